Source: an optimization exercise on an open RTL-to-GDS flow (aim: small area, a short achievable clock period and few clock cycles). Production flows keep margins and buffers that such runs may drop.
Where RTL was checked, it was by simulation tests only, not by an equivalence proof against the original.
Order is by start time. A run may have started before the one above it ended, and the first run may already hold edits.
The series may have gaps, and a smaller design here may also do less where the tests do not look.
For runs 2 to 7, 11 to 19 and 31, only the layout was checked, not whether the RTL still works.

===== flow/constraint.sdc =====
create_clock -name core_clock -period 9.0 [get_ports {clk}]
set_input_delay 1.8000 -clock core_clock [delete_from_list [all_inputs] [get_ports {clk}]]
set_output_delay 1.8000 -clock core_clock [all_outputs]
set_load 0.01 [all_outputs]

===== flow/run.sh =====
#!/bin/bash
# synth_recipe.tcl (not shown) runs the flow's synth.tcl, then flattens the netlist and writes it again
# the make line also repeats each setting of config.mk as NAME=value (left out here)
make -C /OpenROAD-flow-scripts/flow DESIGN_CONFIG=/design/flow/config.mk WORK_HOME=/design/flow/orfs CLKGATE_MAP_FILE= SYNTH_SCRIPT=/design/flow/synth_recipe.tcl finish

===== flow/design.v =====
module pecf_table (
    input  wire [7:0]  idx,
    output reg  [15:0] entry
);
    always @(*) begin
        case (idx)
            8'h00: entry = 16'h0000;
            8'h01: entry = 16'hC599;
            8'h02: entry = 16'hCEAB;
            8'h03: entry = 16'h0B32;
            8'h04: entry = 16'hD8CF;
            8'h05: entry = 16'h1D56;
            8'h06: entry = 16'h1664;
            8'h07: entry = 16'hD3FD;
            8'h08: entry = 16'hF407;
            8'h09: entry = 16'h319E;
            8'h0A: entry = 16'h3AAC;
            8'h0B: entry = 16'hFF35;
            8'h0C: entry = 16'h2CC8;
            8'h0D: entry = 16'hE951;
            8'h0E: entry = 16'hE263;
            8'h0F: entry = 16'h27FA;
            8'h10: entry = 16'hAD97;
            8'h11: entry = 16'h680E;
            8'h12: entry = 16'h633C;
            8'h13: entry = 16'hA6A5;
            8'h14: entry = 16'h7558;
            8'h15: entry = 16'hB0C1;
            8'h16: entry = 16'hBBF3;
            8'h17: entry = 16'h7E6A;
            8'h18: entry = 16'h5990;
            8'h19: entry = 16'h9C09;
            8'h1A: entry = 16'h973B;
            8'h1B: entry = 16'h52A2;
            8'h1C: entry = 16'h815F;
            8'h1D: entry = 16'h44C6;
            8'h1E: entry = 16'h4FF4;
            8'h1F: entry = 16'h8A6D;
            8'h20: entry = 16'h5B2E;
            8'h21: entry = 16'h9EB7;
            8'h22: entry = 16'h9585;
            8'h23: entry = 16'h501C;
            8'h24: entry = 16'h83E1;
            8'h25: entry = 16'h4678;
            8'h26: entry = 16'h4D4A;
            8'h27: entry = 16'h88D3;
            8'h28: entry = 16'hAF29;
            8'h29: entry = 16'h6AB0;
            8'h2A: entry = 16'h6182;
            8'h2B: entry = 16'hA41B;
            8'h2C: entry = 16'h77E6;
            8'h2D: entry = 16'hB27F;
            8'h2E: entry = 16'hB94D;
            8'h2F: entry = 16'h7CD4;
            8'h30: entry = 16'hF6B9;
            8'h31: entry = 16'h3320;
            8'h32: entry = 16'h3812;
            8'h33: entry = 16'hFD8B;
            8'h34: entry = 16'h2E76;
            8'h35: entry = 16'hEBEF;
            8'h36: entry = 16'hE0DD;
            8'h37: entry = 16'h2544;
            8'h38: entry = 16'h02BE;
            8'h39: entry = 16'hC727;
            8'h3A: entry = 16'hCC15;
            8'h3B: entry = 16'h098C;
            8'h3C: entry = 16'hDA71;
            8'h3D: entry = 16'h1FE8;
            8'h3E: entry = 16'h14DA;
            8'h3F: entry = 16'hD143;
            8'h40: entry = 16'hF3C5;
            8'h41: entry = 16'h365C;
            8'h42: entry = 16'h3D6E;
            8'h43: entry = 16'hF8F7;
            8'h44: entry = 16'h2B0A;
            8'h45: entry = 16'hEE93;
            8'h46: entry = 16'hE5A1;
            8'h47: entry = 16'h2038;
            8'h48: entry = 16'h07C2;
            8'h49: entry = 16'hC25B;
            8'h4A: entry = 16'hC969;
            8'h4B: entry = 16'h0CF0;
            8'h4C: entry = 16'hDF0D;
            8'h4D: entry = 16'h1A94;
            8'h4E: entry = 16'h11A6;
            8'h4F: entry = 16'hD43F;
            8'h50: entry = 16'h5E52;
            8'h51: entry = 16'h9BCB;
            8'h52: entry = 16'h90F9;
            8'h53: entry = 16'h5560;
            8'h54: entry = 16'h869D;
            8'h55: entry = 16'h4304;
            8'h56: entry = 16'h4836;
            8'h57: entry = 16'h8DAF;
            8'h58: entry = 16'hAA55;
            8'h59: entry = 16'h6FCC;
            8'h5A: entry = 16'h64FE;
            8'h5B: entry = 16'hA167;
            8'h5C: entry = 16'h729A;
            8'h5D: entry = 16'hB703;
            8'h5E: entry = 16'hBC31;
            8'h5F: entry = 16'h79A8;
            8'h60: entry = 16'hA8EB;
            8'h61: entry = 16'h6D72;
            8'h62: entry = 16'h6640;
            8'h63: entry = 16'hA3D9;
            8'h64: entry = 16'h7024;
            8'h65: entry = 16'hB5BD;
            8'h66: entry = 16'hBE8F;
            8'h67: entry = 16'h7B16;
            8'h68: entry = 16'h5CEC;
            8'h69: entry = 16'h9975;
            8'h6A: entry = 16'h9247;
            8'h6B: entry = 16'h57DE;
            8'h6C: entry = 16'h8423;
            8'h6D: entry = 16'h41BA;
            8'h6E: entry = 16'h4A88;
            8'h6F: entry = 16'h8F11;
            8'h70: entry = 16'h057C;
            8'h71: entry = 16'hC0E5;
            8'h72: entry = 16'hCBD7;
            8'h73: entry = 16'h0E4E;
            8'h74: entry = 16'hDDB3;
            8'h75: entry = 16'h182A;
            8'h76: entry = 16'h1318;
            8'h77: entry = 16'hD681;
            8'h78: entry = 16'hF17B;
            8'h79: entry = 16'h34E2;
            8'h7A: entry = 16'h3FD0;
            8'h7B: entry = 16'hFA49;
            8'h7C: entry = 16'h29B4;
            8'h7D: entry = 16'hEC2D;
            8'h7E: entry = 16'hE71F;
            8'h7F: entry = 16'h2286;
            8'h80: entry = 16'hA213;
            8'h81: entry = 16'h678A;
            8'h82: entry = 16'h6CB8;
            8'h83: entry = 16'hA921;
            8'h84: entry = 16'h7ADC;
            8'h85: entry = 16'hBF45;
            8'h86: entry = 16'hB477;
            8'h87: entry = 16'h71EE;
            8'h88: entry = 16'h5614;
            8'h89: entry = 16'h938D;
            8'h8A: entry = 16'h98BF;
            8'h8B: entry = 16'h5D26;
            8'h8C: entry = 16'h8EDB;
            8'h8D: entry = 16'h4B42;
            8'h8E: entry = 16'h4070;
            8'h8F: entry = 16'h85E9;
            8'h90: entry = 16'h0F84;
            8'h91: entry = 16'hCA1D;
            8'h92: entry = 16'hC12F;
            8'h93: entry = 16'h04B6;
            8'h94: entry = 16'hD74B;
            8'h95: entry = 16'h12D2;
            8'h96: entry = 16'h19E0;
            8'h97: entry = 16'hDC79;
            8'h98: entry = 16'hFB83;
            8'h99: entry = 16'h3E1A;
            8'h9A: entry = 16'h3528;
            8'h9B: entry = 16'hF0B1;
            8'h9C: entry = 16'h234C;
            8'h9D: entry = 16'hE6D5;
            8'h9E: entry = 16'hEDE7;
            8'h9F: entry = 16'h287E;
            8'hA0: entry = 16'hF93D;
            8'hA1: entry = 16'h3CA4;
            8'hA2: entry = 16'h3796;
            8'hA3: entry = 16'hF20F;
            8'hA4: entry = 16'h21F2;
            8'hA5: entry = 16'hE46B;
            8'hA6: entry = 16'hEF59;
            8'hA7: entry = 16'h2AC0;
            8'hA8: entry = 16'h0D3A;
            8'hA9: entry = 16'hC8A3;
            8'hAA: entry = 16'hC391;
            8'hAB: entry = 16'h0608;
            8'hAC: entry = 16'hD5F5;
            8'hAD: entry = 16'h106C;
            8'hAE: entry = 16'h1B5E;
            8'hAF: entry = 16'hDEC7;
            8'hB0: entry = 16'h54AA;
            8'hB1: entry = 16'h9133;
            8'hB2: entry = 16'h9A01;
            8'hB3: entry = 16'h5F98;
            8'hB4: entry = 16'h8C65;
            8'hB5: entry = 16'h49FC;
            8'hB6: entry = 16'h42CE;
            8'hB7: entry = 16'h8757;
            8'hB8: entry = 16'hA0AD;
            8'hB9: entry = 16'h6534;
            8'hBA: entry = 16'h6E06;
            8'hBB: entry = 16'hAB9F;
            8'hBC: entry = 16'h7862;
            8'hBD: entry = 16'hBDFB;
            8'hBE: entry = 16'hB6C9;
            8'hBF: entry = 16'h7350;
            8'hC0: entry = 16'h51D6;
            8'hC1: entry = 16'h944F;
            8'hC2: entry = 16'h9F7D;
            8'hC3: entry = 16'h5AE4;
            8'hC4: entry = 16'h8919;
            8'hC5: entry = 16'h4C80;
            8'hC6: entry = 16'h47B2;
            8'hC7: entry = 16'h822B;
            8'hC8: entry = 16'hA5D1;
            8'hC9: entry = 16'h6048;
            8'hCA: entry = 16'h6B7A;
            8'hCB: entry = 16'hAEE3;
            8'hCC: entry = 16'h7D1E;
            8'hCD: entry = 16'hB887;
            8'hCE: entry = 16'hB3B5;
            8'hCF: entry = 16'h762C;
            8'hD0: entry = 16'hFC41;
            8'hD1: entry = 16'h39D8;
            8'hD2: entry = 16'h32EA;
            8'hD3: entry = 16'hF773;
            8'hD4: entry = 16'h248E;
            8'hD5: entry = 16'hE117;
            8'hD6: entry = 16'hEA25;
            8'hD7: entry = 16'h2FBC;
            8'hD8: entry = 16'h0846;
            8'hD9: entry = 16'hCDDF;
            8'hDA: entry = 16'hC6ED;
            8'hDB: entry = 16'h0374;
            8'hDC: entry = 16'hD089;
            8'hDD: entry = 16'h1510;
            8'hDE: entry = 16'h1E22;
            8'hDF: entry = 16'hDBBB;
            8'hE0: entry = 16'h0AF8;
            8'hE1: entry = 16'hCF61;
            8'hE2: entry = 16'hC453;
            8'hE3: entry = 16'h01CA;
            8'hE4: entry = 16'hD237;
            8'hE5: entry = 16'h17AE;
            8'hE6: entry = 16'h1C9C;
            8'hE7: entry = 16'hD905;
            8'hE8: entry = 16'hFEFF;
            8'hE9: entry = 16'h3B66;
            8'hEA: entry = 16'h3054;
            8'hEB: entry = 16'hF5CD;
            8'hEC: entry = 16'h2630;
            8'hED: entry = 16'hE3A9;
            8'hEE: entry = 16'hE89B;
            8'hEF: entry = 16'h2D02;
            8'hF0: entry = 16'hA76F;
            8'hF1: entry = 16'h62F6;
            8'hF2: entry = 16'h69C4;
            8'hF3: entry = 16'hAC5D;
            8'hF4: entry = 16'h7FA0;
            8'hF5: entry = 16'hBA39;
            8'hF6: entry = 16'hB10B;
            8'hF7: entry = 16'h7492;
            8'hF8: entry = 16'h5368;
            8'hF9: entry = 16'h96F1;
            8'hFA: entry = 16'h9DC3;
            8'hFB: entry = 16'h585A;
            8'hFC: entry = 16'h8BA7;
            8'hFD: entry = 16'h4E3E;
            8'hFE: entry = 16'h450C;
            8'hFF: entry = 16'h8095;
            default: entry = 16'h0000;
        endcase
    end
endmodule
module pecf_step (
    input  wire [15:0] rem_in,
    input  wire [7:0]  data,
    output wire [15:0] rem_out
);
    wire [7:0]  idx = rem_in[14:7] ^ data;
    wire [15:0] entry;
    pecf_table u_table (
        .idx   (idx),
        .entry (entry)
    );
    assign rem_out = {rem_in[7:0], 8'h00} ^ entry;
endmodule
module pecf_tx (
    input  wire       clk,
    input  wire       rst,
    input  wire       tx_valid,
    input  wire [7:0] tx_data,
    input  wire       tx_last,
    output wire       tx_ready,
    output wire       out_valid,
    output wire [7:0] out_data,
    input  wire       out_ready
);
    localparam [15:0] SEED = 16'h0010;
    localparam [1:0] S_PAY = 2'd0,
                     S_HI  = 2'd1,
                     S_LO  = 2'd2;
    reg  [1:0]  state;
    reg  [15:0] rem;
    reg         obuf_valid;
    reg  [7:0]  obuf_data;
    wire [15:0] rem_next;
    wire [15:0] pec = {rem[14:0], 1'b0};
    pecf_step u_step (
        .rem_in  (rem),
        .data    (tx_data),
        .rem_out (rem_next)
    );
    wire can_load = !obuf_valid || out_ready;
    assign tx_ready  = (state == S_PAY) && can_load;
    assign out_valid = obuf_valid;
    assign out_data  = obuf_data;
    always @(posedge clk) begin
        if (rst) begin
            state      <= S_PAY;
            rem        <= SEED;
            obuf_valid <= 1'b0;
            obuf_data  <= 8'h00;
        end else begin
            if (obuf_valid && out_ready)
                obuf_valid <= 1'b0;
            case (state)
                S_PAY: begin
                    if (tx_valid && can_load) begin
                        obuf_valid <= 1'b1;
                        obuf_data  <= tx_data;
                        rem        <= rem_next;
                        if (tx_last)
                            state <= S_HI;
                    end
                end
                S_HI: begin
                    if (can_load) begin
                        obuf_valid <= 1'b1;
                        obuf_data  <= pec[15:8];
                        state      <= S_LO;
                    end
                end
                S_LO: begin
                    if (can_load) begin
                        obuf_valid <= 1'b1;
                        obuf_data  <= pec[7:0];
                        rem        <= SEED;
                        state      <= S_PAY;
                    end
                end
                default: state <= S_PAY;
            endcase
        end
    end
endmodule
module pecf_rx (
    input  wire        clk,
    input  wire        rst,
    input  wire        rx_start,
    input  wire        rx_valid,
    input  wire [7:0]  rx_data,
    output reg         blk_valid,
    output reg  [3:0]  blk_dev,
    output reg  [15:0] blk_code0,
    output reg  [15:0] blk_code1,
    output reg  [15:0] blk_code2,
    output reg         blk_pec_ok,
    output reg         pec_err
);
    localparam [15:0] SEED = 16'h0010;
    reg  [2:0]  pos;         
    reg  [3:0]  dev;         
    reg  [15:0] rem;
    reg  [47:0] payload;     
    reg  [7:0]  pec_hi;
    wire [15:0] rem_next;
    wire [15:0] calc_pec = {rem[14:0], 1'b0};
    wire        match    = (calc_pec == {pec_hi, rx_data});
    pecf_step u_step (
        .rem_in  (rem),
        .data    (rx_data),
        .rem_out (rem_next)
    );
    always @(posedge clk) begin
        if (rst) begin
            pos        <= 3'd0;
            dev        <= 4'd0;
            rem        <= SEED;
            payload    <= 48'd0;
            pec_hi     <= 8'h00;
            blk_valid  <= 1'b0;
            blk_dev    <= 4'd0;
            blk_code0  <= 16'h0000;
            blk_code1  <= 16'h0000;
            blk_code2  <= 16'h0000;
            blk_pec_ok <= 1'b0;
            pec_err    <= 1'b0;
        end else begin
            blk_valid <= 1'b0;
            if (rx_start) begin
                pos     <= 3'd0;
                dev     <= 4'd0;
                rem     <= SEED;
                pec_err <= 1'b0;
            end else if (rx_valid) begin
                pos <= pos + 3'd1;
                if (pos < 3'd6) begin
                    rem                 <= rem_next;
                    payload[pos*8 +: 8] <= rx_data;
                end else if (pos == 3'd6) begin
                    pec_hi <= rx_data;
                end else begin
                    blk_valid  <= 1'b1;
                    blk_dev    <= dev;
                    blk_code0  <= payload[15:0];
                    blk_code1  <= payload[31:16];
                    blk_code2  <= payload[47:32];
                    blk_pec_ok <= match;
                    if (!match)
                        pec_err <= 1'b1;
                    dev <= dev + 4'd1;
                    rem <= SEED;
                end
            end
        end
    end
endmodule
module pecf_scale (
    input  wire [15:0] code,
    input  wire [22:0] noise_floor_uv,
    output wire [22:0] uv
);
    wire [22:0] scaled = code * 23'd100;
    assign uv = (scaled < noise_floor_uv) ? 23'd0 : scaled;
endmodule
module pecf_link (
    input  wire        clk,
    input  wire        rst,
    input  wire        tx_valid,
    input  wire [7:0]  tx_data,
    input  wire        tx_last,
    output wire        tx_ready,
    output wire        out_valid,
    output wire [7:0]  out_data,
    input  wire        out_ready,
    input  wire        rx_start,
    input  wire        rx_valid,
    input  wire [7:0]  rx_data,
    input  wire [22:0] noise_floor_uv,
    output wire        blk_valid,
    output wire [3:0]  blk_dev,
    output wire [15:0] blk_code0,
    output wire [15:0] blk_code1,
    output wire [15:0] blk_code2,
    output wire        blk_pec_ok,
    output wire        pec_err,
    output wire [22:0] blk_uv0,
    output wire [22:0] blk_uv1,
    output wire [22:0] blk_uv2
);
    pecf_tx u_tx (
        .clk       (clk),
        .rst       (rst),
        .tx_valid  (tx_valid),
        .tx_data   (tx_data),
        .tx_last   (tx_last),
        .tx_ready  (tx_ready),
        .out_valid (out_valid),
        .out_data  (out_data),
        .out_ready (out_ready)
    );
    pecf_rx u_rx (
        .clk        (clk),
        .rst        (rst),
        .rx_start   (rx_start),
        .rx_valid   (rx_valid),
        .rx_data    (rx_data),
        .blk_valid  (blk_valid),
        .blk_dev    (blk_dev),
        .blk_code0  (blk_code0),
        .blk_code1  (blk_code1),
        .blk_code2  (blk_code2),
        .blk_pec_ok (blk_pec_ok),
        .pec_err    (pec_err)
    );
    pecf_scale u_scale0 (
        .code           (blk_code0),
        .noise_floor_uv (noise_floor_uv),
        .uv             (blk_uv0)
    );
    pecf_scale u_scale1 (
        .code           (blk_code1),
        .noise_floor_uv (noise_floor_uv),
        .uv             (blk_uv1)
    );
    pecf_scale u_scale2 (
        .code           (blk_code2),
        .noise_floor_uv (noise_floor_uv),
        .uv             (blk_uv2)
    );
endmodule

===== flow/config.mk =====
export PLATFORM = sky130hd
export DESIGN_NAME = pecf_link
export DESIGN_NICKNAME = pecf_link
export VERILOG_FILES = /design/flow/design.v
export SDC_FILE = /design/flow/constraint.sdc
export NUM_CORES = 4
export LEC_CHECK = 0
export CAP_MARGIN = 20
export CORE_MARGIN = 2
export CORE_UTILIZATION = 40
export SLEW_MARGIN = 20

==> summary.txt, run 1 <==
status complete, no violations; cts bufs inserted 17; Slew Limit Headroom 30.4%; Routability Congestion slightly above 0.9; Post-Route WL 37000 um; Final Hold Viols 0; CTS max path bufs 2; Skew-Pair Late Insertion Delay 0.42 ns; fin nets 2075; crit path capture type output pin; Routed Antenna Nets 0; first drt pass iteration count 5; setup bufs post-CTS 0; worst min path class reg -> reg; Core ar. 33400 sq um; Crit path arrival time approximately 6.3 ns; Site Rows 67; antenna cells 0; M1 WL roughly 17000 um; Synth cell types 68; Die Span Y 188 um; # H-tree levels 4; PostCTS Resize Cnt 0; drt wl/cell 16.7 um; Syn Inst Count 1626; initial DRC count 500; Max Clk Rate 123 MHz; Synth Warn # 3; max layer used met4; CTS tree built; die width 188 um; Post-Syn Area between 10000 and 15000 sq um; GR Overflow Total 0; overall global routing resource usage 20.9%; RSZ-0062 raised after global routing false; DR vias ~12000; DR WL met3 1780 um; number of global-route vias before repair between 10000 and 15000; Post-synth EDFFs 0; top_reg_cell synth dfxtp_1; IO buf count about 170; CP Launch Type register; setup TNS 0 ns; DR vias/cell 5.20; area grow syn2layout 19.8%; detailed placement HPWL 29600 um; CTS hold repair buffers 0; Total Die Area 35400 sq um; Reg clk slew, reported paths 0.06 ns; Setup CP Type reg -> out; Max Slew Vio Count 0; Final setup viols 0; Initial Util 40.5%; Avg Synthesized Cell Area 8.34 sq um; clk_skew approximately 0.011 ns; ys async rst share 0%; Seq/Total Area, Yosys roughly a quarter; CTS sink cnt 159; max-cap violation count 0; CTS root buffer clkbuf_16; met2 wire length 17600 um; Residual DRC 0; crit path time final 8.14 ns; fin crit share 90.5%; global-route wire length before repair 59600 um; worst-margin pin slew 1.04 ns; Synth Register Bits 159; worst-path maximum fanout 20; share of layout cells above drive strength 1 3.27%; Critical Path RT 7.20 ns; largest net degree at the start of global routing 90; initial antenna violation count 0; # IOs 180
-- routing by layer --
| metal | GRT usage (%) | up-vias |
|---|---|---|
| li1 | - | 5819 |
| met1 | 27.5 | 5418 |
| met2 | 35.7 | 296 |
| met3 | 3.20 | 38 |
| met4 | 5.03 | 0 |
| met5 | 0 | - |
-- registers in the layout (all words and copies together) (netlist names), 2 cells and up --
signal and count:
u_rx.blk_code1 16, u_rx.pos 3, u_rx.blk_code2 16, u_rx.blk_dev 4, u_tx.rem 15, u_rx.dev 4, u_rx.blk_code0 16, u_rx.rem 15
u_tx.obuf_data 8, u_rx.payload 48, u_rx.pec_hi 8, u_tx.state 2
-- cell families after synthesis --
| kind of cell | Yosys count | share of synthesized area (%) |
|---|---|---|
| muxes | 21 | 1.56 |
| other | 1 | 0.0277 |
| AOI/OAI and AO/OA | 345 | 16.9 |
| buffers and inverters | 255 | 7.47 |
| DFF | 159 | 23.5 |
| and+or+nand+nor | 446 | 15.5 |
| adders and majority gates | 266 | 26.4 |
| xor gates and xnor gates | 133 | 8.65 |
-- cell usage in the layout, fill, tap and decap left out, drive strengths merged, types with 10 or more instances in the layout --
cell | synthesis | routed
a21o | 25 | 25
a21oi | 123 | 123
a22o | 12 | 12
a22oi | 36 | 36
a32oi | 24 | 24
and2 | 23 | 23
clkbuf | 41 | 19
clkdlybuf4s50 | 0 | 172
dfxtp | 159 | 159
fa | 33 | 33
ha | 233 | 233
inv | 187 | 189
mux2i | 20 | 20
nand2 | 157 | 157
nand3 | 21 | 21
nand4 | 12 | 12
nor2 | 130 | 130
nor2b | 37 | 37
nor3 | 19 | 19
o211ai | 10 | 10
o21a | 22 | 22
o21ai | 37 | 37
xnor2 | 88 | 88
xor2 | 45 | 45
-- worst paths after layout --
kind	from	endpoint	slack [ns]	depth (start not counted)
worst max register to register	u_rx.pos[1]$_SDFFE_PP0P_	u_rx.payload[32]$_SDFFE_PP0P_	6.20	8
worst max-delay path	u_rx.blk_code1[7]$_SDFFE_PP0P_	blk_uv1[14]	0.86	20
worst min-delay path	u_rx.payload[36]$_SDFFE_PP0P_	u_rx.blk_code2[4]$_SDFFE_PP0P_	0.45	2
worst min register to register	u_rx.payload[36]$_SDFFE_PP0P_	u_rx.blk_code2[4]$_SDFFE_PP0P_	0.45	2
-- cell usage after synthesis (12+ instances only) --
master,n,area (sq um)
nor2b_1,37,231
a21oi_1,122,611
nand4_1,12,75.1
o21a_1,22,165
xor2_1,45,394
a21o_1,25,188
nand2_1,157,589
o21ai_0,37,185
mux2i_1,20,200
a32oi_1,24,210
fa_1,33,661
clkbuf_1,41,154
nor3_1,18,90.1
nand3_1,21,105
nor2_1,130,488
a22oi_1,36,270
ha_1,233,2920
a22o_1,12,105
inv_1,187,702
and2_1,23,144
xnor2_1,87,762
dfxtp_1,159,3180
-- critical path, cell delays in order (launching register included) --
cell,delay [ns]
dfxtp_1,0.50
ha_1,0.30
ha_1,0.28
inv_1,0.05
fa_1,0.51
inv_1,0.05
ha_1,0.36
and3_1,0.24
a31o_2,0.25
a211o_1,0.36
a221oi_1,0.37
xnor2_1,0.15
ha_1,0.31
nand3_1,0.09
or3_1,0.43
nor3_1,0.35
o311a_1,0.29
nor4_2,0.07
buf_4,0.21
nor3_1,0.17
clkdlybuf4s50_1,0.57
-- through the flow --
| stage | hold slack [ns] | cell area (sq um) | instances | utilization, % | setup WS [ns] |
|---|---|---|---|---|---|
| floorplan | 0.432 | 13600 | 1631 | - | 2.39 |
| global placement | 0.438 | 15600 | 2191 | 46.7 | 1.61 |
| global route | 0.471 | 16200 | 2224 | 48.6 | 0.502 |
| finish | 0.453 | 16200 | 2224 | 48.6 | 0.856 |
| CTS | 0.455 | 16200 | 2224 | 48.6 | 0.908 |
| detailed placement | 0.443 | 15700 | 2192 | 46.8 | 1.36 |
-- cell type report --
type	count	area [sq um]
Tap cell	448	561
Sequential cell	159	3180
Inverter	187	702
Multi-Input combinational cell	1217	9410
Timing Repair Buffer	181	1810
Clock inverter	13	139
Clock buffer	19	443
Fill cell	3249	17200
Testbench counts, summed over its fixed seeds: cycles 35,024.
Power of run 1 is not shown: the default activity estimate is doubtful for this run.
==> run 2: changes to the inputs <==
==> flow/design.v (replaced) <==
module pecf_table (
    input  wire [7:0]  idx,
    output wire [14:0] entry
);
    assign entry = ({15{idx[0]}} & 15'h4599) ^
                   ({15{idx[1]}} & 15'h4EAB) ^
                   ({15{idx[2]}} & 15'h58CF) ^
                   ({15{idx[3]}} & 15'h7407) ^
                   ({15{idx[4]}} & 15'h2D97) ^
                   ({15{idx[5]}} & 15'h5B2E) ^
                   ({15{idx[6]}} & 15'h73C5) ^
                   ({15{idx[7]}} & 15'h2213);
endmodule
module pecf_step (
    input  wire [14:0] rem_in,
    input  wire [7:0]  data,
    output wire [14:0] rem_out
);
    wire [14:0] entry;
    pecf_table u_table (
        .idx   (rem_in[14:7] ^ data),
        .entry (entry)
    );
    assign rem_out = {rem_in[6:0], 8'h00} ^ entry;
endmodule
module pecf_tx (
    input  wire       clk,
    input  wire       rst,
    input  wire       tx_valid,
    input  wire [7:0] tx_data,
    input  wire       tx_last,
    output wire       tx_ready,
    output wire       out_valid,
    output wire [7:0] out_data,
    input  wire       out_ready
);
    localparam [14:0] SEED = 15'h0010;
    reg         pec_hi;      
    reg         pec_lo;      
    reg  [14:0] rem;
    wire        pay = !(pec_hi || pec_lo);
    wire [14:0] rem_next;
    assign out_valid = pay ? tx_valid : 1'b1;
    assign out_data  = pay ? tx_data  : rem[14:7];
    assign tx_ready  = pay && out_ready;
    wire take = out_valid && out_ready;
    pecf_step u_step (
        .rem_in  (rem),
        .data    (out_data),
        .rem_out (rem_next)
    );
    always @(posedge clk) begin
        if (rst) begin
            pec_hi <= 1'b0;
            pec_lo <= 1'b0;
            rem    <= SEED;
        end else if (take) begin
            pec_hi <= pay && tx_last;
            pec_lo <= pec_hi;
            rem    <= pec_lo ? SEED : rem_next;
        end
    end
endmodule
module pecf_rx (
    input  wire        clk,
    input  wire        rst,
    input  wire        rx_start,
    input  wire        rx_valid,
    input  wire [7:0]  rx_data,
    output reg         blk_valid,
    output reg  [3:0]  blk_dev,
    output wire [15:0] blk_code0,
    output wire [15:0] blk_code1,
    output wire [15:0] blk_code2,
    output wire        blk_pec_ok,
    output wire        pec_err
);
    localparam [14:0] SEED = 15'h0010;
    reg  [2:0]  pos;         
    reg  [14:0] rem;
    reg  [47:0] payload;     
    reg         err;         
    wire [14:0] rem_next;
    pecf_step u_step (
        .rem_in  ((pos == 3'd0) ? SEED : rem),
        .data    (rx_data),
        .rem_out (rem_next)
    );
    assign blk_code0  = payload[15:0];
    assign blk_code1  = payload[31:16];
    assign blk_code2  = payload[47:32];
    assign blk_pec_ok = (rem == 15'd0);
    assign pec_err    = err || !blk_pec_ok;
    always @(posedge clk) begin
        if (rx_valid) begin
            rem <= rem_next;
            if (pos < 3'd6)
                payload[pos*8 +: 8] <= rx_data;
        end
    end
    always @(posedge clk) begin
        blk_valid <= rx_valid && (pos == 3'd7);
        if (rst || rx_start) begin
            pos     <= 3'd0;
            blk_dev <= 4'd0;
            err     <= 1'b0;
        end else begin
            if (rx_valid)
                pos <= pos + 3'd1;
            if (blk_valid) begin
                blk_dev <= blk_dev + 4'd1;
                if (!blk_pec_ok)
                    err <= 1'b1;
            end
        end
    end
endmodule
module pecf_scale (
    input  wire [15:0] code,
    input  wire [22:0] noise_floor_uv,
    output wire [22:0] uv
);
    wire [22:0] scaled = code * 23'd100;
    assign uv = (scaled < noise_floor_uv) ? 23'd0 : scaled;
endmodule
module pecf_link (
    input  wire        clk,
    input  wire        rst,
    input  wire        tx_valid,
    input  wire [7:0]  tx_data,
    input  wire        tx_last,
    output wire        tx_ready,
    output wire        out_valid,
    output wire [7:0]  out_data,
    input  wire        out_ready,
    input  wire        rx_start,
    input  wire        rx_valid,
    input  wire [7:0]  rx_data,
    input  wire [22:0] noise_floor_uv,
    output wire        blk_valid,
    output wire [3:0]  blk_dev,
    output wire [15:0] blk_code0,
    output wire [15:0] blk_code1,
    output wire [15:0] blk_code2,
    output wire        blk_pec_ok,
    output wire        pec_err,
    output wire [22:0] blk_uv0,
    output wire [22:0] blk_uv1,
    output wire [22:0] blk_uv2
);
    pecf_tx u_tx (
        .clk       (clk),
        .rst       (rst),
        .tx_valid  (tx_valid),
        .tx_data   (tx_data),
        .tx_last   (tx_last),
        .tx_ready  (tx_ready),
        .out_valid (out_valid),
        .out_data  (out_data),
        .out_ready (out_ready)
    );
    pecf_rx u_rx (
        .clk        (clk),
        .rst        (rst),
        .rx_start   (rx_start),
        .rx_valid   (rx_valid),
        .rx_data    (rx_data),
        .blk_valid  (blk_valid),
        .blk_dev    (blk_dev),
        .blk_code0  (blk_code0),
        .blk_code1  (blk_code1),
        .blk_code2  (blk_code2),
        .blk_pec_ok (blk_pec_ok),
        .pec_err    (pec_err)
    );
    pecf_scale u_scale0 (
        .code           (blk_code0),
        .noise_floor_uv (noise_floor_uv),
        .uv             (blk_uv0)
    );
    pecf_scale u_scale1 (
        .code           (blk_code1),
        .noise_floor_uv (noise_floor_uv),
        .uv             (blk_uv1)
    );
    pecf_scale u_scale2 (
        .code           (blk_code2),
        .noise_floor_uv (noise_floor_uv),
        .uv             (blk_uv2)
    );
endmodule
==> run 2 against run 1 <==
  * Core utilization is 0.69 points higher
  * Still clean on timing, DRC and antenna
  * Die area is 17% lower
  * Synthesized area is 17% lower
  * Sequential share of layout area is 2.0 points lower
  * Worst hold slack better by 0.016 ns
  * Global-route usage is 0.41 points lower
  * Critical endpoint is now blk_uv2[5]
  * Count of clock-buffer cells in the layout is 6 lower
  * Synthesized cell count is 24% lower
  * Non-clock buffer count is 3 lower
==> summary.txt, run 2 <==
area leader, netlist ha_1; initial antenna violation count 0; adder-cell share of the synthesized area 31.2%; setup TNS 0 ns; Post-Syn Area ~11000 sq um; antenna cells 0; Post-synth EDFFs 63; initial DRC count around 390; drt wl/cell 16.9 um; worst-margin pin slew 1.01 ns; # IOs 180; fin crit share between 80 and 90%; CTS root buffer clkbuf_16; IO buf count between 150 and 200; clk_skew 0.00654 ns; xor and xnor area share after synthesis 11.5%; register bank with the most flops u_rx.payload; detailed placement HPWL 24500 um; complex-gate fraction of the synthesized area a little over an eighth; Final setup viols 0; Max Slew Vio Count 0; crit path time final ~7.9 ns; DR vias between 9000 and 10000; Area contributors post-synth ha_1 (25%), edfxtp_1 (17%), xnor2_1 (8.4%), inv_1 (6.4%), fa_1 (5.9%); Reg clk slew, reported paths 0.06 ns; max-cap violation count 0; Site Rows 61; share of layout cells above drive strength 1 3.28%; ys async rst share 0%; CTS sink cnt between 80 and 90; Residual DRC 0; CP Launch Type register; first drt pass iteration count 5; Core ar. 27800 sq um; Initial Util 40.6%; PostCTS Resize Cnt 0; Post-synth top cells ha_1 (228), inv_1 (192), xnor2_1 (108), nor2_1 (67), edfxtp_1 (63); post-synthesis mux area share 1.24%; top-area cell type share of the netlist area 25.3%; Routability Congestion 0.885; fin nets 1706; area share of and/or/nand/nor cells after synthesis a little over an eighth; Setup CP Type reg -> out; Routed Antenna Nets 0; CTS hold repair buffers 0; Synth cell types between 60 and 70; DR vias/cell about 5.1; worst-path maximum fanout 21; overall global routing resource usage 20.4%; area of the multi-input gates 8010 sq um; global-route wire length before repair 46900 um; Critical Path RT ~7.2 ns; filler instances 2683; top_reg_cell synth edfxtp_1; Max Clk Rate approximately 130 MHz; commonest cells after routing, fill and taps aside ha_1 (228), inv_1 (192), clkdlybuf4s50_1 (173); crit path capture type output pin; flip-flop and latch area ~2400 sq um; CTS tree built; Die Span Y roughly 170 um; Avg Synthesized Cell Area 9.08 sq um; Final Hold Viols 0; Slew Limit Headroom 32.2%; CTS max path bufs 2; setup bufs post-CTS 0; Skew-Pair Late Insertion Delay 0.35 ns; GR Overflow Total 0; RSZ-0062 raised after global routing false; max reg flops 48; most common cell after layout, fill and taps aside ha_1; cts bufs inserted 9; status complete, no violations; worst min path class reg -> reg; number of global-route vias before repair between 8000 and 9000; Post-Route WL 30100 um; Crit path arrival time 6.12 ns; largest net degree at the start of global routing 49; Seq/Total Area, Yosys 21.4%; area grow syn2layout 21.4%; Syn Inst Count 1241; combinational family with the most area after synthesis adder cells; Total Die Area 29500 sq um; die width 172 um; count leader, synth ha_1; Synth Warn # 2; Regs by FF count u_rx.payload: 48 flops, u_rx.rem: 15 flops, u_tx.rem: 15 flops; Synth Register Bits 89; # H-tree levels 3
## run 2: changes by cell type after synthesis, moves of 33 or more
cell / previous run / this run
dfxtp_1: 159 / 26
nand2_1: 157 / 47
a21oi_1: 122 / 57
edfxtp_1: 0 / 63
nor2_1: 130 / 67
a22oi_1: 36 / 2
a22o_1: 12 / 45
## run 2: area by class of cell
cell class / instances / area share [%]
multi-input combinational: 929 / 58.5
inverter: 192 / 5.27
clock inverter: 3 / 0.128
timing repair buffer: 178 / 12.9
sequential: 89 / 17.6
clock buffer: 13 / 2.07
tap: 378 / 3.46
## run 2: cells by family after synthesis
family / Yosys count
compound gates: 224
xor+xnor: 142
fa+ha+maj: 261
buf+inv: 228
flops: 89
mux: 13
other cells: 1
simple gates: 283
## run 2: final timing paths
| kind | endpoint | slack, ns | startpoint | depth (start not counted) |
|---|---|---|---|---|
| setup / recovery | blk_uv2[5] | 1.08 | u_rx.payload[34]$_DFFE_PP_ | 20 |
| hold / removal | u_rx.err$_SDFFE_PP0P_ | 0.47 | u_rx.err$_SDFFE_PP0P_ | 2 |
| setup reg to reg | u_rx.payload[9]$_DFFE_PP_ | 5.93 | u_rx.pos[0]$_SDFFE_PP0P_ | 9 |
| hold reg to reg | u_rx.err$_SDFFE_PP0P_ | 0.47 | u_rx.err$_SDFFE_PP0P_ | 2 |
## run 2: through the flow
stage	utilization (%)	setup slack (ns)	cells	hold slack [ns]	area, sq um
final	49.2	1.08	1782	0.469	13700
after global routing	49.2	0.655	1782	0.504	13700
after CTS	49.2	1.11	1782	0.472	13700
after detailed placement	48.2	1.50	1766	0.459	13400
after global placement	48.2	1.66	1766	0.448	13400
after floorplan	-	2.68	1246	0.429	11300
## run 2: worst max-delay path: stages, from the launching register on
cell	delay, ns
edfxtp_1	0.49
ha_1	0.35
ha_1	0.32
fa_1	0.46
ha_1	0.35
nor2b_1	0.16
o31a_1	0.30
o21a_1	0.20
a21oi_1	0.27
o211ai_1	0.12
o41a_1	0.14
nand3_1	0.08
ha_1	0.24
a21o_1	0.18
a21oi_1	0.13
nor2_1	0.06
a211oi_1	0.20
o21ai_0	0.13
a31oi_2	0.81
nor2b_1	0.21
clkdlybuf4s50_1	0.55
## run 2: layer usage
layer,global-route usage (%),wire length [um],vias up
li1,-,-,4570
met1,26.0,13400,4289
met2,35.4,14400,221
met3,2.70,1400,46
met4,7.53,910,0
met5,0,0,-
Power of run 2 is not shown: the default activity estimate is doubtful for this run.
==> run 3: changes to the inputs <==
--- a/flow/design.v
+++ b/flow/design.v
@@ -67,19 +67,24 @@
     input  wire        rx_start,
     input  wire        rx_valid,
     input  wire [7:0]  rx_data,
+    input  wire [22:0] noise_floor_uv,
     output reg         blk_valid,
     output reg  [3:0]  blk_dev,
     output wire [15:0] blk_code0,
     output wire [15:0] blk_code1,
     output wire [15:0] blk_code2,
     output wire        blk_pec_ok,
-    output wire        pec_err
+    output wire        pec_err,
+    output wire [22:0] blk_uv0,
+    output wire [22:0] blk_uv1,
+    output wire [22:0] blk_uv2
 );
     localparam [14:0] SEED = 15'h0010;
     reg  [2:0]  pos;         
     reg  [14:0] rem;
     reg  [47:0] payload;     
     reg         err;         
+    reg  [2:0]  low;         
     wire [14:0] rem_next;
     pecf_step u_step (
         .rem_in  ((pos == 3'd0) ? SEED : rem),
@@ -91,12 +96,21 @@
     assign blk_code2  = payload[47:32];
     assign blk_pec_ok = (rem == 15'd0);
     assign pec_err    = err || !blk_pec_ok;
+    wire [22:0] top_uv;
+    pecf_scale u_scale0 (.code(low[0] ? 16'd0 : blk_code0), .uv(blk_uv0));
+    pecf_scale u_scale1 (.code(low[1] ? 16'd0 : blk_code1), .uv(blk_uv1));
+    pecf_scale u_scale2 (.code(blk_code2), .uv(top_uv));
+    assign blk_uv2 = low[2] ? 23'd0 : top_uv;
+    wire top_low = (top_uv < noise_floor_uv);
     always @(posedge clk) begin
         if (rx_valid) begin
             rem <= rem_next;
-            if (pos < 3'd6)
-                payload[pos*8 +: 8] <= rx_data;
+            if (!(pos[2] && pos[1]))
+                payload <= {rx_data, payload[47:8]};
         end
+        if (pos == 3'd2) low[0] <= top_low;
+        if (pos == 3'd4) low[1] <= top_low;
+        if (pos == 3'd6) low[2] <= top_low;
     end
     always @(posedge clk) begin
         blk_valid <= rx_valid && (pos == 3'd7);
@@ -117,11 +131,10 @@
 endmodule
 module pecf_scale (
     input  wire [15:0] code,
-    input  wire [22:0] noise_floor_uv,
     output wire [22:0] uv
 );
-    wire [22:0] scaled = code * 23'd100;
-    assign uv = (scaled < noise_floor_uv) ? 23'd0 : scaled;
+    wire [20:0] x25 = ({code, 4'b0} + {code, 3'b0}) + code;
+    assign uv = {x25, 2'b00};
 endmodule
 module pecf_link (
     input  wire        clk,
@@ -160,32 +173,21 @@
         .out_ready (out_ready)
     );
     pecf_rx u_rx (
-        .clk        (clk),
-        .rst        (rst),
-        .rx_start   (rx_start),
-        .rx_valid   (rx_valid),
-        .rx_data    (rx_data),
-        .blk_valid  (blk_valid),
-        .blk_dev    (blk_dev),
-        .blk_code0  (blk_code0),
-        .blk_code1  (blk_code1),
-        .blk_code2  (blk_code2),
-        .blk_pec_ok (blk_pec_ok),
-        .pec_err    (pec_err)
-    );
-    pecf_scale u_scale0 (
-        .code           (blk_code0),
+        .clk            (clk),
+        .rst            (rst),
+        .rx_start       (rx_start),
+        .rx_valid       (rx_valid),
+        .rx_data        (rx_data),
         .noise_floor_uv (noise_floor_uv),
-        .uv             (blk_uv0)
-    );
-    pecf_scale u_scale1 (
-        .code           (blk_code1),
-        .noise_floor_uv (noise_floor_uv),
-        .uv             (blk_uv1)
-    );
-    pecf_scale u_scale2 (
-        .code           (blk_code2),
-        .noise_floor_uv (noise_floor_uv),
-        .uv             (blk_uv2)
+        .blk_valid      (blk_valid),
+        .blk_dev        (blk_dev),
+        .blk_code0      (blk_code0),
+        .blk_code1      (blk_code1),
+        .blk_code2      (blk_code2),
+        .blk_pec_ok     (blk_pec_ok),
+        .pec_err        (pec_err),
+        .blk_uv0        (blk_uv0),
+        .blk_uv1        (blk_uv1),
+        .blk_uv2        (blk_uv2)
     );
 endmodule
==> run 3 against run 2 <==
  * Setup slack better by 2.0 ns
  * Global-route usage fell by 2.6 points
  * Core utilization rose by 3.0 points
  * Flip-flop and latch count rose by 3
  * Wire length down 37%
  * Synthesized cell count down 34%
  * Critical path type unchanged
  * Register-to-register slack worse by 1.2 ns
==> summary.txt, run 3 <==
commonest cells after routing, fill and taps aside clkdlybuf4s50_1 (173), xnor2_1 (99), ha_1 (87); Final Hold Viols 0; min-delay src u_rx.payload[15]$_DFFE_PP_; PostCTS Resize Cnt 0; dpl cells around 1300; die width roughly 150 um; Routability Congestion 0.831; initial antenna violation count 0; count leader, synth xnor2_1; global-route wire length before repair 31500 um; cts bufs inserted 9; status complete, no violations; Min Hold Slack roughly 0.47 ns; crit path time final 5.89 ns; IO buf count ~170; antenna cells 0; Post-synth EDFFs 66; CTS root buffer clkbuf_16; register bank with the most flops u_rx.payload; worst-path maximum fanout 16; Syn Inst Count 822; CTS hold repair buffers 0; M1 WL 8920 um; slowest stage delay, CP 0.60 ns; largest net degree at the start of global routing 49; fin crit share roughly two thirds; Post-Syn Area 8270 sq um; worst min path class reg -> reg; Routed Antenna Nets 0; # H-tree levels 3; Reg-to-Reg Start u_rx.payload[32]$_DFFE_PP_; Max Slew Vio Count 0; most common cell after layout, fill and taps aside clkdlybuf4s50_1; ys async rst share 0%; max reg flops 48; Critical Path RT approximately 7.2 ns; crit path capture type output pin; Core ar. 20200 sq um; Initial Util 40.9%; DR vias/cell 4.89; critical path's slowest cell edfxtp_1; Synth Warn # 2; number of global-route vias before repair 6278; top_reg_cell synth edfxtp_1; first drt pass iteration count 4; CTS max path bufs 2; clk_skew 0.00816 ns; Cell Chain, Critical Path nor2b_1 > fa_1 > ha_1 > a211oi_1 > o211ai_1 > a31oi_1 > o21ai_1 > a21oi_1 > xnor2_1 > clkdlybuf4s50_1; Synth Register Bits 92; # IOs 180; area grow syn2layout 27.9%; detailed placement HPWL 15500 um; Avg Synthesized Cell Area 10.1 sq um; overall global routing resource usage 17.8%; R2R cell count 14; hold depth 0; initial DRC count 199; share of layout cells above drive strength 1 5.02%; Setup CP Type reg -> out; Crit path arrival time 4.09 ns; DR vias 6192; CTS tree built; area leader, netlist edfxtp_1; critical path launch point u_rx.low[0]$_DFFE_PN_; final core occ 52.3%; setup bufs post-CTS 0; max layer used met4; worst-margin pin slew ~0.73 ns; Site Rows 52; Residual DRC 0; max-cap violation count 0; Total Die Area 21800 sq um; Reg clk slew, reported paths about 0.060 ns; CP Launch Type register; setup TNS 0 ns; Max Clk Rate 170 MHz; CTS sink cnt between 90 and 100; Final setup viols 0; Synth cell types 73; filler instances 1883; DR WL met3 676 um; Seq/Total Area, Yosys between 30% and 40%; Post-synth top cells xnor2_1 (99), ha_1 (87), edfxtp_1 (66), nand2_1 (61), nor2b_1 (58); RSZ-0062 raised after global routing false; Area contributors post-synth edfxtp_1 (24%), ha_1 (13%), xnor2_1 (10%), fa_1 (9.4%), dfxtp_1 (6.3%); met2 wire length 9210 um; GR Overflow Total 0; Final Non-Filler Cells 1267; Die Span Y 148 um; Post-Route WL around 19000 um; Skew-Pair Late Insertion Delay 0.34 ns; top-area cell type share of the netlist area 24.0%; Regs by FF count u_rx.payload: 48 flops, u_rx.rem: 15 flops, u_tx.rem: 15 flops; fin nets 1164; drt wl/cell between 10 and 15 um; Slew Limit Headroom 51.1%
-- run 3: changes by cell type after synthesis, sizes merged, moves of 7 or more --
cell and change:
and2 -19, a22o -44, mux2 -7, ha -141
clkbuf -17, a21oi -20, nand3b +8, nand3 -23
inv -138, a21o -10, nand4 -7, nand2 +14
-- run 3: routing by layer --
layer,global-route usage [%],vias to the layer above
li1,-,3152
met1,24.0,2909
met2,30.5,123
met3,3.06,8
met4,3.27,0
met5,0,-
-- run 3: cells by family after synthesis --
group | synth area share [%]
adders and majority gates | 22.6
DFF | 30.3
AOI/OAI and AO/OA | 11.4
and+or+nand+nor | 14.9
xor gates and xnor gates | 15.6
other | 0.0453
muxes | 1.10
buffers and inverters | 4.05
-- run 3: path summary, 6_finish.rpt --
kind                               end  slack, ns
max                        blk_uv0[21]       3.11
min          u_rx.payload[7]$_DFFE_PP_       0.47
max reg2reg      u_rx.low[0]$_DFFE_PN_       4.69
min reg2reg  u_rx.payload[7]$_DFFE_PP_       0.47
-- run 3: layout make-up --
class                      count  area (sq um)  area share [%]
clock buffer                  12           268            2.53
clock inverter                 4          52.6           0.497
inverter                      54           203            1.92
multi-input combinational    659          5460            51.6
sequential                    92          2500            23.7
tap                          270           338            3.19
timing repair buffer         176          1750            16.6
-- run 3: worst max-delay path, delay by kind of cell (launching register included) --
kind                       cells  cell delay (ns)
adders and majority gates      2             0.83
AOI/OAI and AO/OA              5             1.23
buffers and inverters          1             0.56
DFF                            1             0.60
xor gates and xnor gates       1             0.14
and+or+nand+nor                1             0.40
-- run 3: stage by stage --
stage          setup WS (ns)  cell area, sq um
2_1_floorplan           3.15              8290
6_report                3.11             10600
4_1_cts                 3.10             10600
3_3_place_gp            3.54             10300
5_1_grt                 2.80             10600
3_5_place_dp            3.51             10300
Power of run 3 is not shown: the default activity estimate is doubtful for this run.
==> run 4: changes to the inputs <==
--- a/flow/design.v
+++ b/flow/design.v
@@ -84,7 +84,8 @@
     reg  [14:0] rem;
     reg  [47:0] payload;     
     reg         err;         
-    reg  [2:0]  low;         
+    reg         low2;        
+    reg  [22:0] uv0, uv1;    
     wire [14:0] rem_next;
     pecf_step u_step (
         .rem_in  ((pos == 3'd0) ? SEED : rem),
@@ -97,20 +98,21 @@
     assign blk_pec_ok = (rem == 15'd0);
     assign pec_err    = err || !blk_pec_ok;
     wire [22:0] top_uv;
-    pecf_scale u_scale0 (.code(low[0] ? 16'd0 : blk_code0), .uv(blk_uv0));
-    pecf_scale u_scale1 (.code(low[1] ? 16'd0 : blk_code1), .uv(blk_uv1));
-    pecf_scale u_scale2 (.code(blk_code2), .uv(top_uv));
-    assign blk_uv2 = low[2] ? 23'd0 : top_uv;
-    wire top_low = (top_uv < noise_floor_uv);
+    pecf_scale u_scale (.code(blk_code2), .uv(top_uv));
+    wire        top_low = (top_uv < noise_floor_uv);
+    wire [22:0] top_clamped = top_low ? 23'd0 : top_uv;
+    assign blk_uv0 = uv0;
+    assign blk_uv1 = uv1;
+    assign blk_uv2 = low2 ? 23'd0 : top_uv;
     always @(posedge clk) begin
         if (rx_valid) begin
             rem <= rem_next;
             if (!(pos[2] && pos[1]))
                 payload <= {rx_data, payload[47:8]};
         end
-        if (pos == 3'd2) low[0] <= top_low;
-        if (pos == 3'd4) low[1] <= top_low;
-        if (pos == 3'd6) low[2] <= top_low;
+        if (pos == 3'd2) uv0  <= top_clamped;
+        if (pos == 3'd4) uv1  <= top_clamped;
+        if (pos == 3'd6) low2 <= top_low;
     end
     always @(posedge clk) begin
         blk_valid <= rx_valid && (pos == 3'd7);
==> flow/flow/run.sh (new file) <==
#!/bin/bash
# The standard layout, except that the port buffers are made as the smallest
# buffer cell (buf_1) instead of the resizer's default pick; the repair steps
# still resize them where timing or slew asks for it.
set -euo pipefail
cd "$(dirname "$0")/.."
bash standard.sh BUFFER_PORTS_ARGS="-buffer_cell sky130_fd_sc_hd__buf_1" finish > standard_flow.log 2>&1
==> flow/standard.sh (new file) <==
#!/bin/bash
# synth_recipe.tcl (not shown) runs the flow's synth.tcl, then flattens the netlist and writes it again
# the make line also repeats each setting of config.mk as NAME=value (left out here)
make -C /OpenROAD-flow-scripts/flow DESIGN_CONFIG=/design/flow/config.mk WORK_HOME=/design/flow/orfs CLKGATE_MAP_FILE= SYNTH_SCRIPT=/design/flow/synth_recipe.tcl "${@:-finish}"
removed: flow/run.sh
==> run 4 against run 3 <==
  * Via count decreased by 16%
  * Largest cell class is now sequential cells
  * Synthesized area decreased by 11%
  * Synthesized cell count decreased by 22%
  * Wire length decreased by 13%
  * Core utilization decreased by 3.0 points
  * Sequential share of layout area increased by 18 points
  * Die area decreased by 11%
==> summary.txt, run 4 <==
status complete, no violations; max-cap violation count 0; Max Clk Rate 178 MHz; detailed placement HPWL around 12000 um; CTS tree built; share of layout cells above drive strength 1 7.04%; critical path's slowest cell edfxtp_1; worst-path maximum fanout 7; Avg Synthesized Cell Area 11.4 sq um; Post-synth EDFFs between 100 and 150; setup TNS 0 ns; Synth Register Bits 132; Post-Route WL 16400 um; Final setup viols 0; Slew Limit Headroom 37.7%; most common cell after layout, fill and taps aside buf_1; most used cell, CP fa_1; Regs by FF count u_rx.payload: 48 flops, u_rx.uv0: 21 flops, u_rx.uv1: 21 flops; DR vias 5180; cts bufs inserted 17; ys async rst share 0%; largest net degree at the start of global routing 49; crit path capture type output pin; CP Launch Type register; Routed Antenna Nets 0; Synth cell types 57; initial DRC count 285; Crit path arrival time 3.82 ns; Worst path top cell family by delay compound AO/OA/AOI/OAI gates; CTS hold repair buffers 0; number of global-route vias before repair approximately 5000; initial antenna violation count 0; Core ar. 18000 sq um; # H-tree levels 4; CTS sink cnt 132; Die Span Y 140 um; Syn Inst Count between 600 and 700; Final Hold Viols 0; Synth Warn # 2; Cell Chain, Critical Path fa_1 > ha_1 > fa_1 > a21o_1 > a21oi_1 > o21ai_1 > a211o_1 > a31oi_1 > nor2_1 > buf_1; # IOs 180; max reg flops 48; IO buf count 173; Routability Congestion 0.798; drt wl/cell approximately 15 um; global-route wire length before repair 26000 um; filler instances ~1700; fin crit share a little over 60%; Total Die Area 19500 sq um; Residual DRC 0; GR Overflow Total 0; Initial Util 40.9%; worst-margin pin slew 0.935 ns; Max Slew Vio Count 0; worst min path class reg -> reg; Critical Path RT 7.20 ns; area grow syn2layout 20.4%; PostCTS Resize Cnt 0; Buf/Inv on CP 1; setup bufs post-CTS 0; antenna cells 0; count leader, synth edfxtp_1; register bank with the most flops u_rx.payload; commonest cells after routing, fill and taps aside buf_1 (173), edfxtp_1 (106), xnor2_1 (79); fin nets 931; overall global routing resource usage 16.9%; Area contributors post-synth edfxtp_1 (43%), xnor2_1 (9.4%), ha_1 (8.0%), dfxtp_1 (7.1%), nor2_1 (3.7%); die width 140 um; Post-Syn Area 7370 sq um; CTS max path bufs 2; Setup CP Type reg -> out; top-area cell type share of the netlist area 43.2%; Site Rows 49; Post-synth top cells edfxtp_1 (106), xnor2_1 (79), nor2_1 (73), ha_1 (47), inv_1 (45); slowest stage delay, CP 0.52 ns; Seq/Total Area, Yosys around half; first drt pass iteration count 5; crit path time final ~5.6 ns; top_reg_cell synth edfxtp_1; Skew-Pair Late Insertion Delay approximately 0.42 ns; clk_skew 0.00923 ns; RSZ-0062 raised after global routing false; Reg clk slew, reported paths 0.06 ns; CTS root buffer clkbuf_16; area leader, netlist edfxtp_1; DR vias/cell slightly below 5
run 4: changes by cell type after synthesis, moves of 9 or more:
cell,previous run,this run
fa_1,39,13
o21ai_1,18,6
o21ai_0,15,5
nand2_1,61,42
nor2_1,56,73
a21oi_1,36,17
inv_1,54,45
nor2b_1,58,16
xnor2_1,99,79
edfxtp_1,66,106
ha_1,87,47
run 4: cell type report:
class                           count  area [sq um]  area share, %
Inverter                           45           169           1.90
Sequential cell                   132          3700           41.7
Multi-Input combinational cell    450          3430           38.7
Timing Repair Buffer              179           694           7.82
Clock inverter                     15           164           1.85
Tap cell                          229           287           3.23
Clock buffer                       17           425           4.79
run 4: stage by stage:
step,util (%),instances,hold WS [ns],cell area (sq um),setup WS (ns)
floorplan,-,649,0.429,7390,3.15
global placement,46.0,1035,0.427,8280,3.89
detailed placement,46.0,1035,0.434,8290,3.83
CTS,49.2,1067,0.449,8870,3.36
global route,49.2,1067,0.457,8870,3.15
finish,49.2,1067,0.450,8870,3.38
run 4: per-layer routing:
layer / track usage, % / share of wire, %
met5: 0 / 0
met4: 4.58 / 1.0
met3: 4.61 / 5.2
met2: 28.2 / 48
met1: 21.7 / 45
run 4: path summary, 6_finish.rpt:
kind | startpoint | end | slack [ns] | cells past startpoint
worst max-delay path | u_rx.payload[32]$_DFFE_PP_ | blk_uv2[22] | 3.38 | 10
worst min-delay path | u_rx.payload[31]$_DFFE_PP_ | u_rx.payload[23]$_DFFE_PP_ | 0.45 | 0
worst max register to register | u_rx.payload[32]$_DFFE_PP_ | u_rx.uv0[7]$_DFFE_PN_ | 3.96 | 16
worst min register to register | u_rx.payload[31]$_DFFE_PP_ | u_rx.payload[23]$_DFFE_PP_ | 0.45 | 0
run 4: kinds of logic (layout without fill, tap and decap cells):
| group | count (synthesis) | count (layout) | synth area share (%) |
|---|---|---|---|
| DFF | 132 | 132 | 50.2 |
| buffers and inverters | 67 | 256 | 3.78 |
| muxes | 6 | 6 | 0.815 |
| and+or+nand+nor | 189 | 189 | 12.3 |
| xor gates and xnor gates | 113 | 113 | 14.2 |
| adders and majority gates | 60 | 60 | 11.5 |
| AOI/OAI and AO/OA | 76 | 76 | 7.09 |
| other | 1 | 6 | 0.0509 |
run 4: worst register-to-register path, stage by stage (launching register included):
cell and delay (ns):
edfxtp_1 0.52, fa_1 0.52, ha_1 0.23, fa_1 0.41, a21o_1 0.19, a21oi_1 0.26
o21ai_1 0.23, a211o_1 0.31, a31oi_1 0.43, inv_1 0.09, ha_1 0.33, nand4_1 0.13
or3_1 0.39, a211oi_1 0.35, nor4_4 0.12, buf_4 0.22, nor2b_1 0.17
Power of run 4 is not shown: the default activity estimate is doubtful for this run.
==> run 5: changes to the inputs <==
--- a/flow/design.v
+++ b/flow/design.v
@@ -84,8 +84,7 @@
     reg  [14:0] rem;
     reg  [47:0] payload;     
     reg         err;         
-    reg         low2;        
-    reg  [22:0] uv0, uv1;    
+    reg  [22:0] uv0, uv1, uv2;   
     wire [14:0] rem_next;
     pecf_step u_step (
         .rem_in  ((pos == 3'd0) ? SEED : rem),
@@ -103,7 +102,7 @@
     wire [22:0] top_clamped = top_low ? 23'd0 : top_uv;
     assign blk_uv0 = uv0;
     assign blk_uv1 = uv1;
-    assign blk_uv2 = low2 ? 23'd0 : top_uv;
+    assign blk_uv2 = uv2;
     always @(posedge clk) begin
         if (rx_valid) begin
             rem <= rem_next;
@@ -112,7 +111,7 @@
         end
         if (pos == 3'd2) uv0  <= top_clamped;
         if (pos == 3'd4) uv1  <= top_clamped;
-        if (pos == 3'd6) low2 <= top_low;
+        if (pos == 3'd6) uv2  <= top_clamped;
     end
     always @(posedge clk) begin
         blk_valid <= rx_valid && (pos == 3'd7);
==> run 5 against run 4 <==
  * Still clean
  * Core utilization rose by 0.29 points
  * Maximum frequency rose by 11%
  * Cell count fell by 0.19%
  * Die area rose by 5.3%
  * Non-clock buffer count did not move
  * Register-to-register slack barely moved
  * Via count fell by 1.2%
  * Synthesized area rose by 5.4%
  * Wire length rose by 4.9%
  * Flip-flop and latch count rose by 20
  * Clock skew rose by 0.010 ns
  * Critical endpoint is now u_rx.uv1[2]$_DFFE_PN_
==> summary.txt, run 5 <==
CP Depth 18; worst min path class reg -> reg; antenna cells 0; # IOs 180; global-route wire length before repair between 20000 and 30000 um; CTS sink cnt 152; Post-synth top cells edfxtp_1 (126), xnor2_1 (70), ha_1 (47), nand2_1 (39); PostCTS Resize Cnt 0; # H-tree levels 4; top-area cell type share of the netlist area 48.7%; Synth cell types 54; commonest cells after routing, fill and taps aside buf_1 (173), edfxtp_1 (126), xnor2_1 (70); first drt pass iteration count 5; worst-path maximum fanout 13; Total Die Area 20600 sq um; Initial Util 41.1%; Max Slew Vio Count 0; register bank with the most flops u_rx.payload; setup TNS 0 ns; crit path capture type register; Site Rows 50; fin nets 898; Core ar. 18900 sq um; DR vias/cell a little under 5; R2R cell count 18; top_reg_cell synth edfxtp_1; max-cap violation count 0; Reg clk slew, reported paths 0.07 ns; Syn Inst Count about 600; fin crit share 56.0%; Routability Congestion 0.878; Area contributors post-synth edfxtp_1 (49%), xnor2_1 (7.9%), ha_1 (7.6%), dfxtp_1 (6.7%), xor2_1 (3.9%); Final Hold Viols 0; critical path's slowest cell nor4_2; count leader, synth edfxtp_1; status complete, no violations; Residual DRC 0; R2R Setup Slk just under 4 ns; CTS tree built; cts bufs inserted 17; hold depth 0; CP Launch Type register; Post-Route WL around 17000 um; clk_skew 0.0195 ns; Avg Synthesized Cell Area 12.8 sq um; slowest stage delay, CP ~0.65 ns; max reg flops 48; GR Overflow Total 0; Post-Syn Area 7770 sq um; drt wl/cell 16.2 um; CTS max path bufs 2; Post-synth EDFFs between 100 and 150; RSZ-0062 raised after global routing false; CTS root buffer clkbuf_16; Routed Antenna Nets 0; area grow syn2layout 20.4%; share of layout cells above drive strength 1 8.07%; Max Clk Rate 198 MHz; Slew Limit Headroom 40.1%; Skew-Pair Late Insertion Delay approximately 0.43 ns; Synth Register Bits ~150; CTS hold repair buffers 0; Worst path top cell family by delay adder cells; Seq/Total Area, Yosys 55.4%; IO buf count about 170; Die Span Y 143 um; initial antenna violation count 0; detailed placement HPWL 13100 um; DR vias 5120; initial DRC count 232; setup bufs post-CTS 0; ys async rst share 0%; overall global routing resource usage about 17%; Crit path arrival time about 5.2 ns; largest net degree at the start of global routing 49; number of global-route vias before repair 5036; most common cell after layout, fill and taps aside buf_1; die width 143 um; Cell Chain, Critical Path fa_1 > ha_1 > inv_1 > fa_1 > nor2b_1 > o21ai_0 > a21oi_1 > o21ai_0 > a21boi_0 > nor2_1 > ha_1 > a21o_1 > a21o_1 > a21oi_1 > nor3_1 > nor4_2 > buf_4 > nor2b_1; Final setup viols 0; worst-margin pin slew 0.899 ns; Synth Warn # 2; Setup CP Type reg -> reg; Buf/Inv on CP 2; area leader, netlist edfxtp_1; Critical Path RT 9.16 ns; crit path time final 5.04 ns
run 5: changes by cell type after synthesis, sizes merged, moves of 10 or more:
cell,before,now
nand3b,10,0
xnor2,85,73
nor2,73,31
edfxtp,106,126
inv,45,35
o21ai,11,22
run 5: cell families (layout without fill, tap and decap cells):
family,after synthesis,after routing,share of synthesized area [%]
multiplexers,14,14,1.93
flip-flops,152,152,55.4
other,1,6,0.0482
adder cells (fa/ha/maj),60,60,10.9
buffers and inverters,54,246,2.98
XOR/XNOR,110,110,13.0
AO/OA/AOI/OAI,84,84,7.37
AND/OR/NAND/NOR,133,133,8.37
run 5: routing by layer:
layer  wire length (um)  track usage (%)  up-vias
met5                  0                0        -
met4                199             4.33        0
met3                956             4.57       16
met2               8490             28.8      151
met1               7590             21.4     2447
li1                   -                -     2506
run 5: worst register-to-register path, delay by kind of cell, from the launching register on:
kind / cells / cell delay, ns
adders and majority gates: 4 / 1.50
AOI/OAI and AO/OA: 7 / 1.33
and+or+nand+nor: 5 / 1.06
buffers and inverters: 2 / 0.41
DFF: 1 / 0.50
run 5: through the flow:
step           instances  setup slack, ns  area, sq um  utilization, %  hold WS [ns]
2_1_floorplan        613             3.15         7790               -         0.429
3_3_place_gp        1033             4.19         8730            46.2         0.434
3_5_place_dp        1033             4.05         8730            46.2         0.435
4_1_cts             1065             3.97         9360            49.5         0.452
5_1_grt             1065             3.57         9360            49.5         0.469
6_report            1065             3.96         9360            49.5         0.453
run 5: worst paths after layout:
| path | endpoint | start |
|---|---|---|
| hold / removal | u_rx.payload[16]$_DFFE_PP_ | u_rx.payload[24]$_DFFE_PP_ |
| hold reg to reg | u_rx.payload[16]$_DFFE_PP_ | u_rx.payload[24]$_DFFE_PP_ |
| setup reg to reg | u_rx.uv1[2]$_DFFE_PN_ | u_rx.payload[32]$_DFFE_PP_ |
| setup / recovery | u_rx.uv1[2]$_DFFE_PN_ | u_rx.payload[32]$_DFFE_PP_ |
run 5: final cells by class:
cell class | instances | area [sq um]
fillers | 1753 | 9540
flip-flops and latches | 152 | 4300
multi-input cells | 407 | 3280
repair buffers | 179 | 694
clock buffers | 17 | 425
well taps | 260 | 325
clock inverters | 15 | 199
inverters | 35 | 131
Power of run 5 is not shown: the default activity estimate is doubtful for this run.
==> run 6: changes to the inputs <==
--- a/flow/design.v
+++ b/flow/design.v
@@ -84,7 +84,7 @@
     reg  [14:0] rem;
     reg  [47:0] payload;     
     reg         err;         
-    reg  [22:0] uv0, uv1, uv2;   
+    reg  [20:0] x_top, x_mid, x_bot;   
     wire [14:0] rem_next;
     pecf_step u_step (
         .rem_in  ((pos == 3'd0) ? SEED : rem),
@@ -98,20 +98,22 @@
     assign pec_err    = err || !blk_pec_ok;
     wire [22:0] top_uv;
     pecf_scale u_scale (.code(blk_code2), .uv(top_uv));
-    wire        top_low = (top_uv < noise_floor_uv);
-    wire [22:0] top_clamped = top_low ? 23'd0 : top_uv;
-    assign blk_uv0 = uv0;
-    assign blk_uv1 = uv1;
-    assign blk_uv2 = uv2;
+    wire [20:0] x_clamped = ({x_top, 2'b00} < noise_floor_uv) ? 21'd0 : x_top;
+    assign blk_uv0 = {x_bot, 2'b00};
+    assign blk_uv1 = {x_mid, 2'b00};
+    assign blk_uv2 = {x_top, 2'b00};
     always @(posedge clk) begin
         if (rx_valid) begin
             rem <= rem_next;
             if (!(pos[2] && pos[1]))
                 payload <= {rx_data, payload[47:8]};
         end
-        if (pos == 3'd2) uv0  <= top_clamped;
-        if (pos == 3'd4) uv1  <= top_clamped;
-        if (pos == 3'd6) uv2  <= top_clamped;
+        if (pos != 3'd0 && pos != 3'd1)
+            x_top <= pos[0] ? x_clamped : top_uv[22:2];
+        if (rx_valid && (pos == 3'd3 || pos == 3'd5)) begin
+            x_mid <= x_clamped;
+            x_bot <= x_mid;
+        end
     end
     always @(posedge clk) begin
         blk_valid <= rx_valid && (pos == 3'd7);
--- a/flow/config.mk
+++ b/flow/config.mk
@@ -7,5 +7,6 @@
 export LEC_CHECK = 0
 export CAP_MARGIN = 20
 export CORE_MARGIN = 2
-export CORE_UTILIZATION = 40
+export CORE_UTILIZATION = 55
+export CTS_BUF_LIST = sky130_fd_sc_hd__clkbuf_8
 export SLEW_MARGIN = 20
==> run 6 against run 5 <==
  * Count of clock-buffer cells in the layout unchanged
  * Synthesized cell count is 10% higher
  * Register-to-register slack better by 1.7 ns
  * Highest routed layer unchanged
  * Still clean
  * Clock skew decreased by 0.0060 ns
==> summary.txt, run 6 <==
fin nets 949; Critical Path RT 9.16 ns; setup bufs post-CTS 0; CTS hold repair buffers 0; # IOs 180; share of layout cells above drive strength 1 5.48%; GR Overflow Total 0; Synth Register Bits 152; most common cell after layout, fill and taps aside buf_1; Reg clk slew, reported paths roughly 0.08 ns; worst-margin pin slew between 1 and 1.5 ns; global-route wire length before repair 26800 um; largest net degree at the start of global routing 49; adder-cell share of the synthesized area 10.5%; Synth Warn # 2; Routed Antenna Nets 0; RSZ-0062 raised after global routing false; R2R Setup Slk 5.69 ns; area leader, netlist edfxtp_1; number of global-route vias before repair 5254; max reg flops 48; Max Clk Rate 239 MHz; crit path capture type register; DR vias 5501; Core ar. 14000 sq um; worst-path maximum fanout 42; min-delay src u_rx.payload[29]$_DFFE_PP_; Residual DRC 0; CTS root buffer clkbuf_8; CTS sink cnt 152; commonest cells after routing, fill and taps aside buf_1 (173), edfxtp_1 (126), xnor2_1 (83); Max Slew Vio Count 0; critical path launch point noise_floor_uv[18]; IO buf count approximately 170; Synth cell types 48; status complete, no violations; register bank with the most flops u_rx.payload; Routability Congestion 0.903; R2R cell count 11; initial DRC count 355; detailed placement HPWL 12100 um; Reg-to-Reg Start u_rx.payload[36]$_DFFE_PP_; area share of and/or/nand/nor cells after synthesis 10.7%; Post-Syn Area 7970 sq um; CTS max path bufs 2; Min Hold Slack ~0.45 ns; first drt pass iteration count 5; clk_skew 0.0135 ns; fin crit share a little under half; Die Span Y 124 um; setup TNS 0 ns; max-cap violation count 0; Total Die Area 15500 sq um; Initial Util 56.9%; xor and xnor area share after synthesis 13.3%; post-synthesis mux area share less than 1%; Skew-Pair Late Insertion Delay between 0.4 and 0.5 ns; top_reg_cell synth edfxtp_1; DR vias/cell 5.30; hold depth 0; top-area cell type share of the netlist area 47.5%; Syn Inst Count around 670; count leader, synth edfxtp_1; Final Hold Viols 0; Final setup viols 0; combinational family with the most area after synthesis XOR/XNOR gates; Post-synth top cells edfxtp_1 (126), xnor2_1 (83), nand2_1 (73), nor2_1 (47), ha_1 (46); crit path time final 4.18 ns; drt wl/cell ~16 um; cts bufs inserted 17; Site Rows 43; ys async rst share 0%; Area contributors post-synth edfxtp_1 (47%), xnor2_1 (9.1%), ha_1 (7.2%), dfxtp_1 (6.5%), nand2_1 (3.4%); RR Endpoint u_rx.x_top[16]$_DFFE_PP_; antenna cells 0; area grow syn2layout 15.6%; PostCTS Resize Cnt 0; Post-synth EDFFs about 130; complex-gate fraction of the synthesized area 7.65%; worst min path class reg -> reg; Post-Route WL roughly 16000 um; Setup CP Type in -> reg; CP Launch Type input pin; CTS tree built; # H-tree levels 4; Avg Synthesized Cell Area 11.9 sq um; overall global routing resource usage between 20% and 30%; die width 124 um; initial antenna violation count 0; Crit path arrival time roughly 4.3 ns; Seq/Total Area, Yosys 54.0%; Slew Limit Headroom 26.7%; hold endpoint u_rx.payload[21]$_DFFE_PP_
[run 6: cell types whose count changed after synthesis, sizes merged, moves of 7 or more]
cell	change
xnor2	+11
nor2	+16
o21ai	-7
xor2	-9
nand2	+33
mux2	-8
nand3b	+8
clkbuf	+10
o22ai	+17
[run 6: logic make-up (layout without fill, tap and decap cells)]
kind of cell    Yosys count  count (layout)
other cells               1               6
mux                       6               6
xor+xnor                114             114
compound gates           94              94
buf+inv                  59             242
simple gates            184             184
flops                   152             152
fa+ha+maj                59              59
[run 6: critical path, cell delays in order]
cell and delay [ns]:
buf_1 0.08, inv_1 0.04, ha_1 0.30, a211oi_1 0.23, o21ai_0 0.15, a221o_1 0.35
a221o_1 0.31, a31oi_4 0.87, o22ai_1 0.21
[run 6: layer usage]
metal / vias to the layer above / global-route usage, % / share of wire (%)
met5: - / 0 / 0
met4: 0 / 6.41 / 0.97
met3: 13 / 5.11 / 6.1
met2: 210 / 33.0 / 46
met1: 2603 / 30.5 / 47
li1: 2675 / - / -
[run 6: through the flow]
step	setup WS (ns)	instance area, sq um	utilization, %	instances
6_report	4.82	9210	65.8	1037
5_1_grt	4.74	9210	65.8	1037
4_1_cts	4.85	9190	65.7	1036
3_5_place_dp	4.39	8800	62.9	1004
3_3_place_gp	4.49	8800	62.9	1004
2_1_floorplan	2.90	7990	-	674
[run 6: cell type report]
class | count | area [sq um]
Clock buffer | 17 | 234
Clock inverter | 15 | 160
Fill cell | 1122 | 4780
Inverter | 33 | 124
Multi-Input combinational cell | 463 | 3470
Sequential cell | 152 | 4300
Tap cell | 180 | 225
Timing Repair Buffer | 177 | 692
[run 6: worst max path at each step]
| stage | endpoint | slack [ns] |
|---|---|---|
| 2_1_floorplan | u_rx.payload[0]$_DFFE_PP_ | 2.90 |
| 3_3_place_gp | u_rx.x_top[10]$_DFFE_PP_ | 4.49 |
| 3_5_place_dp | u_rx.x_top[7]$_DFFE_PP_ | 4.39 |
| 4_1_cts | out_valid | 4.85 |
| 5_1_grt | u_rx.x_top[17]$_DFFE_PP_ | 4.74 |
| 6_report | u_rx.x_top[12]$_DFFE_PP_ | 4.82 |
Power of run 6 is not shown: the default activity estimate is doubtful for this run.
==> run 7: changes to the inputs <==
--- a/flow/config.mk
+++ b/flow/config.mk
@@ -7,6 +7,5 @@
 export LEC_CHECK = 0
 export CAP_MARGIN = 20
 export CORE_MARGIN = 2
-export CORE_UTILIZATION = 55
-export CTS_BUF_LIST = sky130_fd_sc_hd__clkbuf_8
+export CORE_UTILIZATION = 40
 export SLEW_MARGIN = 20
==> run 7 against run 6 <==
  * Still clean on timing, DRC and antenna
  * Synthesized area unchanged
  * Synthesized cell count unchanged
  * Cell count increased by 8.3%
  * First-iteration DRC count decreased by 30%
  * Die area increased by 36%
  * Core utilization decreased by 17 points
  * Sequential share of layout area decreased by 1.5 points
==> summary.txt, run 7 <==
overall global routing resource usage 16.1%; Core ar. 19500 sq um; drt wl/cell 14.9 um; DR vias/cell 4.79; register bank with the most flops u_rx.payload; fin crit share between 40% and 50%; Final setup viols 0; Max Clk Rate between 200 and 250 MHz; CTS tree built; dpl cells around 1100; crit path time final 4.15 ns; number of global-route vias before repair 5128; Reg clk slew, reported paths roughly 0.06 ns; ys async rst share 0%; worst-margin pin slew 0.890 ns; detailed placement HPWL 12200 um; Synth Warn # 2; most common cell after layout, fill and taps aside buf_1; commonest cells after routing, fill and taps aside buf_1 (173), edfxtp_1 (126), xnor2_1 (83); fin nets 950; Area contributors post-synth edfxtp_1 (47%), xnor2_1 (9.1%), ha_1 (7.2%), dfxtp_1 (6.5%), nand2_1 (3.4%); setup bufs post-CTS 0; PostCTS Resize Cnt 0; CTS sink cnt about 150; max reg flops 48; die width between 100 and 150 um; CTS hold repair buffers 0; Residual DRC 0; area leader, netlist edfxtp_1; Post-Syn Area between 7000 and 8000 sq um; share of layout cells above drive strength 1 between 5 and 6%; Initial Util 40.8%; area of the multi-input gates 3470 sq um; Crit path arrival time 2.35 ns; Final Hold Viols 0; Site Rows 51; Setup CP Type in -> out; Place WS between 4 and 5 ns; Slew Limit Headroom a little over 40%; Critical Path RT 7.20 ns; Synth cell types 48; clk_skew 0.00748 ns; DR vias 5376; # H-tree levels 4; filler instances around 1800; count leader, synth edfxtp_1; Syn Inst Count 669; CP Launch Type input pin; Avg Synthesized Cell Area around 12 sq um; RSZ-0062 raised after global routing false; Post-synth top cells edfxtp_1 (126), xnor2_1 (83), nand2_1 (73), nor2_1 (47), ha_1 (46); Die Span Y 145 um; antenna cells 0; Routed Antenna Nets 0; Skew-Pair Late Insertion Delay 0.42 ns; CTS root buffer clkbuf_16; initial DRC count between 200 and 300; GR Overflow Total 0; worst-path maximum fanout 3; max-cap violation count 0; area grow syn2layout 19.4%; Final Non-Filler Cells 1123; Post-Route WL 16700 um; final setup margin 4.85 ns; Total Die Area 21100 sq um; # IOs 180; IO buf count 173; global-route wire length before repair 27000 um; finished layout cell area 9510 sq um; first drt pass iteration count 4; worst min path class reg -> reg; Synth Register Bits 152; top_reg_cell synth edfxtp_1; largest net degree at the start of global routing 49; Post-synth EDFFs 126; flip-flop and latch area between 4000 and 5000 sq um; Seq/Total Area, Yosys 54.0%; initial antenna violation count 0; dpl cell area approximately 9000 sq um; crit path capture type output pin; Routability Congestion 0.786; cts bufs inserted 17; setup TNS 0 ns; Max Slew Vio Count 0; status complete, no violations; top-area cell type share of the netlist area 47.5%; CTS max path bufs 2
-- run 7: cell counts after synthesis --
No cell type changed its count.
-- run 7: final cells by class --
cell class,instances,share of cell area (%)
flip-flops and latches,152,45.3
clock buffers,17,4.47
clock inverters,15,1.57
multi-input cells,463,36.5
well taps,265,3.49
inverters,33,1.30
repair buffers,178,7.43
-- run 7: path summary, 6_finish.rpt --
kind | from | end | slack, ns | cells past startpoint
worst min register to register | u_rx.x_mid[8]$_DFFE_PP_ | u_rx.x_bot[8]$_DFFE_PP_ | 0.45 | 0
worst max-delay path | tx_valid | out_valid | 4.85 | 3
worst max register to register | u_rx.payload[36]$_DFFE_PP_ | u_rx.x_top[20]$_DFFE_PP_ | 5.60 | 11
worst min-delay path | u_rx.x_mid[8]$_DFFE_PP_ | u_rx.x_bot[8]$_DFFE_PP_ | 0.45 | 0
-- run 7: cell families after synthesis --
logic type	share of synthesized area [%]
simple gates	10.7
flops	54.0
xor+xnor	13.3
compound gates	7.65
fa+ha+maj	10.5
buf+inv	3.06
mux	0.754
other cells	0.0471
-- run 7: worst max-delay path, stage by stage --
cell and delay (ns):
buf_1 0.06, or3_1 0.34, buf_1 0.14
-- run 7: metal layers --
layer | track usage [%] | wire [um] | vias up
li1 | - | - | 2681
met3 | 3.65 | 713 | 17
met1 | 22.7 | 8170 | 2543
met2 | 24.5 | 7630 | 135
met4 | 5.59 | 218 | 0
met5 | 0 | 0 | -
-- run 7: per-stage QoR --
stage               utilization (%)  hold slack, ns
floorplan                         -           0.429
global placement               45.6           0.430
finish                         48.7           0.446
detailed placement             45.6           0.434
global route                   48.7           0.455
CTS                            48.6           0.450
Power of run 7 is not shown: the default activity estimate is doubtful for this run.
==> run 8: changes to the inputs <==
--- a/flow/design.v
+++ b/flow/design.v
@@ -84,7 +84,9 @@
     reg  [14:0] rem;
     reg  [47:0] payload;     
     reg         err;         
-    reg  [20:0] x_top, x_mid, x_bot;   
+    reg  [20:0] x_top;           
+    reg  [20:4] x_mid, x_bot;    
+    reg         low_mid, low_bot;
     wire [14:0] rem_next;
     pecf_step u_step (
         .rem_in  ((pos == 3'd0) ? SEED : rem),
@@ -98,9 +100,13 @@
     assign pec_err    = err || !blk_pec_ok;
     wire [22:0] top_uv;
     pecf_scale u_scale (.code(blk_code2), .uv(top_uv));
-    wire [20:0] x_clamped = ({x_top, 2'b00} < noise_floor_uv) ? 21'd0 : x_top;
-    assign blk_uv0 = {x_bot, 2'b00};
-    assign blk_uv1 = {x_mid, 2'b00};
+    wire        x_low     = ({x_top, 2'b00} < noise_floor_uv);
+    wire [20:0] x_clamped = x_low ? 21'd0 : x_top;
+    function [3:0] x25_low (input [3:0] c);
+        x25_low = {c[3] ^ c[0], c[2:0]};
+    endfunction
+    assign blk_uv0 = {x_bot, low_bot ? 4'd0 : x25_low(blk_code0[3:0]), 2'b00};
+    assign blk_uv1 = {x_mid, low_mid ? 4'd0 : x25_low(blk_code1[3:0]), 2'b00};
     assign blk_uv2 = {x_top, 2'b00};
     always @(posedge clk) begin
         if (rx_valid) begin
@@ -108,11 +114,12 @@
             if (!(pos[2] && pos[1]))
                 payload <= {rx_data, payload[47:8]};
         end
-        if (pos != 3'd0 && pos != 3'd1)
-            x_top <= pos[0] ? x_clamped : top_uv[22:2];
+        x_top <= pos[0] ? x_clamped : top_uv[22:2];
         if (rx_valid && (pos == 3'd3 || pos == 3'd5)) begin
-            x_mid <= x_clamped;
-            x_bot <= x_mid;
+            x_mid   <= x_clamped[20:4];
+            low_mid <= x_low;
+            x_bot   <= x_mid;
+            low_bot <= low_mid;
         end
     end
     always @(posedge clk) begin
--- a/flow/config.mk
+++ b/flow/config.mk
@@ -7,5 +7,8 @@
 export LEC_CHECK = 0
 export CAP_MARGIN = 20
 export CORE_MARGIN = 2
-export CORE_UTILIZATION = 40
+export CORE_UTILIZATION = 55
+export CTS_BUF_LIST = sky130_fd_sc_hd__clkbuf_8
+export CTS_CLUSTER_DIAMETER = 100
+export CTS_CLUSTER_SIZE = 40
 export SLEW_MARGIN = 20
==> run 8 against run 7 <==
  * Still clean on timing, DRC and antenna
  * Core utilization increased by 16 points
  * Clock skew increased by 0.0057 ns
  * Via count increased by 1.8%
  * First-iteration DRC count increased by 27%
  * Synthesized area decreased by 3.1%
  * Synthesized cell count increased by 0.45%
  * Worst hold slack improved by 0.0046 ns
  * Wire length decreased by 1.9%
  * Sequential share of layout area decreased by 1.0 points
  * Non-clock buffer count decreased by 2
  * Critical path type unchanged
  * Largest cell class unchanged
==> summary.txt, run 8 <==
Setup CP Type in -> out; max reg flops 48; filler instances 1099; setup TNS 0 ns; Routed Antenna Nets 0; initial antenna violation count 0; Syn Inst Count 672; Post-synth EDFFs about 100; max-cap violation count 0; status complete, no violations; # IOs 180; Max Clk Rate about 240 MHz; Site Rows 43; # H-tree levels 4; CTS hold repair buffers 0; flip-flop and latch area about 4000 sq um; crit path time final 4.14 ns; Total Die Area 15000 sq um; Critical Path RT 7.20 ns; Synth Register Bits approximately 150; Residual DRC 0; overall global routing resource usage 22.4%; Slew Limit Headroom 34.4%; IO buf count 173; Area contributors post-synth edfxtp_1 (40%), dfxtp_1 (11%), xnor2_1 (8.2%), ha_1 (7.5%), fa_1 (3.4%); area grow syn2layout 15.7%; die width between 100 and 150 um; fin nets 951; CP Launch Type input pin; register bank with the most flops u_rx.payload; Regs by FF count u_rx.payload: 48 flops, u_rx.x_top: 21 flops; detailed placement HPWL 12500 um; ys async rst share 0%; area of the multi-input gates 3570 sq um; first drt pass iteration count 4; setup bufs post-CTS 0; Routability Congestion about 0.9; fin crit share 46.0%; Post-synth top cells edfxtp_1 (103), xnor2_1 (72), nand2_1 (51), nor2_1 (49), ha_1 (46); crit path capture type output pin; most used cell, CP buf_1; antenna cells 0; count leader, synth edfxtp_1; CTS tree built; initial DRC count 318; CTS root buffer clkbuf_8; Post-Route WL about 16000 um; R2R Setup Slk 5.88 ns; CTS max path bufs 2; CTS sink cnt 146; Synth Warn # 2; share of layout cells above drive strength 1 6.52%; PostCTS Resize Cnt 0; largest net degree at the start of global routing 49; Initial Util between 50% and 60%; clk_skew 0.0132 ns; global-route wire length before repair roughly 26000 um; Max Slew Vio Count 0; worst min path class reg -> reg; Post-Syn Area 7720 sq um; area leader, netlist edfxtp_1; worst-margin pin slew 0.982 ns; Seq/Total Area, Yosys 51.2%; Synth cell types 57; Avg Synthesized Cell Area about 11 sq um; Min Hold Slack 0.451 ns; top_reg_cell synth edfxtp_1; Final Hold Viols 0; commonest cells after routing, fill and taps aside buf_1 (173), edfxtp_1 (103), xnor2_1 (72); Final setup viols 0; DR vias/cell roughly 5.3; top-area cell type share of the netlist area 40.1%; most common cell after layout, fill and taps aside buf_1; RSZ-0062 raised after global routing false; worst-path maximum fanout 3; cts bufs inserted 17; Cell Chain, Critical Path buf_1 > or3_1 > buf_1; drt wl/cell 15.8 um; Skew-Pair Late Insertion Delay ~0.46 ns; Die Span Y about 120 um; Reg clk slew, reported paths 0.08 ns; final core occ 64.9%; Core ar. 13800 sq um; Crit path arrival time between 2 and 2.5 ns; DR vias 5474; critical path's slowest cell or3_1; number of global-route vias before repair 5116; slowest stage delay, CP about 0.33 ns; GR Overflow Total 0
==> run 8: cell families after synthesis <==
| group | synth area share [%] |
|---|---|
| and+or+nand+nor | 12.6 |
| DFF | 51.2 |
| xor gates and xnor gates | 13.1 |
| AOI/OAI and AO/OA | 7.66 |
| buffers and inverters | 3.32 |
| adders and majority gates | 10.8 |
| muxes | 1.23 |
| other | 0.0486 |
==> run 8: cell type report <==
class / instances / area share (%)
repair buffers: 176 / 7.52
well taps: 180 / 2.52
flip-flops and latches: 146 / 44.3
multi-input cells: 470 / 39.9
inverters: 35 / 1.47
clock inverters: 15 / 1.68
clock buffers: 17 / 2.62
==> run 8: stage by stage <==
stage	cells	cell area, sq um	setup WS (ns)
6_report	1039	8930	4.86
5_1_grt	1039	8930	4.81
4_1_cts	1039	8920	4.86
3_5_place_dp	1007	8540	4.43
3_3_place_gp	1007	8540	4.60
2_1_floorplan	677	7740	2.90
==> run 8: path summary, 6_finish.rpt <==
| kind | from | to | cells past startpoint |
|---|---|---|---|
| worst max register to register | u_rx.payload[36]$_DFFE_PP_ | u_rx.x_top[18]$_DFF_P_ | 11 |
| worst min-delay path | u_rx.x_mid[15]$_DFFE_PP_ | u_rx.x_bot[15]$_DFFE_PP_ | 0 |
| worst max-delay path | tx_valid | out_valid | 3 |
| worst min register to register | u_rx.x_mid[15]$_DFFE_PP_ | u_rx.x_bot[15]$_DFFE_PP_ | 0 |
==> run 8: critical path, delay by kind of cell <==
family                 cells  cell delay [ns]
AND/OR/NAND/NOR            1             0.33
buffers and inverters      2             0.20
==> run 8: routing by layer <==
metal	vias to the layer above	global-route usage, %	part of all wire (%)
li1	2695	-	-
met1	2569	31.5	48
met2	192	34.4	45
met3	18	4.69	5.4
met4	0	7.97	1.5
met5	-	0	0
Testbench counts for the RTL of run 8, summed over its fixed seeds: cycles 35,016.
Power of run 8 is not shown: the default activity estimate is doubtful for this run.
==> run 9: changes to the inputs <==
--- a/flow/config.mk
+++ b/flow/config.mk
@@ -9,6 +9,4 @@
 export CORE_MARGIN = 2
 export CORE_UTILIZATION = 55
 export CTS_BUF_LIST = sky130_fd_sc_hd__clkbuf_8
-export CTS_CLUSTER_DIAMETER = 100
-export CTS_CLUSTER_SIZE = 40
 export SLEW_MARGIN = 20
==> run 9 against run 8 <==
  * Sequential share of layout area did not move
  * Synthesized area did not move
  * Count of clock-buffer cells in the layout did not move
  * Cell count did not move
  * Maximum frequency did not move
  * Flip-flop and latch count did not move
  * Critical endpoint unchanged
  * Highest routed layer unchanged
==> summary.txt, run 9 <==
antenna cells 0; crit path capture type output pin; critical path launch point tx_valid; register bank with the most flops u_rx.payload; R2R Setup Slk 5.88 ns; global-route wire length before repair 25700 um; Buf/Inv on CP 2; Max Clk Rate 241 MHz; DR WL met3 885 um; Setup crit end out_valid; Core ar. ~14000 sq um; max reg flops between 40 and 50; worst-path maximum fanout 3; cts bufs inserted 17; area leader, netlist edfxtp_1; Reg clk slew, reported paths 0.08 ns; Total Die Area 15000 sq um; Routed Antenna Nets 0; CTS sink cnt 146; worst-margin pin slew 0.982 ns; CTS max path bufs 2; die width between 100 and 150 um; drt wl/cell 15.8 um; Post-Syn Area 7720 sq um; CTS root buffer clkbuf_8; setup bufs post-CTS 0; number of global-route vias before repair just over 5000; M1 WL roughly 8000 um; Regs by FF count u_rx.payload: 48 flops, u_rx.x_top: 21 flops; Post-synth EDFFs 103; Residual DRC 0; RR Endpoint u_rx.x_top[18]$_DFF_P_; overall global routing resource usage 22.4%; IO buf count 173; Slew Limit Headroom 34.4%; Area contributors post-synth edfxtp_1 (40%), dfxtp_1 (11%), xnor2_1 (8.2%), ha_1 (7.5%), fa_1 (3.4%); Seq/Total Area, Yosys 51.2%; setup TNS 0 ns; crit path time final 4.14 ns; CTS hold repair buffers 0; most common cell after layout, fill and taps aside buf_1; share of layout cells above drive strength 1 6.52%; slowest stage delay, CP around 0.33 ns; Post-synth top cells edfxtp_1 (103), xnor2_1 (72), nand2_1 (51), nor2_1 (49), ha_1 (46); count leader, synth edfxtp_1; filler instances about 1100; RSZ-0062 raised after global routing false; clk_skew about 0.013 ns; status complete, no violations; Avg Synthesized Cell Area approximately 11 sq um; first drt pass iteration count 4; initial antenna violation count 0; CTS tree built; Setup CP Type in -> out; Skew-Pair Late Insertion Delay 0.46 ns; Synth cell types 57; R2R cell count 11; DR vias/cell 5.27; Cell Chain, Critical Path buf_1 > or3_1 > buf_1; area of the multi-input gates 3570 sq um; largest net degree at the start of global routing 49; DR vias 5474; # IOs 180; Syn Inst Count about 670; Die Span Y 122 um; initial DRC count 318; top_reg_cell synth edfxtp_1; CP Launch Type input pin; Routability Congestion 0.881; met2 wire length 7430 um; Final setup viols 0; Worst path top cell family by delay simple AND/OR/NAND/NOR gates; PostCTS Resize Cnt 0; Final Hold Viols 0; detailed placement HPWL 12500 um; min-delay src u_rx.x_mid[15]$_DFFE_PP_; max-cap violation count 0; fin nets 951; Reg-to-Reg Start u_rx.payload[36]$_DFFE_PP_; most used cell, CP buf_1; dpl cell area 8540 sq um; Post-Route WL 16400 um; commonest cells after routing, fill and taps aside buf_1 (173), edfxtp_1 (103), xnor2_1 (72); finished layout cell area between 8000 and 9000 sq um; # H-tree levels 4; worst min path class reg -> reg; Final Non-Filler Cells 1039; Site Rows 43; CP Depth 3; dpl cells 1007; Synth Warn # 2; Min Hold Slack 0.451 ns; area grow syn2layout 15.7%; fin crit share 46.0%; max layer used met4; GR Overflow Total 0; flip-flop and latch area 3950 sq um; Critical Path RT roughly 7.2 ns; critical path's slowest cell or3_1; Initial Util 56.1%; ys async rst share 0%; Max Slew Vio Count 0; top-area cell type share of the netlist area 40.1%; Synth Register Bits 146; Crit path arrival time 2.34 ns
## run 9: cell counts after synthesis
No cell type changed its count.
## run 9: layer usage
metal  up-vias  track usage (%)
li1       2695                -
met4         0             7.97
met5         -                0
met1      2569             31.5
met3        18             4.69
met2       192             34.4
## run 9: how the worst min path moves through the flow
| stage | end | slack [ns] | cells past startpoint |
|---|---|---|---|
| 6_report | u_rx.x_bot[15]$_DFFE_PP_ | 0.45 | 0 |
| 3_5_place_dp | u_rx.x_bot[15]$_DFFE_PP_ | 0.43 | 0 |
| 5_1_grt | u_rx.payload[5]$_DFFE_PP_ | 0.47 | 0 |
| 4_1_cts | u_rx.payload[5]$_DFFE_PP_ | 0.45 | 0 |
| 3_3_place_gp | u_rx.payload[5]$_DFFE_PP_ | 0.43 | 0 |
| 2_1_floorplan | u_rx.err$_SDFFE_PP0P_ | 0.43 | 2 |
## run 9: area by class of cell
type	count	share of cell area, %
clock buffers	17	2.62
clock inverters	15	1.68
inverters	35	1.47
multi-input cells	470	39.9
flip-flops and latches	146	44.3
well taps	180	2.52
repair buffers	176	7.52
## run 9: cell families after synthesis
family,synth area share (%)
XOR/XNOR,13.1
adder cells (fa/ha/maj),10.8
AO/OA/AOI/OAI,7.66
buffers and inverters,3.32
other,0.0486
multiplexers,1.23
AND/OR/NAND/NOR,12.6
flip-flops,51.2
## run 9: per-stage QoR
step | setup slack, ns | util (%)
final | 4.86 | 64.9
after global routing | 4.81 | 64.9
after CTS | 4.86 | 64.8
after detailed placement | 4.43 | 62.0
after global placement | 4.60 | 62.0
after floorplan | 2.90 | -
## run 9: worst reg2reg max path, cell delays in order, from the launching register on
cell and delay, ns:
edfxtp_1 0.50, inv_1 0.10, fa_1 0.49, inv_1 0.04, ha_1 0.23, fa_1 0.41
a21oi_1 0.26, o22ai_1 0.19, or2_2 0.32, a31o_2 0.25, xnor2_1 0.13, o21ai_0 0.08
Power of run 9 is not shown: the default activity estimate is doubtful for this run.
==> run 10: changes to the inputs <==
--- a/flow/config.mk
+++ b/flow/config.mk
@@ -9,4 +9,5 @@
 export CORE_MARGIN = 2
 export CORE_UTILIZATION = 55
 export CTS_BUF_LIST = sky130_fd_sc_hd__clkbuf_8
+export SETUP_SLACK_MARGIN = 5
 export SLEW_MARGIN = 20
==> run 10 against run 9 <==
  * Clock skew is 0.0035 ns lower
  * Design area increased by 0.71%
  * Cell count about the same
  * Wire length grew 1.4%
  * Critical endpoint unchanged
  * Flip-flop and latch count stayed put
  * Register-to-register slack hardly changed
  * Still clean on timing, DRC and antenna
  * Worst hold slack better by 0.0032 ns
  * Synthesized cell count unchanged
==> summary.txt, run 10 <==
Crit path arrival time 2.38 ns; Buf/Inv on CP 2; met1 Use GR 31.6%; CTS sink cnt 146; Final Hold Viols 0; drt wl/cell 16.0 um; worst min path class reg -> reg; grt met3 use 4.65%; Synth Warn # 2; fin nets 952; die width 122 um; worst-margin pin slew 1.00 ns; setup bufs post-CTS 0; Site Rows 43; setup TNS 0 ns; flip-flop and latch area 3950 sq um; Reg clk slew, reported paths 0.09 ns; Core ar. 13800 sq um; overall global routing resource usage 22.7%; Max Clk Rate 239 MHz; share of layout cells above drive strength 1 a little under a tenth; # IOs 180; area leader, netlist edfxtp_1; max-cap violation count 0; Post-synth top cells edfxtp_1 (103), xnor2_1 (72), nand2_1 (51), nor2_1 (49), ha_1 (46); slowest stage delay, CP 0.35 ns; first drt pass iteration count 5; initial antenna violation count 0; CTS root buffer clkbuf_8; DR vias around 5500; critical path's slowest cell or3_4; CP Launch Type input pin; Initial Util a little under three fifths; detailed placement HPWL approximately 12000 um; Synth cell types between 50 and 60; Seq/Total Area, Yosys 51.2%; top_reg_cell synth edfxtp_1; filler instances about 1100; Post-Route WL 16700 um; Syn Inst Count 672; worst-path maximum fanout 3; max reg flops 48; status complete, no violations; Routability Congestion 0.873; crit path time final between 4 and 5 ns; Skew-Pair Late Insertion Delay 0.45 ns; CTS max path bufs 2; area of the multi-input gates 3570 sq um; Slew Limit Headroom 33.1%; Synth Register Bits 146; initial DRC count 378; DR vias/cell about 5.3; Final setup viols 0; top-area cell type share of the netlist area 40.1%; Routed Antenna Nets 0; fin crit share 46.4%; Post-Syn Area 7720 sq um; Cell Chain, Critical Path buf_1 > or3_4 > buf_6; global-route wire length before repair 26100 um; Critical Path RT 7.20 ns; Worst path top cell family by delay simple AND/OR/NAND/NOR gates; largest net degree at the start of global routing 49; cts bufs inserted 17; RSZ-0062 raised after global routing true; area grow syn2layout 16.5%; Post-synth EDFFs 103; Max Slew Vio Count 0; crit path capture type output pin; register bank with the most flops u_rx.payload; most common cell after layout, fill and taps aside buf_1; count leader, synth edfxtp_1; # H-tree levels 4; clk_skew a little under 0.01 ns; met2 Usage GRT 35.7%; commonest cells after routing, fill and taps aside buf_1 (154), edfxtp_1 (103), xnor2_1 (72); Setup CP Type in -> out; Regs by FF count u_rx.payload: 48 flops, u_rx.x_top: 21 flops; antenna cells 0; number of global-route vias before repair 5133; GR Overflow Total 0; Area contributors post-synth edfxtp_1 (40%), dfxtp_1 (11%), xnor2_1 (8.2%), ha_1 (7.5%), fa_1 (3.4%); busiest layer in global routing met2; Residual DRC 0; ys async rst share 0%; Avg Synthesized Cell Area 11.5 sq um; CTS tree built; Total Die Area 15000 sq um; IO buf count 173; Die Span Y approximately 120 um
run 10: cell counts after synthesis:
Identical to the previous run, type by type.
run 10: cell families after synthesis:
kind of cell | after synthesis | share of synthesized area (%)
compound gates | 91 | 7.66
fa+ha+maj | 59 | 10.8
buf+inv | 61 | 3.32
other cells | 1 | 0.0486
mux | 9 | 1.23
flops | 146 | 51.2
simple gates | 197 | 12.6
xor+xnor | 108 | 13.1
run 10: final cells by class:
| class | instances | area share [%] |
|---|---|---|
| Sequential cell | 146 | 43.9 |
| Timing Repair Buffer | 177 | 8.12 |
| Multi-Input combinational cell | 470 | 39.7 |
| Tap cell | 180 | 2.50 |
| Clock buffer | 17 | 2.60 |
| Clock inverter | 15 | 1.65 |
| Inverter | 35 | 1.46 |
run 10: worst reg2reg max path, cell delays in order, from the launching register on:
cell and delay (ns):
edfxtp_1 0.53, fa_1 0.51, ha_1 0.40, a2111oi_0 0.50
o21ai_0 0.26, a21o_1 0.25, a311oi_1 0.30, nor3_1 0.10
a21o_1 0.16
run 10: path summary, 6_finish.rpt:
kind / from / endpoint / slack [ns] / cells past startpoint
min: u_rx.payload[13]$_DFFE_PP_ / u_rx.payload[5]$_DFFE_PP_ / 0.45 / 0
max reg2reg: u_rx.payload[38]$_DFFE_PP_ / u_rx.x_top[17]$_DFF_P_ / 5.89 / 8
min reg2reg: u_rx.payload[13]$_DFFE_PP_ / u_rx.payload[5]$_DFFE_PP_ / 0.45 / 0
max: tx_valid / out_valid / 4.82 / 3
run 10: timing repair:
action                                  4_1_cts  5_1_grt
hold endpoints to repair                      0        0
resized for setup                            17       17
hold buffers                                  0        0
endpoints found under the setup margin       10        7
pin swaps                                     0        4
run 10: layer usage:
metal | up-vias | part of all wire [%]
li1 | 2694 | -
met1 | 2600 | 47
met2 | 181 | 46
met3 | 15 | 5.2
met4 | 0 | 1.1
met5 | - | 0
run 10: stage by stage:
step | std cells | utilization [%] | hold slack (ns) | cell area [sq um] | setup WS (ns)
after global routing | 1040 | 65.3 | 0.468 | 9000 | 4.81
final | 1040 | 65.3 | 0.454 | 9000 | 4.82
after CTS | 1040 | 65.1 | 0.454 | 8960 | 4.86
after global placement | 1008 | 62.1 | 0.427 | 8550 | 4.87
after floorplan | 677 | - | 0.429 | 7750 | 5.03
after detailed placement | 1008 | 62.1 | 0.433 | 8550 | 4.85
Power of run 10 is not shown: the default activity estimate is doubtful for this run.
==> run 11: changes to the inputs <==
--- a/flow/design.v
+++ b/flow/design.v
@@ -38,15 +38,22 @@
     reg         pec_hi;      
     reg         pec_lo;      
     reg  [14:0] rem;
-    wire        pay = !(pec_hi || pec_lo);
+    reg         obuf_valid;  
+    reg  [7:0]  obuf_data;
+    reg         spare_valid;
+    reg  [7:0]  spare_data;
+    wire        pay   = !(pec_hi || pec_lo);
+    wire        f_valid = pay ? tx_valid : 1'b1;
+    wire [7:0]  f_data  = pay ? tx_data  : rem[14:7];
+    wire        f_take  = f_valid && !spare_valid;
     wire [14:0] rem_next;
-    assign out_valid = pay ? tx_valid : 1'b1;
-    assign out_data  = pay ? tx_data  : rem[14:7];
-    assign tx_ready  = pay && out_ready;
-    wire take = out_valid && out_ready;
+    assign tx_ready  = pay && !spare_valid;
+    assign out_valid = obuf_valid;
+    assign out_data  = obuf_data;
+    wire obuf_free = !obuf_valid || out_ready;
     pecf_step u_step (
         .rem_in  (rem),
-        .data    (out_data),
+        .data    (f_data),
         .rem_out (rem_next)
     );
     always @(posedge clk) begin
@@ -54,10 +61,25 @@
             pec_hi <= 1'b0;
             pec_lo <= 1'b0;
             rem    <= SEED;
-        end else if (take) begin
+        end else if (f_take) begin
             pec_hi <= pay && tx_last;
             pec_lo <= pec_hi;
             rem    <= pec_lo ? SEED : rem_next;
+        end
+    end
+    always @(posedge clk) begin
+        if (obuf_free)
+            obuf_data <= spare_valid ? spare_data : f_data;
+        if (!obuf_free && !spare_valid)
+            spare_data <= f_data;
+        if (rst) begin
+            obuf_valid  <= 1'b0;
+            spare_valid <= 1'b0;
+        end else if (obuf_free) begin
+            obuf_valid  <= spare_valid || f_valid;
+            spare_valid <= 1'b0;
+        end else begin
+            spare_valid <= spare_valid || f_valid;
         end
     end
 endmodule
--- a/flow/config.mk
+++ b/flow/config.mk
@@ -9,5 +9,4 @@
 export CORE_MARGIN = 2
 export CORE_UTILIZATION = 55
 export CTS_BUF_LIST = sky130_fd_sc_hd__clkbuf_8
-export SETUP_SLACK_MARGIN = 5
 export SLEW_MARGIN = 20
==> run 11 against run 10 <==
  * Core utilization fell by 1.5 points
  * Still clean on timing, DRC and antenna
  * Setup slack better by 0.33 ns
  * Critical endpoint is now pec_err
  * Worst hold slack improved by 0.0013 ns
  * Synthesized cell count up 4.3%
  * Cell count grew 3.5%
  * Largest cell class unchanged
  * Clock skew rose by 0.0052 ns
==> summary.txt, run 11 <==
status complete, no violations; Residual DRC 0; initial antenna violation count 0; Crit path arrival time 2.04 ns; RSZ-0062 raised after global routing false; Regs by FF count u_rx.payload: 48 flops, u_rx.x_top: 21 flops; Syn Inst Count 701; CP Launch Type register; Max Slew Vio Count 0; CTS root buffer clkbuf_8; top_reg_cell synth edfxtp_1; number of global-route vias before repair 5580; # IOs 180; Skew-Pair Late Insertion Delay 0.46 ns; R2R Setup Slk 5.39 ns; register bank with the most flops u_rx.payload; worst min path class reg -> reg; Post-Route WL 17900 um; Synth Warn # 2; grt met3 use 6.41%; initial DRC count 347; worst-margin pin slew 1.05 ns; setup bufs post-CTS 0; largest net degree at the start of global routing 49; first drt pass iteration count 5; Routability Congestion 0.858; Max Clk Rate 260 MHz; final core occ 63.8%; setup TNS 0 ns; CTS sink cnt between 150 and 200; crit path capture type output pin; cts bufs inserted 17; # H-tree levels 4; fin crit share between 40 and 50%; Routed Antenna Nets 0; Synth Register Bits 164; CTS hold repair buffers 0; commonest cells after routing, fill and taps aside buf_1 (173), edfxtp_1 (119), xnor2_1 (84); Avg Synthesized Cell Area 11.9 sq um; GR Overflow Total 0; count leader, synth edfxtp_1; global-route wire length before repair 28800 um; Die Span Y 127 um; IO buf count 173; slowest stage delay, CP 0.53 ns; drt wl/cell 16.6 um; Critical Path RT 7.20 ns; Min Hold Slack 0.455 ns; clk_skew 0.0149 ns; Post-synth top cells edfxtp_1 (119), xnor2_1 (84), nand2_1 (67), nor2_1 (48), ha_1 (46); die width 127 um; share of layout cells above drive strength 1 under 10%; max reg flops 48; Cell Chain, Critical Path nor4_1 > nand4_1 > or2_2 > buf_1; Final setup viols 0; Reg-to-Reg Start u_rx.payload[32]$_DFFE_PP_; critical path's slowest cell edfxtp_1; area grow syn2layout 14.6%; Seq/Total Area, Yosys ~53%; met1 Use GR 31.2%; Reg clk slew, reported paths about 0.090 ns; Slew Limit Headroom between 20% and 30%; Post-synth EDFFs 119; filler instances between 1000 and 1500; overall global routing resource usage 22.8%; CTS tree built; DR vias 5706; DR vias/cell 5.30; most common cell after layout, fill and taps aside buf_1; max-cap violation count 0; Area contributors post-synth edfxtp_1 (43%), dfxtp_1 (11%), xnor2_1 (8.8%), ha_1 (6.9%), fa_1 (3.1%); worst-path maximum fanout 6; CTS max path bufs 2; Post-Syn Area around 8400 sq um; Final Hold Viols 0; detailed placement HPWL 13500 um; PostCTS Resize Cnt 0; dpl cells approximately 1000; top-area cell type share of the netlist area 42.7%; Synth cell types 58; crit path time final 3.84 ns; flip-flop and latch area 4470 sq um; Final Non-Filler Cells 1076; Total Die Area 16200 sq um; Site Rows 45; Setup CP Type reg -> out; min-delay src u_rx.payload[24]$_DFFE_PP_; Initial Util 55.7%; Core ar. 15000 sq um; busiest layer in global routing met2; critical path launch point u_rx.rem[9]$_DFFE_PP_; ys async rst share 0%; area of the multi-input gates 3660 sq um; area leader, netlist edfxtp_1; antenna cells 0; fin nets 980; met2 Usage GRT 35.6%
run 11: changes by cell type after synthesis, moves of 5 or more:
cell	previous run	this run
and2_1	20	2
nand3_1	21	3
edfxtp_1	103	119
nand2_1	51	67
nor2b_1	13	28
o22ai_1	1	13
xnor2_1	72	84
or3_1	9	3
xor2_1	28	23
run 11: cell type report:
cell class | instances | share of cell area, %
sequential | 164 | 46.6
multi-input combinational | 481 | 38.2
timing repair buffer | 177 | 7.08
tap | 188 | 2.45
clock buffer | 17 | 2.44
clock inverter | 15 | 1.86
inverter | 34 | 1.33
run 11: per-stage QoR:
stage          cell area (sq um)  setup slack [ns]
6_report                    9590              5.16
5_1_grt                     9590              5.06
4_1_cts                     9590              5.14
3_5_place_dp                9180              4.85
3_3_place_gp                9180              4.93
2_1_floorplan               8390              2.90
run 11: final timing paths:
kind | end | depth (start not counted)
setup / recovery | pec_err | 4
hold / removal | u_rx.payload[16]$_DFFE_PP_ | 0
setup reg to reg | u_rx.x_top[20]$_DFF_P_ | 11
hold reg to reg | u_rx.payload[16]$_DFFE_PP_ | 0
run 11: layer usage:
metal	part of all wire, %	vias up
li1	-	2775
met5	0	-
met2	46	174
met1	46	2733
met4	1.5	0
met3	6.6	24
run 11: worst max-delay path: cells and delay by family, from the launching register on:
kind,cells,cell delay (ns)
buffers and inverters,1,0.13
and+or+nand+nor,3,0.92
DFF,1,0.53
run 11: cell families (layout without fill, tap and decap cells):
logic type,after synthesis,after routing,share of synthesized area [%]
muxes,15,15,1.91
other,1,6,0.0448
and+or+nand+nor,191,191,11.0
DFF,164,164,53.4
xor gates and xnor gates,116,116,13.2
buffers and inverters,61,243,3.23
AOI/OAI and AO/OA,94,94,7.25
adders and majority gates,59,59,9.98
Power of run 11 is not shown: the default activity estimate is doubtful for this run.
==> run 12: changes to the inputs <==
--- a/flow/design.v
+++ b/flow/design.v
@@ -42,12 +42,13 @@
     reg  [7:0]  obuf_data;
     reg         spare_valid;
     reg  [7:0]  spare_data;
+    reg         ready;       
     wire        pay   = !(pec_hi || pec_lo);
     wire        f_valid = pay ? tx_valid : 1'b1;
     wire [7:0]  f_data  = pay ? tx_data  : rem[14:7];
     wire        f_take  = f_valid && !spare_valid;
     wire [14:0] rem_next;
-    assign tx_ready  = pay && !spare_valid;
+    assign tx_ready  = ready;
     assign out_valid = obuf_valid;
     assign out_data  = obuf_data;
     wire obuf_free = !obuf_valid || out_ready;
@@ -56,31 +57,28 @@
         .data    (f_data),
         .rem_out (rem_next)
     );
-    always @(posedge clk) begin
-        if (rst) begin
-            pec_hi <= 1'b0;
-            pec_lo <= 1'b0;
-            rem    <= SEED;
-        end else if (f_take) begin
-            pec_hi <= pay && tx_last;
-            pec_lo <= pec_hi;
-            rem    <= pec_lo ? SEED : rem_next;
-        end
+    wire pec_hi_d = rst ? 1'b0 : f_take ? (pay && tx_last) : pec_hi;
+    wire pec_lo_d = rst ? 1'b0 : f_take ? pec_hi : pec_lo;
+    wire spare_d  = rst ? 1'b0 : obuf_free ? 1'b0 : (spare_valid || f_valid);
+    always @(posedge clk) begin
+        pec_hi      <= pec_hi_d;
+        pec_lo      <= pec_lo_d;
+        spare_valid <= spare_d;
+        ready       <= !(pec_hi_d || pec_lo_d) && !spare_d;
+        if (rst)
+            rem <= SEED;
+        else if (f_take)
+            rem <= pec_lo ? SEED : rem_next;
     end
     always @(posedge clk) begin
         if (obuf_free)
             obuf_data <= spare_valid ? spare_data : f_data;
         if (!obuf_free && !spare_valid)
             spare_data <= f_data;
-        if (rst) begin
-            obuf_valid  <= 1'b0;
-            spare_valid <= 1'b0;
-        end else if (obuf_free) begin
-            obuf_valid  <= spare_valid || f_valid;
-            spare_valid <= 1'b0;
-        end else begin
-            spare_valid <= spare_valid || f_valid;
-        end
+        if (rst)
+            obuf_valid <= 1'b0;
+        else if (obuf_free)
+            obuf_valid <= spare_valid || f_valid;
     end
 endmodule
 module pecf_rx (
@@ -95,8 +93,8 @@
     output wire [15:0] blk_code0,
     output wire [15:0] blk_code1,
     output wire [15:0] blk_code2,
-    output wire        blk_pec_ok,
-    output wire        pec_err,
+    output reg         blk_pec_ok,
+    output reg         pec_err,
     output wire [22:0] blk_uv0,
     output wire [22:0] blk_uv1,
     output wire [22:0] blk_uv2
@@ -105,7 +103,6 @@
     reg  [2:0]  pos;         
     reg  [14:0] rem;
     reg  [47:0] payload;     
-    reg         err;         
     reg  [20:0] x_top;           
     reg  [20:4] x_mid, x_bot;    
     reg         low_mid, low_bot;
@@ -118,8 +115,7 @@
     assign blk_code0  = payload[15:0];
     assign blk_code1  = payload[31:16];
     assign blk_code2  = payload[47:32];
-    assign blk_pec_ok = (rem == 15'd0);
-    assign pec_err    = err || !blk_pec_ok;
+    wire        rem_ok = (rem_next == 15'd0);
     wire [22:0] top_uv;
     pecf_scale u_scale (.code(blk_code2), .uv(top_uv));
     wire        x_low     = ({x_top, 2'b00} < noise_floor_uv);
@@ -145,19 +141,19 @@
         end
     end
     always @(posedge clk) begin
-        blk_valid <= rx_valid && (pos == 3'd7);
+        blk_valid  <= rx_valid && (pos == 3'd7);
+        blk_pec_ok <= rem_ok;
         if (rst || rx_start) begin
             pos     <= 3'd0;
             blk_dev <= 4'd0;
-            err     <= 1'b0;
+            pec_err <= 1'b0;
         end else begin
             if (rx_valid)
                 pos <= pos + 3'd1;
-            if (blk_valid) begin
+            if (blk_valid)
                 blk_dev <= blk_dev + 4'd1;
-                if (!blk_pec_ok)
-                    err <= 1'b1;
-            end
+            if (rx_valid && pos == 3'd7 && !rem_ok)
+                pec_err <= 1'b1;
         end
     end
 endmodule
==> run 12 against run 11 <==
  * Maximum frequency is 0.33% higher
  * Global-route usage is 1.7 points lower
  * Synthesized area is 1.1% higher
  * Wire length is 5.2% lower
  * Critical path depth is 6 higher
  * Setup slack better by 0.013 ns
  * Worst hold slack worse by 0.0088 ns
  * Die area is 1.1% higher
  * Critical path type is now in -> reg
  * Largest cell class unchanged
  * Highest routed layer unchanged
==> summary.txt, run 12 <==
status complete, no violations; CTS sink cnt 166; Die Span Y 128 um; Seq/Total Area, Yosys 53.3%; top-area cell type share of the netlist area a little over two fifths; initial antenna violation count 0; fin crit share between 40 and 50%; setup TNS 0 ns; worst-margin pin slew 0.986 ns; max-cap violation count 0; Synth Register Bits about 170; CTS root buffer clkbuf_8; CTS tree built; top_reg_cell synth edfxtp_1; CTS hold repair buffers 0; Setup CP Type in -> reg; PostCTS Resize Cnt 0; commonest cells after routing, fill and taps aside buf_1 (173), edfxtp_1 (119), xnor2_1 (74); Skew-Pair Late Insertion Delay 0.45 ns; overall global routing resource usage 21.1%; fin nets between 900 and 1000; Residual DRC 0; Area contributors post-synth edfxtp_1 (42%), dfxtp_1 (11%), xnor2_1 (7.7%), ha_1 (6.8%), xor2_1 (3.8%); Total Die Area 16400 sq um; Routed Antenna Nets 0; most common cell after layout, fill and taps aside buf_1; initial DRC count 289; CP Launch Type input pin; area grow syn2layout 15.2%; setup bufs post-CTS 0; clk_skew 0.0114 ns; Site Rows 45; DR vias ~5500; antenna cells 0; Reg clk slew, reported paths 0.08 ns; detailed placement HPWL about 13000 um; # IOs 180; cts bufs inserted 17; Routability Congestion 0.828; max reg flops 48; worst-path maximum fanout 32; area share of and/or/nand/nor cells after synthesis 9.30%; number of global-route vias before repair 5366; Post-synth EDFFs 119; Final setup viols 0; Synth cell types 62; die width ~130 um; filler instances about 1200; xor and xnor area share after synthesis 13.8%; adder-cell share of the synthesized area 9.87%; register bank with the most flops u_rx.payload; share of layout cells above drive strength 1 9.44%; Avg Synthesized Cell Area 12.4 sq um; Slew Limit Headroom roughly 34%; Post-synth top cells edfxtp_1 (119), xnor2_1 (74), nor2_1 (55), dfxtp_1 (47), ha_1 (46); GR Overflow Total 0; first drt pass iteration count 6; crit path time final 3.83 ns; Critical Path RT 9.33 ns; largest net degree at the start of global routing 49; Post-Syn Area 8470 sq um; Max Slew Vio Count 0; ys async rst share 0%; global-route wire length before repair 26700 um; Final Hold Viols 0; complex-gate fraction of the synthesized area 7.45%; # H-tree levels 4; area leader, netlist edfxtp_1; drt wl/cell 16.0 um; Synth Warn # 2; Post-Route WL between 15000 and 20000 um; Initial Util 55.9%; crit path capture type register; Core ar. 15100 sq um; DR vias/cell 5.24; CTS max path bufs 2; Regs by FF count u_rx.payload: 48 flops, u_rx.x_top: 21 flops; Syn Inst Count 680; IO buf count 173; worst min path class reg -> reg; post-synthesis mux area share under 10%; RSZ-0062 raised after global routing false; Max Clk Rate 261 MHz; Crit path arrival time around 4.2 ns; count leader, synth edfxtp_1; combinational family with the most area after synthesis XOR/XNOR gates
[run 12: area by class of cell]
type	instances	area [sq um]	share of cell area (%)
sequential	166	4510	46.3
multi-input combinational	462	3750	38.4
timing repair buffer	178	707	7.25
clock buffer	22	303	3.10
tap	188	235	2.41
clock inverter	10	128	1.31
inverter	31	116	1.19
[run 12: cells by family after synthesis]
| group | Yosys count |
|---|---|
| flops | 166 |
| simple gates | 154 |
| xor+xnor | 122 |
| compound gates | 96 |
| fa+ha+maj | 59 |
| buf+inv | 57 |
| mux | 25 |
| other cells | 1 |
[run 12: critical path, stage by stage]
cell and delay [ns]:
buf_1 0.07, inv_1 0.04, ha_1 0.30, and3_1 0.20, a221o_1 0.35, a21o_1 0.20, a2111oi_4 0.41, a21oi_4 0.26
and2_1 0.26, mux2_2 0.26
[run 12: final timing paths]
| check | slack, ns | cells past startpoint | end | from |
|---|---|---|---|---|
| max | 5.17 | 10 | u_rx.x_top[4]$_DFF_P_ | noise_floor_uv[17] |
| min | 0.45 | 0 | u_rx.payload[16]$_DFFE_PP_ | u_rx.payload[24]$_DFFE_PP_ |
| max reg2reg | 5.49 | 11 | u_rx.x_top[18]$_DFF_P_ | u_rx.payload[36]$_DFFE_PP_ |
| min reg2reg | 0.45 | 0 | u_rx.payload[16]$_DFFE_PP_ | u_rx.payload[24]$_DFFE_PP_ |
[run 12: routing by layer]
layer	global-route usage, %	part of all wire [%]	wire length [um]	vias up
li1	-	-	-	2710
met1	28.3	46	7830	2670
met2	34.5	48	8110	135
met3	4.30	4.2	706	21
met4	7.43	1.8	303	0
met5	0	0	0	-
[run 12: through the flow]
stage | hold slack (ns) | instance area [sq um] | std cells | util [%] | worst slack [ns]
floorplan | 0.454 | 8480 | 685 | - | 2.89
detailed placement | 0.432 | 9290 | 1024 | 61.3 | 4.37
global route | 0.455 | 9750 | 1057 | 64.4 | 5.01
finish | 0.447 | 9750 | 1057 | 64.4 | 5.17
CTS | 0.450 | 9720 | 1056 | 64.2 | 4.81
global placement | 0.433 | 9290 | 1024 | 61.3 | 4.48
Power of run 12 is not shown: the default activity estimate is doubtful for this run.
==> run 13: changes to the inputs <==
--- a/flow/design.v
+++ b/flow/design.v
@@ -101,6 +101,7 @@
 );
     localparam [14:0] SEED = 15'h0010;
     reg  [2:0]  pos;         
+    reg  [22:0] floor_uv;    
     reg  [14:0] rem;
     reg  [47:0] payload;     
     reg  [20:0] x_top;           
@@ -118,7 +119,7 @@
     wire        rem_ok = (rem_next == 15'd0);
     wire [22:0] top_uv;
     pecf_scale u_scale (.code(blk_code2), .uv(top_uv));
-    wire        x_low     = ({x_top, 2'b00} < noise_floor_uv);
+    wire        x_low     = ({x_top, 2'b00} < floor_uv);
     wire [20:0] x_clamped = x_low ? 21'd0 : x_top;
     function [3:0] x25_low (input [3:0] c);
         x25_low = {c[3] ^ c[0], c[2:0]};
@@ -127,6 +128,7 @@
     assign blk_uv1 = {x_mid, low_mid ? 4'd0 : x25_low(blk_code1[3:0]), 2'b00};
     assign blk_uv2 = {x_top, 2'b00};
     always @(posedge clk) begin
+        floor_uv <= noise_floor_uv;
         if (rx_valid) begin
             rem <= rem_next;
             if (!(pos[2] && pos[1]))
==> run 13 against run 12 <==
  * Synthesized cell count increased by 6.5%
  * Design area increased by 4.5%
  * Global-route usage about the same
  * Cell count increased by 6.7%
  * Setup slack improved by 0.22 ns
  * Flip-flop and latch count increased by 23
  * Critical path depth unchanged
  * Die area increased by 5.6%
  * Worst hold slack improved by 0.0070 ns
  * Critical path type is now reg -> reg
  * Highest routed layer unchanged
==> summary.txt, run 13 <==
status complete, no violations; Synth Warn # 2; RSZ-0062 raised after global routing false; Crit path arrival time 3.97 ns; setup bufs post-CTS 0; count leader, synth edfxtp_1; top_reg_cell synth edfxtp_1; Synth cell types 61; Max Clk Rate 277 MHz; clk_skew roughly 0.015 ns; largest net degree at the start of global routing 49; fin crit share 40.1%; GR Overflow Total 0; initial DRC count 215; Initial Util 56.4%; worst-margin pin slew around 1 ns; max reg flops 48; first drt pass iteration count 6; number of global-route vias before repair 5543; top-area cell type share of the netlist area 39.9%; CTS sink cnt around 190; Avg Synthesized Cell Area roughly 12 sq um; area grow syn2layout 13.8%; Post-synth EDFFs 119; Synth Register Bits around 190; worst-path maximum fanout 24; xor and xnor area share after synthesis a little over an eighth; area of the multi-input gates ~3800 sq um; most common cell after layout, fill and taps aside buf_1; adder-cell share of the synthesized area around a tenth; complex-gate fraction of the synthesized area 6.96%; area leader, netlist edfxtp_1; Critical Path RT 9.36 ns; Regs by FF count u_rx.payload: 48 flops, u_rx.floor_uv: 23 flops, u_rx.x_top: 21 flops; overall global routing resource usage between 20% and 30%; Setup CP Type reg -> reg; # H-tree levels 4; Max Slew Vio Count 0; Post-Syn Area 8950 sq um; Routability Congestion roughly 0.8; Slew Limit Headroom 32.0%; IO buf count 173; combinational family with the most area after synthesis XOR/XNOR gates; CTS max path bufs 2; CP Launch Type register; setup TNS 0 ns; detailed placement HPWL 13200 um; DR vias/cell 5.03; Seq/Total Area, Yosys 55.6%; Die Span Y 132 um; register bank with the most flops u_rx.payload; CTS tree built; CTS root buffer clkbuf_8; post-synthesis mux area share ~2%; Reg clk slew, reported paths ~0.10 ns; die width 132 um; # IOs 180; Post-synth top cells edfxtp_1 (119), xnor2_1 (85), dfxtp_1 (70), nor2_1 (54), nand2_1 (50); Syn Inst Count 724; Skew-Pair Late Insertion Delay 0.47 ns; drt wl/cell 15.5 um; Residual DRC 0; PostCTS Resize Cnt 0; share of layout cells above drive strength 1 7.79%; commonest cells after routing, fill and taps aside buf_1 (173), edfxtp_1 (119), xnor2_1 (85); crit path time final roughly 3.6 ns; Site Rows 46; Post-Route WL between 15000 and 20000 um; DR vias 5675; flip-flop and latch area 4970 sq um; worst min path class reg -> reg; Area contributors post-synth edfxtp_1 (40%), dfxtp_1 (16%), xnor2_1 (8.3%), ha_1 (6.4%), xor2_1 (3.1%); filler instances 1283; max-cap violation count 0; ys async rst share 0%; cts bufs inserted 17; Routed Antenna Nets 0; Total Die Area 17300 sq um; initial antenna violation count 0; Final Hold Viols 0; fin nets 1004; global-route wire length before repair between 20000 and 30000 um; area share of and/or/nand/nor cells after synthesis 9.98%; CTS hold repair buffers 0; antenna cells 0; Final setup viols 0; Core ar. 15900 sq um; crit path capture type register
[run 13: cell count changes after synthesis, sizes merged]
cell and change:
a211o -1, or2 +1, buf -2, mux2 -8, nor2 -1, xnor2 +10, clkbuf +3, nand2b +2
nand2 +22, dfxtp +23, a21oi +1, xor2 -7, nor2b +1
[run 13: path summary, 6_finish.rpt]
kind                                             endpoint                       start  cells past startpoint  slack (ns)
worst min register to register  u_rx.payload[3]$_DFFE_PP_  u_rx.payload[11]$_DFFE_PP_                      0        0.45
worst max register to register  u_rx.pec_err$_SDFFE_PP0P_    u_rx.pos[0]$_SDFFE_PP0P_                     10        5.39
worst min-delay path            u_rx.payload[3]$_DFFE_PP_  u_rx.payload[11]$_DFFE_PP_                      0        0.45
worst max-delay path            u_rx.pec_err$_SDFFE_PP0P_    u_rx.pos[0]$_SDFFE_PP0P_                     10        5.39
[run 13: through the flow]
stage	worst slack (ns)	util (%)	instance area, sq um	hold WS, ns	std cells
2_1_floorplan	2.89	-	8970	0.458	729
3_5_place_dp	5.26	61.8	9810	0.430	1096
3_3_place_gp	5.32	61.8	9810	0.426	1096
5_1_grt	5.01	64.1	10200	0.471	1128
4_1_cts	5.31	64.1	10200	0.454	1128
6_report	5.39	64.1	10200	0.454	1128
[run 13: cell type report]
type                    instances  share of cell area [%]
flip-flops and latches        189                    48.8
multi-input cells             482                    36.9
repair buffers                178                    6.74
well taps                     216                    2.65
clock buffers                  18                    2.43
clock inverters                14                    1.29
inverters                      31                    1.14
[run 13: cell families (layout without fill, tap and decap cells)]
logic type / count (synthesis) / count (layout)
compound gates: 96 / 96
xor+xnor: 125 / 125
fa+ha+maj: 59 / 59
buf+inv: 58 / 241
flops: 189 / 189
mux: 17 / 17
other cells: 1 / 6
simple gates: 179 / 179
[run 13: routing by layer]
| metal | vias up | global-route usage, % | share of wire (%) |
|---|---|---|---|
| met1 | 2675 | 29.9 | 48 |
| met4 | 0 | 6.22 | 1.4 |
| met2 | 149 | 32.3 | 46 |
| met5 | - | 0 | 0 |
| li1 | 2835 | - | - |
| met3 | 16 | 5.36 | 5.0 |
[run 13: worst max-delay path, cell delays in order, from the launching register on]
cell and delay, ns:
dfxtp_1 0.81, clkinv_1 0.62, ha_1 0.45, nor2b_4 0.20, nor2_2 0.17, xnor2_2 0.17
xor2_1 0.26, nand3b_1 0.13, a2111oi_2 0.41, a41o_1 0.23, a21oi_1 0.06
Power of run 13 is not shown: the default activity estimate is doubtful for this run.
==> run 14: changes to the inputs <==
--- a/flow/design.v
+++ b/flow/design.v
@@ -2,14 +2,46 @@
     input  wire [7:0]  idx,
     output wire [14:0] entry
 );
-    assign entry = ({15{idx[0]}} & 15'h4599) ^
-                   ({15{idx[1]}} & 15'h4EAB) ^
-                   ({15{idx[2]}} & 15'h58CF) ^
-                   ({15{idx[3]}} & 15'h7407) ^
-                   ({15{idx[4]}} & 15'h2D97) ^
-                   ({15{idx[5]}} & 15'h5B2E) ^
-                   ({15{idx[6]}} & 15'h73C5) ^
-                   ({15{idx[7]}} & 15'h2213);
+    wire t8 = idx[2] ^ idx[6];
+    wire t9 = idx[1] ^ idx[5];
+    wire t10 = idx[0] ^ idx[4];
+    wire t11 = idx[3] ^ t8;
+    wire t12 = idx[2] ^ t9;
+    wire t13 = idx[1] ^ t10;
+    wire t14 = idx[3] ^ idx[4];
+    wire t15 = idx[6] ^ idx[7];
+    wire t16 = idx[5] ^ t11;
+    wire t17 = idx[7] ^ t11;
+    wire t18 = t13 ^ t17;
+    wire t19 = idx[7] ^ t14;
+    wire t20 = t12 ^ t19;
+    wire t21 = idx[4] ^ t16;
+    wire t22 = idx[0] ^ t12;
+    wire t23 = idx[7] ^ t10;
+    wire t24 = t8 ^ t13;
+    wire t25 = idx[5] ^ idx[6];
+    wire t26 = t10 ^ t25;
+    wire t27 = t9 ^ t15;
+    wire t28 = idx[3] ^ t13;
+    wire t29 = idx[4] ^ t12;
+    wire t30 = t14 ^ t15;
+    wire t31 = idx[0] ^ t9;
+    wire t32 = t11 ^ t31;
+    assign entry[0] = t18;
+    assign entry[1] = t20;
+    assign entry[2] = t21;
+    assign entry[3] = t22;
+    assign entry[4] = t23;
+    assign entry[5] = t9;
+    assign entry[6] = t8;
+    assign entry[7] = t24;
+    assign entry[8] = t26;
+    assign entry[9] = t27;
+    assign entry[10] = t28;
+    assign entry[11] = t29;
+    assign entry[12] = t16;
+    assign entry[13] = t30;
+    assign entry[14] = t32;
 endmodule
 module pecf_step (
     input  wire [14:0] rem_in,
@@ -38,47 +70,27 @@
     reg         pec_hi;      
     reg         pec_lo;      
     reg  [14:0] rem;
-    reg         obuf_valid;  
-    reg  [7:0]  obuf_data;
-    reg         spare_valid;
-    reg  [7:0]  spare_data;
-    reg         ready;       
-    wire        pay   = !(pec_hi || pec_lo);
-    wire        f_valid = pay ? tx_valid : 1'b1;
-    wire [7:0]  f_data  = pay ? tx_data  : rem[14:7];
-    wire        f_take  = f_valid && !spare_valid;
+    wire        pay = !(pec_hi || pec_lo);
     wire [14:0] rem_next;
-    assign tx_ready  = ready;
-    assign out_valid = obuf_valid;
-    assign out_data  = obuf_data;
-    wire obuf_free = !obuf_valid || out_ready;
+    assign out_valid = pay ? tx_valid : 1'b1;
+    assign out_data  = pay ? tx_data  : rem[14:7];
+    assign tx_ready  = pay && out_ready;
+    wire take = out_valid && out_ready;
     pecf_step u_step (
         .rem_in  (rem),
-        .data    (f_data),
+        .data    (out_data),
         .rem_out (rem_next)
     );
-    wire pec_hi_d = rst ? 1'b0 : f_take ? (pay && tx_last) : pec_hi;
-    wire pec_lo_d = rst ? 1'b0 : f_take ? pec_hi : pec_lo;
-    wire spare_d  = rst ? 1'b0 : obuf_free ? 1'b0 : (spare_valid || f_valid);
     always @(posedge clk) begin
-        pec_hi      <= pec_hi_d;
-        pec_lo      <= pec_lo_d;
-        spare_valid <= spare_d;
-        ready       <= !(pec_hi_d || pec_lo_d) && !spare_d;
-        if (rst)
-            rem <= SEED;
-        else if (f_take)
-            rem <= pec_lo ? SEED : rem_next;
-    end
-    always @(posedge clk) begin
-        if (obuf_free)
-            obuf_data <= spare_valid ? spare_data : f_data;
-        if (!obuf_free && !spare_valid)
-            spare_data <= f_data;
-        if (rst)
-            obuf_valid <= 1'b0;
-        else if (obuf_free)
-            obuf_valid <= spare_valid || f_valid;
+        if (rst) begin
+            pec_hi <= 1'b0;
+            pec_lo <= 1'b0;
+            rem    <= SEED;
+        end else if (take) begin
+            pec_hi <= pay && tx_last;
+            pec_lo <= pec_hi;
+            rem    <= pec_lo ? SEED : rem_next;
+        end
     end
 endmodule
 module pecf_rx (
@@ -93,17 +105,17 @@
     output wire [15:0] blk_code0,
     output wire [15:0] blk_code1,
     output wire [15:0] blk_code2,
-    output reg         blk_pec_ok,
-    output reg         pec_err,
+    output wire        blk_pec_ok,
+    output wire        pec_err,
     output wire [22:0] blk_uv0,
     output wire [22:0] blk_uv1,
     output wire [22:0] blk_uv2
 );
     localparam [14:0] SEED = 15'h0010;
     reg  [2:0]  pos;         
-    reg  [22:0] floor_uv;    
     reg  [14:0] rem;
     reg  [47:0] payload;     
+    reg         err;         
     reg  [20:0] x_top;           
     reg  [20:4] x_mid, x_bot;    
     reg         low_mid, low_bot;
@@ -116,10 +128,11 @@
     assign blk_code0  = payload[15:0];
     assign blk_code1  = payload[31:16];
     assign blk_code2  = payload[47:32];
-    wire        rem_ok = (rem_next == 15'd0);
+    assign blk_pec_ok = (rem == 15'd0);
+    assign pec_err    = err || !blk_pec_ok;
     wire [22:0] top_uv;
     pecf_scale u_scale (.code(blk_code2), .uv(top_uv));
-    wire        x_low     = ({x_top, 2'b00} < floor_uv);
+    wire        x_low     = ({x_top, 2'b00} < noise_floor_uv);
     wire [20:0] x_clamped = x_low ? 21'd0 : x_top;
     function [3:0] x25_low (input [3:0] c);
         x25_low = {c[3] ^ c[0], c[2:0]};
@@ -128,7 +141,6 @@
     assign blk_uv1 = {x_mid, low_mid ? 4'd0 : x25_low(blk_code1[3:0]), 2'b00};
     assign blk_uv2 = {x_top, 2'b00};
     always @(posedge clk) begin
-        floor_uv <= noise_floor_uv;
         if (rx_valid) begin
             rem <= rem_next;
             if (!(pos[2] && pos[1]))
@@ -143,19 +155,19 @@
         end
     end
     always @(posedge clk) begin
-        blk_valid  <= rx_valid && (pos == 3'd7);
-        blk_pec_ok <= rem_ok;
+        blk_valid <= rx_valid && (pos == 3'd7);
         if (rst || rx_start) begin
             pos     <= 3'd0;
             blk_dev <= 4'd0;
-            pec_err <= 1'b0;
+            err     <= 1'b0;
         end else begin
             if (rx_valid)
                 pos <= pos + 3'd1;
-            if (blk_valid)
+            if (blk_valid) begin
                 blk_dev <= blk_dev + 4'd1;
-            if (rx_valid && pos == 3'd7 && !rem_ok)
-                pec_err <= 1'b1;
+                if (!blk_pec_ok)
+                    err <= 1'b1;
+            end
         end
     end
 endmodule
--- a/flow/config.mk
+++ b/flow/config.mk
@@ -7,6 +7,6 @@
 export LEC_CHECK = 0
 export CAP_MARGIN = 20
 export CORE_MARGIN = 2
-export CORE_UTILIZATION = 55
+export CORE_UTILIZATION = 70
 export CTS_BUF_LIST = sky130_fd_sc_hd__clkbuf_8
 export SLEW_MARGIN = 20
==> run 14 against run 13 <==
  * Via count fell by 0.55%
  * Critical endpoint is now tx_ready
  * Die area fell by 32%
  * Synthesized area fell by 14%
  * Cell count fell by 12%
  * Non-clock buffer count fell by 1
  * Worst hold slack improved by 0.0041 ns
  * First-iteration DRC count rose by 74%
  * Largest cell class unchanged
  * Flip-flop and latch count fell by 43
  * Register-to-register slack improved by 0.35 ns
  * Still clean on timing, DRC and antenna
  * Count of clock-buffer cells in the layout did not move
  * Highest routed layer unchanged
==> summary.txt, run 14 <==
initial antenna violation count 0; Total Die Area 11900 sq um; worst-margin pin slew 1.07 ns; largest net degree at the start of global routing 49; # H-tree levels 4; Die Span Y 109 um; Avg Synthesized Cell Area 11.6 sq um; initial DRC count 375; Final setup viols 0; worst min path class reg -> reg; IO buf count 173; global-route wire length before repair 26300 um; Crit path arrival time 2.46 ns; worst-path maximum fanout 8; Final Non-Filler Cells 993; drt wl/cell 17.2 um; finished layout cell area 8830 sq um; most common cell after layout, fill and taps aside buf_1; Area contributors post-synth edfxtp_1 (40%), dfxtp_1 (11%), xnor2_1 (8.5%), ha_1 (7.5%), fa_1 (3.4%); slowest stage delay, CP 0.25 ns; Seq/Total Area, Yosys 51.3%; Cell Chain, Critical Path buf_1 > and2_1 > buf_1; top_reg_cell synth edfxtp_1; Synth cell types just over 50; Routability Congestion 0.878; # IOs 180; CTS hold repair buffers 0; max-cap violation count 0; CTS tree built; Skew-Pair Late Insertion Delay around 0.46 ns; Post-synth top cells edfxtp_1 (103), xnor2_1 (75), nand2_1 (53), nor2_1 (48), ha_1 (46); top-area cell type share of the netlist area 40.1%; Setup CP Type in -> out; status complete, no violations; share of layout cells above drive strength 1 6.10%; CP Launch Type input pin; CTS root buffer clkbuf_8; CTS sink cnt approximately 150; Post-synth EDFFs 103; DR vias 5644; cts bufs inserted 17; RSZ-0062 raised after global routing false; fin crit share 47.3%; number of global-route vias before repair 5429; antenna cells 0; Initial Util 71.4%; Residual DRC 0; Synth Register Bits 146; dpl cells 961; most used cell, CP buf_1; max reg flops 48; Min Hold Slack 0.458 ns; Max Slew Vio Count 0; die width 109 um; dpl cell area about 8500 sq um; Post-Route WL roughly 17000 um; Routed Antenna Nets 0; Site Rows 38; Critical Path RT about 7.2 ns; clk_skew 0.0124 ns; Slew Limit Headroom 28.7%; Final Hold Viols 0; Regs by FF count u_rx.payload: 48 flops, u_rx.x_top: 21 flops; PostCTS Resize Cnt 0; Core ar. 10800 sq um; ys async rst share 0%; crit path time final ~4.3 ns; Reg clk slew, reported paths 0.07 ns; area leader, netlist edfxtp_1; Max Clk Rate 235 MHz; detailed placement HPWL around 13000 um; register bank with the most flops u_rx.payload; fin nets 945; setup bufs post-CTS 0; CTS max path bufs 2; Syn Inst Count 664; first drt pass iteration count 4; overall global routing resource usage 29.6%; DR vias/cell 5.68; count leader, synth edfxtp_1; crit path capture type output pin; critical path's slowest cell buf_1; commonest cells after routing, fill and taps aside buf_1 (173), edfxtp_1 (103), xnor2_1 (75); setup TNS 0 ns; GR Overflow Total 0; Synth Warn # 2; area grow syn2layout 14.6%; Post-Syn Area slightly below 8000 sq um
-- run 14: cell types whose count changed in the layout (fill, tap and decap cells not counted), sizes merged, moves of 8 or more --
cell,change
o21ai,+15
xnor2,-15
dfxtp,-27
o22ai,+10
nor2,-8
edfxtp,-16
a21oi,-18
nor2b,+9
and2,-16
-- run 14: kinds of logic after synthesis --
| logic type | count (synthesis) | share of synthesized area, % |
|---|---|---|
| simple gates | 166 | 10.3 |
| flops | 146 | 51.3 |
| xor+xnor | 109 | 13.3 |
| compound gates | 103 | 8.51 |
| buf+inv | 65 | 3.51 |
| fa+ha+maj | 59 | 10.8 |
| mux | 15 | 2.14 |
| other cells | 1 | 0.0487 |
-- run 14: worst paths after layout --
kind,end,start,slack [ns],cells past startpoint
worst min register to register,u_rx.x_bot[17]$_DFFE_PP_,u_rx.x_mid[17]$_DFFE_PP_,0.46,0
worst max register to register,u_rx.x_top[18]$_DFF_P_,u_rx.payload[36]$_DFFE_PP_,5.74,11
worst min-delay path,u_rx.x_bot[17]$_DFFE_PP_,u_rx.x_mid[17]$_DFFE_PP_,0.46,0
worst max-delay path,tx_ready,out_ready,4.74,3
-- run 14: per-layer routing --
layer  share of wire, %  GRT usage [%]  vias up
met4                3.4           13.7        0
met2                 48           49.1      246
met3                7.2           6.46       49
li1                   -              -     2656
met5                  0              0        -
met1                 41           37.1     2693
-- run 14: metrics by stage --
step	util (%)	worst slack, ns
2_1_floorplan	-	2.90
3_3_place_gp	78.6	4.79
3_5_place_dp	78.6	4.60
4_1_cts	81.8	4.74
5_1_grt	81.8	4.68
6_report	81.8	4.74
-- run 14: final cells by class --
type / instances / area, sq um
Clock inverter: 14 / 100
Multi-Input combinational cell: 458 / 3520
Fill cell: 639 / 1960
Clock buffer: 18 / 248
Sequential cell: 146 / 3950
Timing Repair Buffer: 177 / 679
Tap cell: 140 / 175
Inverter: 40 / 150
-- run 14: worst max-delay path, delay by kind of cell --
kind / cells / cell delay [ns]
AND/OR/NAND/NOR: 1 / 0.24
buffers and inverters: 2 / 0.42
Power of run 14 is not shown: the default activity estimate is doubtful for this run.
==> run 15: changes to the inputs <==
--- a/flow/config.mk
+++ b/flow/config.mk
@@ -8,5 +8,6 @@
 export CAP_MARGIN = 20
 export CORE_MARGIN = 2
 export CORE_UTILIZATION = 70
-export CTS_BUF_LIST = sky130_fd_sc_hd__clkbuf_8
+export CTS_BUF_LIST = sky130_fd_sc_hd__clkbuf_4
+export PLACE_DENSITY = 0.75
 export SLEW_MARGIN = 20
==> run 15 against run 14 <==
  * Flip-flop and latch count unchanged
  * Via count decreased by 0.37%
  * Design area decreased by 1.2%
  * Global-route usage decreased by 0.11 points
  * Critical path type unchanged
  * Maximum frequency about the same
  * Critical endpoint unchanged
  * Die area unchanged
  * Core utilization decreased by 0.97 points
  * Worst hold slack improved by 0.0085 ns
  * Clock skew increased by 0.0056 ns
==> summary.txt, run 15 <==
worst-path maximum fanout 8; top-area cell type share of the netlist area approximately 40%; Avg Synthesized Cell Area 11.6 sq um; share of layout cells above drive strength 1 6.33%; slowest stage delay, CP 0.25 ns; Total Die Area 11900 sq um; R2R Setup Slk around 5.8 ns; commonest cells after routing, fill and taps aside buf_1 (173), edfxtp_1 (103), xnor2_1 (75); status complete, no violations; max-cap violation count 0; Cell Chain, Critical Path buf_1 > and2_1 > buf_1; Skew-Pair Late Insertion Delay 0.55 ns; initial DRC count 356; Regs by FF count u_rx.payload: 48 flops, u_rx.x_top: 21 flops; Post-Syn Area ~7700 sq um; Core ar. 10800 sq um; # H-tree levels 4; Post-synth EDFFs slightly above 100; first drt pass iteration count 5; Max Slew Vio Count 0; Die Span Y approximately 110 um; Max Clk Rate between 200 and 250 MHz; Final setup viols 0; Area contributors post-synth edfxtp_1 (40%), dfxtp_1 (11%), xnor2_1 (8.5%), ha_1 (7.5%), fa_1 (3.4%); global-route wire length before repair 26200 um; Initial Util 71.4%; CTS hold repair buffers 0; Setup CP Type in -> out; most common cell after layout, fill and taps aside buf_1; Critical Path RT 7.20 ns; ys async rst share 0%; most used cell, CP buf_1; fin crit share between 40% and 50%; DR vias 5623; flip-flop and latch area 3950 sq um; Post-Route WL 16900 um; Routability Congestion around 0.9; crit path time final ~4.3 ns; # IOs 180; fin nets approximately 950; die width 109 um; register bank with the most flops u_rx.payload; CP Launch Type input pin; clk_skew around 0.018 ns; hold endpoint u_rx.payload[1]$_DFFE_PP_; largest net degree at the start of global routing 49; area grow syn2layout 13.3%; worst-margin pin slew 1.07 ns; count leader, synth edfxtp_1; hold depth 0; cts bufs inserted 17; R2R cell count 11; filler instances 665; CTS max path bufs 2; final core occ 80.8%; min-delay src u_rx.payload[9]$_DFFE_PP_; Place WS 4.60 ns; number of global-route vias before repair about 5300; worst min path class reg -> reg; Site Rows 38; Routed Antenna Nets 0; Crit path arrival time approximately 2.5 ns; CTS root buffer clkbuf_4; DR vias/cell 5.66; Final Hold Viols 0; CTS sink cnt 146; Seq/Total Area, Yosys 51.3%; antenna cells 0; Residual DRC 0; critical path's slowest cell buf_1; Slew Limit Headroom 28.3%; max reg flops 48; PostCTS Resize Cnt 0; RR Endpoint u_rx.x_top[18]$_DFF_P_; Synth Register Bits about 150; initial antenna violation count 0; final setup margin 4.74 ns; CTS tree built; top_reg_cell synth edfxtp_1; Synth cell types 51; Reg-to-Reg Start u_rx.payload[36]$_DFFE_PP_; RSZ-0062 raised after global routing false; detailed placement HPWL ~13000 um; Post-synth top cells edfxtp_1 (103), xnor2_1 (75), nand2_1 (53), nor2_1 (48), ha_1 (46); overall global routing resource usage about 29%; setup TNS 0 ns; drt wl/cell 17.1 um; IO buf count approximately 170; area of the multi-input gates 3520 sq um; crit path capture type output pin; area leader, netlist edfxtp_1; GR Overflow Total 0; setup bufs post-CTS 0; Reg clk slew, reported paths 0.10 ns; Synth Warn # 2; Syn Inst Count 664
[run 15: changes by cell type in the layout (fill, tap and decap cells not counted), sizes merged]
cell    previous run  this run
clkinv             7         8
clkbuf            18        20
inv               44        41
[run 15: metrics by stage]
step           hold WS, ns  area, sq um  std cells
2_1_floorplan        0.429         7720        669
3_3_place_gp         0.430         8480        961
3_5_place_dp         0.436         8480        961
4_1_cts              0.465         8720        993
5_1_grt              0.481         8730        993
6_report             0.466         8730        993
[run 15: cells by family (layout without fill, tap and decap cells)]
| kind of cell | Yosys count | count (layout) | share of synthesized area (%) |
|---|---|---|---|
| adders and majority gates | 59 | 59 | 10.8 |
| and+or+nand+nor | 166 | 166 | 10.3 |
| muxes | 15 | 15 | 2.14 |
| AOI/OAI and AO/OA | 103 | 103 | 8.51 |
| xor gates and xnor gates | 109 | 109 | 13.3 |
| DFF | 146 | 146 | 51.3 |
| buffers and inverters | 65 | 249 | 3.51 |
| other | 1 | 6 | 0.0487 |
[run 15: layout make-up]
class / count / area share (%)
multi-input combinational: 458 / 40.4
clock buffer: 20 / 1.72
clock inverter: 12 / 1.06
sequential: 146 / 45.3
inverter: 40 / 1.72
tap: 140 / 2.01
timing repair buffer: 177 / 7.79
[run 15: worst max-delay path: cells and delay by family]
| family | cells | cell delay (ns) |
|---|---|---|
| and+or+nand+nor | 1 | 0.24 |
| buffers and inverters | 2 | 0.42 |
[run 15: routing by layer]
layer  up-vias  part of all wire [%]  track usage (%)
li1       2665                     -                -
met1      2686                    41             37.3
met2       236                    49             49.0
met3        36                   7.1             6.69
met4         0                   2.5             12.3
met5         -                     0                0
[run 15: how the worst max path moves through the flow]
stage	startpoint	endpoint	cells past startpoint
2_1_floorplan	rx_valid	u_rx.payload[0]$_DFFE_PP_	2
3_3_place_gp	noise_floor_uv[20]	u_rx.x_mid[7]$_DFFE_PP_	9
3_5_place_dp	noise_floor_uv[20]	u_rx.x_mid[4]$_DFFE_PP_	9
4_1_cts	out_ready	tx_ready	3
5_1_grt	out_ready	tx_ready	3
6_report	out_ready	tx_ready	3
Power of run 15 is not shown: the default activity estimate is doubtful for this run.
==> run 16: changes to the inputs <==
--- a/flow/config.mk
+++ b/flow/config.mk
@@ -7,7 +7,6 @@
 export LEC_CHECK = 0
 export CAP_MARGIN = 20
 export CORE_MARGIN = 2
-export CORE_UTILIZATION = 70
-export CTS_BUF_LIST = sky130_fd_sc_hd__clkbuf_4
-export PLACE_DENSITY = 0.75
+export CORE_UTILIZATION = 55
+export CTS_BUF_LIST = sky130_fd_sc_hd__clkbuf_8
 export SLEW_MARGIN = 20
==> run 16 against run 15 <==
  * Synthesized area did not move
  * Setup slack better by 0.0078 ns
  * Maximum frequency grew 0.18%
  * Die area grew 26%
  * Register-to-register slack better by 0.05 ns
  * Non-clock buffer count is the same
  * Design area rose by 2.6%
  * Via count is 3.7% lower
  * Wire length down 5.0%
  * Critical path depth stayed put
  * Critical path type unchanged
==> summary.txt, run 16 <==
status complete, no violations; setup TNS 0 ns; ys async rst share 0%; number of global-route vias before repair 5217; overall global routing resource usage 21.9%; Reg clk slew, reported paths 0.08 ns; Critical Path RT 7.20 ns; Setup CP Type in -> out; max reg flops between 40 and 50; initial antenna violation count 0; PostCTS Resize Cnt 0; CTS tree built; CTS root buffer clkbuf_8; global-route wire length before repair 25300 um; worst min path class reg -> reg; worst-path maximum fanout 6; Total Die Area 15000 sq um; Routability Congestion 0.876; commonest cells after routing, fill and taps aside buf_1 (173), edfxtp_1 (103), xnor2_1 (75); top_reg_cell synth edfxtp_1; Synth Warn # 2; register bank with the most flops u_rx.payload; initial DRC count 420; count leader, synth edfxtp_1; fin crit share 47.2%; largest net degree at the start of global routing 49; DR vias roughly 5400; CP Launch Type input pin; Core ar. 13800 sq um; Syn Inst Count 664; dpl cell area 8520 sq um; Avg Synthesized Cell Area 11.6 sq um; Final Hold Viols 0; Slew Limit Headroom a little under two fifths; worst-margin pin slew 0.927 ns; DR vias/cell approximately 5.2; Routed Antenna Nets 0; Regs by FF count u_rx.payload: 48 flops, u_rx.x_top: 21 flops; Initial Util 55.9%; Final setup viols 0; max-cap violation count 0; Max Clk Rate around 240 MHz; area of the multi-input gates 3530 sq um; Area contributors post-synth edfxtp_1 (40%), dfxtp_1 (11%), xnor2_1 (8.5%), ha_1 (7.5%), fa_1 (3.4%); Crit path arrival time 2.45 ns; RSZ-0062 raised after global routing false; Seq/Total Area, Yosys 51.3%; first drt pass iteration count 5; area leader, netlist edfxtp_1; IO buf count approximately 170; Post-Route WL 16100 um; GR Overflow Total 0; # IOs 180; top-area cell type share of the netlist area ~40%; CTS sink cnt 146; filler instances ~1200; Die Span Y 122 um; dpl cells 1000; Site Rows 43; clk_skew 0.0110 ns; fin nets 945; Skew-Pair Late Insertion Delay 0.45 ns; Synth Register Bits 146; Synth cell types just over 50; flip-flop and latch area 3950 sq um; crit path capture type output pin; drt wl/cell 15.6 um; finished layout cell area 8950 sq um; Post-Syn Area approximately 7700 sq um; Final Non-Filler Cells just over 1000; share of layout cells above drive strength 1 6.21%; setup bufs post-CTS 0; Post-synth top cells edfxtp_1 (103), xnor2_1 (75), nand2_1 (53), nor2_1 (48), ha_1 (46); Residual DRC 0; # H-tree levels 4; antenna cells 0; crit path time final 4.25 ns; cts bufs inserted 17; CTS max path bufs 2; area grow syn2layout 16.2%; die width 122 um; detailed placement HPWL 12000 um; CTS hold repair buffers 0; most common cell after layout, fill and taps aside buf_1; Post-synth EDFFs about 100; Max Slew Vio Count 0
## run 16: cell counts after synthesis
Identical to the previous run, type by type.
## run 16: kinds of logic after synthesis
logic type	count (synthesis)	share of synthesized area [%]
XOR/XNOR	109	13.3
AO/OA/AOI/OAI	103	8.51
buffers and inverters	65	3.51
adder cells (fa/ha/maj)	59	10.8
AND/OR/NAND/NOR	166	10.3
multiplexers	15	2.14
flip-flops	146	51.3
other	1	0.0487
## run 16: per-layer routing
metal  part of all wire (%)  global-route usage (%)  up-vias  wire, um
li1                       -                       -     2651         -
met1                     46                    30.1     2596      7490
met2                     47                    34.1      158      7520
met3                    6.0                    5.39       12       964
met4                   0.79                    7.26        0       127
met5                      0                       0        -         0
## run 16: path summary, 6_finish.rpt
path                                                 start                      end  slack [ns]  cells past startpoint
worst max-delay path                              tx_valid                out_valid        4.75                      3
worst min-delay path               u_rx.x_mid[6]$_DFFE_PP_  u_rx.x_bot[6]$_DFFE_PP_        0.44                      0
worst max register to register  u_rx.payload[34]$_DFFE_PP_   u_rx.x_top[19]$_DFF_P_        5.81                      8
worst min register to register     u_rx.x_mid[6]$_DFFE_PP_  u_rx.x_bot[6]$_DFFE_PP_        0.44                      0
## run 16: cell type report
type                       instances  area share (%)
sequential                       146            44.2
multi-input combinational        458            39.4
timing repair buffer             177            7.82
clock buffer                      20            3.08
tap                              180            2.52
inverter                          40            1.68
clock inverter                    12            1.31
## run 16: critical path: stages
cell   delay [ns]
buf_1        0.13
or3_1        0.37
buf_1        0.15
## run 16: stage by stage
stage	worst slack (ns)	hold WS (ns)	util, %
4_1_cts	4.75	0.447	64.7
6_report	4.75	0.443	65.0
3_3_place_gp	4.74	0.430	61.9
2_1_floorplan	2.90	0.429	-
5_1_grt	4.72	0.467	65.0
3_5_place_dp	4.59	0.434	61.9
Power of run 16 is not shown: the default activity estimate is doubtful for this run.
==> run 17: changes to the inputs <==
--- a/flow/config.mk
+++ b/flow/config.mk
@@ -5,8 +5,8 @@
 export SDC_FILE = /design/flow/constraint.sdc
 export NUM_CORES = 4
 export LEC_CHECK = 0
-export CAP_MARGIN = 20
+export CAP_MARGIN = 5
 export CORE_MARGIN = 2
 export CORE_UTILIZATION = 55
 export CTS_BUF_LIST = sky130_fd_sc_hd__clkbuf_8
-export SLEW_MARGIN = 20
+export SLEW_MARGIN = 5
==> run 17 against run 16 <==
  * Synthesized area did not move
  * Setup slack worse by 0.00053 ns
  * Non-clock buffer count is 1 lower
  * Largest cell class unchanged
==> summary.txt, run 17 <==
most used cell, CP buf_1; # IOs 180; ys async rst share 0%; setup bufs post-CTS 0; register bank with the most flops u_rx.payload; Synth Register Bits 146; Max Clk Rate approximately 240 MHz; final core occ 64.7%; area grow syn2layout 15.7%; overall global routing resource usage 21.9%; largest net degree at the start of global routing 49; Skew-Pair Late Insertion Delay 0.45 ns; R2R cell count 8; # H-tree levels 4; initial DRC count between 400 and 500; Synth cell types 51; Synth Warn # 2; CTS tree built; Worst path top cell family by delay simple AND/OR/NAND/NOR gates; worst-path maximum fanout 6; CTS max path bufs 2; global-route wire length before repair between 20000 and 30000 um; Slew Limit Headroom 22.8%; PostCTS Resize Cnt 0; Avg Synthesized Cell Area 11.6 sq um; Regs by FF count u_rx.payload: 48 flops, u_rx.x_top: 21 flops; DR vias/cell 5.26; detailed placement HPWL 12000 um; CP Launch Type input pin; worst min path class reg -> reg; area leader, netlist edfxtp_1; number of global-route vias before repair 5217; share of layout cells above drive strength 1 approximately 6%; antenna cells 0; R2R Setup Slk 5.81 ns; drt wl/cell roughly 16 um; top-area cell type share of the netlist area between 40% and 50%; first drt pass iteration count 4; Total Die Area 15000 sq um; CTS hold repair buffers 0; status complete, no violations; GR Overflow Total 0; crit path capture type output pin; Critical Path RT 7.20 ns; setup TNS 0 ns; max reg flops 48; Max Slew Vio Count 0; die width roughly 120 um; Final setup viols 0; worst-margin pin slew roughly 1.2 ns; RR Endpoint u_rx.x_top[19]$_DFF_P_; Initial Util 55.9%; fin crit share between 40% and 50%; DR vias ~5400; Syn Inst Count 664; Setup CP Type in -> out; CP Depth 3; IO buf count 173; Cell Chain, Critical Path buf_1 > or3_1 > buf_1; Post-Syn Area between 7000 and 8000 sq um; slowest stage delay, CP between 0.3 and 0.4 ns; Routability Congestion ~0.88; Post-synth EDFFs 103; CTS sink cnt 146; Core ar. 13800 sq um; max-cap violation count 0; critical path launch point tx_valid; Seq/Total Area, Yosys 51.3%; critical path's slowest cell or3_1; CTS root buffer clkbuf_8; Area contributors post-synth edfxtp_1 (40%), dfxtp_1 (11%), xnor2_1 (8.5%), ha_1 (7.5%), fa_1 (3.4%); most common cell after layout, fill and taps aside buf_1; RSZ-0062 raised after global routing false; Reg-to-Reg Start u_rx.payload[34]$_DFFE_PP_; Crit path arrival time 2.45 ns; top_reg_cell synth edfxtp_1; crit path time final 4.25 ns; Reg clk slew, reported paths roughly 0.080 ns; commonest cells after routing, fill and taps aside buf_1 (173), edfxtp_1 (103), xnor2_1 (75); fin nets 944; clk_skew 0.0120 ns; Final Hold Viols 0; Residual DRC 0; Post-synth top cells edfxtp_1 (103), xnor2_1 (75), nand2_1 (53), nor2_1 (48), ha_1 (46); initial antenna violation count 0; cts bufs inserted 17; Setup crit end out_valid; Site Rows 43; Post-Route WL approximately 16000 um; Die Span Y 122 um; count leader, synth edfxtp_1; Routed Antenna Nets 0; Buf/Inv on CP 2
## run 17: cell type report
cell class	count	area (sq um)
sequential	146	3950
fill	1162	4860
clock inverter	12	118
timing repair buffer	176	672
multi-input combinational	458	3520
tap	180	225
clock buffer	20	275
inverter	40	150
## run 17: cell families (layout without fill, tap and decap cells)
| family | after synthesis | count (layout) | synth area share, % |
|---|---|---|---|
| compound gates | 103 | 103 | 8.51 |
| xor+xnor | 109 | 109 | 13.3 |
| buf+inv | 65 | 248 | 3.51 |
| simple gates | 166 | 166 | 10.3 |
| mux | 15 | 15 | 2.14 |
| flops | 146 | 146 | 51.3 |
| other cells | 1 | 6 | 0.0487 |
| fa+ha+maj | 59 | 59 | 10.8 |
## run 17: how the worst min path moves through the flow
stage	start	to	slack, ns	depth (start not counted)
6_report	u_rx.x_mid[6]$_DFFE_PP_	u_rx.x_bot[6]$_DFFE_PP_	0.45	0
5_1_grt	u_rx.x_mid[6]$_DFFE_PP_	u_rx.x_bot[6]$_DFFE_PP_	0.47	0
4_1_cts	u_rx.x_mid[6]$_DFFE_PP_	u_rx.x_bot[6]$_DFFE_PP_	0.45	0
3_5_place_dp	u_rx.payload[26]$_DFFE_PP_	u_rx.payload[18]$_DFFE_PP_	0.43	0
3_3_place_gp	u_rx.payload[24]$_DFFE_PP_	u_rx.payload[16]$_DFFE_PP_	0.43	0
2_1_floorplan	u_rx.err$_SDFFE_PP0P_	u_rx.err$_SDFFE_PP0P_	0.43	2
## run 17: routing by layer
metal | track usage [%] | share of wire, % | vias to the layer above
li1 | - | - | 2647
met5 | 0 | 0 | -
met1 | 30.1 | 47 | 2595
met3 | 5.39 | 5.7 | 19
met2 | 34.1 | 46 | 163
met4 | 7.26 | 1.4 | 0
## run 17: stage by stage
stage	hold WS (ns)	setup WS, ns	cell area (sq um)	cells
3_3_place_gp	0.430	4.74	8520	1000
4_1_cts	0.447	4.75	8910	1032
2_1_floorplan	0.429	2.90	7720	669
5_1_grt	0.467	4.72	8910	1032
3_5_place_dp	0.434	4.59	8520	1000
6_report	0.446	4.75	8910	1032
Power of run 17 is not shown: the default activity estimate is doubtful for this run.
==> run 18: changes to the inputs <==
--- a/flow/design.v
+++ b/flow/design.v
@@ -67,14 +67,13 @@
     input  wire       out_ready
 );
     localparam [14:0] SEED = 15'h0010;
-    reg         pec_hi;      
+    reg         pec;         
     reg         pec_lo;      
     reg  [14:0] rem;
-    wire        pay = !(pec_hi || pec_lo);
     wire [14:0] rem_next;
-    assign out_valid = pay ? tx_valid : 1'b1;
-    assign out_data  = pay ? tx_data  : rem[14:7];
-    assign tx_ready  = pay && out_ready;
+    assign out_valid = tx_valid || pec;
+    assign out_data  = pec ? rem[14:7] : tx_data;
+    assign tx_ready  = out_ready && !pec;
     wire take = out_valid && out_ready;
     pecf_step u_step (
         .rem_in  (rem),
@@ -83,12 +82,12 @@
     );
     always @(posedge clk) begin
         if (rst) begin
-            pec_hi <= 1'b0;
+            pec    <= 1'b0;
             pec_lo <= 1'b0;
             rem    <= SEED;
         end else if (take) begin
-            pec_hi <= pay && tx_last;
-            pec_lo <= pec_hi;
+            pec    <= pec ? !pec_lo : tx_last;
+            pec_lo <= pec && !pec_lo;
             rem    <= pec_lo ? SEED : rem_next;
         end
     end
--- a/flow/config.mk
+++ b/flow/config.mk
@@ -5,8 +5,8 @@
 export SDC_FILE = /design/flow/constraint.sdc
 export NUM_CORES = 4
 export LEC_CHECK = 0
-export CAP_MARGIN = 5
+export CAP_MARGIN = 20
 export CORE_MARGIN = 2
 export CORE_UTILIZATION = 55
 export CTS_BUF_LIST = sky130_fd_sc_hd__clkbuf_8
-export SLEW_MARGIN = 5
+export SLEW_MARGIN = 20
==> run 18 against run 17 <==
  * Still clean on timing, DRC and antenna
  * Critical path depth unchanged
  * Setup slack better by 0.096 ns
  * Global-route usage shrank 0.35 points
  * Design area grew 0.73%
  * Maximum frequency is 2.3% higher
  * Synthesized cell count decreased by 3.9%
  * Clock skew down 0.0021 ns
  * Core utilization is 0.22 points higher
  * Register-to-register slack better by 0.05 ns
  * Critical endpoint is now out_data[5]
  * Largest cell class unchanged
==> summary.txt, run 18 <==
Area contributors post-synth edfxtp_1 (40%), dfxtp_1 (11%), xnor2_1 (7.5%), ha_1 (7.4%), xor2_1 (3.4%); Place WS approximately 4.3 ns; DR vias 5245; # H-tree levels 4; Core ar. 13800 sq um; # IOs 180; Crit path arrival time 2.35 ns; top-area cell type share of the netlist area 39.9%; area leader, netlist edfxtp_1; CP Launch Type input pin; CTS max path bufs 2; fin crit share 46.2%; Critical Path RT 7.20 ns; drt wl/cell 15.9 um; Skew-Pair Late Insertion Delay 0.45 ns; Site Rows 43; Max Slew Vio Count 0; Total Die Area roughly 15000 sq um; worst min path class reg -> reg; fin nets about 900; Routability Congestion 0.838; worst-margin pin slew ~1.0 ns; RSZ-0062 raised after global routing false; Min Hold Slack ~0.45 ns; overall global routing resource usage 21.5%; Final Hold Viols 0; top_reg_cell synth edfxtp_1; count leader, synth edfxtp_1; CTS root buffer clkbuf_8; Setup CP Type in -> out; Final setup viols 0; initial antenna violation count 0; crit path capture type output pin; filler instances 1126; ys async rst share 0%; setup bufs post-CTS 0; dpl cells 971; Synth Register Bits 146; Seq/Total Area, Yosys 51.0%; Slew Limit Headroom 33.5%; max reg flops between 40 and 50; worst-path maximum fanout 2; CTS sink cnt 146; Avg Synthesized Cell Area 12.1 sq um; initial DRC count 286; largest net degree at the start of global routing 49; crit path time final just over 4 ns; CTS hold repair buffers 0; cts bufs inserted 17; status complete, no violations; detailed placement HPWL between 10000 and 15000 um; first drt pass iteration count 5; Synth cell types 60; commonest cells after routing, fill and taps aside buf_1 (173), edfxtp_1 (103), xnor2_1 (66); PostCTS Resize Cnt 0; number of global-route vias before repair 4846; CTS tree built; DR vias/cell 5.22; Post-synth EDFFs around 100; GR Overflow Total 0; Residual DRC 0; die width 123 um; Die Span Y 123 um; flip-flop and latch area slightly below 4000 sq um; Reg clk slew, reported paths 0.08 ns; Regs by FF count u_rx.payload: 48 flops, u_rx.x_top: 21 flops; R2R Setup Slk around 6 ns; register bank with the most flops u_rx.payload; Synth Warn # 2; Post-Route WL 15900 um; Post-Syn Area 7750 sq um; global-route wire length before repair roughly 25000 um; IO buf count around 170; Routed Antenna Nets 0; Post-synth top cells edfxtp_1 (103), xnor2_1 (66), ha_1 (46), dfxtp_1 (43); area of the multi-input gates approximately 3500 sq um; Final Non-Filler Cells about 1000; share of layout cells above drive strength 1 under 10%; most common cell after layout, fill and taps aside buf_1; setup TNS 0 ns; Syn Inst Count around 640; area grow syn2layout 15.8%; final setup margin between 4 and 5 ns; max-cap violation count 0; Max Clk Rate 241 MHz; Initial Util 56.1%; antenna cells 0; clk_skew approximately 0.0099 ns
[run 18: changes by cell type in the layout (fill, tap and decap cells not counted), moves of 9 or more]
cell / delta
xnor2_1: -9
nor2_1: -10
nand3_1: +9
nor2b_1: -14
nand2_1: -27
and2_1: +15
a21oi_1: +12
o22ai_1: -10
[run 18: path summary, 6_finish.rpt]
kind,startpoint,endpoint,depth (start not counted)
worst max-delay path,tx_data[5],out_data[5],3
worst min-delay path,u_rx.payload[12]$_DFFE_PP_,u_rx.payload[4]$_DFFE_PP_,0
worst max register to register,u_rx.payload[36]$_DFFE_PP_,u_rx.x_top[18]$_DFF_P_,11
worst min register to register,u_rx.payload[12]$_DFFE_PP_,u_rx.payload[4]$_DFFE_PP_,0
[run 18: layout make-up]
type / instances / share of cell area (%)
clock buffer: 17 / 2.61
clock inverter: 15 / 2.10
inverter: 37 / 1.55
multi-input combinational: 431 / 39.5
sequential: 146 / 44.0
tap: 180 / 2.51
timing repair buffer: 178 / 7.69
[run 18: worst max-delay path: stages]
cell,delay [ns]
buf_1,0.14
mux2_2,0.28
buf_1,0.13
[run 18: per-stage QoR]
stage,util (%),cell area [sq um]
2_1_floorplan,-,7770
3_3_place_gp,61.8,8540
3_5_place_dp,61.8,8540
4_1_cts,64.9,8970
5_1_grt,64.9,8980
6_report,64.9,8980
[run 18: logic make-up after synthesis]
kind of cell	Yosys count	share of synthesized area, %
AO/OA/AOI/OAI	102	8.85
XOR/XNOR	111	14.4
adder cells (fa/ha/maj)	59	10.8
buffers and inverters	66	3.71
flip-flops	146	51.0
multiplexers	15	2.10
other	1	0.0484
AND/OR/NAND/NOR	138	9.12
[run 18: metal layers]
metal / up-vias / wire (um) / GRT usage, %
met1: 2492 / 7560 / 30.9
met3: 19 / 912 / 5.34
met4: 0 / 247 / 6.61
li1: 2573 / - / -
met2: 161 / 7210 / 32.3
met5: - / 0 / 0
Power of run 18 is not shown: the default activity estimate is doubtful for this run.
==> run 19: changes to the inputs <==
--- a/flow/design.v
+++ b/flow/design.v
@@ -67,29 +67,50 @@
     input  wire       out_ready
 );
     localparam [14:0] SEED = 15'h0010;
-    reg         pec;         
+    reg         pec_hi;      
     reg         pec_lo;      
     reg  [14:0] rem;
+    reg         obuf_valid;  
+    reg  [7:0]  obuf_data;
+    reg         spare_valid;
+    reg  [7:0]  spare_data;
+    reg         ready;       
+    wire        pay   = !(pec_hi || pec_lo);
+    wire        f_valid = pay ? tx_valid : 1'b1;
+    wire [7:0]  f_data  = pay ? tx_data  : rem[14:7];
+    wire        f_take  = f_valid && !spare_valid;
     wire [14:0] rem_next;
-    assign out_valid = tx_valid || pec;
-    assign out_data  = pec ? rem[14:7] : tx_data;
-    assign tx_ready  = out_ready && !pec;
-    wire take = out_valid && out_ready;
+    assign tx_ready  = ready;
+    assign out_valid = obuf_valid;
+    assign out_data  = obuf_data;
+    wire obuf_free = !obuf_valid || out_ready;
     pecf_step u_step (
         .rem_in  (rem),
-        .data    (out_data),
+        .data    (f_data),
         .rem_out (rem_next)
     );
-    always @(posedge clk) begin
-        if (rst) begin
-            pec    <= 1'b0;
-            pec_lo <= 1'b0;
-            rem    <= SEED;
-        end else if (take) begin
-            pec    <= pec ? !pec_lo : tx_last;
-            pec_lo <= pec && !pec_lo;
-            rem    <= pec_lo ? SEED : rem_next;
-        end
+    wire pec_hi_d = rst ? 1'b0 : f_take ? (pay && tx_last) : pec_hi;
+    wire pec_lo_d = rst ? 1'b0 : f_take ? pec_hi : pec_lo;
+    wire spare_d  = rst ? 1'b0 : obuf_free ? 1'b0 : (spare_valid || f_valid);
+    always @(posedge clk) begin
+        pec_hi      <= pec_hi_d;
+        pec_lo      <= pec_lo_d;
+        spare_valid <= spare_d;
+        ready       <= !(pec_hi_d || pec_lo_d) && !spare_d;
+        if (rst)
+            rem <= SEED;
+        else if (f_take)
+            rem <= pec_lo ? SEED : rem_next;
+    end
+    always @(posedge clk) begin
+        if (obuf_free)
+            obuf_data <= spare_valid ? spare_data : f_data;
+        if (!obuf_free && !spare_valid)
+            spare_data <= f_data;
+        if (rst)
+            obuf_valid <= 1'b0;
+        else if (obuf_free)
+            obuf_valid <= spare_valid || f_valid;
     end
 endmodule
 module pecf_rx (
@@ -104,8 +125,8 @@
     output wire [15:0] blk_code0,
     output wire [15:0] blk_code1,
     output wire [15:0] blk_code2,
-    output wire        blk_pec_ok,
-    output wire        pec_err,
+    output reg         blk_pec_ok,
+    output reg         pec_err,
     output wire [22:0] blk_uv0,
     output wire [22:0] blk_uv1,
     output wire [22:0] blk_uv2
@@ -114,8 +135,9 @@
     reg  [2:0]  pos;         
     reg  [14:0] rem;
     reg  [47:0] payload;     
-    reg         err;         
     reg  [20:0] x_top;           
+    reg         x_low;           
+    reg         moved;           
     reg  [20:4] x_mid, x_bot;    
     reg         low_mid, low_bot;
     wire [14:0] rem_next;
@@ -127,26 +149,28 @@
     assign blk_code0  = payload[15:0];
     assign blk_code1  = payload[31:16];
     assign blk_code2  = payload[47:32];
-    assign blk_pec_ok = (rem == 15'd0);
-    assign pec_err    = err || !blk_pec_ok;
+    wire        rem_ok = (rem_next == 15'd0);
     wire [22:0] top_uv;
     pecf_scale u_scale (.code(blk_code2), .uv(top_uv));
-    wire        x_low     = ({x_top, 2'b00} < noise_floor_uv);
+    wire        top_low   = ({x_top, 2'b00} < noise_floor_uv);
     wire [20:0] x_clamped = x_low ? 21'd0 : x_top;
     function [3:0] x25_low (input [3:0] c);
         x25_low = {c[3] ^ c[0], c[2:0]};
     endfunction
     assign blk_uv0 = {x_bot, low_bot ? 4'd0 : x25_low(blk_code0[3:0]), 2'b00};
     assign blk_uv1 = {x_mid, low_mid ? 4'd0 : x25_low(blk_code1[3:0]), 2'b00};
-    assign blk_uv2 = {x_top, 2'b00};
+    assign blk_uv2 = {x_clamped, 2'b00};
     always @(posedge clk) begin
         if (rx_valid) begin
             rem <= rem_next;
             if (!(pos[2] && pos[1]))
                 payload <= {rx_data, payload[47:8]};
         end
-        x_top <= pos[0] ? x_clamped : top_uv[22:2];
-        if (rx_valid && (pos == 3'd3 || pos == 3'd5)) begin
+        if (!pos[0])
+            x_top <= top_uv[22:2];
+        x_low <= top_low;
+        moved <= rx_valid;
+        if (moved && (pos == 3'd4 || pos == 3'd6)) begin
             x_mid   <= x_clamped[20:4];
             low_mid <= x_low;
             x_bot   <= x_mid;
@@ -154,19 +178,19 @@
         end
     end
     always @(posedge clk) begin
-        blk_valid <= rx_valid && (pos == 3'd7);
+        blk_valid  <= rx_valid && (pos == 3'd7);
+        blk_pec_ok <= rem_ok;
         if (rst || rx_start) begin
             pos     <= 3'd0;
             blk_dev <= 4'd0;
-            err     <= 1'b0;
+            pec_err <= 1'b0;
         end else begin
             if (rx_valid)
                 pos <= pos + 3'd1;
-            if (blk_valid) begin
+            if (blk_valid)
                 blk_dev <= blk_dev + 4'd1;
-                if (!blk_pec_ok)
-                    err <= 1'b1;
-            end
+            if (rx_valid && pos == 3'd7 && !rem_ok)
+                pec_err <= 1'b1;
         end
     end
 endmodule
==> run 19 against run 18 <==
  * Largest cell class unchanged
  * First-iteration DRC count decreased by 22%
  * Critical path type is now reg -> reg
  * Design area grew 7.2%
  * Register-to-register slack got worse by 0.68 ns
  * Count of clock-buffer cells in the layout is the same
  * Wire length grew 5.4%
  * Synthesized cell count is 2.4% higher
  * Clock skew grew 0.0014 ns
  * Sequential share of layout area up 5.0 points
  * Global-route usage shrank 0.62 points
  * Still clean
==> summary.txt, run 19 <==
fin crit share 42.4%; post-synthesis mux area share 1.78%; CTS max path bufs 2; count leader, synth edfxtp_1; Routed Antenna Nets 0; IO buf count between 150 and 200; detailed placement HPWL 12700 um; DR vias/cell about 5.2; most common cell after layout, fill and taps aside buf_1; largest net degree at the start of global routing 48; Critical Path RT 9.34 ns; Place WS 5.03 ns; Avg Synthesized Cell Area between 10 and 15 sq um; CTS sink cnt 168; # H-tree levels 4; Routability Congestion 0.886; adder-cell share of the synthesized area 9.91%; ys async rst share 0%; Buf/Inv on CP 1; final setup margin 5.18 ns; Seq/Total Area, Yosys 56.0%; Synth cell types 67; Initial Util 55.9%; Synth Register Bits about 170; dpl cell area between 9000 and 10000 sq um; overall global routing resource usage 20.9%; Post-Syn Area 8430 sq um; die width 128 um; Setup CP Type reg -> reg; Core ar. 15100 sq um; # IOs 180; CTS tree built; Residual DRC 0; Total Die Area 16300 sq um; clk_skew 0.0113 ns; Synth Warn # 2; crit path time final 3.82 ns; area leader, netlist edfxtp_1; top_reg_cell synth edfxtp_1; CP Launch Type register; Post-synth top cells edfxtp_1 (136), xnor2_1 (69), nand2_1 (52), nor2_1 (52), ha_1 (46); slowest stage delay, CP ~0.66 ns; initial antenna violation count 0; Crit path arrival time 4.16 ns; Die Span Y 128 um; register bank with the most flops u_rx.payload; met2 wire length 7880 um; combinational family with the most area after synthesis XOR/XNOR gates; Final setup viols 0; DR WL met3 around 850 um; number of global-route vias before repair 5172; M1 WL 7860 um; worst min path class reg -> reg; cts bufs inserted 17; initial DRC count 223; PostCTS Resize Cnt 0; worst-path maximum fanout 23; GR Overflow Total 0; Reg clk slew, reported paths 0.08 ns; Skew-Pair Late Insertion Delay 0.45 ns; xor and xnor area share after synthesis 12.7%; drt wl/cell between 15 and 20 um; max-cap violation count 0; CTS hold repair buffers 0; Syn Inst Count 653; commonest cells after routing, fill and taps aside buf_1 (173), edfxtp_1 (136), xnor2_1 (69); Post-Route WL 16800 um; Post-synth EDFFs 136; Cell Chain, Critical Path inv_1 > ha_1 > nor2b_2 > nor3_1 > or4_4 > a2111o_1 > a211oi_2 > nand3_1 > o41a_1; area grow syn2layout 14.1%; crit path capture type register; Final Hold Viols 0; DR vias 5367; antenna cells 0; share of layout cells above drive strength 1 7.46%; Max Slew Vio Count 0; max reg flops 48; top-area cell type share of the netlist area 48.4%; CTS root buffer clkbuf_8; status complete, no violations; Slew Limit Headroom approximately two fifths; Worst path top cell family by delay simple AND/OR/NAND/NOR gates; max layer used met4; finished layout cell area just under 10000 sq um; Regs by FF count u_rx.payload: 48 flops, u_rx.x_top: 21 flops; RSZ-0062 raised after global routing false; area share of and/or/nand/nor cells after synthesis 10.1%; critical path's slowest cell inv_1; complex-gate fraction of the synthesized area between 6 and 7%; Area contributors post-synth edfxtp_1 (48%), dfxtp_1 (7.6%), xnor2_1 (7.2%), ha_1 (6.8%), fa_1 (3.1%); setup bufs post-CTS 0; first drt pass iteration count 4; global-route wire length before repair 26300 um; fin nets 936; worst-margin pin slew 0.912 ns; Max Clk Rate 262 MHz; setup TNS 0 ns; Site Rows 45
run 19: cell count changes in the layout (fill, tap and decap cells not counted), moves of 10 or more:
cell,previous run,this run
edfxtp_1,103,136
nand2_1,26,52
nor2b_1,9,31
a21oi_1,36,19
and2_1,18,1
nor2_1,37,52
dfxtp_1,43,32
a22o_1,10,0
run 19: kinds of logic (layout without fill, tap and decap cells):
| family | count (synthesis) | count (layout) |
|---|---|---|
| adder cells (fa/ha/maj) | 59 | 59 |
| AO/OA/AOI/OAI | 77 | 77 |
| flip-flops | 168 | 168 |
| buffers and inverters | 52 | 238 |
| AND/OR/NAND/NOR | 177 | 177 |
| XOR/XNOR | 105 | 105 |
| multiplexers | 14 | 14 |
| other | 1 | 6 |
run 19: area by class of cell:
class	instances	area, sq um
clock buffers	17	234
flip-flops and latches	168	4720
repair buffers	177	679
multi-input cells	438	3500
well taps	188	235
fillers	1234	5460
clock inverters	15	146
inverters	29	109
run 19: per-stage QoR:
| stage | util (%) | hold slack, ns | std cells |
|---|---|---|---|
| 2_1_floorplan | - | 0.444 | 658 |
| 5_1_grt | 63.8 | 0.449 | 1032 |
| 4_1_cts | 63.8 | 0.450 | 1032 |
| 3_5_place_dp | 61.3 | 0.435 | 1000 |
| 3_3_place_gp | 61.3 | 0.425 | 1000 |
| 6_report | 63.8 | 0.448 | 1032 |
run 19: per-layer routing:
layer,global-route usage (%),vias up
met5,0,-
met4,5.88,0
met3,4.97,17
met2,34.2,157
met1,28.1,2559
li1,-,2634
run 19: worst paths after layout:
kind         slack (ns)                        from  depth (start not counted)                          to
max reg2reg        5.18    u_rx.pos[0]$_SDFFE_PP0P_                          9   u_rx.pec_err$_SDFFE_PP0P_
min reg2reg        0.45  u_rx.payload[27]$_DFFE_PP_                          0  u_rx.payload[19]$_DFFE_PP_
min                0.45  u_rx.payload[27]$_DFFE_PP_                          0  u_rx.payload[19]$_DFFE_PP_
max                5.18    u_rx.pos[0]$_SDFFE_PP0P_                          9   u_rx.pec_err$_SDFFE_PP0P_
Power of run 19 is not shown: the default activity estimate is doubtful for this run.
==> run 20: changes to the inputs <==
--- a/flow/design.v
+++ b/flow/design.v
@@ -142,7 +142,7 @@
     reg         low_mid, low_bot;
     wire [14:0] rem_next;
     pecf_step u_step (
-        .rem_in  ((pos == 3'd0) ? SEED : rem),
+        .rem_in  (rem),
         .data    (rx_data),
         .rem_out (rem_next)
     );
@@ -161,8 +161,11 @@
     assign blk_uv1 = {x_mid, low_mid ? 4'd0 : x25_low(blk_code1[3:0]), 2'b00};
     assign blk_uv2 = {x_clamped, 2'b00};
     always @(posedge clk) begin
+        if (rst || rx_start || (rx_valid && pos == 3'd7))
+            rem <= SEED;
+        else if (rx_valid)
+            rem <= rem_next;
         if (rx_valid) begin
-            rem <= rem_next;
             if (!(pos[2] && pos[1]))
                 payload <= {rx_data, payload[47:8]};
         end
==> run 20 against run 19 <==
  * Critical endpoint is now blk_uv2[14]
  * Cell count increased by 4.1%
  * First-iteration DRC count increased by 71%
  * Global-route usage decreased by 0.60 points
  * Largest cell class unchanged
  * Maximum frequency increased by 11%
  * Core utilization increased by 0.53 points
==> summary.txt, run 20 <==
fin crit share 38.1%; CTS tree built; CP Launch Type register; Worst path top cell family by delay flip-flops; clk_skew 0.0148 ns; CTS hold repair buffers 0; CTS sink cnt 168; Post-synth EDFFs 121; # H-tree levels 4; Crit path arrival time 1.63 ns; Post-synth top cells edfxtp_1 (121), nor2_1 (66), xnor2_1 (64), nand2_1 (52); Slew Limit Headroom 44.9%; R2R Setup Slk 5.84 ns; detailed placement HPWL 12700 um; number of global-route vias before repair 5282; register bank with the most flops u_rx.payload; RR Endpoint u_rx.x_top[16]$_DFFE_PN_; Synth Warn # 2; Skew-Pair Late Insertion Delay ~0.45 ns; die width about 130 um; crit path time final 3.43 ns; DR vias/cell 5.14; R2R cell count 13; top-area cell type share of the netlist area around 42%; Post-Syn Area approximately 8600 sq um; hold endpoint u_rx.payload[4]$_DFFE_PP_; count leader, synth edfxtp_1; min-delay src u_rx.payload[12]$_DFFE_PP_; IO buf count 173; max-cap violation count 0; Regs by FF count u_rx.payload: 48 flops, u_rx.x_top: 21 flops; Reg clk slew, reported paths ~0.090 ns; first drt pass iteration count 7; Cell Chain, Critical Path nor2b_1 > buf_1; setup bufs post-CTS 0; Routed Antenna Nets 0; GR Overflow Total 0; max reg flops 48; Setup CP Type reg -> out; antenna cells 0; Initial Util 56.3%; Syn Inst Count 700; drt wl/cell 15.3 um; slowest stage delay, CP just under 0.8 ns; area of the multi-input gates 3740 sq um; global-route wire length before repair ~26000 um; initial DRC count 381; Final Hold Viols 0; Site Rows 45; Max Slew Vio Count 0; Routability Congestion 0.869; CTS root buffer clkbuf_8; worst min path class reg -> reg; Max Clk Rate 292 MHz; most common cell after layout, fill and taps aside buf_1; # IOs 180; critical path's slowest cell dfxtp_1; Reg-to-Reg Start u_rx.payload[36]$_DFFE_PP_; hold depth 0; Synth Register Bits between 150 and 200; initial antenna violation count 0; Final setup viols 0; Buf/Inv on CP 1; Core ar. 15200 sq um; ys async rst share 0%; Critical Path RT 7.20 ns; commonest cells after routing, fill and taps aside buf_1 (173), edfxtp_1 (121), nor2_1 (66); flip-flop and latch area 4570 sq um; RSZ-0062 raised after global routing false; PostCTS Resize Cnt 0; crit path capture type output pin; top_reg_cell synth edfxtp_1; share of layout cells above drive strength 1 under 10%; Total Die Area 16600 sq um; worst-margin pin slew 0.827 ns; worst-path maximum fanout 22; status complete, no violations; CTS max path bufs 2; Area contributors post-synth edfxtp_1 (42%), dfxtp_1 (11%), ha_1 (6.9%), xnor2_1 (6.5%), fa_1 (3.0%); fin nets approximately 980; Seq/Total Area, Yosys 53.4%; filler instances 1214; Residual DRC 0; largest net degree at the start of global routing 49; cts bufs inserted 17; Die Span Y roughly 130 um; overall global routing resource usage about a fifth; area grow syn2layout 14.2%; setup TNS 0 ns; Synth cell types 57; Avg Synthesized Cell Area 12.2 sq um; Post-Route WL 16500 um; DR vias ~5500; area leader, netlist edfxtp_1
[run 20: area by class of cell]
cell class / count / share of cell area, %
flip-flops and latches: 168 / 46.8
multi-input cells: 472 / 38.2
repair buffers: 177 / 6.95
well taps: 188 / 2.41
clock buffers: 17 / 2.39
clock inverters: 15 / 1.82
inverters: 37 / 1.42
[run 20: metal layers]
metal  up-vias  part of all wire [%]  GRT usage [%]
li1       2759                     -              -
met2       163                    45           31.7
met1      2587                    48           28.5
met5         -                     0              0
met3        16                   5.1           3.99
met4         0                   1.4           7.23
[run 20: worst reg2reg max path, stage by stage (launching register included)]
cell	delay, ns
edfxtp_1	0.52
inv_1	0.10
fa_1	0.48
inv_1	0.04
ha_1	0.20
inv_1	0.07
fa_1	0.19
nor2b_1	0.06
o21a_1	0.17
o21ai_1	0.16
a21oi_1	0.09
o21a_1	0.25
or4_1	0.53
o311ai_0	0.10
[run 20: through the flow]
step | util, % | cell area, sq um | hold slack [ns] | setup slack (ns) | instances
2_1_floorplan | - | 8580 | 0.444 | 2.55 | 705
3_3_place_gp | 61.6 | 9370 | 0.430 | 5.31 | 1042
3_5_place_dp | 61.6 | 9370 | 0.434 | 5.23 | 1042
4_1_cts | 64.3 | 9780 | 0.457 | 5.52 | 1074
5_1_grt | 64.3 | 9780 | 0.465 | 5.41 | 1074
6_report | 64.3 | 9780 | 0.456 | 5.57 | 1074
[run 20: how the worst max path moves through the flow]
stage	start	end	depth (start not counted)
3_3_place_gp	rx_data[5]	u_rx.blk_pec_ok$_DFF_P_	8
5_1_grt	u_rx.x_low$_DFF_P_	blk_uv2[21]	2
4_1_cts	u_rx.x_low$_DFF_P_	blk_uv2[14]	2
2_1_floorplan	rx_valid	u_rx.payload[0]$_DFFE_PP_	3
3_5_place_dp	rx_data[4]	u_rx.pec_err$_SDFFE_PP0P_	7
6_report	u_rx.x_low$_DFF_P_	blk_uv2[14]	2
[run 20: cells by family (layout without fill, tap and decap cells)]
logic type / after synthesis / after routing / synth area share, %
adder cells (fa/ha/maj): 60 / 60 / 9.91
other: 1 / 6 / 0.0438
AND/OR/NAND/NOR: 197 / 197 / 11.1
buffers and inverters: 65 / 246 / 3.24
multiplexers: 21 / 21 / 2.57
AO/OA/AOI/OAI: 85 / 85 / 6.83
XOR/XNOR: 103 / 103 / 12.9
flip-flops: 168 / 168 / 53.4
Testbench counts for the RTL of run 20, summed over its fixed seeds: cycles 35,024.
Power of run 20 is not shown: the default activity estimate is doubtful for this run.
==> run 21: changes to the inputs <==
==> flow/flow/run.sh (replaced) <==
#!/bin/bash
# The standard layout, except that the port buffers are made as the smallest
# buffer cell (buf_1) instead of the resizer's default pick, and the timing
# repair steps aim for 6 ns of setup slack instead of 0 (the clock period
# and constraints stay the design's).
set -euo pipefail
cd "$(dirname "$0")/.."
bash standard.sh BUFFER_PORTS_ARGS="-buffer_cell sky130_fd_sc_hd__buf_1" SETUP_SLACK_MARGIN=6 finish > standard_flow.log 2>&1
==> run 21 against run 20 <==
  * Non-clock buffer count is 66 higher
  * Design area is 13% higher
  * Flip-flop and latch count stayed put
  * Wire length is 14% higher
  * Highest routed layer unchanged
  * Worst hold slack worse by 0.0046 ns
  * Via count is 8.4% higher
  * Critical endpoint is now blk_uv1[2]
  * Still clean on timing, DRC and antenna
  * Maximum frequency is 11% higher
  * Cell count is 6.1% higher
  * Count of clock-buffer cells in the layout stayed put
  * Synthesized area stayed put
  * Largest cell class unchanged
==> summary.txt, run 21 <==
status complete, no violations; fin crit share 34.4%; share of layout cells above drive strength 1 24.8%; CTS max path bufs 2; largest net degree at the start of global routing a little under 50; hold depth 0; Syn Inst Count 700; fin nets about 1000; hold endpoint u_rx.payload[20]$_DFFE_PP_; Seq/Total Area, Yosys 53.4%; max reg flops 48; max-cap violation count 0; Max Clk Rate 323 MHz; die width around 130 um; initial DRC count 410; Final Non-Filler Cells 1140; top-area cell type share of the netlist area 42.4%; Post-Route WL 18900 um; Total Die Area 16600 sq um; crit path time final around 3.1 ns; register bank with the most flops u_rx.payload; most common cell after layout, fill and taps aside buf_1; Avg Synthesized Cell Area 12.2 sq um; Reg-to-Reg Start u_rx.payload[32]$_DFFE_PP_; setup TNS 0 ns; worst-margin pin slew 0.864 ns; RR Endpoint u_rx.x_top[16]$_DFFE_PN_; Post-synth top cells edfxtp_1 (121), nor2_1 (66), xnor2_1 (64), nand2_1 (52); CTS tree built; IO buf count between 150 and 200; Skew-Pair Late Insertion Delay approximately 0.47 ns; global-route wire length before repair 29100 um; detailed placement HPWL 13000 um; Routability Congestion 0.842; Crit path arrival time 1.30 ns; GR Overflow Total 0; R2R cell count 13; antenna cells 0; RSZ-0062 raised after global routing true; worst-path maximum fanout 3; Setup CP Type reg -> out; Routed Antenna Nets 0; Reg clk slew, reported paths 0.09 ns; # H-tree levels 4; first drt pass iteration count 4; ys async rst share 0%; Die Span Y 129 um; Regs by FF count u_rx.payload: 48 flops, u_rx.x_top: 21 flops; Core ar. 15200 sq um; Min Hold Slack 0.451 ns; CP Launch Type register; initial antenna violation count 0; cts bufs inserted 17; commonest cells after routing, fill and taps aside buf_1 (130), edfxtp_1 (121), nor2_1 (64); Final setup viols 0; Slew Limit Headroom 42.4%; Post-synth EDFFs 121; count leader, synth edfxtp_1; Initial Util approximately 56%; top_reg_cell synth edfxtp_1; dpl cells 1042; CTS root buffer clkbuf_8; Critical Path RT 7.20 ns; overall global routing resource usage ~23%; final core occ 72.4%; Synth Warn # 2; DR vias 5991; area leader, netlist edfxtp_1; Area contributors post-synth edfxtp_1 (42%), dfxtp_1 (11%), ha_1 (6.9%), xnor2_1 (6.5%), fa_1 (3.0%); clk_skew 0.0110 ns; min-delay src u_rx.payload[28]$_DFFE_PP_; number of global-route vias before repair 5727; Max Slew Vio Count 0; Synth Register Bits 168; filler instances 1081; Post-Syn Area 8560 sq um; Synth cell types 57; crit path capture type output pin; # IOs 180; Residual DRC 0; R2R Setup Slk 5.92 ns; CTS sink cnt 168; worst min path class reg -> reg; DR vias/cell 5.26; area grow syn2layout 28.5%; Final Hold Viols 0; Site Rows 45; drt wl/cell 16.5 um
## run 21: how the worst max path moves through the flow
| stage | startpoint | endpoint | cells past startpoint |
|---|---|---|---|
| after floorplan | rx_valid | u_rx.payload[0]$_DFFE_PP_ | 3 |
| after global placement | rx_data[1] | u_rx.pec_err$_SDFFE_PP0P_ | 7 |
| after detailed placement | rx_data[2] | u_rx.pec_err$_SDFFE_PP0P_ | 8 |
| after CTS | u_rx.x_low$_DFF_P_ | blk_uv2[6] | 3 |
| after global routing | u_rx.payload[36]$_DFFE_PP_ | u_rx.x_top[20]$_DFFE_PN_ | 13 |
| final | u_rx.payload[16]$_DFFE_PP_ | blk_uv1[2] | 3 |
## run 21: timing repair
action,4_1_cts,5_1_grt
hold buffers,0,0
setup endpoints to repair,46,56
pin swaps,16,27
gates cloned,1,0
gates resized for setup,92,67
setup buffers,40,25
## run 21: kinds of logic after synthesis
logic type	share of synthesized area (%)
AO/OA/AOI/OAI	6.83
XOR/XNOR	12.9
adder cells (fa/ha/maj)	9.91
buffers and inverters	3.24
flip-flops	53.4
multiplexers	2.57
other	0.0438
AND/OR/NAND/NOR	11.1
## run 21: metrics by stage
step / cell area, sq um / setup WS, ns
2_1_floorplan: 8820 / 5.64
3_3_place_gp: 9540 / 5.39
3_5_place_dp: 9540 / 5.31
4_1_cts: 10500 / 5.90
5_1_grt: 11000 / 5.83
6_report: 11000 / 5.90
## run 21: cell type report
| class | instances | area, sq um | share of cell area (%) |
|---|---|---|---|
| clock buffers | 17 | 234 | 2.13 |
| inverters | 37 | 146 | 1.33 |
| clock inverters | 15 | 150 | 1.36 |
| well taps | 188 | 235 | 2.14 |
| flip-flops and latches | 168 | 4580 | 41.6 |
| repair buffers | 243 | 1470 | 13.3 |
| multi-input cells | 472 | 4190 | 38.1 |
## run 21: critical path, stage by stage (launching register included)
cell and delay [ns]:
edfxtp_1 0.40, buf_4 0.16, nor2b_1 0.13, clkbuf_2 0.13
## run 21: routing by layer
metal  track usage (%)  part of all wire, %  up-vias
met1              30.8                   46     2882
met5                 0                    0        -
li1                  -                    -     2904
met3              4.24                  4.7       25
met2              36.5                   48      180
met4              8.12                  1.8        0
Power of run 21 is not shown: the default activity estimate is doubtful for this run.
==> run 22: changes to the inputs <==
==> flow/flow/run.sh (replaced) <==
#!/bin/bash
# The standard layout, except that the port buffers are made as the smallest
# buffer cell (buf_1) instead of the resizer's default pick, and the timing
# repair steps aim for 5.75 ns of setup slack instead of 0 (the clock period
# and constraints stay the design's).
set -euo pipefail
cd "$(dirname "$0")/.."
bash standard.sh BUFFER_PORTS_ARGS="-buffer_cell sky130_fd_sc_hd__buf_1" SETUP_SLACK_MARGIN=5.75 finish > standard_flow.log 2>&1
==> run 22 against run 21 <==
  * Still clean
  * Worst hold slack gained 0.0041 ns
  * Critical path depth increased by 4
  * Register-to-register slack hardly changed
  * Via count shrank 5.8%
  * Cell count down 4.8%
  * First-iteration DRC count is 8.8% lower
  * Wire length decreased by 9.8%
  * Design area down 9.3%
  * Critical endpoint is now u_rx.pec_err$_SDFFE_PP0P_
==> summary.txt, run 22 <==
final setup margin 5.79 ns; worst-margin pin slew 0.881 ns; largest net degree at the start of global routing 49; Synth Register Bits approximately 170; Syn Inst Count 700; filler instances between 1000 and 1500; area share of and/or/nand/nor cells after synthesis ~11%; Max Clk Rate 312 MHz; fin crit share 35.6%; Synth cell types 57; Buf/Inv on CP 1; R2R Setup Slk just under 6 ns; fin nets 990; Critical Path RT 9.38 ns; Die Span Y 129 um; initial antenna violation count 0; combinational family with the most area after synthesis XOR/XNOR gates; max-cap violation count 0; Area contributors post-synth edfxtp_1 (42%), dfxtp_1 (11%), ha_1 (6.9%), xnor2_1 (6.5%), fa_1 (3.0%); register bank with the most flops u_rx.payload; Total Die Area 16600 sq um; global-route wire length before repair 26900 um; Routed Antenna Nets 0; Setup crit end u_rx.pec_err$_SDFFE_PP0P_; area leader, netlist edfxtp_1; Seq/Total Area, Yosys 53.4%; Post-Route WL between 15000 and 20000 um; top-area cell type share of the netlist area 42.4%; Regs by FF count u_rx.payload: 48 flops, u_rx.x_top: 21 flops; ys async rst share 0%; area grow syn2layout 16.6%; Skew-Pair Late Insertion Delay 0.45 ns; post-synthesis mux area share 2.57%; setup TNS 0 ns; R2R cell count 13; top_reg_cell synth edfxtp_1; number of global-route vias before repair 5392; Final Hold Viols 0; RR Endpoint u_rx.x_top[16]$_DFFE_PN_; max reg flops 48; Synth Warn # 2; Post-Syn Area 8560 sq um; Setup CP Type in -> reg; Core ar. roughly 15000 sq um; clk_skew about 0.014 ns; GR Overflow Total 0; antenna cells 0; Final setup viols 0; first drt pass iteration count 5; slowest stage delay, CP approximately 0.54 ns; # H-tree levels 4; Slew Limit Headroom 41.3%; CTS tree built; adder-cell share of the synthesized area between 9 and 10%; commonest cells after routing, fill and taps aside buf_1 (172), edfxtp_1 (121), nor2_1 (64); worst min path class reg -> reg; count leader, synth edfxtp_1; Post-synth EDFFs 121; Max Slew Vio Count 0; detailed placement HPWL 12900 um; cts bufs inserted 17; initial DRC count 374; drt wl/cell 15.7 um; Worst path top cell family by delay XOR/XNOR gates; critical path's slowest cell xnor3_2; most common cell after layout, fill and taps aside buf_1; # IOs 180; area of the multi-input gates between 3000 and 4000 sq um; RSZ-0062 raised after global routing false; CTS root buffer clkbuf_8; Reg clk slew, reported paths roughly 0.090 ns; Routability Congestion 0.851; Initial Util 56.3%; die width 129 um; status complete, no violations; dpl cell area 9460 sq um; Cell Chain, Critical Path buf_1 > xnor2_4 > xnor3_2 > xnor2_2 > xnor2_1 > and4bb_1 > a211oi_2; Site Rows 45; complex-gate fraction of the synthesized area 6.83%; IO buf count 173; crit path time final 3.21 ns; flip-flop and latch area 4580 sq um; CP Depth 7; overall global routing resource usage roughly a fifth; CTS sink cnt ~170; share of layout cells above drive strength 1 10.4%; finished layout cell area 9980 sq um; CTS hold repair buffers 0; Place WS 5.35 ns; critical path launch point rx_data[1]; Reg-to-Reg Start u_rx.payload[36]$_DFFE_PP_; Crit path arrival time between 3 and 4 ns; CTS max path bufs 2; crit path capture type register; DR vias 5645; xor and xnor area share after synthesis 12.9%; Residual DRC 0; CP Launch Type input pin; DR vias/cell between 5 and 6; Post-synth top cells edfxtp_1 (121), nor2_1 (66), xnor2_1 (64), nand2_1 (52); worst-path maximum fanout 3; Avg Synthesized Cell Area approximately 12 sq um
==> run 22: changes by cell type in the layout (fill, tap and decap cells not counted), moves of 6 or more <==
cell | before | now
buf_6 | 27 | 0
nor2b_1 | 15 | 33
clkbuf_2 | 9 | 1
xnor2_1 | 56 | 62
nor2b_4 | 18 | 0
buf_1 | 130 | 172
buf_2 | 11 | 0
buf_4 | 60 | 15
==> run 22: through the flow <==
| step | std cells | util, % | hold WS (ns) |
|---|---|---|---|
| CTS | 1073 | 65.0 | 0.455 |
| finish | 1085 | 65.7 | 0.456 |
| global route | 1085 | 65.7 | 0.472 |
| global placement | 1041 | 62.2 | 0.429 |
| detailed placement | 1041 | 62.2 | 0.433 |
| floorplan | 705 | - | 0.444 |
==> run 22: worst reg2reg max path: cells and delay by family, from the launching register on <==
kind / cells / cell delay, ns
fa+ha+maj: 3 / 0.90
compound gates: 5 / 0.77
simple gates: 2 / 0.59
flops: 1 / 0.44
buf+inv: 3 / 0.20
==> run 22: repair_timing <==
item                       4_1_cts  5_1_grt
setup buffers                    0       12
pin swaps                        0        3
setup endpoints to repair       21        8
cloned                           0        0
gates resized for setup          1        5
==> run 22: how the worst min path moves through the flow <==
| stage | slack [ns] | cells after the start | startpoint | to |
|---|---|---|---|---|
| after CTS | 0.46 | 0 | u_rx.payload[12]$_DFFE_PP_ | u_rx.payload[4]$_DFFE_PP_ |
| final | 0.46 | 0 | u_rx.payload[12]$_DFFE_PP_ | u_rx.payload[4]$_DFFE_PP_ |
| after global routing | 0.47 | 0 | u_rx.x_mid[5]$_DFFE_PP_ | u_rx.x_bot[5]$_DFFE_PP_ |
| after floorplan | 0.44 | 2 | u_tx.rem[2]$_SDFFE_PP0P_ | u_tx.rem[2]$_SDFFE_PP0P_ |
| after detailed placement | 0.43 | 0 | u_rx.payload[12]$_DFFE_PP_ | u_rx.payload[4]$_DFFE_PP_ |
| after global placement | 0.43 | 0 | u_rx.payload[13]$_DFFE_PP_ | u_rx.payload[5]$_DFFE_PP_ |
==> run 22: final cells by class <==
type | count | share of cell area, %
inverter | 37 | 1.42
sequential | 168 | 45.8
tap | 188 | 2.36
timing repair buffer | 188 | 7.65
clock inverter | 15 | 1.89
multi-input combinational | 472 | 38.5
clock buffer | 17 | 2.34
==> run 22: layer usage <==
metal / wire length [um] / up-vias / part of all wire, % / global-route usage (%)
met5: 0 / - / 0 / 0
met4: 212 / 0 / 1.2 / 6.52
met3: 826 / 16 / 4.9 / 4.53
met2: 7860 / 169 / 46 / 32.4
met1: 8100 / 2674 / 48 / 29.1
li1: - / 2786 / - / -
==> run 22: cells by family after synthesis <==
group / count (synthesis)
AOI/OAI and AO/OA: 85
xor gates and xnor gates: 103
adders and majority gates: 60
buffers and inverters: 65
DFF: 168
muxes: 21
other: 1
and+or+nand+nor: 197
Power of run 22 is not shown: the default activity estimate is doubtful for this run.
==> run 23: changes to the inputs <==
--- a/flow/design.v
+++ b/flow/design.v
@@ -134,6 +134,7 @@
     localparam [14:0] SEED = 15'h0010;
     reg  [2:0]  pos;         
     reg  [14:0] rem;
+    reg         hi_ok;       
     reg  [47:0] payload;     
     reg  [20:0] x_top;           
     reg         x_low;           
@@ -149,7 +150,7 @@
     assign blk_code0  = payload[15:0];
     assign blk_code1  = payload[31:16];
     assign blk_code2  = payload[47:32];
-    wire        rem_ok = (rem_next == 15'd0);
+    wire        pec_ok = hi_ok && (rx_data == {rem[6:0], 1'b0});
     wire [22:0] top_uv;
     pecf_scale u_scale (.code(blk_code2), .uv(top_uv));
     wire        top_low   = ({x_top, 2'b00} < noise_floor_uv);
@@ -163,12 +164,12 @@
     always @(posedge clk) begin
         if (rst || rx_start || (rx_valid && pos == 3'd7))
             rem <= SEED;
-        else if (rx_valid)
+        else if (rx_valid && !(pos[2] && pos[1]))
             rem <= rem_next;
-        if (rx_valid) begin
-            if (!(pos[2] && pos[1]))
-                payload <= {rx_data, payload[47:8]};
-        end
+        if (rx_valid && !(pos[2] && pos[1]))
+            payload <= {rx_data, payload[47:8]};
+        if (rx_valid && pos == 3'd6)
+            hi_ok <= (rx_data == rem[14:7]);
         if (!pos[0])
             x_top <= top_uv[22:2];
         x_low <= top_low;
@@ -182,7 +183,7 @@
     end
     always @(posedge clk) begin
         blk_valid  <= rx_valid && (pos == 3'd7);
-        blk_pec_ok <= rem_ok;
+        blk_pec_ok <= pec_ok;
         if (rst || rx_start) begin
             pos     <= 3'd0;
             blk_dev <= 4'd0;
@@ -192,7 +193,7 @@
                 pos <= pos + 3'd1;
             if (blk_valid)
                 blk_dev <= blk_dev + 4'd1;
-            if (rx_valid && pos == 3'd7 && !rem_ok)
+            if (rx_valid && pos == 3'd7 && !pec_ok)
                 pec_err <= 1'b1;
         end
     end
==> flow/flow/run.sh (replaced) <==
#!/bin/bash
# The standard layout, except that the port buffers are made as the smallest
# buffer cell (buf_1) instead of the resizer's default pick; the repair steps
# still resize them where timing or slew asks for it.
set -euo pipefail
cd "$(dirname "$0")/.."
bash standard.sh BUFFER_PORTS_ARGS="-buffer_cell sky130_fd_sc_hd__buf_1" finish > standard_flow.log 2>&1
==> run 23 against run 22 <==
  * Core utilization is 2.0 points lower
  * Synthesized area decreased by 2.3%
  * Count of clock-buffer cells in the layout is the same
  * Maximum frequency fell by 6.2%
  * Clock skew is 0.0036 ns lower
  * Synthesized cell count is 4.1% lower
==> summary.txt, run 23 <==
status complete, no violations; GR Overflow Total 0; Post-Route WL between 15000 and 20000 um; count leader, synth edfxtp_1; crit path capture type output pin; initial antenna violation count 0; Area contributors post-synth edfxtp_1 (44%), dfxtp_1 (11%), ha_1 (7.0%), xnor2_1 (6.4%), fa_1 (3.1%); R2R cell count 12; Synth Register Bits 169; Routed Antenna Nets 0; ys async rst share 0%; share of layout cells above drive strength 1 7.09%; die width 127 um; top-area cell type share of the netlist area 43.8%; CTS root buffer clkbuf_8; Final Hold Viols 0; first drt pass iteration count 4; Post-Syn Area approximately 8400 sq um; area of the multi-input gates 3530 sq um; busiest layer in global routing met2; detailed placement HPWL ~13000 um; flip-flop and latch area 4600 sq um; CP Launch Type register; met1 Use GR 30.5%; IO buf count 173; worst-path maximum fanout 22; filler instances about 1200; fin crit share a little under two fifths; CTS sink cnt 169; max reg flops 48; Synth Warn # 2; max-cap violation count 0; Critical Path RT around 7 ns; Regs by FF count u_rx.payload: 48 flops, u_rx.x_top: 21 flops; most common cell after layout, fill and taps aside buf_1; RR Endpoint u_rx.x_top[18]$_DFFE_PN_; Total Die Area 16200 sq um; setup bufs post-CTS 0; RSZ-0062 raised after global routing false; initial DRC count 271; clk_skew 0.00992 ns; min-delay src u_rx.payload[29]$_DFFE_PP_; Syn Inst Count 671; Residual DRC 0; Initial Util 55.7%; fin nets between 900 and 1000; Post-synth EDFFs between 100 and 150; Reg-to-Reg Start u_rx.payload[32]$_DFFE_PP_; hold endpoint u_rx.payload[21]$_DFFE_PP_; worst-margin pin slew approximately 0.94 ns; overall global routing resource usage 21.2%; Max Slew Vio Count 0; area grow syn2layout 14.4%; worst min path class reg -> reg; Crit path arrival time between 1.5 and 2 ns; Setup CP Type reg -> out; number of global-route vias before repair 5058; register bank with the most flops u_rx.payload; Routability Congestion 0.856; Reg clk slew, reported paths ~0.09 ns; grt met3 use 5.32%; CTS max path bufs 2; DR vias 5431; Seq/Total Area, Yosys 55.0%; largest net degree at the start of global routing 63; drt wl/cell roughly 16 um; Core ar. roughly 15000 sq um; R2R Setup Slk roughly 5.7 ns; PostCTS Resize Cnt 0; setup TNS 0 ns; Synth cell types 56; crit path time final 3.42 ns; Site Rows between 40 and 50; Die Span Y 127 um; antenna cells 0; cts bufs inserted 17; # H-tree levels 4; Skew-Pair Late Insertion Delay 0.46 ns; DR vias/cell 5.18; # IOs 180; Slew Limit Headroom 36.9%; Final setup viols 0; area leader, netlist edfxtp_1; commonest cells after routing, fill and taps aside buf_1 (173), edfxtp_1 (122), xnor2_1 (61); Post-synth top cells edfxtp_1 (122), xnor2_1 (61), nor2_1 (53), nand2_1 (50); global-route wire length before repair 26400 um; Avg Synthesized Cell Area 12.5 sq um; top_reg_cell synth edfxtp_1; CTS tree built; met2 Usage GRT 32.0%; CTS hold repair buffers 0; Max Clk Rate 293 MHz; hold depth 0
[run 23: changes by cell type in the layout (fill, tap and decap cells not counted), sizes merged, moves of 3 or more]
cell,before,now
a22oi,7,1
nand4b,3,0
nor2,66,53
mux2i,13,7
clkinv,2,6
a21oi,24,20
buf,187,175
nor3,10,6
or3,0,3
o21ai,8,21
xnor2,76,70
o31ai,0,3
[run 23: kinds of logic after synthesis]
family	Yosys count	synth area share, %
adders and majority gates	60	10.1
xor gates and xnor gates	102	12.7
muxes	15	1.91
DFF	169	55.0
and+or+nand+nor	176	10.0
other	1	0.0448
buffers and inverters	60	3.11
AOI/OAI and AO/OA	88	7.01
[run 23: final cells by class]
| cell class | count | share of cell area (%) |
|---|---|---|
| sequential | 169 | 48.1 |
| multi-input combinational | 447 | 36.9 |
| timing repair buffer | 175 | 6.94 |
| tap | 188 | 2.46 |
| clock buffer | 17 | 2.44 |
| clock inverter | 15 | 1.74 |
| inverter | 37 | 1.45 |
[run 23: worst max path at each step]
stage                                endpoint          startpoint  slack [ns]  cells after the start
CTS                               blk_uv2[16]  u_rx.x_low$_DFF_P_        5.56                      2
finish                            blk_uv2[11]  u_rx.x_low$_DFF_P_        5.58                      2
floorplan           u_rx.payload[0]$_DFFE_PP_            rx_valid        4.65                      3
global placement    u_rx.rem[10]$_SDFFE_PP0P_            rx_valid        5.37                      6
global route                      blk_uv2[16]  u_rx.x_low$_DFF_P_        5.44                      2
detailed placement  u_rx.rem[11]$_SDFFE_PP0P_            rx_valid        5.32                      6
[run 23: through the flow]
step	util [%]	cells	hold WS, ns	worst slack [ns]	instance area (sq um)
finish	63.7	1048	0.452	5.58	9570
global route	63.7	1048	0.470	5.44	9570
CTS	63.7	1048	0.455	5.56	9570
detailed placement	61.0	1016	0.434	5.32	9170
global placement	61.0	1016	0.429	5.37	9170
floorplan	-	676	0.437	4.65	8390
[run 23: layer usage]
metal	part of all wire [%]	wire length (um)	vias up
met5	0	0	-
met4	1.4	238	0
met3	5.0	835	18
met2	45	7560	165
met1	49	8230	2570
li1	-	-	2678
[run 23: worst max-delay path, stage by stage (launching register included)]
cell and delay, ns:
dfxtp_1 0.81, nor2b_1 0.17, buf_1 0.18
Testbench counts for the RTL of run 23, summed over its fixed seeds: cycles 35,024.
Power of run 23 is not shown: the default activity estimate is doubtful for this run.
==> run 24: changes to the inputs <==
==> flow/flow/run.sh (replaced) <==
#!/bin/bash
# The standard layout, except that the port buffers are made as the smallest
# buffer cell (buf_1) instead of the resizer's default pick, and the timing
# repair steps aim for 5.9 ns of setup slack instead of 0 (the clock period
# and constraints stay the design's).
set -euo pipefail
cd "$(dirname "$0")/.."
bash standard.sh BUFFER_PORTS_ARGS="-buffer_cell sky130_fd_sc_hd__buf_1" SETUP_SLACK_MARGIN=5.9 finish > standard_flow.log 2>&1
==> run 24 against run 23 <==
  * Clock skew rose by 0.0030 ns
  * Core utilization grew 4.3 points
  * Flip-flop and latch count unchanged
  * Synthesized area unchanged
  * Via count up 3.4%
  * Maximum frequency increased by 9.9%
  * Critical endpoint is now blk_code2[3]
==> summary.txt, run 24 <==
status complete, no violations; Regs by FF count u_rx.payload: 48 flops, u_rx.x_top: 21 flops; max-cap violation count 0; GR Overflow Total 0; crit path time final between 3 and 4 ns; area leader, netlist edfxtp_1; hold depth 0; Syn Inst Count 671; initial DRC count 202; Core ar. 15000 sq um; DR vias 5615; Min Hold Slack 0.449 ns; max reg flops 48; RSZ-0062 raised after global routing true; commonest cells after routing, fill and taps aside buf_1 (150), edfxtp_1 (122), xnor2_1 (59); initial antenna violation count 0; Reg-to-Reg Start u_rx.payload[41]$_DFFE_PP_; filler instances 1181; Initial Util 55.7%; Max Clk Rate approximately 320 MHz; global-route wire length before repair 27600 um; Post-Syn Area 8370 sq um; top-area cell type share of the netlist area 43.8%; Area contributors post-synth edfxtp_1 (44%), dfxtp_1 (11%), ha_1 (7.0%), xnor2_1 (6.4%), fa_1 (3.1%); Setup CP Type reg -> out; Final setup viols 0; Synth cell types 56; Slew Limit Headroom 35.8%; min-delay src u_rx.x_mid[18]$_DFFE_PP_; register bank with the most flops u_rx.payload; dpl cell area 9200 sq um; Total Die Area approximately 16000 sq um; Post-Route WL 18200 um; drt wl/cell ~17 um; Final Hold Viols 0; antenna cells 0; overall global routing resource usage 22.2%; dpl cells around 1000; CTS root buffer clkbuf_8; RR Endpoint u_rx.x_top[19]$_DFFE_PN_; # H-tree levels 4; # IOs 180; worst-path maximum fanout 4; Post-synth top cells edfxtp_1 (122), xnor2_1 (61), nor2_1 (53), nand2_1 (50); CP Launch Type register; top_reg_cell synth edfxtp_1; Post-synth EDFFs ~120; worst-margin pin slew 0.959 ns; detailed placement HPWL 13300 um; finished layout cell area just over 10000 sq um; CTS tree built; fin crit share 34.6%; critical path's slowest cell edfxtp_1; CTS hold repair buffers 0; Synth Register Bits 169; share of layout cells above drive strength 1 17.1%; Site Rows 45; IO buf count 173; setup TNS 0 ns; Skew-Pair Late Insertion Delay 0.46 ns; count leader, synth edfxtp_1; area of the multi-input gates 3760 sq um; Max Slew Vio Count 0; Cell Chain, Critical Path buf_4 > buf_1; CTS sink cnt 169; Final Non-Filler Cells 1084; die width 127 um; Critical Path RT 7.20 ns; R2R cell count 9; Avg Synthesized Cell Area 12.5 sq um; area grow syn2layout 22.2%; slowest stage delay, CP ~0.53 ns; Routed Antenna Nets 0; fin nets 989; Die Span Y 127 um; Routability Congestion 0.893; DR vias/cell 5.18; R2R Setup Slk 5.99 ns; cts bufs inserted 17; Residual DRC 0; hold endpoint u_rx.x_bot[18]$_DFFE_PP_; clk_skew 0.0129 ns; worst min path class reg -> reg; largest net degree at the start of global routing 74; Reg clk slew, reported paths 0.09 ns; flip-flop and latch area 4610 sq um; Crit path arrival time 1.31 ns; first drt pass iteration count 4; number of global-route vias before repair 5301; most common cell after layout, fill and taps aside buf_1; Synth Warn # 2; crit path capture type output pin; CTS max path bufs 2; ys async rst share 0%; Seq/Total Area, Yosys 55.0%
-- run 24: worst max-delay path by stage --
stage	start	depth (start not counted)	to	slack, ns
floorplan	rx_valid	3	u_rx.payload[0]$_DFFE_PP_	5.90
global placement	rx_valid	5	u_rx.rem[4]$_SDFFE_PP1P_	5.53
detailed placement	rx_valid	5	u_rx.rem[4]$_SDFFE_PP1P_	5.44
CTS	u_rx.payload[35]$_DFFE_PP_	2	blk_code2[3]	5.84
global route	u_rx.payload[35]$_DFFE_PP_	2	blk_code2[3]	5.81
finish	u_rx.payload[35]$_DFFE_PP_	2	blk_code2[3]	5.89
-- run 24: layer usage --
layer	up-vias	track usage (%)	wire length [um]
li1	2743	-	-
met3	19	4.90	1040
met1	2670	30.8	8460
met5	-	0	0
met2	183	35.1	8430
met4	0	7.43	274
-- run 24: logic make-up after synthesis --
family | share of synthesized area [%]
other | 0.0448
AO/OA/AOI/OAI | 7.01
multiplexers | 1.91
adder cells (fa/ha/maj) | 10.1
buffers and inverters | 3.11
flip-flops | 55.0
XOR/XNOR | 12.7
AND/OR/NAND/NOR | 10.0
-- run 24: critical path, delay by kind of cell, from the launching register on --
family	cells	cell delay (ns)
flops	1	0.53
buf+inv	2	0.33
-- run 24: per-stage QoR --
stage / worst slack, ns / util [%]
3_5_place_dp: 5.44 / 61.2
3_3_place_gp: 5.53 / 61.2
6_report: 5.89 / 68.0
5_1_grt: 5.81 / 68.0
4_1_cts: 5.84 / 64.8
2_1_floorplan: 5.90 / -
-- run 24: layout make-up --
cell class | count | share of cell area (%)
multi-input combinational | 447 | 36.8
inverter | 37 | 1.36
sequential | 169 | 45.1
clock buffer | 17 | 2.29
clock inverter | 15 | 1.60
tap | 188 | 2.30
timing repair buffer | 211 | 10.6
-- run 24: what timing repair did --
action	4_1_cts	5_1_grt
pin swaps	2	4
gates resized for setup	21	81
endpoints found under the setup margin	28	43
cloned	0	2
setup buffers	12	22
Power of run 24 is not shown: the default activity estimate is doubtful for this run.
==> run 25: changes to the inputs <==
==> flow/flow/run.sh (replaced) <==
#!/bin/bash
# The standard layout, except that the port buffers are made as the smallest
# buffer cell (buf_1) instead of the resizer's default pick, and the timing
# repair steps aim for 5.75 ns of setup slack instead of 0 (the clock period
# and constraints stay the design's).
set -euo pipefail
cd "$(dirname "$0")/.."
bash standard.sh BUFFER_PORTS_ARGS="-buffer_cell sky130_fd_sc_hd__buf_1" SETUP_SLACK_MARGIN=5.75 finish > standard_flow.log 2>&1
==> run 25 against run 24 <==
  * Setup slack got worse by 0.088 ns
  * Design area decreased by 5.8%
  * Sequential share of layout area increased by 2.7 points
  * Largest cell class unchanged
==> summary.txt, run 25 <==
status complete, no violations; filler instances 1223; Reg clk slew, reported paths 0.10 ns; Post-Syn Area 8370 sq um; clk_skew 0.0129 ns; Post-synth EDFFs 122; Synth Warn # 2; Max Clk Rate about 310 MHz; setup TNS 0 ns; Post-Route WL around 17000 um; Reg-to-Reg Start u_rx.payload[33]$_DFFE_PP_; Initial Util a little under three fifths; Die Span Y 127 um; CTS sink cnt roughly 170; CTS tree built; Seq/Total Area, Yosys 55.0%; xor and xnor area share after synthesis 12.7%; register bank with the most flops u_rx.payload; Final Hold Viols 0; # IOs 180; cts bufs inserted 17; first drt pass iteration count 4; top_reg_cell synth edfxtp_1; Synth cell types 56; worst-path maximum fanout 22; CTS max path bufs 2; Crit path arrival time 1.40 ns; Final setup viols 0; complex-gate fraction of the synthesized area under 10%; Avg Synthesized Cell Area 12.5 sq um; Post-synth top cells edfxtp_1 (122), xnor2_1 (61), nor2_1 (53), nand2_1 (50); CTS hold repair buffers 0; Total Die Area 16200 sq um; Critical Path RT 7.20 ns; crit path time final approximately 3.2 ns; die width 127 um; min-delay src u_rx.x_mid[5]$_DFFE_PP_; Routability Congestion 0.878; Site Rows 45; Setup CP Type reg -> out; RSZ-0062 raised after global routing true; Max Slew Vio Count 0; post-synthesis mux area share roughly 1.9%; top-area cell type share of the netlist area 43.8%; drt wl/cell 16.2 um; flip-flop and latch area roughly 4600 sq um; Synth Register Bits 169; detailed placement HPWL 13100 um; commonest cells after routing, fill and taps aside buf_1 (173), edfxtp_1 (122), xnor2_1 (61); Residual DRC 0; area grow syn2layout 15.1%; CP Launch Type register; area share of and/or/nand/nor cells after synthesis ~10%; GR Overflow Total 0; fin crit share 35.5%; share of layout cells above drive strength 1 between 8 and 9%; largest net degree at the start of global routing 74; Slew Limit Headroom 38.6%; max reg flops 48; area of the multi-input gates 3540 sq um; area leader, netlist edfxtp_1; # H-tree levels 4; max-cap violation count 0; Routed Antenna Nets 0; ys async rst share 0%; initial DRC count about 210; count leader, synth edfxtp_1; Regs by FF count u_rx.payload: 48 flops, u_rx.x_top: 21 flops; DR vias/cell around 5; most common cell after layout, fill and taps aside buf_1; antenna cells 0; worst min path class reg -> reg; initial antenna violation count 0; DR vias around 5400; number of global-route vias before repair around 5200; Skew-Pair Late Insertion Delay 0.46 ns; combinational family with the most area after synthesis XOR/XNOR gates; global-route wire length before repair 27600 um; fin nets 960; worst-margin pin slew 0.918 ns; Syn Inst Count 671; adder-cell share of the synthesized area roughly 10%; IO buf count 173; Core ar. 15000 sq um; CTS root buffer clkbuf_8; crit path capture type output pin; overall global routing resource usage between 20% and 30%; critical path launch point u_rx.x_low$_DFF_P_; Area contributors post-synth edfxtp_1 (44%), dfxtp_1 (11%), ha_1 (7.0%), xnor2_1 (6.4%), fa_1 (3.1%)
run 25: cell counts after synthesis:
Identical to the previous run, type by type.
run 25: layout make-up:
cell class | count | area share (%)
Sequential cell | 169 | 47.8
Multi-Input combinational cell | 447 | 36.8
Clock inverter | 15 | 1.65
Clock buffer | 17 | 2.43
Tap cell | 188 | 2.44
Timing Repair Buffer | 182 | 7.44
Inverter | 37 | 1.44
run 25: metrics by stage:
step / instance area [sq um] / util (%) / std cells / setup slack, ns / hold WS [ns]
3_5_place_dp: 9170 / 61.0 / 1016 / 5.45 / 0.435
6_report: 9630 / 64.1 / 1055 / 5.80 / 0.459
4_1_cts: 9570 / 63.7 / 1049 / 5.75 / 0.460
5_1_grt: 9630 / 64.1 / 1055 / 5.73 / 0.464
3_3_place_gp: 9170 / 61.0 / 1016 / 5.54 / 0.429
2_1_floorplan: 8400 / - / 676 / 5.83 / 0.437
run 25: layer usage:
metal	vias to the layer above	global-route usage, %	wire [um]
li1	2689	-	-
met1	2577	31.9	8410
met2	139	33.6	7690
met3	18	4.44	773
met4	0	6.92	242
met5	-	0	0
run 25: cells by family (layout without fill, tap and decap cells):
group / after synthesis / in the layout
fa+ha+maj: 60 / 60
xor+xnor: 102 / 102
flops: 169 / 169
simple gates: 176 / 176
mux: 15 / 15
compound gates: 88 / 88
other cells: 1 / 6
buf+inv: 60 / 251
run 25: path summary, 6_finish.rpt:
path	cells past startpoint	slack, ns	end
hold / removal	0	0.46	u_rx.x_bot[5]$_DFFE_PP_
setup / recovery	2	5.80	blk_uv2[20]
hold reg to reg	0	0.46	u_rx.x_bot[5]$_DFFE_PP_
setup reg to reg	10	5.90	u_rx.x_top[18]$_DFFE_PN_
run 25: repair_timing:
| action | in CTS | in global routing |
|---|---|---|
| gates resized for setup | 1 | 4 |
| setup buffers | 1 | 6 |
| pin swaps | 0 | 1 |
| endpoints found under the setup margin | 22 | 7 |
run 25: critical path: stages, from the launching register on:
cell and delay (ns):
dfxtp_2 0.46, nor2b_1 0.29, buf_1 0.19
Power of run 25 is not shown: the default activity estimate is doubtful for this run.
==> run 26: changes to the inputs <==
--- a/flow/flow/run.sh
+++ b/flow/flow/run.sh
@@ -5,4 +5,4 @@
 # and constraints stay the design's).
 set -euo pipefail
 cd "$(dirname "$0")/.."
-bash standard.sh BUFFER_PORTS_ARGS="-buffer_cell sky130_fd_sc_hd__buf_1" SETUP_SLACK_MARGIN=5.75 finish > standard_flow.log 2>&1
+bash standard.sh BUFFER_PORTS_ARGS="-buffer_cell sky130_fd_sc_hd__buf_1" SETUP_SLACK_MARGIN=5.75 MATCH_CELL_FOOTPRINT=0 finish > standard_flow.log 2>&1
==> run 26 against run 25 <==
  * Still clean on timing, DRC and antenna
  * Critical path depth grew 8
  * Core utilization rose by 0.25 points
  * Clock skew fell by 0.0029 ns
  * Die area unchanged
  * Worst hold slack got worse by 0.0025 ns
  * Highest routed layer unchanged
==> summary.txt, run 26 <==
area of the multi-input gates ~3500 sq um; worst-margin pin slew between 1 and 1.5 ns; Critical Path RT between 9 and 10 ns; Initial Util a little under three fifths; DR vias/cell just over 5; cts bufs inserted 17; Synth Register Bits 169; Routability Congestion 0.854; commonest cells after routing, fill and taps aside buf_1 (173), edfxtp_1 (122), xnor2_1 (61); Residual DRC 0; count leader, synth edfxtp_1; overall global routing resource usage around 22%; R2R Setup Slk between 5 and 6 ns; ys async rst share 0%; Seq/Total Area, Yosys 55.0%; # IOs 180; Setup CP Type reg -> reg; status complete, no violations; worst-path maximum fanout 3; max-cap violation count 0; clk_skew 0.0101 ns; CTS max path bufs 2; drt wl/cell between 15 and 20 um; die width around 130 um; Core ar. roughly 15000 sq um; M1 WL 8440 um; DR WL met3 around 830 um; most used cell, CP fa_1; CTS root buffer clkbuf_8; Avg Synthesized Cell Area between 10 and 15 sq um; critical path's slowest cell fa_1; Post-Syn Area 8370 sq um; setup TNS 0 ns; CTS sink cnt 169; CTS hold repair buffers 0; Routed Antenna Nets 0; Die Span Y roughly 130 um; CTS tree built; Post-synth EDFFs around 120; area leader, netlist edfxtp_1; Total Die Area around 16000 sq um; first drt pass iteration count 4; Site Rows 45; Reg clk slew, reported paths 0.09 ns; Final setup viols 0; CP Launch Type register; Final Hold Viols 0; fin crit share 35.2%; flip-flop and latch area 4610 sq um; Max Clk Rate 316 MHz; filler instances 1232; initial DRC count 322; Post-Route WL 17300 um; Cell Chain, Critical Path buf_4 > fa_1 > inv_1 > fa_1 > nand2b_1 > a211oi_1 > o31ai_1 > o21ai_1 > o31ai_2 > xnor2_1; area grow syn2layout 15.6%; RSZ-0062 raised after global routing true; register bank with the most flops u_rx.payload; crit path time final 3.17 ns; IO buf count 173; top-area cell type share of the netlist area between 40 and 50%; Slew Limit Headroom between 30 and 40%; max layer used met4; Syn Inst Count around 670; antenna cells 0; Synth Warn # 2; max reg flops 48; Regs by FF count u_rx.payload: 48 flops, u_rx.x_top: 21 flops; # H-tree levels 4; Max Slew Vio Count 0; crit path capture type register; largest net degree at the start of global routing 56; top_reg_cell synth edfxtp_1; slowest stage delay, CP 0.56 ns; global-route wire length before repair 27000 um; fin nets just under 1000; Synth cell types 56; DR vias 5435; Skew-Pair Late Insertion Delay 0.46 ns; Crit path arrival time approximately 3.4 ns; most common cell after layout, fill and taps aside buf_1; detailed placement HPWL 13100 um; GR Overflow Total 0; worst min path class reg -> reg; met2 wire length 7790 um; Post-synth top cells edfxtp_1 (122), xnor2_1 (61), nor2_1 (53), nand2_1 (50); Area contributors post-synth edfxtp_1 (44%), dfxtp_1 (11%), ha_1 (7.0%), xnor2_1 (6.4%), fa_1 (3.1%); number of global-route vias before repair 5111; initial antenna violation count 0; share of layout cells above drive strength 1 8.49%
run 26: repair_timing:
item / 4_1_cts / 5_1_grt
resized for setup: 2 / 1
setup buffers: 3 / 9
endpoints found under the setup margin: 37 / 13
run 26: per-layer routing:
layer	track usage, %	vias to the layer above
li1	-	2697
met1	32.2	2569
met2	32.7	150
met3	4.31	19
met4	6.01	0
met5	0	-
run 26: layout make-up:
cell class / instances / area share [%]
sequential: 169 / 47.6
multi-input combinational: 447 / 36.5
timing repair buffer: 187 / 7.84
tap: 188 / 2.43
clock buffer: 17 / 2.42
clock inverter: 15 / 1.71
inverter: 37 / 1.44
run 26: metrics by stage:
stage | util (%) | worst slack, ns | instance area (sq um) | hold WS [ns] | instances
after floorplan | - | 5.77 | 8390 | 0.437 | 676
after global placement | 61.0 | 5.19 | 9170 | 0.433 | 1016
after detailed placement | 61.0 | 5.06 | 9170 | 0.432 | 1016
after CTS | 63.8 | 5.76 | 9600 | 0.455 | 1051
after global routing | 64.3 | 5.68 | 9670 | 0.465 | 1060
final | 64.3 | 5.83 | 9670 | 0.456 | 1060
run 26: critical path, delay by kind of cell, from the launching register on:
kind,cells,cell delay (ns)
simple gates,1,0.21
xor+xnor,1,0.13
flops,1,0.45
buf+inv,2,0.24
compound gates,4,0.90
fa+ha+maj,2,1.00
run 26: kinds of logic (layout without fill, tap and decap cells):
| group | count (synthesis) | in the layout | share of synthesized area [%] |
|---|---|---|---|
| buf+inv | 60 | 256 | 3.11 |
| other cells | 1 | 6 | 0.0448 |
| simple gates | 176 | 176 | 10.0 |
| flops | 169 | 169 | 55.0 |
| xor+xnor | 102 | 102 | 12.7 |
| compound gates | 88 | 88 | 7.01 |
| fa+ha+maj | 60 | 60 | 10.1 |
| mux | 15 | 15 | 1.91 |
run 26: worst paths after layout:
path                               to  cells past startpoint                        from
min           u_rx.x_bot[4]$_DFFE_PP_                      0     u_rx.x_mid[4]$_DFFE_PP_
min reg2reg   u_rx.x_bot[4]$_DFFE_PP_                      0     u_rx.x_mid[4]$_DFFE_PP_
max          u_rx.x_top[18]$_DFFE_PN_                     10  u_rx.payload[33]$_DFFE_PP_
max reg2reg  u_rx.x_top[18]$_DFFE_PN_                     10  u_rx.payload[33]$_DFFE_PP_
Power of run 26 is not shown: the default activity estimate is doubtful for this run.
==> run 27: changes to the inputs <==
--- a/flow/design.v
+++ b/flow/design.v
@@ -138,7 +138,6 @@
     reg  [47:0] payload;     
     reg  [20:0] x_top;           
     reg         x_low;           
-    reg         moved;           
     reg  [20:4] x_mid, x_bot;    
     reg         low_mid, low_bot;
     wire [14:0] rem_next;
@@ -170,11 +169,10 @@
             payload <= {rx_data, payload[47:8]};
         if (rx_valid && pos == 3'd6)
             hi_ok <= (rx_data == rem[14:7]);
-        if (!pos[0])
+        if (rx_valid && !pos[0])
             x_top <= top_uv[22:2];
         x_low <= top_low;
-        moved <= rx_valid;
-        if (moved && (pos == 3'd4 || pos == 3'd6)) begin
+        if (rx_valid && (pos == 3'd4 || pos == 3'd6)) begin
             x_mid   <= x_clamped[20:4];
             low_mid <= x_low;
             x_bot   <= x_mid;
--- a/flow/flow/run.sh
+++ b/flow/flow/run.sh
@@ -5,4 +5,4 @@
 # and constraints stay the design's).
 set -euo pipefail
 cd "$(dirname "$0")/.."
-bash standard.sh BUFFER_PORTS_ARGS="-buffer_cell sky130_fd_sc_hd__buf_1" SETUP_SLACK_MARGIN=5.75 MATCH_CELL_FOOTPRINT=0 finish > standard_flow.log 2>&1
+bash standard.sh BUFFER_PORTS_ARGS="-buffer_cell sky130_fd_sc_hd__buf_1" SETUP_SLACK_MARGIN=5.75 finish > standard_flow.log 2>&1
--- a/flow/config.mk
+++ b/flow/config.mk
@@ -7,6 +7,6 @@
 export LEC_CHECK = 0
 export CAP_MARGIN = 20
 export CORE_MARGIN = 2
-export CORE_UTILIZATION = 55
+export CORE_UTILIZATION = 65
 export CTS_BUF_LIST = sky130_fd_sc_hd__clkbuf_8
 export SLEW_MARGIN = 20
==> run 27 against run 26 <==
  * Count of clock-buffer cells in the layout stayed put
  * Wire length is 0.17% lower
  * Setup slack lost 0.023 ns
  * Highest routed layer unchanged
==> summary.txt, run 27 <==
flip-flop and latch area 4590 sq um; fin crit share between 30% and 40%; crit path capture type register; Max Clk Rate 313 MHz; Final setup viols 0; Regs by FF count u_rx.payload: 48 flops, u_rx.x_top: 21 flops; Crit path arrival time 3.57 ns; Area contributors post-synth edfxtp_1 (43%), dfxtp_1 (11%), ha_1 (6.9%), xnor2_1 (6.3%), fa_1 (3.1%); Max Slew Vio Count 0; Post-synth EDFFs ~120; Core ar. 12700 sq um; initial DRC count 296; Synth Warn # 2; DR vias 5817; Post-synth top cells edfxtp_1 (122), xnor2_1 (61), nand2_1 (58), ha_1 (47), dfxtp_1 (46); Die Span Y 118 um; Place WS about 5.1 ns; cts bufs inserted 17; Reg-to-Reg Start u_rx.payload[33]$_DFFE_PP_; final setup margin 5.81 ns; # H-tree levels 4; setup TNS 0 ns; area leader, netlist edfxtp_1; Final Non-Filler Cells 1052; most common cell after layout, fill and taps aside buf_1; top-area cell type share of the netlist area 43.2%; worst-margin pin slew 0.984 ns; hold endpoint u_rx.payload[5]$_DFFE_PP_; status complete, no violations; share of layout cells above drive strength 1 7.61%; detailed placement HPWL 13000 um; die width roughly 120 um; Skew-Pair Late Insertion Delay 0.46 ns; Initial Util about two thirds; DR vias/cell 5.53; number of global-route vias before repair 5666; initial antenna violation count 0; IO buf count roughly 170; Synth cell types 60; GR Overflow Total 0; filler instances 837; CTS root buffer clkbuf_8; worst-path maximum fanout 4; commonest cells after routing, fill and taps aside buf_1 (173), edfxtp_1 (122), xnor2_1 (60); R2R cell count 8; Avg Synthesized Cell Area 12.2 sq um; global-route wire length before repair between 20000 and 30000 um; Total Die Area 14000 sq um; min-delay src u_rx.payload[13]$_DFFE_PP_; Site Rows 41; CTS tree built; CTS hold repair buffers 0; top_reg_cell synth edfxtp_1; clk_skew 0.0149 ns; Synth Register Bits 168; fin nets 974; crit path time final about 3.2 ns; dpl cells between 1000 and 1500; area grow syn2layout 14.6%; hold depth 0; Reg clk slew, reported paths approximately 0.080 ns; Post-Route WL 17300 um; # IOs 180; Routed Antenna Nets 0; Seq/Total Area, Yosys 54.1%; first drt pass iteration count 4; Residual DRC 0; count leader, synth edfxtp_1; CTS sink cnt 168; Slew Limit Headroom 34.1%; overall global routing resource usage 25.1%; area of the multi-input gates between 3000 and 4000 sq um; CTS max path bufs 2; drt wl/cell around 16 um; register bank with the most flops u_rx.payload; Critical Path RT 9.38 ns; largest net degree at the start of global routing 68; Syn Inst Count 694; worst min path class reg -> reg; max-cap violation count 0; Final Hold Viols 0; Post-Syn Area 8470 sq um; R2R Setup Slk 5.82 ns; CP Launch Type input pin; max reg flops 48; Routability Congestion 0.876; antenna cells 0; Setup CP Type in -> reg; RR Endpoint u_rx.x_top[19]$_DFFE_PP_; RSZ-0062 raised after global routing false; ys async rst share 0%
[run 27: cell count changes after synthesis, moves of 7 or more]
cell      before  now
nor2_1        53   42
xor2_1        24   16
o21ai_0        8   25
o21ai_1       13    0
nand2_1       50   58
a211oi_1      12    5
[run 27: layer usage]
layer / vias to the layer above / wire, um / global-route usage, %
met5: - / 0 / 0
met3: 29 / 939 / 5.26
li1: 2790 / - / -
met4: 0 / 392 / 9.79
met1: 2797 / 7030 / 30.0
met2: 201 / 8910 / 44.5
[run 27: worst max-delay path by stage]
stage,from,to,cells past startpoint
after floorplan,rx_data[0],u_rx.rem[10]$_SDFFE_PP0P_,5
after global placement,rx_valid,u_rx.payload[5]$_DFFE_PP_,3
after detailed placement,rx_valid,u_rx.rem[5]$_SDFFE_PP0P_,5
after CTS,u_rx.x_low$_DFF_P_,blk_uv2[17],2
after global routing,u_rx.payload[33]$_DFFE_PP_,u_rx.x_top[17]$_DFFE_PP_,8
final,rx_data[0],u_rx.rem[10]$_SDFFE_PP0P_,6
[run 27: repair_timing]
item	in CTS	in global routing
pin swaps	0	2
resized for setup	2	2
setup endpoints to repair	80	5
setup buffers	0	4
[run 27: worst max-delay path: stages]
cell	delay, ns
buf_1	0.15
xor2_1	0.37
xnor3_1	0.58
xnor2_1	0.17
or3_1	0.31
a21oi_1	0.19
[run 27: layout make-up]
cell class,count,area share [%]
inverter,43,1.69
clock buffer,17,2.41
timing repair buffer,177,6.99
clock inverter,14,2.02
tap,172,2.22
multi-input combinational,461,37.5
sequential,168,47.2
[run 27: logic make-up after synthesis]
| logic type | synth area share, % |
|---|---|
| other cells | 0.0443 |
| mux | 1.89 |
| simple gates | 11.1 |
| flops | 54.1 |
| buf+inv | 3.51 |
| fa+ha+maj | 10.0 |
| compound gates | 7.83 |
| xor+xnor | 11.5 |
[run 27: stage by stage]
stage                     instance area, sq um  util [%]  hold WS, ns
after global placement                    9230      72.9        0.429
final                                     9720      76.7        0.450
after global routing                      9720      76.7        0.459
after detailed placement                  9230      72.9        0.433
after CTS                                 9670      76.3        0.453
after floorplan                           8510         -        0.427
Testbench counts for the RTL of run 27, summed over its fixed seeds: cycles 35,024.
Power of run 27 is not shown: the default activity estimate is doubtful for this run.
==> run 28: changes to the inputs <==
--- a/flow/flow/run.sh
+++ b/flow/flow/run.sh
@@ -5,4 +5,4 @@
 # and constraints stay the design's).
 set -euo pipefail
 cd "$(dirname "$0")/.."
-bash standard.sh BUFFER_PORTS_ARGS="-buffer_cell sky130_fd_sc_hd__buf_1" SETUP_SLACK_MARGIN=5.75 finish > standard_flow.log 2>&1
+bash standard.sh BUFFER_PORTS_ARGS="-buffer_cell sky130_fd_sc_hd__buf_1" SETUP_SLACK_MARGIN=5.85 finish > standard_flow.log 2>&1
--- a/flow/config.mk
+++ b/flow/config.mk
@@ -7,6 +7,6 @@
 export LEC_CHECK = 0
 export CAP_MARGIN = 20
 export CORE_MARGIN = 2
-export CORE_UTILIZATION = 65
+export CORE_UTILIZATION = 55
 export CTS_BUF_LIST = sky130_fd_sc_hd__clkbuf_8
 export SLEW_MARGIN = 20
==> run 28 against run 27 <==
  * Wire length is 3.0% lower
  * First-iteration DRC count is 1.0% higher
  * Critical path depth is 4 lower
  * Setup slack better by 0.12 ns
  * Sequential share of layout area is 0.93 points lower
  * Via count is 2.6% lower
  * Still clean
==> summary.txt, run 28 <==
CTS sink cnt 168; critical path's slowest cell dfxtp_4; slowest stage delay, CP roughly 0.43 ns; Post-synth EDFFs 122; CTS max path bufs 2; setup TNS 0 ns; crit path capture type output pin; status complete, no violations; first drt pass iteration count 7; Max Clk Rate 326 MHz; Post-Route WL 16700 um; commonest cells after routing, fill and taps aside buf_1 (171), edfxtp_1 (122), nand2_1 (58); Die Span Y ~130 um; dpl cell area 9320 sq um; Slew Limit Headroom 32.1%; initial antenna violation count 0; RSZ-0062 raised after global routing true; crit path time final between 3 and 4 ns; Post-Syn Area 8470 sq um; Skew-Pair Late Insertion Delay 0.45 ns; Seq/Total Area, Yosys a little over half; DR vias between 5000 and 6000; GR Overflow Total 0; worst-margin pin slew between 1 and 1.5 ns; Cell Chain, Critical Path nor2b_1 > buf_1; CTS hold repair buffers 0; Residual DRC 0; ys async rst share 0%; Final Hold Viols 0; Initial Util a little under three fifths; Area contributors post-synth edfxtp_1 (43%), dfxtp_1 (11%), ha_1 (6.9%), xnor2_1 (6.3%), fa_1 (3.1%); Setup CP Type reg -> out; initial DRC count 299; finished layout cell area 9920 sq um; max-cap violation count 0; Site Rows between 40 and 50; share of layout cells above drive strength 1 9.20%; area leader, netlist edfxtp_1; max reg flops 48; Post-synth top cells edfxtp_1 (122), xnor2_1 (61), nand2_1 (58), ha_1 (47), dfxtp_1 (46); Total Die Area around 16000 sq um; Synth Register Bits 168; register bank with the most flops u_rx.payload; Syn Inst Count 694; filler instances 1222; Max Slew Vio Count 0; Final setup viols 0; DR vias/cell about 5.3; CP Launch Type register; Synth cell types 60; die width 128 um; Regs by FF count u_rx.payload: 48 flops, u_rx.x_top: 21 flops; worst min path class reg -> reg; most common cell after layout, fill and taps aside buf_1; fin crit share 34.1%; number of global-route vias before repair 5325; detailed placement HPWL 12600 um; count leader, synth edfxtp_1; area grow syn2layout 17.0%; global-route wire length before repair 26300 um; Min Hold Slack roughly 0.44 ns; top_reg_cell synth edfxtp_1; Core ar. between 15000 and 20000 sq um; CTS root buffer clkbuf_8; hold depth 0; largest net degree at the start of global routing 57; Crit path arrival time about 1.3 ns; Avg Synthesized Cell Area 12.2 sq um; Critical Path RT 7.20 ns; antenna cells 0; R2R cell count 11; cts bufs inserted 17; clk_skew roughly 0.017 ns; Reg clk slew, reported paths ~0.080 ns; overall global routing resource usage 20.5%; # H-tree levels 4; drt wl/cell 15.5 um; fin nets 984; # IOs 180; IO buf count ~170; Synth Warn # 2; worst-path maximum fanout 22; top-area cell type share of the netlist area 43.2%; CTS tree built; Routability Congestion 0.849; Routed Antenna Nets 0
run 28: cell count changes in the layout (fill, tap and decap cells not counted), sizes merged:
cell      delta
buf          +9
bufinv       +1
clkbuf       +1
clkinv       +1
clkinvlp     +1
inv          -2
run 28: final timing paths:
check,startpoint,to,slack (ns)
worst max register to register,u_rx.payload[32]$_DFFE_PP_,u_rx.x_top[20]$_DFFE_PP_,5.98
worst min register to register,u_rx.x_mid[10]$_DFFE_PP_,u_rx.x_bot[10]$_DFFE_PP_,0.44
worst max-delay path,u_rx.x_low$_DFF_P_,blk_uv2[6],5.93
worst min-delay path,u_rx.x_mid[10]$_DFFE_PP_,u_rx.x_bot[10]$_DFFE_PP_,0.44
run 28: logic make-up after synthesis:
group,share of synthesized area (%)
AO/OA/AOI/OAI,7.83
other,0.0443
multiplexers,1.89
XOR/XNOR,11.5
flip-flops,54.1
buffers and inverters,3.51
adder cells (fa/ha/maj),10.0
AND/OR/NAND/NOR,11.1
run 28: layer usage:
metal / share of wire [%] / wire length, um / global-route usage (%)
met5: 0 / 0 / 0
met1: 45 / 7520 / 26.5
met4: 1.1 / 192 / 6.46
met3: 4.7 / 780 / 4.92
met2: 49 / 8250 / 34.4
run 28: what timing repair did:
action,4_1_cts,5_1_grt
endpoints found under the setup margin,24,83
setup buffers,0,12
pin swaps,0,2
resized for setup,3,9
run 28: critical path, delay by kind of cell (launching register included):
| kind | cells | cell delay (ns) |
|---|---|---|
| simple gates | 1 | 0.22 |
| buf+inv | 1 | 0.18 |
| flops | 1 | 0.43 |
run 28: layout make-up:
cell class	count	area (sq um)	area share, %
Clock buffer	17	234	2.36
Multi-Input combinational cell	461	3700	37.4
Tap cell	188	235	2.37
Clock inverter	15	223	2.25
Sequential cell	168	4590	46.3
Timing Repair Buffer	187	769	7.76
Inverter	43	161	1.63
run 28: stage by stage:
stage	worst slack (ns)	utilization [%]	cells
3_5_place_dp	5.33	61.5	1035
5_1_grt	5.83	65.5	1079
6_report	5.93	65.5	1079
4_1_cts	5.85	64.7	1067
3_3_place_gp	5.44	61.5	1035
2_1_floorplan	5.86	-	699
Power of run 28 is not shown: the default activity estimate is doubtful for this run.
==> run 29: changes to the inputs <==
--- a/flow/flow/run.sh
+++ b/flow/flow/run.sh
@@ -5,4 +5,4 @@
 # and constraints stay the design's).
 set -euo pipefail
 cd "$(dirname "$0")/.."
-bash standard.sh BUFFER_PORTS_ARGS="-buffer_cell sky130_fd_sc_hd__buf_1" SETUP_SLACK_MARGIN=5.85 finish > standard_flow.log 2>&1
+bash standard.sh BUFFER_PORTS_ARGS="-buffer_cell sky130_fd_sc_hd__buf_1" SETUP_SLACK_MARGIN=5.75 RECOVER_POWER=100 finish > standard_flow.log 2>&1
==> run 29 against run 28 <==
  * Now fails the layout checks on max-capacitance violations, max-slew violations
  * Non-clock buffer count fell by 11
  * Highest routed layer unchanged
  * Worst hold slack improved by 0.0065 ns
  * Design area is 3.3% lower
  * Flip-flop and latch count unchanged
==> summary.txt, run 29 <==
status failed layout checks; Failed Checks max-capacitance violations, max-slew violations; setup bufs post-CTS 0; drt wl/cell approximately 16 um; crit path time final 4.83 ns; complex-gate fraction of the synthesized area 7.83%; CTS tree built; commonest cells after routing, fill and taps aside buf_1 (167), edfxtp_1 (122), xnor2_1 (62); Synth Register Bits around 170; Critical Path RT 9.37 ns; worst-path maximum fanout 52; Post-synth top cells edfxtp_1 (122), xnor2_1 (61), nand2_1 (58), ha_1 (47), dfxtp_1 (46); Total Die Area between 15000 and 20000 sq um; worst-margin pin slew 2.72 ns; GR Overflow Total 0; filler instances approximately 1300; RR Endpoint u_rx.rem[3]$_SDFFE_PP0P_; top-area cell type share of the netlist area 43.2%; fin crit share between 50% and 60%; Core ar. 15100 sq um; adder-cell share of the synthesized area 10.0%; Crit path arrival time 5.20 ns; count leader, synth edfxtp_1; Syn Inst Count 694; R2R Setup Slk approximately 5.5 ns; CTS max path bufs 2; area grow syn2layout 13.2%; share of layout cells above drive strength 1 5.45%; first drt pass iteration count 4; RSZ-0062 raised after global routing false; Area contributors post-synth edfxtp_1 (43%), dfxtp_1 (11%), ha_1 (6.9%), xnor2_1 (6.3%), fa_1 (3.1%); top_reg_cell synth edfxtp_1; final core occ 63.3%; setup TNS 0 ns; Routability Congestion 0.875; DR vias/cell 5.34; clk_skew approximately 0.012 ns; Skew-Pair Late Insertion Delay 0.46 ns; Die Span Y 128 um; CTS hold repair buffers 0; DR vias 5700; CTS sink cnt roughly 170; xor and xnor area share after synthesis between 10% and 20%; crit path capture type register; hold endpoint u_rx.x_bot[11]$_DFFE_PP_; antenna cells 0; area share of and/or/nand/nor cells after synthesis 11.1%; global-route wire length before repair 27600 um; Final Hold Viols 0; Synth cell types 60; Reg clk slew, reported paths about 0.08 ns; die width 128 um; Final setup viols 0; # IOs 180; fin nets about 970; IO buf count 173; CP Launch Type input pin; detailed placement HPWL about 13000 um; Synth Warn # 2; Place WS 5.30 ns; # H-tree levels 4; initial antenna violation count 0; final setup margin between 4 and 5 ns; Routed Antenna Nets 0; Site Rows between 40 and 50; cts bufs inserted 17; CTS root buffer clkbuf_8; number of global-route vias before repair 5621; min-delay src u_rx.x_mid[11]$_DFFE_PP_; max reg flops 48; most common cell after layout, fill and taps aside buf_1; Post-Route WL about 17000 um; register bank with the most flops u_rx.payload; Residual DRC 0; ys async rst share 0%; overall global routing resource usage 21.6%; Max Clk Rate 207 MHz; Slew Limit Headroom -81.2%; Post-Syn Area 8470 sq um; combinational family with the most area after synthesis XOR/XNOR gates; Regs by FF count u_rx.payload: 48 flops, u_rx.x_top: 21 flops; worst min path class reg -> reg; initial DRC count 264; post-synthesis mux area share 1.89%; Max Slew Vio Count 75; R2R cell count 6; Post-synth EDFFs 122; largest net degree at the start of global routing 53; Reg-to-Reg Start u_rx.pos[1]$_SDFFE_PP0P_; Seq/Total Area, Yosys 54.1%; Initial Util 56.0%; max-cap violation count 2; Setup CP Type in -> reg; hold depth 0; area leader, netlist edfxtp_1; Avg Synthesized Cell Area 12.2 sq um
==> run 29: cell counts after synthesis <==
No cell type changed its count.
==> run 29: critical path, cell delays in order <==
cell and delay (ns):
clkbuf_1 0.29, nand2_1 0.31, inv_1 0.40, clkbuf_1 1.96, o21ai_0 0.22, a21oi_1 0.20
==> run 29: per-stage QoR <==
step | hold WS (ns) | area [sq um] | std cells
detailed placement | 0.432 | 9270 | 1036
finish | 0.449 | 9590 | 1068
global placement | 0.429 | 9270 | 1036
CTS | 0.451 | 9640 | 1068
global route | 0.464 | 9590 | 1068
floorplan | 0.427 | 8510 | 699
==> run 29: cells by family after synthesis <==
kind of cell / Yosys count
adder cells (fa/ha/maj): 60
flip-flops: 168
multiplexers: 15
other: 1
XOR/XNOR: 92
AO/OA/AOI/OAI: 99
AND/OR/NAND/NOR: 189
buffers and inverters: 70
==> run 29: worst max-delay path by stage <==
stage,startpoint,endpoint,slack (ns),cells after the start
after floorplan,rx_data[0],u_rx.rem[10]$_SDFFE_PP0P_,5.76,5
after global placement,rx_valid,u_rx.payload[0]$_DFFE_PP_,5.42,4
after detailed placement,rx_valid,u_rx.rem[2]$_SDFFE_PP0P_,5.30,6
after CTS,rx_valid,u_rx.rem[2]$_SDFFE_PP0P_,5.80,6
after global routing,rx_valid,u_rx.rem[3]$_SDFFE_PP0P_,3.64,6
final,rx_valid,u_rx.rem[3]$_SDFFE_PP0P_,4.17,6
==> run 29: layout make-up <==
class	instances	area (sq um)	area share, %
well taps	188	235	2.45
multi-input cells	461	3580	37.3
flip-flops and latches	168	4580	47.8
clock buffers	17	234	2.44
repair buffers	176	668	6.97
clock inverters	15	126	1.32
inverters	43	161	1.68
==> run 29: routing by layer <==
layer / GRT usage, % / share of wire, % / vias to the layer above
li1: - / - / 2780
met1: 27.1 / 44 / 2724
met2: 36.5 / 49 / 165
met5: 0 / 0 / -
met3: 4.42 / 4.7 / 31
met4: 9.18 / 2.7 / 0
==> run 29: what timing repair did <==
item | 4_1_cts | 5_1_grt
cloned | 0 | 0
resized for setup | 1 | 5
setup endpoints to repair | 21 | 57
Power of run 29 is not shown: the default activity estimate is doubtful for this run.
==> run 30: changes to the inputs <==
--- a/flow/flow/run.sh
+++ b/flow/flow/run.sh
@@ -5,4 +5,4 @@
 # and constraints stay the design's).
 set -euo pipefail
 cd "$(dirname "$0")/.."
-bash standard.sh BUFFER_PORTS_ARGS="-buffer_cell sky130_fd_sc_hd__buf_1" SETUP_SLACK_MARGIN=5.75 RECOVER_POWER=100 finish > standard_flow.log 2>&1
+bash standard.sh BUFFER_PORTS_ARGS="-buffer_cell sky130_fd_sc_hd__buf_1" SETUP_SLACK_MARGIN=5.75 finish > standard_flow.log 2>&1
==> run 30 against run 29 <==
  * Synthesized cell count stayed put
  * Core utilization up 0.50 points
  * Via count hardly changed
  * Die area unchanged
  * Cell count unchanged
  * Now clean on timing, DRC and antenna
  * Count of clock-buffer cells in the layout unchanged
  * First-iteration DRC count is 3.0% higher
  * Setup slack gained 1.7 ns
  * Register-to-register slack improved by 0.47 ns
  * Largest cell class unchanged
  * Design area is 0.80% higher
  * Maximum frequency is 55% higher
==> summary.txt, run 30 <==
setup TNS 0 ns; finished layout cell area 9670 sq um; first drt pass iteration count 4; Routed Antenna Nets 0; Die Span Y about 130 um; CTS root buffer clkbuf_8; setup bufs post-CTS 0; fin crit share about a third; Site Rows 45; Final Hold Viols 0; share of layout cells above drive strength 1 6.93%; CTS tree built; Area contributors post-synth edfxtp_1 (43%), dfxtp_1 (11%), ha_1 (6.9%), xnor2_1 (6.3%), fa_1 (3.1%); GR Overflow Total 0; # IOs 180; Synth Register Bits 168; Cell Chain, Critical Path nor2b_1 > buf_1; Regs by FF count u_rx.payload: 48 flops, u_rx.x_top: 21 flops; largest net degree at the start of global routing between 50 and 60; Max Slew Vio Count 0; Setup CP Type reg -> out; dpl cell area 9270 sq um; Max Clk Rate 322 MHz; area grow syn2layout 14.1%; initial antenna violation count 0; IO buf count around 170; number of global-route vias before repair 5621; Core ar. 15100 sq um; count leader, synth edfxtp_1; worst-margin pin slew 0.983 ns; max reg flops 48; Final setup viols 0; critical path's slowest cell dfxtp_2; dpl cells 1036; RSZ-0062 raised after global routing false; cts bufs inserted 17; antenna cells 0; filler instances 1256; Avg Synthesized Cell Area 12.2 sq um; Total Die Area 16400 sq um; CTS max path bufs 2; top-area cell type share of the netlist area 43.2%; Skew-Pair Late Insertion Delay roughly 0.46 ns; min-delay src u_rx.payload[15]$_DFFE_PP_; Initial Util between 50% and 60%; Reg-to-Reg Start u_rx.payload[32]$_DFFE_PP_; drt wl/cell 15.8 um; CP Launch Type register; overall global routing resource usage a little over a fifth; top_reg_cell synth edfxtp_1; Syn Inst Count 694; Residual DRC 0; max-cap violation count 0; Post-synth EDFFs ~120; register bank with the most flops u_rx.payload; clk_skew between 0.01 and 0.015 ns; global-route wire length before repair 27600 um; Crit path arrival time roughly 1.3 ns; DR vias/cell 5.34; Post-Route WL ~17000 um; R2R Setup Slk 5.94 ns; commonest cells after routing, fill and taps aside buf_1 (173), edfxtp_1 (122), xnor2_1 (60); worst-path maximum fanout 22; Synth cell types 60; Routability Congestion 0.875; detailed placement HPWL between 10000 and 15000 um; worst min path class reg -> reg; crit path capture type output pin; most common cell after layout, fill and taps aside buf_1; Buf/Inv on CP 1; Slew Limit Headroom between 30% and 40%; Reg clk slew, reported paths approximately 0.090 ns; Synth Warn # 2; ys async rst share 0%; Worst path top cell family by delay flip-flops; Critical Path RT 7.20 ns; fin nets 973; die width approximately 130 um; Post-synth top cells edfxtp_1 (122), xnor2_1 (61), nand2_1 (58), ha_1 (47), dfxtp_1 (46); slowest stage delay, CP roughly 0.44 ns; initial DRC count about 270; area of the multi-input gates between 3000 and 4000 sq um; DR vias 5703; critical path launch point u_rx.x_low$_DFF_P_; Final Non-Filler Cells 1068; CTS sink cnt ~170; status complete, no violations; area leader, netlist edfxtp_1; flip-flop and latch area 4590 sq um; crit path time final 3.11 ns; Post-Syn Area 8470 sq um; Seq/Total Area, Yosys between 50% and 60%; CTS hold repair buffers 0; # H-tree levels 4
[run 30: cell types whose count changed in the layout (fill, tap and decap cells not counted), moves of 2 or more]
cell,previous run,this run
clkbuf_1,7,0
xnor2_1,62,60
buf_1,167,173
xnor2_2,5,7
[run 30: repair_timing]
| action | CTS | global route |
|---|---|---|
| endpoints found under the setup margin | 21 | 57 |
| gates cloned | 0 | 0 |
| gates resized for setup | 1 | 5 |
| hold endpoints to repair | 0 | 0 |
[run 30: per-layer routing]
layer	up-vias	GRT usage [%]	routed length (um)
li1	2781	-	-
met1	2721	27.1	7430
met2	166	36.5	8180
met3	35	4.42	756
met4	0	9.18	478
met5	-	0	0
[run 30: per-stage QoR]
| stage | hold slack (ns) | worst slack (ns) | util (%) |
|---|---|---|---|
| after floorplan | 0.427 | 5.76 | - |
| after global placement | 0.429 | 5.42 | 61.2 |
| after detailed placement | 0.432 | 5.30 | 61.2 |
| after CTS | 0.451 | 5.80 | 63.6 |
| after global routing | 0.464 | 5.74 | 63.8 |
| final | 0.450 | 5.89 | 63.8 |
[run 30: final timing paths]
kind	endpoint	cells past startpoint
worst max-delay path	blk_uv2[14]	2
worst min-delay path	u_rx.payload[7]$_DFFE_PP_	0
worst max register to register	u_rx.x_top[20]$_DFFE_PP_	11
worst min register to register	u_rx.payload[7]$_DFFE_PP_	0
[run 30: kinds of logic after synthesis]
family | synth area share [%]
AO/OA/AOI/OAI | 7.83
multiplexers | 1.89
other | 0.0443
XOR/XNOR | 11.5
flip-flops | 54.1
buffers and inverters | 3.51
AND/OR/NAND/NOR | 11.1
adder cells (fa/ha/maj) | 10.0
[run 30: final cells by class]
type                            instances  area share [%]
Sequential cell                       168            47.4
Multi-Input combinational cell        461            37.7
Timing Repair Buffer                  176            7.03
Tap cell                              188            2.43
Clock buffer                           17            2.42
Inverter                               43            1.67
Clock inverter                         15            1.31
Power of run 30 is not shown: the default activity estimate is doubtful for this run.
==> run 31: changes to the inputs <==
--- a/flow/design.v
+++ b/flow/design.v
@@ -100,7 +100,7 @@
         if (rst)
             rem <= SEED;
         else if (f_take)
-            rem <= pec_lo ? SEED : rem_next;
+            rem <= rem_next | (pec_lo ? SEED : 15'd0);
     end
     always @(posedge clk) begin
         if (obuf_free)
==> run 31 against run 30 <==
  * Via count decreased by 2.1%
  * Worst hold slack improved by 0.0046 ns
  * Still clean on timing, DRC and antenna
  * Design area decreased by 0.14%
  * Maximum frequency decreased by 1.5%
  * Wire length decreased by 1.6%
  * Core utilization increased by 0.39 points
==> summary.txt, run 31 <==
status complete, no violations; first drt pass iteration count 4; most common cell after layout, fill and taps aside buf_1; area grow syn2layout 15.5%; drt wl/cell about 16 um; adder-cell share of the synthesized area 10.2%; Max Slew Vio Count 0; busiest layer in global routing met2; CTS root buffer clkbuf_8; Synth cell types 50; Max Clk Rate 317 MHz; Synth Warn # 2; Seq/Total Area, Yosys 54.9%; overall global routing resource usage 20.5%; setup TNS 0 ns; largest net degree at the start of global routing between 70 and 80; Routed Antenna Nets 0; grt met3 use 3.60%; fin nets about 1000; worst-path maximum fanout 22; IO buf count roughly 170; Initial Util between 50% and 60%; max-cap violation count 0; Reg-to-Reg Start u_rx.payload[40]$_DFFE_PP_; Synth Register Bits ~170; ys async rst share 0%; initial DRC count around 260; Critical Path RT approximately 7.2 ns; share of layout cells above drive strength 1 7.40%; count leader, synth edfxtp_1; Min Hold Slack ~0.45 ns; critical path's slowest cell dfxtp_2; Place WS 5.38 ns; Regs by FF count u_rx.payload: 48 flops, u_rx.x_top: 21 flops; RSZ-0062 raised after global routing false; Core ar. roughly 15000 sq um; Reg clk slew, reported paths 0.09 ns; Syn Inst Count 686; Total Die Area approximately 16000 sq um; final setup margin between 5 and 6 ns; top-area cell type share of the netlist area 43.8%; cts bufs inserted 17; xor and xnor area share after synthesis 11.9%; crit path capture type output pin; CTS tree built; Crit path arrival time approximately 1.4 ns; CTS hold repair buffers 0; Final Hold Viols 0; commonest cells after routing, fill and taps aside buf_1 (173), edfxtp_1 (122), xnor2_1 (79); Post-Route WL 16600 um; Post-Syn Area 8360 sq um; Setup CP Type reg -> out; combinational family with the most area after synthesis XOR/XNOR gates; DR vias/cell 5.24; Residual DRC 0; Routability Congestion 0.840; Skew-Pair Late Insertion Delay 0.46 ns; DR vias 5583; initial antenna violation count 0; antenna cells 0; Die Span Y 127 um; Final setup viols 0; area share of and/or/nand/nor cells after synthesis 10.8%; area leader, netlist edfxtp_1; min-delay src u_rx.x_mid[10]$_DFFE_PP_; critical path launch point u_rx.x_low$_DFF_P_; met2 Usage GRT 33.4%; fin crit share 35.1%; Post-synth top cells edfxtp_1 (122), xnor2_1 (80), nor2_1 (57), ha_1 (47); final core occ 64.2%; worst min path class reg -> reg; number of global-route vias before repair between 5000 and 6000; max reg flops 48; worst-margin pin slew 0.990 ns; CP Launch Type register; Post-synth EDFFs 122; Buf/Inv on CP 1; Area contributors post-synth edfxtp_1 (44%), dfxtp_1 (11%), xnor2_1 (8.4%), ha_1 (7.0%), fa_1 (3.1%); # H-tree levels 4; slowest stage delay, CP 0.61 ns; global-route wire length before repair 25900 um; Site Rows 45; top_reg_cell synth edfxtp_1; CTS sink cnt 168; die width 127 um; Avg Synthesized Cell Area 12.2 sq um; crit path time final 3.16 ns; Slew Limit Headroom 34.0%; Worst path top cell family by delay flip-flops; post-synthesis mux area share roughly 2.6%; Cell Chain, Critical Path nor2b_1 > buf_1; clk_skew 0.0126 ns; complex-gate fraction of the synthesized area around 6.5%; GR Overflow Total 0; CTS max path bufs 2; detailed placement HPWL 12300 um; # IOs 180; met1 Use GR 28.1%; register bank with the most flops u_rx.payload
==> run 31: cell types whose count changed in the layout (fill, tap and decap cells not counted), moves of 5 or more <==
cell      before  now
xnor2_1       60   79
nor2_1        42   57
nand2_1       58   46
o21ai_0       25   14
a211oi_1       5   11
mux2i_1        7   13
nand3b_1       2    8
a21oi_1       25   30
xnor3_1        5    0
==> run 31: metal layers <==
layer / part of all wire [%] / vias to the layer above
met3: 3.8 / 16
met1: 47 / 2686
met4: 1.1 / 0
li1: - / 2731
met2: 48 / 150
met5: 0 / -
==> run 31: cell families after synthesis <==
logic type                 Yosys count
adders and majority gates           60
and+or+nand+nor                    185
DFF                                168
muxes                               21
buffers and inverters               62
AOI/OAI and AO/OA                   86
xor gates and xnor gates           103
other                                1
==> run 31: layout make-up <==
cell class,count,area (sq um)
Clock inverter,15,198
Timing Repair Buffer,179,694
Inverter,38,143
Sequential cell,168,4590
Fill cell,1260,5380
Multi-Input combinational cell,461,3560
Tap cell,188,235
Clock buffer,17,234
==> run 31: stage by stage <==
step / instances / area [sq um]
detailed placement: 1031 / 9180
CTS: 1063 / 9610
floorplan: 691 / 8400
global placement: 1031 / 9180
global route: 1066 / 9650
finish: 1066 / 9650
==> run 31: path summary, 6_finish.rpt <==
path / to / slack [ns] / cells past startpoint
worst max-delay path: blk_uv2[7] / 5.84 / 2
worst min-delay path: u_rx.x_bot[10]$_DFFE_PP_ / 0.45 / 0
worst max register to register: u_rx.x_top[16]$_DFFE_PP_ / 5.90 / 7
worst min register to register: u_rx.x_bot[10]$_DFFE_PP_ / 0.45 / 0
==> run 31: repair_timing <==
item                       CTS  global route
setup endpoints to repair   21            11
setup buffers                0             3
gates resized for setup      1             3
Power of run 31 is not shown: the default activity estimate is doubtful for this run.

[re-timing with driven ports]
No port has a modelled driver above. Below, the same layouts with a new extraction and two added sets of constraints.
Step 1: set_driving_cell puts a clkbuf_16 on clk and a buf_2 on each other input, an assumption about the parent block.
Step 2 moves the port delays by t, midway between the first and last clock arrival at a register: inputs arrive t later, outputs are due t later. That takes back most of the time a late clock gives input paths.
Three values: no drivers, after step 1, after step 2; two values: the first two.
| run | t (ns) | slack for setup (ns) | worst setup path after step 2 | latest minus earliest clock arrival (ns) | cell pins on the clock port's net |
|---|---|---|---|---|---|
| run 1 | 0.461 | 0.856 / 0.813 / 1.274 | register to output | 0.011 / 0.011 | 1 |
| run 2 | 0.387 | 1.082 / 1.041 / 1.428 | register to output | 0.007 / 0.007 | 1 |
| run 3 | 0.376 | 3.111 / 3.070 / 3.446 | register to output | 0.008 / 0.008 | 1 |
| run 4 | 0.460 | 3.384 / 3.341 / 3.801 | register to output | 0.010 / 0.011 | 1 |
| run 5 | 0.463 | 3.959 / 3.959 / 3.959 | register to register | 0.020 / 0.020 | 1 |
| run 6 | 0.486 | 4.821 / 4.833 / 4.348 | input to register | 0.015 / 0.014 | 1 |
| run 7 | 0.467 | 4.850 / 4.831 / 4.662 | input to register | 0.007 / 0.008 | 1 |
| run 8 | 0.486 | 4.857 / 4.836 / 4.651 | input to register | 0.013 / 0.013 | 1 |
| run 9 | 0.486 | 4.857 / 4.836 / 4.651 | input to register | 0.013 / 0.013 | 1 |
| run 10 | 0.480 | 4.824 / 4.803 / 4.803 | input to output | 0.010 / 0.010 | 1 |
| run 11 | 0.489 | 5.158 / 5.122 / 4.850 | input to register | 0.016 / 0.016 | 1 |
| run 12 | 0.479 | 5.170 / 5.182 / 4.703 | input to register | 0.011 / 0.012 | 1 |
| run 13 | 0.500 | 5.391 / 5.391 / 5.305 | input to register | 0.015 / 0.015 | 1 |
| run 14 | 0.487 | 4.740 / 4.718 / 4.707 | input to register | 0.014 / 0.014 | 1 |
| run 15 | 0.573 | 4.743 / 4.721 / 4.665 | input to register | 0.021 / 0.021 | 1 |
| run 16 | 0.479 | 4.751 / 4.732 / 4.645 | input to register | 0.014 / 0.014 | 1 |
| run 17 | 0.482 | 4.750 / 4.731 / 4.544 | input to register | 0.012 / 0.012 | 1 |
| run 18 | 0.479 | 4.846 / 4.824 / 4.824 | input to output | 0.010 / 0.010 | 1 |
| run 19 | 0.483 | 5.181 / 5.181 / 5.040 | input to register | 0.014 / 0.014 | 1 |
| run 20 | 0.482 | 5.574 / 5.536 / 5.207 | input to register | 0.015 / 0.015 | 1 |
| run 21 | 0.504 | 5.904 / 5.864 / 5.480 | input to register | 0.012 / 0.011 | 1 |
| run 22 | 0.484 | 5.794 / 5.805 / 5.321 | input to register | 0.015 / 0.015 | 1 |
| run 23 | 0.491 | 5.583 / 5.549 / 5.264 | input to register | 0.011 / 0.011 | 1 |
| run 24 | 0.488 | 5.890 / 5.854 / 5.570 | input to register | 0.013 / 0.013 | 1 |
| run 25 | 0.490 | 5.802 / 5.767 / 5.417 | input to register | 0.014 / 0.014 | 1 |
| run 26 | 0.490 | 5.833 / 5.809 / 5.438 | input to register | 0.011 / 0.011 | 1 |
| run 27 | 0.493 | 5.810 / 5.788 / 5.334 | input to register | 0.015 / 0.015 | 1 |
| run 28 | 0.479 | 5.935 / 5.900 / 5.512 | input to register | 0.020 / 0.020 | 1 |
| run 29 | 0.487 | 4.168 / 4.160 / 3.673 | input to register | 0.014 / 0.014 | 1 |
| run 30 | 0.488 | 5.892 / 5.856 / 5.424 | input to register | 0.015 / 0.015 | 1 |
| run 31 | 0.488 | 5.844 / 5.807 / 5.409 | input to register | 0.014 / 0.013 | 1 |
For run 29, which loses most, drivers alone change the setup slack by -0.008 ns; drivers and shift together by -0.495 ns.
